What follows belongs to an exercise in optimizing a design on an open flow for small area, a short achievable clock period and few clock cycles per item; a production flow would make more cautious choices. At most, simulation tests tie the RTL to the original design; equivalence was not proved. The runs stand in the order in which they began. Some may have run side by side, so a run need not build on the results above it, and the first need not be the original design. Not every run is shown, and edits may drop behaviour that the tests do not exercise. No functional check of the RTL was part of runs 4 to 10, 15 to 19 and 22 to 24. Power figures rest on the tool's default switching activity, not on a simulated workload.

`flow/config.mk`:
```
export PLATFORM = sky130hd
export DESIGN_NAME = hmvf_codec
export DESIGN_NICKNAME = hmvf_codec
export VERILOG_FILES = /design/flow/design.v
export SDC_FILE = /design/flow/constraint.sdc
export NUM_CORES = 4
export LEC_CHECK = 0
export CAP_MARGIN = 20
export CORE_MARGIN = 2
export CORE_UTILIZATION = 40
export SLEW_MARGIN = 20
```
`flow/constraint.sdc`:
```
create_clock -name core_clock -period 4.0 [get_ports {clk}]
set_input_delay 0.8000 -clock core_clock [delete_from_list [all_inputs] [get_ports {clk}]]
set_output_delay 0.8000 -clock core_clock [all_outputs]
set_load 0.01 [all_outputs]
```
`flow/design.v`:
```
`default_nettype none
module hmvf_tx (
    input  wire        clk,
    input  wire        rst,
    input  wire        cmd_valid,
    output wire        cmd_ready,
    input  wire [3:0]  cmd_op,
    input  wire [63:0] cmd_value,
    output wire        out_valid,
    input  wire        out_ready,
    output wire [7:0]  out_data,
    output wire        out_last
);
    localparam OP_VI   = 4'd0;
    localparam OP_VL   = 4'd1;
    localparam OP_U8   = 4'd2;
    localparam OP_BOOL = 4'd3;
    localparam OP_I16  = 4'd4;
    localparam OP_U16  = 4'd5;
    localparam OP_I32  = 4'd6;
    localparam OP_U32  = 4'd7;
    localparam OP_I64  = 4'd8;
    localparam OP_U64  = 4'd9;
    reg        busy;
    reg        varint;      
    reg [63:0] sreg;        
    reg [3:0]  nbytes;      
    reg [3:0]  idx;         
    function [3:0] be_bytes(input [3:0] op);
        case (op)
            OP_I16, OP_U16: be_bytes = 4'd2;
            OP_I32, OP_U32: be_bytes = 4'd4;
            OP_I64, OP_U64: be_bytes = 4'd8;
            default:        be_bytes = 4'd1;
        endcase
    endfunction
    wire [63:0] vrest   = sreg >> 7;
    wire        v_more  = (vrest != 64'd0);
    assign cmd_ready = !busy;
    assign out_valid = busy;
    assign out_data  = varint ? {v_more, sreg[6:0]} : sreg[63:56];
    assign out_last  = varint ? !v_more : (idx == nbytes - 4'd1);
    always @(posedge clk) begin
        if (rst) begin
            busy   <= 1'b0;
            varint <= 1'b0;
            sreg   <= 64'd0;
            nbytes <= 4'd0;
            idx    <= 4'd0;
        end else if (!busy) begin
            if (cmd_valid) begin
                busy   <= 1'b1;
                idx    <= 4'd0;
                nbytes <= be_bytes(cmd_op);
                case (cmd_op)
                    OP_VI: begin
                        varint <= 1'b1;
                        sreg   <= {32'd0, cmd_value[31:0]};
                    end
                    OP_VL: begin
                        varint <= 1'b1;
                        sreg   <= cmd_value;
                    end
                    OP_BOOL: begin
                        varint <= 1'b0;
                        sreg   <= {7'd0, cmd_value[0], 56'd0};
                    end
                    OP_I16, OP_U16: begin
                        varint <= 1'b0;
                        sreg   <= {cmd_value[15:0], 48'd0};
                    end
                    OP_I32, OP_U32: begin
                        varint <= 1'b0;
                        sreg   <= {cmd_value[31:0], 32'd0};
                    end
                    OP_I64, OP_U64: begin
                        varint <= 1'b0;
                        sreg   <= cmd_value;
                    end
                    default: begin  
                        varint <= 1'b0;
                        sreg   <= {cmd_value[7:0], 56'd0};
                    end
                endcase
            end
        end else if (out_ready) begin
            idx <= idx + 4'd1;
            if (out_last)
                busy <= 1'b0;
            if (varint)
                sreg <= vrest;
            else
                sreg <= {sreg[55:0], 8'd0};
        end
    end
endmodule
`default_nettype wire
`default_nettype none
module hmvf_rx (
    input  wire        clk,
    input  wire        rst,
    input  wire        cmd_valid,
    output wire        cmd_ready,
    input  wire [3:0]  cmd_op,
    input  wire        in_valid,
    output wire        in_ready,
    input  wire [7:0]  in_data,
    output wire        done,
    output reg  [63:0] value,
    output wire        ovf,
    output wire [3:0]  cblen,
    output wire [79:0] cb
);
    localparam OP_VI   = 4'd0;
    localparam OP_VL   = 4'd1;
    localparam OP_U8   = 4'd2;
    localparam OP_BOOL = 4'd3;
    localparam OP_I16  = 4'd4;
    localparam OP_U16  = 4'd5;
    localparam OP_I32  = 4'd6;
    localparam OP_U32  = 4'd7;
    localparam OP_I64  = 4'd8;
    localparam OP_U64  = 4'd9;
    reg        busy;
    reg        done_r;
    reg        ovf_r;
    reg [3:0]  op;
    reg [3:0]  gi;          
    reg [63:0] acc;         
    reg [79:0] cb_r;        
    reg [3:0]  cblen_r;
    wire       is_var   = (op == OP_VI) || (op == OP_VL);
    wire [3:0] var_n    = (op == OP_VL) ? 4'd10 : 4'd5;
    wire [7:0] fin_mask = (op == OP_VL) ? 8'h01 : 8'h0F;
    reg [3:0] be_n;
    always @(*) begin
        case (op)
            OP_I16, OP_U16: be_n = 4'd2;
            OP_I32, OP_U32: be_n = 4'd4;
            OP_I64, OP_U64: be_n = 4'd8;
            default:        be_n = 4'd1;
        endcase
    end
    wire        take     = busy && in_valid;
    wire        last_grp = (gi == var_n - 4'd1);
    wire [7:0]  grp_mask = last_grp ? fin_mask : 8'h7F;
    wire [63:0] grp_val  = {56'd0, in_data & grp_mask} << (7 * gi);
    assign cmd_ready = !busy;
    assign in_ready  = busy;
    assign done      = done_r;
    assign ovf       = ovf_r;
    assign cblen     = cblen_r;
    assign cb        = cb_r;
    always @(*) begin
        case (op)
            OP_VI:   value = {{32{acc[31]}}, acc[31:0]};
            OP_BOOL: value = {63'd0, acc[0]};
            OP_I16:  value = {{48{acc[15]}}, acc[15:0]};
            OP_I32:  value = {{32{acc[31]}}, acc[31:0]};
            default: value = acc;
        endcase
    end
    always @(posedge clk) begin
        if (rst) begin
            busy    <= 1'b0;
            done_r  <= 1'b0;
            ovf_r   <= 1'b0;
            op      <= 4'd0;
            gi      <= 4'd0;
            acc     <= 64'd0;
            cb_r    <= 80'd0;
            cblen_r <= 4'd0;
        end else begin
            done_r <= 1'b0;
            if (!busy) begin
                if (cmd_valid) begin
                    busy    <= 1'b1;
                    op      <= cmd_op;
                    gi      <= 4'd0;
                    acc     <= 64'd0;
                    ovf_r   <= 1'b0;
                    cb_r    <= 80'd0;
                    cblen_r <= 4'd0;
                end
            end else if (take) begin
                gi <= gi + 4'd1;
                if (is_var) begin
                    acc                <= acc | grp_val;
                    cb_r[8*gi +: 8]    <= in_data;
                    cblen_r            <= gi + 4'd1;
                    if (!in_data[7]) begin
                        busy   <= 1'b0;
                        done_r <= 1'b1;
                    end else if (last_grp) begin
                        busy   <= 1'b0;
                        done_r <= 1'b1;
                        ovf_r  <= 1'b1;
                    end
                end else begin
                    acc <= {acc[55:0], in_data};
                    if (gi == be_n - 4'd1) begin
                        busy   <= 1'b0;
                        done_r <= 1'b1;
                    end
                end
            end
        end
    end
endmodule
`default_nettype wire
`default_nettype none
module hmvf_codec (
    input  wire        clk,
    input  wire        rst,
    input  wire        tx_cmd_valid,
    output wire        tx_cmd_ready,
    input  wire [3:0]  tx_cmd_op,
    input  wire [63:0] tx_cmd_value,
    output wire        tx_out_valid,
    input  wire        tx_out_ready,
    output wire [7:0]  tx_out_data,
    output wire        tx_out_last,
    input  wire        rx_cmd_valid,
    output wire        rx_cmd_ready,
    input  wire [3:0]  rx_cmd_op,
    input  wire        rx_in_valid,
    output wire        rx_in_ready,
    input  wire [7:0]  rx_in_data,
    output wire        rx_done,
    output wire [63:0] rx_value,
    output wire        rx_ovf,
    output wire [3:0]  rx_cblen,
    output wire [79:0] rx_cb
);
    hmvf_tx u_tx (
        .clk       (clk),
        .rst       (rst),
        .cmd_valid (tx_cmd_valid),
        .cmd_ready (tx_cmd_ready),
        .cmd_op    (tx_cmd_op),
        .cmd_value (tx_cmd_value),
        .out_valid (tx_out_valid),
        .out_ready (tx_out_ready),
        .out_data  (tx_out_data),
        .out_last  (tx_out_last)
    );
    hmvf_rx u_rx (
        .clk       (clk),
        .rst       (rst),
        .cmd_valid (rx_cmd_valid),
        .cmd_ready (rx_cmd_ready),
        .cmd_op    (rx_cmd_op),
        .in_valid  (rx_in_valid),
        .in_ready  (rx_in_ready),
        .in_data   (rx_in_data),
        .done      (rx_done),
        .value     (rx_value),
        .ovf       (rx_ovf),
        .cblen     (rx_cblen),
        .cb        (rx_cb)
    );
endmodule
`default_nettype wire
```
`flow/run.sh`:
```
#!/bin/bash
# synth_recipe.tcl (not shown) runs the flow's synth.tcl, then flattens the netlist and writes it again
# the make line also repeats each setting of config.mk as NAME=value (left out here)
make -C /OpenROAD-flow-scripts/flow DESIGN_CONFIG=/design/flow/config.mk WORK_HOME=/design/flow/orfs CLKGATE_MAP_FILE= SYNTH_SCRIPT=/design/flow/synth_recipe.tcl finish
```
==> notes.md, run 1 <==
- Unrepaired setup endpoints after global routing: no
- Outcome: timing/DRC/antenna clean
- Worst path slowest cell: clkdlybuf4s50_1
- Min-delay src: u_rx.ovf_r$_SDFFE_PP0P_
- Root buffer cell: clkbuf_16
- Hold slack: 0.460 ns
- Critical-path maximum fanout: 4
- Die X: 185 um
- Synth Net Count: 1738
- Most instantiated cells after synthesis: dfxtp_1 (233), nand2_1 (156), nor2_1 (144)
- Syn Inst Count: ~1600
- Number of core rows: 66
- Warnings, synthesis: 2
- Num Clock Sinks: 233
- CTS resizes: 0
- Die area: between 30000 and 40000 um2
- CP Cell Sequence: or4_1 -> nor3_1 -> nand4_1 -> o21ai_0 -> clkdlybuf4s50_1
- Via count: 13819
- Final cell count without fillers: 2279
- Reg-to-reg slack, setup: roughly 0.57 ns
- Endpoints failing setup: 0
- # fillers: 3136
- Initial antenna violation count: 0
- Max_cap viols: 0
- Critical path's top delay family: simple AND/OR/NAND/NOR gates
- Max IR drop VDD: 333 uV
- Setup_tns: 0 ns
- Async S/R FF share, synth: 0
- Mean post-synth cell area: between 8 and 9 um2
- Commonest register cell after synthesis: dfxtp_1
- Pwr Total: ~5.9 mW
- Clock latency (worst-skew pair): ~0.54 ns
- Post-CTS setup buffer count: 0
- Residual DRC: 0
- Routability cong.: 0.968
- DR iter-0 viols: 1414
- Final Hold Vio Count: 0
- Detail Route Antenna Nets: 0
- Finished Core Util: 0.522
- Share of cells above drive strength 1: 0.0991
- Detail Placement HPWL: 36800 um
- CTS H-tree lvls: 1
- Most common cell in the synthesized netlist: dfxtp_1
- Port Buffers: 248
- Routed vias/inst: 6.06
- I/O pin count: 249
- Placed Instances: 2231
- WL/cell: roughly 23 um
- Fmax: 264 MHz
- Worst min path class: reg2reg
- CTS tree: built
- Cell area after synthesis: roughly 13000 um2
- Worst reg2reg startpoint: u_rx.gi[2]$_SDFFE_PP0P_
- Core box area: about 32000 um2
- Slew margin rel.: 0.288
- Tcrit/Tclk final: 0.948
- Initial Utilization: 0.405
- Area growth, synth to finish: 29.1%
- Critical path buffer and inverter count: 1
- Top post-synthesis cells by area: dfxtp_1 (36%), a21oi_1 (4.7%), mux2_2 (4.6%)
- First-pass GRT wire length: 77000 um
- Slew Limit Fails: 0
- Sequential area share after synthesis: 0.356
- CP Class: reg2out
- Pleak: slightly above 6 nW
- Share of the synthesized area in the top cell type: 0.356
- Critical path origin: u_tx.sreg[17]$_SDFFE_PP0P_
- Vias in the first global route: 12652
- Worst setup SP type: register
- Tot GR Track Use: 0.287
- CTS buffer count: 26
- Post-synth EDFFs: 0
- Register clock-pin slew on the reported worst setup and hold paths: 0.06 ns
- Hold buffers post-CTS: 0
- Yosys reg bits: about 230
- Die height: ~180 um
- Kind of end point of the critical path: output pin
- Grt ovf: 0
- Final Critical Period: between 3 and 4 ns
- Arrival @ worst endpoint: 2.99 ns
- Routed Wire Length: 51500 um
- CP required: approximately 3.2 ns
- Cell Pwr Density: about 350 nW/um2
- First-pass iteration count of the detailed router: 8
- Yosys top cell by area: dfxtp_1
- Worst Max-Slew Pin Slew: 1.07 ns
- Crit-path max cell delay: 0.64 ns
- Distinct cell type count after synthesis: 79
- Clock buffer depth: 3
- Largest net degree at the start of global routing: 92
- Nets: 1920
- Worst Clk Skew: between 0.015 and 0.02 ns
metrics by stage:
step	setup slack, ns	area [um2]
after floorplan	0.748	13100
after global placement	0.690	16000
after detailed placement	0.670	16000
after CTS	0.243	16900
after global routing	0.0873	16900
final	0.208	16900
layer usage:
layer	track usage	vias up	routed length, um
li1	-	6449	-
met1	0.392	6601	21900
met2	0.472	677	24100
met3	0.0378	92	3990
met4	0.0892	0	1470
met5	0	-	0
where the power goes:
part           switching (mW)  internal (mW)
registers               0.114           2.40
clock network            1.00           1.44
logic                   0.591          0.395
logic make-up after synthesis:
kind of cell / share of synthesized area
simple gates: 0.233
xor+xnor: 0.00936
fa+ha+maj: 0.0185
buf+inv: 0.0510
compound gates: 0.264
mux: 0.0685
flops: 0.356
placed cells by master (no fill, tap or decap), types with 21 or more instances in the layout:
master,count
a21oi_1,121
buf_4,54
a21o_1,37
nor2b_1,26
dfxtp_1,231
nor2_1,144
a211oi_1,22
a221oi_1,49
a22oi_1,21
nand2_1,155
nand3_1,87
clkbuf_16,27
mux2i_1,30
mux2_2,53
nor3_1,92
clkdlybuf4s50_1,247
o21ai_0,64
inv_1,24
flip-flops by register name (all words and copies together), names as in the netlist, 4 cells and up:
name,cells
u_rx.gi,4
u_tx.nbytes,4
u_tx.sreg,64
u_rx.op,4
u_rx.cblen_r,4
u_rx.acc,64
u_rx.cb_r,80
u_tx.idx,4
area by class of cell:
cell class,instances,area (um2),share of cell area
Sequential cell,233,4670,0.276
Inverter,24,90.1,0.00533
Tap cell,442,553,0.0327
Timing Repair Buffer,303,2910,0.172
Antenna cell,1,2.50,0.000148
Multi-Input combinational cell,1229,7820,0.462
Clock inverter,6,57.6,0.00340
Clock buffer,41,808,0.0478
worst min-delay path: stages, from the launching register on:
cell and delay (ns):
dfxtp_1 0.31, inv_1 0.05, a21oi_1 0.05
final timing paths:
kind                                                  end  depth (start not counted)
worst min-delay path              u_rx.ovf_r$_SDFFE_PP0P_                          2
worst max-delay path                          tx_out_last                          5
worst max register to register  u_rx.acc[37]$_SDFFE_PP0P_                          8
worst min register to register    u_rx.ovf_r$_SDFFE_PP0P_                          2
Testbench counts, summed over its fixed seeds: cycles 28,958, items 11,200.
==> run 2, diff against run 1 <==
==> flow/design.v (replaced) <==
`default_nettype none
module hmvf_tx (
    input  wire        clk,
    input  wire        rst,
    input  wire        cmd_valid,
    output wire        cmd_ready,
    input  wire [3:0]  cmd_op,
    input  wire [63:0] cmd_value,
    output wire        out_valid,
    input  wire        out_ready,
    output wire [7:0]  out_data,
    output wire        out_last
);
    localparam OP_VI   = 4'd0;
    localparam OP_VL   = 4'd1;
    localparam OP_U8   = 4'd2;
    localparam OP_BOOL = 4'd3;
    reg        a_valid;
    reg        a_last;      
    reg        a_var;       
    reg        a_vi;        
    reg        a_b16;       
    reg        a_b32;       
    reg        a_b64;       
    reg [2:0]  a_rem;       
    reg [63:0] a;
    reg        o_valid, o_last;
    reg [7:0]  o_data;
    reg        s_valid, s_last;
    reg [7:0]  s_data;
    wire push = a_valid && !s_valid;
    assign cmd_ready = !a_valid || (a_last && !s_valid);
    wire [7:0] a_byte = a_var ? {!a_last, a[6:0]} :
                        a_b16 ? a[15:8] :
                        a_b32 ? a[31:24] :
                        a_b64 ? a[63:56] : a[7:0];
    wire [63:0] a_shr = {7'd0, a[63:39], a_vi ? 7'd0 : a[38:32], a[31:7]};
    wire        shr_last = (a[31:14] == 18'd0) && (a_vi || a[63:32] == 32'd0);
    wire in_vi   = (cmd_op == OP_VI);
    wire in_var  = (cmd_op[3:1] == 3'd0);
    wire in_bool = (cmd_op == OP_BOOL);
    wire in_b16  = (cmd_op[3:1] == 3'd2);
    wire in_b32  = (cmd_op[3:1] == 3'd3);
    wire in_b64  = cmd_op[3];
    wire in_vlast = (cmd_value[31:7] == 25'd0) && (in_vi || cmd_value[63:32] == 32'd0);
    wire o_free = !o_valid || out_ready;
    always @(posedge clk) begin
        if (rst) begin
            a_valid <= 1'b0;
            o_valid <= 1'b0;
            s_valid <= 1'b0;
        end else begin
            if (s_valid) begin
                if (out_ready) begin
                    o_data  <= s_data;
                    o_last  <= s_last;
                    s_valid <= 1'b0;
                end
            end else if (push) begin
                if (o_free) begin
                    o_valid <= 1'b1;
                    o_data  <= a_byte;
                    o_last  <= a_last;
                end else begin
                    s_valid <= 1'b1;
                    s_data  <= a_byte;
                    s_last  <= a_last;
                end
            end else if (out_ready) begin
                o_valid <= 1'b0;
            end
            if (cmd_ready) begin
                a_valid <= cmd_valid;
                a_var   <= in_var;
                a_vi    <= in_vi;
                a_b16   <= in_b16;
                a_b32   <= in_b32;
                a_b64   <= in_b64;
                a_last  <= in_var ? in_vlast : !(in_b16 || in_b32 || in_b64);
                a_rem   <= {in_b64, in_b64 || in_b32, in_b64 || in_b32 || in_b16};
                a       <= {cmd_value[63:8], cmd_value[7:1] & {7{!in_bool}}, cmd_value[0]};
            end else if (push) begin
                if (a_var) begin
                    a      <= a_shr;
                    a_last <= shr_last;
                end else begin
                    a      <= {a[55:0], 8'd0};
                    a_rem  <= a_rem - 3'd1;
                    a_last <= (a_rem == 3'd1);
                end
            end
        end
    end
    assign out_valid = o_valid;
    assign out_data  = o_data;
    assign out_last  = o_last;
endmodule
`default_nettype wire
`default_nettype none
module hmvf_rx (
    input  wire        clk,
    input  wire        rst,
    input  wire        cmd_valid,
    output wire        cmd_ready,
    input  wire [3:0]  cmd_op,
    input  wire        in_valid,
    output wire        in_ready,
    input  wire [7:0]  in_data,
    output wire        done,
    output wire [63:0] value,
    output wire        ovf,
    output wire [3:0]  cblen,
    output wire [79:0] cb
);
    localparam OP_VI   = 4'd0;
    localparam OP_VL   = 4'd1;
    localparam OP_U8   = 4'd2;
    localparam OP_BOOL = 4'd3;
    localparam OP_I16  = 4'd4;
    localparam OP_U16  = 4'd5;
    localparam OP_I32  = 4'd6;
    localparam OP_U32  = 4'd7;
    localparam OP_I64  = 4'd8;
    localparam OP_U64  = 4'd9;
    reg        cur_v, pend_v;
    reg [3:0]  cur_op, pend_op;
    reg [3:0]  gi;          
    reg        done_r;
    reg        ovf_r;
    reg        res_vi;      
    reg [3:0]  cblen_r;
    reg [63:0] v;
    reg [5:0]  x;           
    wire acc   = cmd_valid && !pend_v;
    wire take  = cur_v && in_valid;
    wire first = (gi == 4'd0);
    wire c_vi   = (cur_op == OP_VI);
    wire c_vl   = (cur_op == OP_VL);
    wire c_var  = (cur_op[3:1] == 3'd0);
    wire c_bool = (cur_op == OP_BOOL);
    wire c_sext = (cur_op == OP_I16) || (cur_op == OP_I32);
    reg [3:0] last_gi;
    always @(*) begin
        case (cur_op)
            OP_VI:          last_gi = 4'd4;
            OP_VL:          last_gi = 4'd9;
            OP_I16, OP_U16: last_gi = 4'd1;
            OP_I32, OP_U32: last_gi = 4'd3;
            OP_I64, OP_U64: last_gi = 4'd7;
            default:        last_gi = 4'd0;
        endcase
    end
    wire at_end = (gi == last_gi);
    wire fin    = take && (at_end || (c_var && !in_data[7]));
    assign cmd_ready = !pend_v;
    assign in_ready  = cur_v;
    wire [7:0] be_in = c_bool ? {7'd0, in_data[0]} : in_data;
    reg [63:0] v_nxt;
    integer k;
    always @(*) begin
        if (c_var) begin
            if (first)
                v_nxt = {57'd0, in_data[6:0]};
            else begin
                v_nxt = v;
                for (k = 1; k < 9; k = k + 1)
                    if (gi == k) v_nxt[7*k +: 7] = in_data[6:0];
                if (gi == 4'd9) v_nxt[63] = in_data[0];
            end
        end else begin
            if (first)
                v_nxt = {{56{c_sext && in_data[7]}}, be_in};
            else
                v_nxt = {v[55:0], in_data};
        end
    end
    always @(posedge clk) begin
        if (rst) begin
            cur_v  <= 1'b0;
            pend_v <= 1'b0;
            gi     <= 4'd0;
            done_r <= 1'b0;
        end else begin
            done_r <= fin;
            if (!cur_v || fin) begin
                cur_v  <= pend_v || acc;
                cur_op <= pend_v ? pend_op : cmd_op;
            end
            pend_v <= cur_v && !fin && (pend_v || acc);
            if (acc)
                pend_op <= cmd_op;
            if (take)
                gi <= fin ? 4'd0 : gi + 4'd1;
        end
        if (take) begin
            v <= v_nxt;
            if (first)
                x <= 6'd0;
            else if (gi == 4'd9)
                x <= in_data[6:1];
        end
        if (fin) begin
            cblen_r <= gi + 4'd1;
            ovf_r   <= c_var && in_data[7];
            res_vi  <= c_vi;
        end
    end
    assign done  = done_r;
    assign ovf   = ovf_r;
    assign cblen = cblen_r;
    assign value = {res_vi ? {32{v[31]}} : v[63:32], v[31:0]};
    wire [9:0] cont;
    assign cont[0] = (cblen_r > 4'd1);
    assign cont[1] = (cblen_r > 4'd2);
    assign cont[2] = (cblen_r > 4'd3);
    assign cont[3] = (cblen_r > 4'd4);
    assign cont[4] = (cblen_r > 4'd5) || ovf_r;
    assign cont[5] = (cblen_r > 4'd6);
    assign cont[6] = (cblen_r > 4'd7);
    assign cont[7] = (cblen_r > 4'd8);
    assign cont[8] = (cblen_r > 4'd9);
    assign cont[9] = ovf_r && cblen_r[3];
    genvar g;
    generate
        for (g = 0; g < 9; g = g + 1) begin : g_cb
            assign cb[8*g +: 8] = {cont[g], v[7*g +: 7]};
        end
    endgenerate
    assign cb[79:72] = {cont[9], x, v[63]};
endmodule
`default_nettype wire
`default_nettype none
module hmvf_codec (
    input  wire        clk,
    input  wire        rst,
    input  wire        tx_cmd_valid,
    output wire        tx_cmd_ready,
    input  wire [3:0]  tx_cmd_op,
    input  wire [63:0] tx_cmd_value,
    output wire        tx_out_valid,
    input  wire        tx_out_ready,
    output wire [7:0]  tx_out_data,
    output wire        tx_out_last,
    input  wire        rx_cmd_valid,
    output wire        rx_cmd_ready,
    input  wire [3:0]  rx_cmd_op,
    input  wire        rx_in_valid,
    output wire        rx_in_ready,
    input  wire [7:0]  rx_in_data,
    output wire        rx_done,
    output wire [63:0] rx_value,
    output wire        rx_ovf,
    output wire [3:0]  rx_cblen,
    output wire [79:0] rx_cb
);
    hmvf_tx u_tx (
        .clk       (clk),
        .rst       (rst),
        .cmd_valid (tx_cmd_valid),
        .cmd_ready (tx_cmd_ready),
        .cmd_op    (tx_cmd_op),
        .cmd_value (tx_cmd_value),
        .out_valid (tx_out_valid),
        .out_ready (tx_out_ready),
        .out_data  (tx_out_data),
        .out_last  (tx_out_last)
    );
    hmvf_rx u_rx (
        .clk       (clk),
        .rst       (rst),
        .cmd_valid (rx_cmd_valid),
        .cmd_ready (rx_cmd_ready),
        .cmd_op    (rx_cmd_op),
        .in_valid  (rx_in_valid),
        .in_ready  (rx_in_ready),
        .in_data   (rx_in_data),
        .done      (rx_done),
        .value     (rx_value),
        .ovf       (rx_ovf),
        .cblen     (rx_cblen),
        .cb        (rx_cb)
    );
endmodule
`default_nettype wire
==> run 2 against run 1 <==
Net effect: largest cell class is now flip-flops and latches; still clean on timing, DRC and antenna; via count is 45% lower; largest power group unchanged; non-clock buffer count fell by 45; clock skew decreased by 0.0049 ns; total power decreased by 16%; sequential power fell by 2%; flip-flop and latch count decreased by 44; synthesized cell count shrank 45%; worst hold slack better by 0.075 ns; critical path type unchanged.
==> notes.md, run 2 <==
- Outcome: timing/DRC/antenna clean
- Worst Max-Slew Pin Slew: about 0.91 ns
- Die X: 161 um
- Final Critical Period: around 3.6 ns
- Critical path buffer and inverter count: 1
- Worst min path class: reg2reg
- First-pass GRT wire length: around 43000 um
- CTS buffer count: 17
- DR iter-0 viols: just over 700
- Worst Clk Skew: between 0.01 and 0.015 ns
- Top post-synthesis cells by area: edfxtp_1 (54%), mux2i_1 (5.6%), o21ai_0 (4.7%)
- Setup_tns: 0 ns
- Async S/R FF share, synth: 0
- Share of cells above drive strength 1: 0.0745
- Cell Pwr Density: roughly 390 nW/um2
- Warnings, synthesis: 2
- Critical path's top delay family: flip-flops
- Residual DRC: 0
- ANT cells: 0
- Slew margin rel.: 0.394
- Sequential area share after synthesis: 0.564
- CP Class: reg2out
- Yosys reg bits: 189
- First-pass iteration count of the detailed router: 7
- Initial Utilization: 0.406
- Arrival @ worst endpoint: around 2.8 ns
- Most common cell in the synthesized netlist: edfxtp_1
- Unrepaired setup endpoints after global routing: no
- Clock latency (worst-skew pair): 0.44 ns
- Post-synth EDFFs: approximately 180
- CP required: ~3.2 ns
- Mean post-synth cell area: between 10 and 15 um2
- Initial antenna violation count: 0
- Hold buffers post-CTS: 0
- Routed Wire Length: 28500 um
- WL/cell: 20.0 um
- Core box area: 24200 um2
- Via count: 7641
- Syn Inst Count: 904
- Most frequent cells in the layout: clkdlybuf4s50_1 (248), edfxtp_1 (175), nand2_1 (96)
- I/O pin count: 249
- Reg-to-reg slack, setup: 1.37 ns
- CTS resizes: 0
- Clock buffer depth: 2
- Nets: 1179
- Finished Core Util: 0.531
- Share of the synthesized area in the top cell type: 0.536
- Die height: 161 um
- Routability cong.: 0.836
- WP depth: 3
- Tot GR Track Use: 0.218
- CTS H-tree lvls: 4
- Largest net degree at the start of global routing: 97
- Worst Reg-to-Reg Cells: 7
- Detail Placement HPWL: roughly 21000 um
- Cell area after synthesis: 9810 um2
- Most instantiated cells after synthesis: edfxtp_1 (175), nand2_1 (96), o21ai_0 (92)
- Grt ovf: 0
- Max IR drop VDD: between 300 and 400 uV
- Kind of end point of the critical path: output pin
- Final Hold Vio Count: 0
- Area growth, synth to finish: 31.0%
- Detail Route Antenna Nets: 0
- Yosys top cell by area: edfxtp_1
- Routed vias/inst: 5.37
- Max_cap viols: 0
- Tcrit/Tclk final: 0.899
- Slew Limit Fails: 0
- Pwr Total: 4.97 mW
- Vias in the first global route: around 7000
- Number of core rows: 57
- Hold slack: around 0.53 ns
- Commonest non-fill, non-tap cell in the layout: clkdlybuf4s50_1
- Num Clock Sinks: about 190
- Critical-path maximum fanout: 33
- Die area: roughly 26000 um2
- Register clock-pin slew on the reported worst setup and hold paths: about 0.080 ns
- CTS tree: built
- Largest regs: u_rx.v (64), u_tx.a (64)
- Crit-path max cell delay: 0.86 ns
- Commonest register cell after synthesis: edfxtp_1
- Distinct cell type count after synthesis: 53
- Post-CTS setup buffer count: 0
- Fmax: 278 MHz
- Root buffer cell: clkbuf_16
- Pleak: 4.66 nW
- Synth Net Count: 996
- Endpoints failing setup: 0
- Port Buffers: ~250
- CP Cell Sequence: nand2_1 -> o21ai_0 -> clkdlybuf4s50_1
- Worst setup SP type: register
- Hold Crit Depth: 2
- Worst path slowest cell: edfxtp_1
-- run 2: kinds of logic after synthesis --
kind of cell    Yosys count  synth area share
xor+xnor                 10           0.00893
buf+inv                 143            0.0768
fa+ha+maj                 6           0.00765
compound gates          256             0.144
flops                   189             0.564
simple gates            220             0.113
mux                      80            0.0848
-- run 2: routing by layer --
metal,GRT usage,wire length (um),up-vias
li1,-,-,3629
met1,0.322,12700,3668
met2,0.333,13000,313
met3,0.0323,2090,31
met4,0.0676,591,0
met5,0,0,-
-- run 2: path summary, 6_finish.rpt --
check	from	to
setup / recovery	u_rx.res_vi$_DFFE_PP_	rx_value[51]
hold / removal	u_tx.s_last$_DFFE_PP_	u_tx.o_last$_DFFE_PP_
setup reg to reg	u_tx.s_valid$_SDFF_PP0_	u_tx.a_last$_DFFE_PP_
hold reg to reg	u_tx.s_last$_DFFE_PP_	u_tx.o_last$_DFFE_PP_
-- run 2: layout make-up --
| cell class | count | area [um2] |
|---|---|---|
| Multi-Input combinational cell | 572 | 3540 |
| Timing Repair Buffer | 258 | 2580 |
| Clock buffer | 17 | 425 |
| Inverter | 49 | 184 |
| Fill cell | 2165 | 11300 |
| Tap cell | 324 | 405 |
| Sequential cell | 189 | 5540 |
| Clock inverter | 15 | 171 |
-- run 2: power by group --
group	switching [mW]	internal (mW)	total (mW)
sequential	0.142	2.32	2.47
combinational	0.390	0.401	0.791
clock	0.817	0.895	1.71
total	1.35	3.62	4.97
-- run 2: worst min-delay path, cell delays in order, from the launching register on --
cell and delay [ns]:
edfxtp_1 0.33, nand2_1 0.05, nand2_1 0.05
-- run 2: stage by stage --
stage	area, um2	cells	setup WS (ns)
after floorplan	9810	904	0.425
after global placement	12200	1392	1.07
after detailed placement	12200	1392	0.911
after CTS	12800	1424	0.432
after global routing	12800	1424	0.158
final	12800	1424	0.405
Testbench counts for the RTL of run 2, summed over its fixed seeds: cycles 23,371, items 11,200.
==> run 3, diff against run 2 <==
--- a/flow/design.v
+++ b/flow/design.v
@@ -12,16 +12,12 @@
     output wire        out_last
 );
     localparam OP_VI   = 4'd0;
-    localparam OP_VL   = 4'd1;
-    localparam OP_U8   = 4'd2;
     localparam OP_BOOL = 4'd3;
+    reg        rdy;         
     reg        a_valid;
     reg        a_last;      
     reg        a_var;       
     reg        a_vi;        
-    reg        a_b16;       
-    reg        a_b32;       
-    reg        a_b64;       
     reg [2:0]  a_rem;       
     reg [63:0] a;
     reg        o_valid, o_last;
@@ -29,68 +25,66 @@
     reg        s_valid, s_last;
     reg [7:0]  s_data;
     wire push = a_valid && !s_valid;
-    assign cmd_ready = !a_valid || (a_last && !s_valid);
-    wire [7:0] a_byte = a_var ? {!a_last, a[6:0]} :
-                        a_b16 ? a[15:8] :
-                        a_b32 ? a[31:24] :
-                        a_b64 ? a[63:56] : a[7:0];
-    wire [63:0] a_shr = {7'd0, a[63:39], a_vi ? 7'd0 : a[38:32], a[31:7]};
+    wire [7:0] be_byte = a[8*a_rem +: 8];
+    wire [7:0] a_byte  = a_var ? {!a_last, a[6:0]} : be_byte;
+    wire [63:0] a_shr    = {7'd0, a[63:39], a_vi ? 7'd0 : a[38:32], a[31:7]};
     wire        shr_last = (a[31:14] == 18'd0) && (a_vi || a[63:32] == 32'd0);
-    wire in_vi   = (cmd_op == OP_VI);
-    wire in_var  = (cmd_op[3:1] == 3'd0);
-    wire in_bool = (cmd_op == OP_BOOL);
-    wire in_b16  = (cmd_op[3:1] == 3'd2);
-    wire in_b32  = (cmd_op[3:1] == 3'd3);
-    wire in_b64  = cmd_op[3];
+    wire in_vi    = (cmd_op == OP_VI);
+    wire in_var   = (cmd_op[3:1] == 3'd0);
+    wire in_bool  = (cmd_op == OP_BOOL);
+    wire in_b16   = (cmd_op[3:1] == 3'd2);
+    wire in_b32   = (cmd_op[3:1] == 3'd3);
+    wire in_b64   = cmd_op[3];
     wire in_vlast = (cmd_value[31:7] == 25'd0) && (in_vi || cmd_value[63:32] == 32'd0);
+    wire in_last  = in_var ? in_vlast : !(in_b16 || in_b32 || in_b64);
+    wire s_valid_n = !out_ready && (s_valid || (a_valid && o_valid));
+    wire a_last_n  = rdy ? in_last : (!push ? a_last : a_var ? shr_last : (a_rem == 3'd1));
+    wire a_valid_n = rdy ? cmd_valid : a_valid;
+    wire rdy_n     = !a_valid_n || (a_last_n && !s_valid_n);
     wire o_free = !o_valid || out_ready;
     always @(posedge clk) begin
         if (rst) begin
+            rdy     <= 1'b1;
             a_valid <= 1'b0;
             o_valid <= 1'b0;
             s_valid <= 1'b0;
         end else begin
-            if (s_valid) begin
-                if (out_ready) begin
-                    o_data  <= s_data;
-                    o_last  <= s_last;
-                    s_valid <= 1'b0;
-                end
-            end else if (push) begin
-                if (o_free) begin
-                    o_valid <= 1'b1;
-                    o_data  <= a_byte;
-                    o_last  <= a_last;
-                end else begin
-                    s_valid <= 1'b1;
-                    s_data  <= a_byte;
-                    s_last  <= a_last;
-                end
-            end else if (out_ready) begin
+            rdy     <= rdy_n;
+            a_valid <= a_valid_n;
+            s_valid <= s_valid_n;
+            if (s_valid || push)
+                o_valid <= 1'b1;
+            else if (out_ready)
                 o_valid <= 1'b0;
-            end
-            if (cmd_ready) begin
-                a_valid <= cmd_valid;
-                a_var   <= in_var;
-                a_vi    <= in_vi;
-                a_b16   <= in_b16;
-                a_b32   <= in_b32;
-                a_b64   <= in_b64;
-                a_last  <= in_var ? in_vlast : !(in_b16 || in_b32 || in_b64);
-                a_rem   <= {in_b64, in_b64 || in_b32, in_b64 || in_b32 || in_b16};
-                a       <= {cmd_value[63:8], cmd_value[7:1] & {7{!in_bool}}, cmd_value[0]};
-            end else if (push) begin
-                if (a_var) begin
-                    a      <= a_shr;
-                    a_last <= shr_last;
-                end else begin
-                    a      <= {a[55:0], 8'd0};
-                    a_rem  <= a_rem - 3'd1;
-                    a_last <= (a_rem == 3'd1);
-                end
-            end
-        end
-    end
+        end
+        if (s_valid) begin
+            if (out_ready) begin
+                o_data <= s_data;
+                o_last <= s_last;
+            end
+        end else if (push) begin
+            if (o_free) begin
+                o_data <= a_byte;
+                o_last <= a_last;
+            end else begin
+                s_data <= a_byte;
+                s_last <= a_last;
+            end
+        end
+        a_last <= a_last_n;
+        if (rdy) begin
+            a_var <= in_var;
+            a_vi  <= in_vi;
+            a_rem <= {in_b64, in_b64 || in_b32, in_b64 || in_b32 || in_b16};
+            a     <= {cmd_value[63:8], cmd_value[7:1] & {7{!in_bool}}, cmd_value[0]};
+        end else if (push) begin
+            if (a_var)
+                a <= a_shr;
+            else
+                a_rem <= a_rem - 3'd1;
+        end
+    end
+    assign cmd_ready = rdy;
     assign out_valid = o_valid;
     assign out_data  = o_data;
     assign out_last  = o_last;
==> flow/flow/run.sh (new file) <==
#!/bin/bash
# Standard ORFS layout, with the I/O port buffers made from the smallest
# buffer cell (timing repair upsizes the ones on critical paths).
set -euo pipefail
export BUFFER_PORTS_ARGS="-buffer_cell sky130_fd_sc_hd__buf_1"
bash standard.sh > standard.log 2>&1
==> flow/standard.sh (new file) <==
#!/bin/bash
# synth_recipe.tcl (not shown) runs the flow's synth.tcl, then flattens the netlist and writes it again
# the make line also repeats each setting of config.mk as NAME=value (left out here)
make -C /OpenROAD-flow-scripts/flow DESIGN_CONFIG=/design/flow/config.mk WORK_HOME=/design/flow/orfs CLKGATE_MAP_FILE= SYNTH_SCRIPT=/design/flow/synth_recipe.tcl "${@:-finish}"
--- a/flow/config.mk
+++ b/flow/config.mk
@@ -5,7 +5,9 @@
 export SDC_FILE = /design/flow/constraint.sdc
 export NUM_CORES = 4
 export LEC_CHECK = 0
+export ABC_CLOCK_PERIOD_IN_PS = 1700
 export CAP_MARGIN = 20
 export CORE_MARGIN = 2
 export CORE_UTILIZATION = 40
+export SETUP_SLACK_MARGIN = 2.3
 export SLEW_MARGIN = 20
removed: flow/run.sh
==> run 3 against run 2 <==
Net effect: critical path type unchanged; largest cell class unchanged; clock skew increased by 0.0028 ns; via count is 1.6% higher; non-clock buffer count up 109.
==> notes.md, run 3 <==
- Share of the synthesized area in the top cell type: 0.546
- Nets: 1187
- Routed vias/inst: approximately 5.4
- Final Hold Vio Count: 0
- Routability cong.: a little over 0.8
- Sequential area share after synthesis: 0.580
- Tcrit/Tclk final: 0.573
- Mean post-synth cell area: 12.0 um2
- Max_cap viols: 0
- Initial Utilization: 0.404
- Unrepaired setup endpoints after global routing: yes
- CP Class: reg2out
- First-pass GRT wire length: 39800 um
- Most instantiated cells after synthesis: edfxtp_1 (171), a21oi_1 (76), o21ai_0 (60)
- Slew Limit Fails: 0
- Clock buffer depth: 2
- Sequential share of power: 0.471
- Endpoints failing setup: 0
- Reg-to-reg slack, setup: 1.92 ns
- Arrival @ worst endpoint: 1.49 ns
- Hold slack: 0.552 ns
- CTS buffer count: 17
- Grt ovf: 0
- Largest net degree at the start of global routing: 63
- FF-to-FF End: u_tx.o_data[7]$_DFFE_PP_
- Clock latency (worst-skew pair): 0.44 ns
- Share of cells above drive strength 1: 0.491
- Die height: 157 um
- Most frequent cells in the layout: edfxtp_1 (171), clkbuf_2 (104), buf_1 (95)
- Fmax: 436 MHz
- Initial antenna violation count: 2
- Slew margin rel.: 0.559
- Die X: 157 um
- Worst Reg-to-Reg Cells: 6
- Number of core rows: 56
- Worst min path class: reg2reg
- Syn Inst Count: 781
- Detail Route Antenna Nets: 0
- Synth Net Count: 873
- Num Clock Sinks: between 150 and 200
- Pint: 3.77 mW
- Register clock-pin slew on the reported worst setup and hold paths: roughly 0.07 ns
- Commonest non-fill, non-tap cell in the layout: edfxtp_1
- Routed Wire Length: between 20000 and 30000 um
- Pleak: around 5.2 nW
- WL/cell: 20.2 um
- Commonest register cell after synthesis: edfxtp_1
- Root buffer cell: clkbuf_16
- I/O pin count: roughly 250
- Gate power share: 0.218
- Setup_tns: 0 ns
- Async S/R FF share, synth: 0
- Core box area: 23300 um2
- Final worst slack: ~1.7 ns
- Area growth, synth to finish: 42.7%
- Sw Share: 0.297
- Final Critical Period: about 2.3 ns
- Tot GR Track Use: 0.214
- Yosys reg bits: approximately 190
- Worst path slowest cell: edfxtp_1
- Min-delay src: u_rx.gi[1]$_SDFFE_PP0P_
- Via count: 7765
- CTS tree: built
- Distinct cell type count after synthesis: 55
- Worst Max-Slew Pin Slew: 0.662 ns
- Worst Clk Skew: 0.0134 ns
- Post-synth EDFFs: 171
- Die area: 24800 um2
- Cell Pwr Density: between 300 and 400 nW/um2
- Detail Placement HPWL: between 15000 and 20000 um
- Kind of end point of the critical path: output pin
- Residual DRC: 0
- Worst reg2reg startpoint: u_tx.a_rem[0]$_DFFE_PP_
- Critical path origin: u_rx.res_vi$_DFFE_PP_
- Clock network power share: 0.312
- CP required: between 3 and 4 ns
- Worst setup SP type: register
- Psw: 1.59 mW
- Crit-path max cell delay: 0.42 ns
- First-pass iteration count of the detailed router: 5
- Warnings, synthesis: 2
- Cell area after synthesis: 9410 um2
- CP Cell Sequence: buf_6 -> buf_12 -> nand2_8 -> o21ai_1 -> buf_2
- Outcome: timing/DRC/antenna clean
- Max IR drop VDD: about 310 uV
- Most common cell in the synthesized netlist: edfxtp_1
- DR iter-0 viols: 802
- Largest regs: u_rx.v (64), u_tx.a (64)
- Last element of the critical path: rx_value[55]
- CTS H-tree lvls: 4
- Top post-synthesis cells by area: edfxtp_1 (55%), mux2_2 (6.5%), a21oi_1 (4.0%)
- Vias in the first global route: about 7000
- Critical-path maximum fanout: 8
- Place WS: 0.933 ns
- Port Buffers: 248
- Yosys top cell by area: edfxtp_1
-- run 3: worst min path at each step --
| stage | to | slack [ns] | cells after the start |
|---|---|---|---|
| floorplan | u_tx.s_last$_DFFE_PP_ | 0.47 | 0 |
| global placement | u_tx.o_last$_DFFE_PP_ | 0.53 | 1 |
| detailed placement | u_tx.o_last$_DFFE_PP_ | 0.53 | 1 |
| CTS | u_rx.gi[1]$_SDFFE_PP0P_ | 0.53 | 2 |
| global route | u_tx.o_data[1]$_DFFE_PP_ | 0.57 | 1 |
| finish | u_rx.gi[1]$_SDFFE_PP0P_ | 0.55 | 2 |
-- run 3: final cells by class --
cell class	count	area, um2
Antenna cell	1	2.50
Multi-Input combinational cell	479	4210
Tap cell	319	399
Fill cell	1902	9840
Clock inverter	14	149
Timing Repair Buffer	367	2570
Clock buffer	18	429
Inverter	43	174
Sequential cell	187	5480
-- run 3: per-stage QoR --
stage / total power, mW / util / cells / instance area, um2
final: 5.36 / 0.577 / 1428 / 13400
after global placement: 3.34 / 0.449 / 1275 / 10500
after global routing: 5.56 / 0.577 / 1428 / 13400
after floorplan: 3.09 / - / 781 / 9560
after detailed placement: 3.35 / 0.449 / 1275 / 10500
after CTS: 5.20 / 0.530 / 1386 / 12300
-- run 3: power groups by stage --
| stage | registers [mW] | logic (mW) | clock network (mW) |
|---|---|---|---|
| after floorplan | 2.51 | 0.573 | 0 |
| after global placement | 2.59 | 0.755 | 0 |
| after detailed placement | 2.59 | 0.761 | 0 |
| after CTS | 2.52 | 1.00 | 1.69 |
| after global routing | 2.54 | 1.25 | 1.77 |
| final | 2.52 | 1.17 | 1.67 |
-- run 3: critical path: cells and delay by family, from the launching register on --
family	cells	cell delay, ns
simple gates	1	0.11
compound gates	1	0.09
buf+inv	3	0.44
flops	1	0.42
-- run 3: layer usage --
layer  GRT usage  routed length [um]
met5           0                  12
met4      0.0593                 455
met3      0.0493                1950
met2       0.355               14600
met1       0.282               11800
-- run 3: cells by family after synthesis --
logic type      Yosys count  share of synthesized area
fa+ha+maj                 6                    0.00798
buf+inv                 121                     0.0662
mux                      86                      0.123
xor+xnor                 10                    0.00931
simple gates            163                     0.0913
flops                   187                      0.580
compound gates          208                      0.122
-- run 3: repair_timing --
item	in CTS	in global routing
pin swaps	17	31
hold buffers	0	0
setup buffers	66	37
gates cloned	13	4
resized for setup	160	255
hold endpoints to repair	0	0
setup endpoints to repair	409	406
Testbench counts for the RTL of run 3, summed over its fixed seeds: cycles 23,371, items 11,200.
==> run 4, diff against run 3 <==
--- a/flow/design.v
+++ b/flow/design.v
@@ -117,15 +117,18 @@
     localparam OP_I64  = 4'd8;
     localparam OP_U64  = 4'd9;
     reg        cur_v, pend_v;
+    reg        rdy;         
     reg [3:0]  cur_op, pend_op;
     reg [3:0]  gi;          
     reg        done_r;
     reg        ovf_r;
-    reg        res_vi;      
     reg [3:0]  cblen_r;
     reg [63:0] v;
     reg [5:0]  x;           
-    wire acc   = cmd_valid && !pend_v;
+    reg [2:0]  x4;          
+    reg [9:0]  cont;        
+    reg        neg;         
+    wire acc   = cmd_valid && rdy;
     wire take  = cur_v && in_valid;
     wire first = (gi == 4'd0);
     wire c_vi   = (cur_op == OP_VI);
@@ -146,7 +149,7 @@
     end
     wire at_end = (gi == last_gi);
     wire fin    = take && (at_end || (c_var && !in_data[7]));
-    assign cmd_ready = !pend_v;
+    assign cmd_ready = rdy;
     assign in_ready  = cur_v;
     wire [7:0] be_in = c_bool ? {7'd0, in_data[0]} : in_data;
     reg [63:0] v_nxt;
@@ -160,6 +163,7 @@
                 for (k = 1; k < 9; k = k + 1)
                     if (gi == k) v_nxt[7*k +: 7] = in_data[6:0];
                 if (gi == 4'd9) v_nxt[63] = in_data[0];
+                if (c_vi) v_nxt[34:32] = 3'd0;
             end
         end else begin
             if (first)
@@ -172,6 +176,7 @@
         if (rst) begin
             cur_v  <= 1'b0;
             pend_v <= 1'b0;
+            rdy    <= 1'b1;
             gi     <= 4'd0;
             done_r <= 1'b0;
         end else begin
@@ -181,6 +186,7 @@
                 cur_op <= pend_v ? pend_op : cmd_op;
             end
             pend_v <= cur_v && !fin && (pend_v || acc);
+            rdy    <= !(cur_v && !fin && (pend_v || acc));
             if (acc)
                 pend_op <= cmd_op;
             if (take)
@@ -188,39 +194,39 @@
         end
         if (take) begin
             v <= v_nxt;
-            if (first)
-                x <= 6'd0;
-            else if (gi == 4'd9)
-                x <= in_data[6:1];
+            if (first) begin
+                x    <= 6'd0;
+                x4   <= 3'd0;
+                cont <= {9'd0, in_data[7]};
+            end else begin
+                if (gi == 4'd9)
+                    x <= in_data[6:1];
+                if (gi == 4'd4)
+                    x4 <= in_data[6:4] & {3{c_vi}};
+                cont[gi] <= in_data[7];
+            end
         end
         if (fin) begin
             cblen_r <= gi + 4'd1;
             ovf_r   <= c_var && in_data[7];
-            res_vi  <= c_vi;
+            neg     <= c_vi && (gi == 4'd4) && in_data[3];
         end
     end
     assign done  = done_r;
     assign ovf   = ovf_r;
     assign cblen = cblen_r;
-    assign value = {res_vi ? {32{v[31]}} : v[63:32], v[31:0]};
-    wire [9:0] cont;
-    assign cont[0] = (cblen_r > 4'd1);
-    assign cont[1] = (cblen_r > 4'd2);
-    assign cont[2] = (cblen_r > 4'd3);
-    assign cont[3] = (cblen_r > 4'd4);
-    assign cont[4] = (cblen_r > 4'd5) || ovf_r;
-    assign cont[5] = (cblen_r > 4'd6);
-    assign cont[6] = (cblen_r > 4'd7);
-    assign cont[7] = (cblen_r > 4'd8);
-    assign cont[8] = (cblen_r > 4'd9);
-    assign cont[9] = ovf_r && cblen_r[3];
+    assign value = {v[63:32] | {32{neg}}, v[31:0]};
     genvar g;
     generate
         for (g = 0; g < 9; g = g + 1) begin : g_cb
-            assign cb[8*g +: 8] = {cont[g], v[7*g +: 7]};
+            if (g == 4)
+                assign {cb[39], cb[35:32]} = {cont[4], v[31:28]};
+            else
+                assign cb[8*g +: 8] = {cont[g], v[7*g +: 7]};
         end
     endgenerate
     assign cb[79:72] = {cont[9], x, v[63]};
+    assign cb[38:36] = v[34:32] | x4;
 endmodule
 `default_nettype wire
 `default_nettype none
--- a/flow/config.mk
+++ b/flow/config.mk
@@ -5,9 +5,8 @@
 export SDC_FILE = /design/flow/constraint.sdc
 export NUM_CORES = 4
 export LEC_CHECK = 0
-export ABC_CLOCK_PERIOD_IN_PS = 1700
 export CAP_MARGIN = 20
 export CORE_MARGIN = 2
 export CORE_UTILIZATION = 40
-export SETUP_SLACK_MARGIN = 2.3
+export SETUP_SLACK_MARGIN = 2.2
 export SLEW_MARGIN = 20
==> run 4 against run 3 <==
Net effect: maximum frequency decreased by 2.4%; critical endpoint is now rx_value[41]; first-iteration DRC count decreased by 16%; clock-buffer cell count increased by 10; die area increased by 12%; synthesized cell count increased by 14%; area after synthesis increased by 12%; total power increased by 9.3%; wire length increased by 1.9%; setup slack got worse by 0.058 ns; via count increased by 0.99%; largest power group unchanged; still clean.
==> notes.md, run 4 <==
- Outcome: timing/DRC/antenna clean
- Hold buffers post-CTS: 0
- Initial antenna violation count: 1
- Async S/R FF share, synth: 0
- Placed Instances: 1333
- Finished Core Util: 0.514
- Max IR drop VDD: 285 uV
- Warnings, synthesis: 2
- Clock buffer depth: 3
- Cell Pwr Density: ~440 nW/um2
- Routability cong.: 0.824
- Largest regs: u_rx.v (64), u_tx.a (64), u_rx.cont (10)
- First-pass iteration count of the detailed router: 5
- Max_cap viols: 0
- I/O pin count: 249
- Yosys reg bits: 201
- Final worst slack: 1.65 ns
- Setup_tns: 0 ns
- Endpoints failing setup: 0
- Synth Net Count: just under 1000
- Worst path slowest cell: edfxtp_1
- Crit-path max cell delay: around 0.44 ns
- Detail Route Antenna Nets: 0
- Yosys top cell by area: edfxtp_1
- Detail Placement HPWL: about 19000 um
- Worst Max-Slew Pin Slew: 0.850 ns
- Die area: 27600 um2
- # fillers: 2298
- CTS H-tree lvls: 1
- Largest net degree at the start of global routing: 65
- Mean post-synth cell area: 11.8 um2
- Kind of end point of the critical path: output pin
- Place WS: 1.38 ns
- Area growth, synth to finish: 26.6%
- Vias in the first global route: about 7500
- First-pass GRT wire length: 44100 um
- Commonest non-fill, non-tap cell in the layout: edfxtp_1
- Placed cell areas: 11100 um2
- Worst Clk Skew: 0.0127 ns
- Core box area: 25900 um2
- Min-delay src: rx_cmd_op[1]
- Distinct cell type count after synthesis: 54
- Root buffer cell: clkbuf_16
- Residual DRC: 0
- CTS tree: built
- Worst reg2reg startpoint: u_tx.a_rem[0]$_DFFE_PP_
- Tot GR Track Use: 0.203
- Hold Crit Depth: 1
- Most frequent cells in the layout: edfxtp_1 (184), buf_1 (177), buf_4 (77)
- Cell area after synthesis: 10500 um2
- Worst min path class: in2reg
- Initial Utilization: 0.406
- Storage element area: 5890 um2
- Die height: about 170 um
- Grt ovf: 0
- Number of core rows: 59
- Port Buffers: about 250
- Tcrit/Tclk final: 0.588
- CP Class: reg2out
- Worst Reg-to-Reg Cells: 6
- Hold slack: 0.502 ns
- Syn Inst Count: 889
- WL/cell: about 20 um
- Slew margin rel.: 0.431
- Final Critical Period: 2.35 ns
- Final cell count without fillers: 1472
- CP Cell Sequence: buf_6 -> or2_2 -> buf_1
- Fmax: around 430 MHz
- Fin area: 13300 um2
- Most instantiated cells after synthesis: edfxtp_1 (184), buf_4 (96), a21oi_1 (82)
- Num Clock Sinks: 201
- Register clock-pin slew on the reported worst setup and hold paths: 0.06 ns
- DR iter-0 viols: between 600 and 700
- Critical path origin: u_rx.neg$_DFFE_PP_
- Final Hold Vio Count: 0
- Via count: 7842
- Multi-input combinational cell area: 4050 um2
- CP required: about 3.2 ns
- Most common cell in the synthesized netlist: edfxtp_1
- Slew Limit Fails: 0
- Unrepaired setup endpoints after global routing: yes
- Post-synth EDFFs: between 150 and 200
- CTS buffer count: 23
- Pwr Total: 5.86 mW
- Commonest register cell after synthesis: edfxtp_1
- Nets: 1216
- Arrival @ worst endpoint: 1.55 ns
- Sequential area share after synthesis: 0.557
- Clock latency (worst-skew pair): 0.50 ns
- Share of cells above drive strength 1: 0.337
- Routed vias/inst: 5.33
- Share of the synthesized area in the top cell type: 0.525
- Pleak: 4.84 nW
- Top post-synthesis cells by area: edfxtp_1 (53%), buf_4 (6.8%), mux2_2 (5.9%)
- Critical-path maximum fanout: 14
- Routed Wire Length: 29400 um
- Die X: 166 um
- Worst setup SP type: register
-- run 4: cell count changes after synthesis, sizes merged, moves of 5 or more --
cell | previous run | this run
buf | 56 | 123
or2 | 3 | 36
nand2 | 48 | 54
nand3 | 5 | 12
o21ai | 109 | 82
inv | 42 | 11
edfxtp | 171 | 184
a21oi | 76 | 82
xor2 | 6 | 1
nor2 | 27 | 37
xnor2 | 4 | 9
-- run 4: kinds of logic (layout without fill, tap and decap cells) --
kind of cell / Yosys count / count (layout) / share of synthesized area
AO/OA/AOI/OAI: 189 / 189 / 0.100
XOR/XNOR: 10 / 10 / 0.00832
adder cells (fa/ha/maj): 9 / 9 / 0.0107
buffers and inverters: 159 / 406 / 0.0957
flip-flops: 201 / 201 / 0.557
multiplexers: 86 / 86 / 0.108
other: 0 / 1 / 0
AND/OR/NAND/NOR: 235 / 235 / 0.119
-- run 4: per-layer routing --
metal,vias up,part of all wire,GRT usage
met5,-,0,0
met4,0,0.014,0.0408
met3,32,0.075,0.0415
met2,334,0.48,0.331
met1,3815,0.43,0.282
li1,3661,-,-
-- run 4: area by class of cell --
| class | instances | area share |
|---|---|---|
| antenna | 1 | 0.000188 |
| clock buffer | 28 | 0.0446 |
| clock inverter | 12 | 0.00968 |
| inverter | 12 | 0.00432 |
| multi-input combinational | 529 | 0.304 |
| sequential | 201 | 0.443 |
| tap | 335 | 0.0315 |
| timing repair buffer | 354 | 0.163 |
-- run 4: where the power goes --
part           internal (mW)  total, mW  switching (mW)  leakage, nW
Combinational          0.540       1.10           0.560         2.54
Clock                   1.24       2.07           0.832        0.355
Sequential              2.54       2.68           0.145         1.94
Total                   4.32       5.86            1.54         4.84
-- run 4: path summary, 6_finish.rpt --
path / endpoint / slack, ns
worst max-delay path: rx_value[41] / 1.65
worst min-delay path: u_rx.pend_op[1]$_DFFE_PP_ / 0.50
worst max register to register: u_tx.o_data[2]$_DFFE_PP_ / 2.00
worst min register to register: u_rx.cur_v$_SDFFE_PP0N_ / 0.54
-- run 4: worst max-delay path, delay by kind of cell (launching register included) --
kind                   cells  cell delay (ns)
buffers and inverters      2             0.31
flip-flops                 1             0.44
AND/OR/NAND/NOR            1             0.29
-- run 4: repair_timing --
action / in CTS / in global routing
pin swaps: 14 / 20
gates resized for setup: 91 / 96
setup buffers: 55 / 35
setup endpoints to repair: 424 / 377
cloned: 5 / 3
hold endpoints to repair: 0 / 0
==> run 5, diff against run 4 <==
--- a/flow/config.mk
+++ b/flow/config.mk
@@ -7,6 +7,6 @@
 export LEC_CHECK = 0
 export CAP_MARGIN = 20
 export CORE_MARGIN = 2
-export CORE_UTILIZATION = 40
+export CORE_UTILIZATION = 60
 export SETUP_SLACK_MARGIN = 2.2
 export SLEW_MARGIN = 20
==> run 5 against run 4 <==
Net effect: area after synthesis is the same; sequential power is essentially flat; cell count down 6.5%; clock-buffer cell count increased by 1; non-clock buffer count rose by 15; synthesized cell count is the same; clock skew shrank 0.0031 ns; flip-flop and latch count stayed put; die area down 33%; critical endpoint is now rx_value[55]; largest cell class unchanged.
==> notes.md, run 5 <==
- Outcome: timing/DRC/antenna clean
- Cell Pwr Density: 437 nW/um2
- Core box area: 17200 um2
- Placed Instances: 1222
- Die height: 136 um
- Setup_tns: 0 ns
- Synth Net Count: 984
- Vias in the first global route: 7822
- First-pass iteration count of the detailed router: 5
- Pwr Total: 5.88 mW
- WL/cell: 21.2 um
- Num Clock Sinks: 201
- Endpoints failing setup: 0
- CP required: 3.20 ns
- First-pass GRT wire length: ~42000 um
- Worst setup SP type: register
- CP Class: reg2out
- Initial antenna violation count: 0
- Worst Max-Slew Pin Slew: 0.757 ns
- CTS tree: built
- Routed Wire Length: slightly below 30000 um
- Pleak: 5.12 nW
- Final cell count without fillers: about 1400
- Most instantiated cells after synthesis: edfxtp_1 (184), buf_4 (96), a21oi_1 (82)
- Routed vias/inst: about 6.0
- Port Buffers: 248
- Max IR drop VDD: 352 uV
- Final Critical Period: 2.35 ns
- Post-synth EDFFs: 184
- Detail Route Antenna Nets: 0
- I/O pin count: 249
- Detail Placement HPWL: 18400 um
- Share of cells above drive strength 1: 0.394
- CP Cell Sequence: buf_6 -> or2_2 -> buf_1
- Grt ovf: 0
- Largest regs: u_rx.v (64), u_tx.a (64), u_rx.cont (10)
- Cell area after synthesis: 10500 um2
- Area growth, synth to finish: 27.9%
- Root buffer cell: clkbuf_16
- Commonest non-fill, non-tap cell in the layout: edfxtp_1
- Via count: 8234
- Die X: 136 um
- Sequential area share after synthesis: 0.557
- Warnings, synthesis: 2
- Tot GR Track Use: 0.293
- Slew margin rel.: 0.493
- Syn Inst Count: approximately 890
- Worst path slowest cell: edfxtp_1
- Max_cap viols: 0
- Unrepaired setup endpoints after global routing: yes
- Arrival @ worst endpoint: 1.55 ns
- CTS buffer count: 22
- Worst min path class: in2reg
- Clock buffer depth: 3
- Share of the synthesized area in the top cell type: 0.525
- CTS H-tree lvls: 1
- Critical-path maximum fanout: 16
- Yosys reg bits: 201
- Final Hold Vio Count: 0
- Kind of end point of the critical path: output pin
- Distinct cell type count after synthesis: 54
- Hold buffers post-CTS: 0
- Clock latency (worst-skew pair): about 0.5 ns
- Yosys top cell by area: edfxtp_1
- Top post-synthesis cells by area: edfxtp_1 (53%), buf_4 (6.8%), mux2_2 (5.9%)
- Nets: 1232
- Slew Limit Fails: 0
- Register clock-pin slew on the reported worst setup and hold paths: around 0.06 ns
- Initial Utilization: 0.610
- Storage element area: between 5000 and 6000 um2
- ANT cells: 0
- Most frequent cells in the layout: edfxtp_1 (184), buf_1 (132), clkbuf_2 (103)
- Async S/R FF share, synth: 0
- Crit-path max cell delay: ~0.42 ns
- Die area: 18600 um2
- Number of core rows: between 40 and 50
- Multi-input combinational cell area: 4170 um2
- Fmax: 426 MHz
- Most common cell in the synthesized netlist: edfxtp_1
- Tcrit/Tclk final: 0.587
- Largest net degree at the start of global routing: 65
- # fillers: 1110
- Worst Clk Skew: 0.00968 ns
- DR iter-0 viols: 581
- Residual DRC: 0
- Mean post-synth cell area: 11.8 um2
- Routability cong.: 0.862
- Commonest register cell after synthesis: edfxtp_1
==> run 5: cell counts after synthesis <==
No cell type changed its count.
==> run 5: routing by layer <==
metal | routed length, um | vias to the layer above | global-route usage
li1 | - | 3683 | -
met1 | 10500 | 3975 | 0.355
met2 | 15500 | 490 | 0.527
met3 | 2070 | 86 | 0.0369
met4 | 1150 | 0 | 0.128
met5 | 0 | - | 0
==> run 5: where the power goes <==
group	switching, mW	internal, mW	total (mW)
clock	0.805	1.24	2.05
sequential	0.150	2.54	2.69
combinational	0.585	0.557	1.14
total	1.54	4.34	5.88
==> run 5: what timing repair did <==
action	CTS	global route
pin swaps	21	23
cloned	7	3
endpoints found under the setup margin	417	367
setup buffers	64	42
resized for setup	89	161
==> run 5: final cells by class <==
type,count,share of cell area
Clock inverter,9,0.00902
Multi-Input combinational cell,531,0.310
Timing Repair Buffer,369,0.174
Tap cell,225,0.0209
Clock buffer,29,0.0444
Sequential cell,201,0.438
Inverter,12,0.00381
==> run 5: final timing paths <==
path	startpoint	end	slack, ns	depth (start not counted)
max	u_rx.neg$_DFFE_PP_	rx_value[55]	1.65	3
min	rx_cmd_op[1]	u_rx.pend_op[1]$_DFFE_PP_	0.52	1
max reg2reg	u_tx.a_rem[0]$_DFFE_PP_	u_tx.o_data[1]$_DFFE_PP_	1.95	6
min reg2reg	u_tx.s_data[4]$_DFFE_PP_	u_tx.o_data[4]$_DFFE_PP_	0.55	1
==> run 5: critical path, delay by kind of cell (launching register included) <==
family | cells | cell delay (ns)
buf+inv | 2 | 0.32
flops | 1 | 0.42
simple gates | 1 | 0.32
==> run 5: kinds of logic after synthesis <==
kind of cell,count (synthesis),share of synthesized area
multiplexers,86,0.108
buffers and inverters,159,0.0957
XOR/XNOR,10,0.00832
AO/OA/AOI/OAI,189,0.100
adder cells (fa/ha/maj),9,0.0107
AND/OR/NAND/NOR,235,0.119
flip-flops,201,0.557
==> run 5: metrics by stage <==
| step | area (um2) | worst slack [ns] | hold slack, ns | utilization |
|---|---|---|---|---|
| 3_5_place_dp | 11000 | 1.19 | 0.480 | 0.638 |
| 3_3_place_gp | 11000 | 1.29 | 0.470 | 0.638 |
| 5_1_grt | 13500 | 1.63 | 0.519 | 0.781 |
| 2_1_floorplan | 10700 | 2.05 | 0.465 | - |
| 6_report | 13500 | 1.65 | 0.518 | 0.781 |
| 4_1_cts | 12700 | 1.67 | 0.507 | 0.737 |
==> run 6, diff against run 5 <==
--- a/flow/design.v
+++ b/flow/design.v
@@ -124,15 +124,12 @@
     reg        ovf_r;
     reg [3:0]  cblen_r;
     reg [63:0] v;
-    reg [5:0]  x;           
-    reg [2:0]  x4;          
+    reg [37:0] ch;          
     reg [9:0]  cont;        
-    reg        neg;         
     wire acc   = cmd_valid && rdy;
     wire take  = cur_v && in_valid;
     wire first = (gi == 4'd0);
     wire c_vi   = (cur_op == OP_VI);
-    wire c_vl   = (cur_op == OP_VL);
     wire c_var  = (cur_op[3:1] == 3'd0);
     wire c_bool = (cur_op == OP_BOOL);
     wire c_sext = (cur_op == OP_I16) || (cur_op == OP_I32);
@@ -149,6 +146,7 @@
     end
     wire at_end = (gi == last_gi);
     wire fin    = take && (at_end || (c_var && !in_data[7]));
+    wire pend_n = cur_v && !fin && (pend_v || acc);
     assign cmd_ready = rdy;
     assign in_ready  = cur_v;
     wire [7:0] be_in = c_bool ? {7'd0, in_data[0]} : in_data;
@@ -163,7 +161,7 @@
                 for (k = 1; k < 9; k = k + 1)
                     if (gi == k) v_nxt[7*k +: 7] = in_data[6:0];
                 if (gi == 4'd9) v_nxt[63] = in_data[0];
-                if (c_vi) v_nxt[34:32] = 3'd0;
+                if (c_vi && gi == 4'd4) v_nxt[63:32] = {32{in_data[3]}};
             end
         end else begin
             if (first)
@@ -185,8 +183,8 @@
                 cur_v  <= pend_v || acc;
                 cur_op <= pend_v ? pend_op : cmd_op;
             end
-            pend_v <= cur_v && !fin && (pend_v || acc);
-            rdy    <= !(cur_v && !fin && (pend_v || acc));
+            pend_v <= pend_n;
+            rdy    <= !pend_n;
             if (acc)
                 pend_op <= cmd_op;
             if (take)
@@ -195,38 +193,35 @@
         if (take) begin
             v <= v_nxt;
             if (first) begin
-                x    <= 6'd0;
-                x4   <= 3'd0;
+                ch   <= 38'd0;
                 cont <= {9'd0, in_data[7]};
             end else begin
-                if (gi == 4'd9)
-                    x <= in_data[6:1];
                 if (gi == 4'd4)
-                    x4 <= in_data[6:4] & {3{c_vi}};
+                    ch[2:0] <= in_data[6:4];
+                for (k = 5; k < 10; k = k + 1)
+                    if (gi == k) ch[7*k-32 +: 7] <= in_data[6:0];
                 cont[gi] <= in_data[7];
             end
         end
         if (fin) begin
             cblen_r <= gi + 4'd1;
             ovf_r   <= c_var && in_data[7];
-            neg     <= c_vi && (gi == 4'd4) && in_data[3];
         end
     end
     assign done  = done_r;
     assign ovf   = ovf_r;
     assign cblen = cblen_r;
-    assign value = {v[63:32] | {32{neg}}, v[31:0]};
+    assign value = v;
     genvar g;
     generate
-        for (g = 0; g < 9; g = g + 1) begin : g_cb
-            if (g == 4)
-                assign {cb[39], cb[35:32]} = {cont[4], v[31:28]};
-            else
-                assign cb[8*g +: 8] = {cont[g], v[7*g +: 7]};
+        for (g = 0; g < 4; g = g + 1) begin : g_cb
+            assign cb[8*g +: 8] = {cont[g], v[7*g +: 7]};
+        end
+        for (g = 5; g < 10; g = g + 1) begin : g_cbh
+            assign cb[8*g +: 8] = {cont[g], ch[7*g-32 +: 7]};
         end
     endgenerate
-    assign cb[79:72] = {cont[9], x, v[63]};
-    assign cb[38:36] = v[34:32] | x4;
+    assign cb[39:32] = {cont[4], ch[2:0], v[31:28]};
 endmodule
 `default_nettype wire
 `default_nettype none
--- a/flow/config.mk
+++ b/flow/config.mk
@@ -7,6 +7,6 @@
 export LEC_CHECK = 0
 export CAP_MARGIN = 20
 export CORE_MARGIN = 2
-export CORE_UTILIZATION = 60
+export CORE_UTILIZATION = 40
 export SETUP_SLACK_MARGIN = 2.2
 export SLEW_MARGIN = 20
==> run 6 against run 5 <==
Net effect: first-iteration DRC count up 34%; clock-buffer cell count is 1 higher; clock power grew 13%; largest power group unchanged.
==> notes.md, run 6 <==
- Critical path's top delay family: simple AND/OR/NAND/NOR gates
- CP Cell Sequence: clkinvlp_4 -> ha_4 -> or4_4 -> nand2_4 -> o21ai_4 -> or3_1 -> a21oi_1
- Worst reg2reg startpoint: u_rx.gi[0]$_SDFFE_PP0P_
- Critical path origin: u_rx.gi[0]$_SDFFE_PP0P_
- CTS tree: built
- Core box area: 26700 um2
- Hold buffers post-CTS: 0
- Fmax: 488 MHz
- Adder-cell share of the synthesized area: 0.0104
- Largest net degree at the start of global routing: 65
- Commonest non-fill, non-tap cell in the layout: edfxtp_1
- Die area: ~28000 um2
- Top post-synthesis cells by area: edfxtp_1 (59%), mux2_2 (5.7%), a21oi_1 (3.8%)
- Min-delay src: rx_cmd_op[3]
- Worst min path class: in2reg
- CP required: roughly 4.4 ns
- Clock latency (worst-skew pair): approximately 0.53 ns
- WL/cell: 20.9 um
- Tcrit/Tclk final: 0.512
- Async S/R FF share, synth: 0
- Arrival @ worst endpoint: 2.42 ns
- Critical-path maximum fanout: 6
- DR iter-0 viols: 781
- Detail Placement HPWL: 19900 um
- Syn Inst Count: 825
- Sw Share: 0.268
- CP Class: reg2reg
- Die height: 169 um
- Detail Route Antenna Nets: 0
- Share of the synthesized area in the top cell type: 0.588
- Final Hold Vio Count: 0
- Yosys reg bits: approximately 230
- Grt ovf: 0
- Pleak: around 5.8 nW
- Psw: 1.80 mW
- Initial antenna violation count: 2
- Routed Wire Length: 32300 um
- Yosys top cell by area: edfxtp_1
- Mux cell area share after synthesis: 0.109
- Mean post-synth cell area: 13.1 um2
- Initial Utilization: 0.405
- Pint: 4.91 mW
- Register clock-pin slew on the reported worst setup and hold paths: 0.06 ns
- Post-synth EDFFs: 212
- Most common cell in the synthesized netlist: edfxtp_1
- Warnings, synthesis: 2
- Post-synthesis xor/xnor area fraction: 0.00809
- Crit-path max cell delay: roughly 0.58 ns
- Via count: between 8000 and 9000
- CTS buffer count: 26
- Pwr Total: 6.70 mW
- Unrepaired setup endpoints after global routing: yes
- First-pass GRT wire length: 44700 um
- Outcome: timing/DRC/antenna clean
- CTS H-tree lvls: 1
- Tot GR Track Use: 0.203
- Final Critical Period: a little over 2 ns
- Vias in the first global route: 7819
- Sequential share of power: 0.457
- I/O pin count: 249
- Max IR drop VDD: 270 uV
- Gate power share: 0.198
- Root buffer cell: clkbuf_16
- Clock buffer depth: 3
- Setup_tns: 0 ns
- Most instantiated cells after synthesis: edfxtp_1 (212), a21oi_1 (83), o21ai_0 (74)
- Distinct cell type count after synthesis: 57
- Endpoints failing setup: 0
- Num Clock Sinks: about 230
- Largest family of logic cells by synthesized area: multiplexers
- Commonest register cell after synthesis: edfxtp_1
- Cell area after synthesis: 10800 um2
- Synth Net Count: approximately 900
- First-pass iteration count of the detailed router: 7
- Worst Clk Skew: 0.0111 ns
- Compound-Gate Fraction of Synth Area: 0.107
- Nets: about 1300
- Simple-Gate Fraction of Synth Area: 0.0914
- Worst path slowest cell: or4_4
- Slew Limit Fails: 0
- Clock network power share: 0.345
- Area growth, synth to finish: 42.8%
- Slew margin rel.: 0.445
- Max_cap viols: 0
- Largest regs: u_rx.v (64), u_tx.a (64), u_rx.ch (38)
- Share of cells above drive strength 1: 0.489
- Worst Max-Slew Pin Slew: between 0.8 and 0.9 ns
- Routability cong.: 0.812
- Number of core rows: 60
- Sequential area share after synthesis: 0.620
- Critical path buffer and inverter count: 1
- Residual DRC: 0
- Die X: 169 um
- Cell Pwr Density: ~430 nW/um2
- Port Buffers: ~250
- Kind of end point of the critical path: register
- Routed vias/inst: 5.42
- Most frequent cells in the layout: edfxtp_1 (212), clkbuf_2 (118), buf_1 (110)
- Worst setup SP type: register
==> run 6: final timing paths <==
kind	end	slack, ns	cells after the start
worst max-delay path	u_rx.cont[3]$_SDFFCE_PP0P_	1.95	7
worst min-delay path	u_rx.pend_op[3]$_DFFE_PP_	0.50	1
worst min register to register	u_tx.o_data[4]$_DFFE_PP_	0.55	1
worst max register to register	u_rx.cont[3]$_SDFFCE_PP0P_	1.95	7
==> run 6: area by class of cell <==
class,count,area (um2)
diodes,2,5.00
clock buffers,30,687
clock inverters,16,135
fillers,2124,11300
inverters,15,70.1
multi-input cells,504,4470
flip-flops and latches,229,6740
well taps,341,427
repair buffers,410,2930
==> run 6: per-layer routing <==
layer  global-route usage  share of wire
met1                0.264           0.40
met2                0.350           0.51
met3               0.0386          0.070
met4               0.0517          0.023
met5                    0              0
==> run 6: kinds of logic after synthesis <==
| kind of cell | Yosys count |
|---|---|
| multiplexers | 88 |
| buffers and inverters | 94 |
| flip-flops | 229 |
| XOR/XNOR | 10 |
| AND/OR/NAND/NOR | 195 |
| AO/OA/AOI/OAI | 200 |
| adder cells (fa/ha/maj) | 9 |
==> run 6: metrics by stage <==
step	area [um2]	utilization	hold slack, ns	worst slack (ns)	std cells
detailed placement	12200	0.455	0.450	1.29	1344
global placement	12200	0.455	0.445	0.960	1344
global route	15500	0.578	0.491	1.89	1545
finish	15500	0.579	0.504	1.95	1547
floorplan	11400	-	0.456	1.92	825
CTS	14100	0.529	0.490	1.96	1479
==> run 6: power groups by stage <==
stage | Sequential (mW) | Clock, mW | Combinational, mW
6_report | 3.06 | 2.31 | 1.33
5_1_grt | 3.08 | 2.45 | 1.42
4_1_cts | 3.05 | 2.34 | 1.09
3_5_place_dp | 3.14 | 0 | 0.879
3_3_place_gp | 3.13 | 0 | 0.871
2_1_floorplan | 3.07 | 0 | 0.698
==> run 6: what timing repair did <==
| item | in CTS | in global routing |
|---|---|---|
| pin swaps | 17 | 41 |
| resized for setup | 77 | 265 |
| setup buffers | 83 | 53 |
| endpoints found under the setup margin | 504 | 450 |
| gates cloned | 6 | 13 |
==> run 7, diff against run 6 <==
--- a/flow/design.v
+++ b/flow/design.v
@@ -18,15 +18,20 @@
     reg        a_last;      
     reg        a_var;       
     reg        a_vi;        
-    reg [2:0]  a_rem;       
+    reg [7:0]  a_sel;       
     reg [63:0] a;
     reg        o_valid, o_last;
     reg [7:0]  o_data;
     reg        s_valid, s_last;
     reg [7:0]  s_data;
     wire push = a_valid && !s_valid;
-    wire [7:0] be_byte = a[8*a_rem +: 8];
-    wire [7:0] a_byte  = a_var ? {!a_last, a[6:0]} : be_byte;
+    reg [7:0] a_byte;
+    integer k;
+    always @(*) begin
+        a_byte = {8{a_sel[0]}} & {a_var ? !a_last : a[7], a[6:0]};
+        for (k = 1; k < 8; k = k + 1)
+            a_byte = a_byte | ({8{a_sel[k]}} & a[8*k +: 8]);
+    end
     wire [63:0] a_shr    = {7'd0, a[63:39], a_vi ? 7'd0 : a[38:32], a[31:7]};
     wire        shr_last = (a[31:14] == 18'd0) && (a_vi || a[63:32] == 32'd0);
     wire in_vi    = (cmd_op == OP_VI);
@@ -38,7 +43,7 @@
     wire in_vlast = (cmd_value[31:7] == 25'd0) && (in_vi || cmd_value[63:32] == 32'd0);
     wire in_last  = in_var ? in_vlast : !(in_b16 || in_b32 || in_b64);
     wire s_valid_n = !out_ready && (s_valid || (a_valid && o_valid));
-    wire a_last_n  = rdy ? in_last : (!push ? a_last : a_var ? shr_last : (a_rem == 3'd1));
+    wire a_last_n  = rdy ? in_last : (!push ? a_last : a_var ? shr_last : a_sel[1]);
     wire a_valid_n = rdy ? cmd_valid : a_valid;
     wire rdy_n     = !a_valid_n || (a_last_n && !s_valid_n);
     wire o_free = !o_valid || out_ready;
@@ -75,13 +80,13 @@
         if (rdy) begin
             a_var <= in_var;
             a_vi  <= in_vi;
-            a_rem <= {in_b64, in_b64 || in_b32, in_b64 || in_b32 || in_b16};
+            a_sel <= {in_b64, 3'd0, in_b32, 1'b0, in_b16, !(in_b16 || in_b32 || in_b64)};
             a     <= {cmd_value[63:8], cmd_value[7:1] & {7{!in_bool}}, cmd_value[0]};
         end else if (push) begin
             if (a_var)
                 a <= a_shr;
             else
-                a_rem <= a_rem - 3'd1;
+                a_sel <= {1'b0, a_sel[7:1]};
         end
     end
     assign cmd_ready = rdy;
--- a/flow/config.mk
+++ b/flow/config.mk
@@ -8,5 +8,6 @@
 export CAP_MARGIN = 20
 export CORE_MARGIN = 2
 export CORE_UTILIZATION = 40
-export SETUP_SLACK_MARGIN = 2.2
+export SETUP_SLACK_MARGIN = 1.9
 export SLEW_MARGIN = 20
+export TNS_END_PERCENT = 5
==> run 7 against run 6 <==
Net effect: sequential power hardly changed; maximum frequency is 4.9% lower; global-route usage is 0.51 points higher; die area is 1.6% lower; core utilization is 8.9 points lower; total power is 7.9% lower; wire length is 6.9% lower; register-to-register slack worse by 0.02 ns; first-iteration DRC count is 20% higher; highest routed layer is now met5.
==> notes.md, run 7 <==
- Warnings, synthesis: 2
- Setup_tns: 0 ns
- Outcome: timing/DRC/antenna clean
- Gr busiest metal: met2
- Die height: 167 um
- Share of the synthesized area in the top cell type: 0.601
- Grt ovf: 0
- Distinct cell type count after synthesis: 54
- Most frequent cells in the layout: buf_1 (248), edfxtp_1 (213), a21oi_1 (80)
- Yosys top cell by area: edfxtp_1
- Sw Share: 0.254
- Worst Clk Skew: 0.00859 ns
- WL/cell: 21.2 um
- Area growth, synth to finish: 19.7%
- Top post-synthesis cells by area: edfxtp_1 (60%), mux2_2 (5.8%), dfxtp_1 (4.0%)
- CTS tree: built
- Sequential share of power: 0.501
- Synth Net Count: between 900 and 1000
- CP Cell Sequence: buf_1
- Port Buffers: 248
- Die X: 167 um
- Critical path's top delay family: flip-flops
- Critical path buffer and inverter count: 1
- Largest regs: u_rx.v (64), u_tx.a (64), u_rx.ch (38)
- Worst min path class: reg2reg
- Yosys reg bits: 234
- Endpoints failing setup: 0
- Worst setup SP type: register
- Mean post-synth cell area: 12.4 um2
- I/O pin count: 249
- GRT met2 Usage: 0.331
- Slew Limit Fails: 0
- Pint: 4.60 mW
- Unrepaired setup endpoints after global routing: yes
- CTS buffer count: 26
- First-pass GRT wire length: approximately 45000 um
- Largest net degree at the start of global routing: 57
- Arrival @ worst endpoint: approximately 1.4 ns
- Core box area: 26100 um2
- Nets: 1158
- Async S/R FF share, synth: 0
- Clock buffer depth: 3
- Max IR drop VDD: 308 uV
- Hold slack: roughly 0.45 ns
- Most instantiated cells after synthesis: edfxtp_1 (213), a21oi_1 (83), o21ai_0 (78)
- Detail Route Antenna Nets: 0
- # fillers: 2390
- Placed Instances: 1362
- CP required: 3.20 ns
- Tot GR Track Use: 0.208
- Tcrit/Tclk final: 0.539
- First-pass iteration count of the detailed router: 6
- Worst path slowest cell: dfxtp_4
- Met3 usage: 0.0392
- Routed vias/inst: ~5.6
- Syn Inst Count: around 860
- Crit-path max cell delay: a little over 0.6 ns
- Place WS: 0.990 ns
- Cell Pwr Density: just under 500 nW/um2
- Gate power share: 0.111
- Max_cap viols: 0
- Met1 usage: 0.289
- Final worst slack: between 1.5 and 2 ns
- CTS H-tree lvls: 1
- Initial Utilization: 0.408
- Register clock-pin slew on the reported worst setup and hold paths: 0.06 ns
- Share of cells above drive strength 1: 0.141
- Final Hold Vio Count: 0
- Kind of end point of the critical path: output pin
- Final cell count without fillers: about 1400
- Via count: 7990
- Final Critical Period: about 2.2 ns
- ANT cells: 0
- Sequential area share after synthesis: 0.640
- Commonest non-fill, non-tap cell in the layout: buf_1
- Clock network power share: 0.388
- Vias in the first global route: 7571
- CP Class: reg2out
- Commonest register cell after synthesis: edfxtp_1
- Pwr Total: 6.17 mW
- Root buffer cell: clkbuf_16
- DR iter-0 viols: 938
- Critical-path maximum fanout: 35
- Pleak: 4.19 nW
- Most common cell in the synthesized netlist: edfxtp_1
- Cell area after synthesis: 10600 um2
- Slew margin rel.: 0.444
- Clock latency (worst-skew pair): 0.52 ns
- Hold buffers post-CTS: 0
- Psw: 1.57 mW
- Routed Wire Length: 30100 um
- Initial antenna violation count: 1
- Residual DRC: 0
- Num Clock Sinks: 234
- Number of core rows: 59
- Post-synth EDFFs: 213
- Die area: 27900 um2
- Fmax: around 460 MHz
- Detail Placement HPWL: 21500 um
- Routability cong.: 0.862
- Worst Max-Slew Pin Slew: 0.833 ns
[run 7: path summary, 6_finish.rpt]
kind	startpoint	to	slack [ns]	cells after the start
worst max-delay path	u_tx.rdy$_SDFF_PP1_	tx_cmd_ready	1.85	1
worst min-delay path	u_rx.cur_v$_SDFFE_PP0N_	u_rx.rdy$_SDFF_PP1_	0.45	1
worst max register to register	u_rx.gi[0]$_SDFFE_PP0P_	u_rx.cont[5]$_SDFFCE_PP0P_	1.93	7
worst min register to register	u_rx.cur_v$_SDFFE_PP0N_	u_rx.rdy$_SDFF_PP1_	0.45	1
[run 7: timing repair]
action	CTS	global route
cloned	2	1
pin swaps	2	1
endpoints found under the hold margin	0	0
resized for setup	23	14
setup buffers	4	3
setup endpoints to repair	289	205
[run 7: area by class of cell]
cell class / count / area, um2 / share of cell area
clock inverters: 13 / 146 / 0.0115
repair buffers: 266 / 1090 / 0.0859
well taps: 335 / 419 / 0.0329
flip-flops and latches: 234 / 6830 / 0.536
multi-input cells: 520 / 3480 / 0.273
repair inverters: 1 / 5.00 / 0.000393
inverters: 16 / 63.8 / 0.00501
clock buffers: 35 / 706 / 0.0554
[run 7: routing by layer]
metal,share of wire,routed length [um]
met1,0.42,12700
met4,0.029,863
met3,0.090,2720
met2,0.46,13800
met5,0.00043,13
[run 7: power by group through the flow]
| stage | Combinational (mW) | Clock [mW] | Sequential, mW |
|---|---|---|---|
| 2_1_floorplan | 0.416 | 0 | 3.08 |
| 3_3_place_gp | 0.638 | 0 | 3.13 |
| 3_5_place_dp | 0.649 | 0 | 3.14 |
| 6_report | 0.686 | 2.39 | 3.09 |
| 5_1_grt | 0.754 | 2.52 | 3.10 |
| 4_1_cts | 0.673 | 2.44 | 3.09 |
[run 7: metrics by stage]
| step | area, um2 | utilization |
|---|---|---|
| final | 12700 | 0.489 |
| after floorplan | 10700 | - |
| after global routing | 12700 | 0.489 |
| after CTS | 12700 | 0.486 |
| after detailed placement | 11700 | 0.448 |
| after global placement | 11700 | 0.448 |
[run 7: cells by family after synthesis]
kind of cell | synth area share
DFF | 0.640
muxes | 0.0657
buffers and inverters | 0.0510
adders and majority gates | 0.00823
AOI/OAI and AO/OA | 0.124
and+or+nand+nor | 0.103
xor gates and xnor gates | 0.00741
==> run 8, diff against run 7 <==
--- a/flow/config.mk
+++ b/flow/config.mk
@@ -8,6 +8,7 @@
 export CAP_MARGIN = 20
 export CORE_MARGIN = 2
 export CORE_UTILIZATION = 40
+export CTS_BUF_LIST = sky130_fd_sc_hd__clkbuf_8
 export SETUP_SLACK_MARGIN = 1.9
 export SLEW_MARGIN = 20
 export TNS_END_PERCENT = 5
==> run 8 against run 7 <==
Net effect: wire length rose by 0.64%; clock power shrank 14%; total power is 5.5% lower.
==> notes.md, run 8 <==
- DR iter-0 viols: roughly 850
- Register clock-pin slew on the reported worst setup and hold paths: about 0.06 ns
- Arrival @ worst endpoint: between 1 and 1.5 ns
- Critical path's top delay family: flip-flops
- Routed Wire Length: a little over 30000 um
- CP Cell Sequence: buf_1
- Crit-path max cell delay: 0.61 ns
- Min-delay src: u_rx.cur_v$_SDFFE_PP0N_
- Compound-Gate Fraction of Synth Area: 0.124
- Finished Core Util: 0.484
- Area growth, synth to finish: 18.4%
- Most common cell in the synthesized netlist: edfxtp_1
- Hold buffers post-CTS: 0
- CTS H-tree lvls: 2
- Kind of end point of the critical path: output pin
- Place WS: 0.990 ns
- Tot GR Track Use: 0.211
- Largest net degree at the start of global routing: 57
- Die X: 167 um
- CP required: between 3 and 4 ns
- Commonest register cell after synthesis: edfxtp_1
- Share of the synthesized area in the top cell type: 0.601
- Worst min path class: reg2reg
- Pint: 4.24 mW
- Share of cells above drive strength 1: 0.145
- Detail Route Antenna Nets: 0
- Critical path buffer and inverter count: 1
- Top post-synthesis cells by area: edfxtp_1 (60%), mux2_2 (5.8%), dfxtp_1 (4.0%)
- CTS buffer count: 40
- Yosys reg bits: approximately 230
- Worst reg2reg startpoint: u_rx.gi[0]$_SDFFE_PP0P_
- Slew margin rel.: 0.451
- Worst setup SP type: register
- Vias in the first global route: 7687
- CTS tree: built
- Die area: 27900 um2
- Async S/R FF share, synth: 0
- Distinct cell type count after synthesis: 54
- # fillers: 2423
- Most frequent cells in the layout: buf_1 (248), edfxtp_1 (213), a21oi_1 (80)
- Routability cong.: about 0.86
- Tcrit/Tclk final: 0.543
- Port Buffers: 248
- Via count: 8019
- Max_cap viols: 0
- Setup_tns: 0 ns
- Warnings, synthesis: 2
- CP Class: reg2out
- Storage element area: 6830 um2
- Gate power share: 0.116
- Final cell count without fillers: 1442
- Mux cell area share after synthesis: 0.0657
- Core box area: roughly 26000 um2
- Clock buffer depth: 3
- Worst path slowest cell: dfxtp_4
- First-pass iteration count of the detailed router: 6
- Adder-cell share of the synthesized area: 0.00823
- Sequential share of power: 0.530
- Clock network power share: 0.354
- Synth Net Count: 948
- Worst Max-Slew Pin Slew: 0.823 ns
- I/O pin count: 249
- Largest regs: u_rx.v (64), u_tx.a (64), u_rx.ch (38)
- Sw Share: 0.272
- Final worst slack: 1.83 ns
- Critical-path maximum fanout: 35
- Root buffer cell: clkbuf_8
- WL/cell: 21.0 um
- Syn Inst Count: 855
- Sequential area share after synthesis: 0.640
- Commonest non-fill, non-tap cell in the layout: buf_1
- Num Clock Sinks: 234
- Simple-Gate Fraction of Synth Area: 0.103
- ANT cells: 0
- Number of core rows: about 60
- Routed vias/inst: about 5.6
- First-pass GRT wire length: 45600 um
- Multi-input combinational cell area: 3450 um2
- Initial Utilization: 0.408
- Cell area after synthesis: 10600 um2
- Final Critical Period: between 2 and 2.5 ns
- Max IR drop VDD: around 250 uV
- Slew Limit Fails: 0
- Final Hold Vio Count: 0
- Clock latency (worst-skew pair): 0.56 ns
- Residual DRC: 0
- Largest family of logic cells by synthesized area: compound AO/OA/AOI/OAI gates
- Post-synthesis xor/xnor area fraction: 0.00741
- Grt ovf: 0
- Critical path origin: u_tx.rdy$_SDFF_PP1_
- Post-synth EDFFs: 213
- Yosys top cell by area: edfxtp_1
- Worst Clk Skew: 0.0302 ns
- Initial antenna violation count: 1
- Pleak: 4.21 nW
- Endpoints failing setup: 0
- Nets: 1168
- Placed Instances: approximately 1400
- Outcome: timing/DRC/antenna clean
- Cell Pwr Density: around 460 nW/um2
- Mean post-synth cell area: 12.4 um2
- Detail Placement HPWL: about 22000 um
- Die height: 167 um
- Most instantiated cells after synthesis: edfxtp_1 (213), a21oi_1 (83), o21ai_0 (78)
- Unrepaired setup endpoints after global routing: yes
- Psw: 1.58 mW
- Fmax: 460 MHz
==> run 8: final cells by class <==
cell class | instances | share of cell area
clock buffer | 47 | 0.0513
clock inverter | 27 | 0.00963
inverter | 16 | 0.00506
multi-input combinational | 519 | 0.274
sequential | 234 | 0.542
tap | 335 | 0.0333
timing repair buffer | 263 | 0.0851
timing repair inverter | 1 | 0.000397
==> run 8: logic make-up (layout without fill, tap and decap cells) <==
group / after synthesis / in the layout
DFF: 234 / 234
AOI/OAI and AO/OA: 227 / 228
and+or+nand+nor: 212 / 212
buffers and inverters: 103 / 354
muxes: 63 / 63
xor gates and xnor gates: 9 / 9
adders and majority gates: 7 / 7
==> run 8: routing by layer <==
metal,vias up,track usage,share of wire
met2,481,0.330,0.46
met1,3804,0.288,0.42
met3,80,0.0494,0.095
met4,2,0.0780,0.032
met5,-,0,0.00043
li1,3652,-,-
==> run 8: repair_timing <==
| action | CTS | global route |
|---|---|---|
| setup buffers | 4 | 0 |
| endpoints found under the hold margin | 0 | 0 |
| gates resized for setup | 24 | 6 |
| cloned | 2 | 0 |
| pin swaps | 1 | 2 |
| setup endpoints to repair | 294 | 216 |
==> run 8: worst paths after layout <==
path,endpoint,slack (ns),cells past startpoint
min reg2reg,u_rx.rdy$_SDFF_PP1_,0.46,1
min,u_rx.rdy$_SDFF_PP1_,0.46,1
max reg2reg,u_rx.cont[2]$_SDFFCE_PP0P_,1.86,7
max,tx_cmd_ready,1.83,1
==> run 8: through the flow <==
step | hold WS (ns) | area, um2 | power [mW]
3_5_place_dp | 0.443 | 11700 | 3.79
5_1_grt | 0.455 | 12600 | 6.07
2_1_floorplan | 0.442 | 10700 | 3.50
4_1_cts | 0.447 | 12600 | 5.87
3_3_place_gp | 0.434 | 11700 | 3.77
6_report | 0.459 | 12600 | 5.83
==> run 8: power groups by stage <==
stage                     Combinational, mW  Sequential [mW]  Clock [mW]
final                                 0.675             3.09        2.06
after global routing                  0.741             3.11        2.22
after CTS                             0.670             3.09        2.11
after detailed placement              0.649             3.14           0
after global placement                0.638             3.13           0
after floorplan                       0.416             3.08           0
==> run 9, diff against run 8 <==
--- a/flow/design.v
+++ b/flow/design.v
@@ -25,6 +25,7 @@
     reg        s_valid, s_last;
     reg [7:0]  s_data;
     wire push = a_valid && !s_valid;
+    wire ld   = !a_valid || (a_last && !s_valid);
     reg [7:0] a_byte;
     integer k;
     always @(*) begin
@@ -43,8 +44,8 @@
     wire in_vlast = (cmd_value[31:7] == 25'd0) && (in_vi || cmd_value[63:32] == 32'd0);
     wire in_last  = in_var ? in_vlast : !(in_b16 || in_b32 || in_b64);
     wire s_valid_n = !out_ready && (s_valid || (a_valid && o_valid));
-    wire a_last_n  = rdy ? in_last : (!push ? a_last : a_var ? shr_last : a_sel[1]);
-    wire a_valid_n = rdy ? cmd_valid : a_valid;
+    wire a_last_n  = ld ? in_last : (!push ? a_last : a_var ? shr_last : a_sel[1]);
+    wire a_valid_n = ld ? cmd_valid : a_valid;
     wire rdy_n     = !a_valid_n || (a_last_n && !s_valid_n);
     wire o_free = !o_valid || out_ready;
     always @(posedge clk) begin
@@ -77,7 +78,7 @@
             end
         end
         a_last <= a_last_n;
-        if (rdy) begin
+        if (ld) begin
             a_var <= in_var;
             a_vi  <= in_vi;
             a_sel <= {in_b64, 3'd0, in_b32, 1'b0, in_b16, !(in_b16 || in_b32 || in_b64)};
@@ -113,106 +114,102 @@
 );
     localparam OP_VI   = 4'd0;
     localparam OP_VL   = 4'd1;
-    localparam OP_U8   = 4'd2;
     localparam OP_BOOL = 4'd3;
     localparam OP_I16  = 4'd4;
-    localparam OP_U16  = 4'd5;
     localparam OP_I32  = 4'd6;
-    localparam OP_U32  = 4'd7;
-    localparam OP_I64  = 4'd8;
-    localparam OP_U64  = 4'd9;
     reg        cur_v, pend_v;
     reg        rdy;         
     reg [3:0]  cur_op, pend_op;
-    reg [3:0]  gi;          
+    reg [9:0]  pos;         
+    reg        lastb;       
     reg        done_r;
     reg        ovf_r;
     reg [3:0]  cblen_r;
     reg [63:0] v;
     reg [37:0] ch;          
     reg [9:0]  cont;        
-    wire acc   = cmd_valid && rdy;
+    wire acc   = cmd_valid && !pend_v;
     wire take  = cur_v && in_valid;
-    wire first = (gi == 4'd0);
     wire c_vi   = (cur_op == OP_VI);
+    wire c_vl   = (cur_op == OP_VL);
     wire c_var  = (cur_op[3:1] == 3'd0);
     wire c_bool = (cur_op == OP_BOOL);
     wire c_sext = (cur_op == OP_I16) || (cur_op == OP_I32);
-    reg [3:0] last_gi;
-    always @(*) begin
-        case (cur_op)
-            OP_VI:          last_gi = 4'd4;
-            OP_VL:          last_gi = 4'd9;
-            OP_I16, OP_U16: last_gi = 4'd1;
-            OP_I32, OP_U32: last_gi = 4'd3;
-            OP_I64, OP_U64: last_gi = 4'd7;
-            default:        last_gi = 4'd0;
-        endcase
-    end
-    wire at_end = (gi == last_gi);
-    wire fin    = take && (at_end || (c_var && !in_data[7]));
+    wire c_b16  = (cur_op[3:1] == 3'd2);
+    wire c_b32  = (cur_op[3:1] == 3'd3);
+    wire c_b64  = cur_op[3];
+    wire fin    = take && (lastb || (c_var && !in_data[7]));
     wire pend_n = cur_v && !fin && (pend_v || acc);
+    wire [3:0] nx_op  = pend_v ? pend_op : cmd_op;
+    wire       nx_one = (nx_op[3:1] == 3'd1);       
+    wire lastb_sh = (c_vi && pos[3]) || (c_vl && pos[8]) || (c_b16 && pos[0]) ||
+                    (c_b32 && pos[2]) || (c_b64 && pos[6]);
     assign cmd_ready = rdy;
     assign in_ready  = cur_v;
     wire [7:0] be_in = c_bool ? {7'd0, in_data[0]} : in_data;
-    reg [63:0] v_nxt;
-    integer k;
-    always @(*) begin
-        if (c_var) begin
-            if (first)
-                v_nxt = {57'd0, in_data[6:0]};
-            else begin
-                v_nxt = v;
-                for (k = 1; k < 9; k = k + 1)
-                    if (gi == k) v_nxt[7*k +: 7] = in_data[6:0];
-                if (gi == 4'd9) v_nxt[63] = in_data[0];
-                if (c_vi && gi == 4'd4) v_nxt[63:32] = {32{in_data[3]}};
-            end
-        end else begin
-            if (first)
-                v_nxt = {{56{c_sext && in_data[7]}}, be_in};
-            else
-                v_nxt = {v[55:0], in_data};
-        end
-    end
+    wire       fill  = c_sext && in_data[7];
     always @(posedge clk) begin
         if (rst) begin
             cur_v  <= 1'b0;
             pend_v <= 1'b0;
             rdy    <= 1'b1;
-            gi     <= 4'd0;
+            pos    <= 10'd1;
             done_r <= 1'b0;
         end else begin
             done_r <= fin;
-            if (!cur_v || fin) begin
-                cur_v  <= pend_v || acc;
-                cur_op <= pend_v ? pend_op : cmd_op;
-            end
+            if (!cur_v || fin)
+                cur_v <= pend_v || acc;
             pend_v <= pend_n;
             rdy    <= !pend_n;
-            if (acc)
-                pend_op <= cmd_op;
             if (take)
-                gi <= fin ? 4'd0 : gi + 4'd1;
-        end
-        if (take) begin
-            v <= v_nxt;
-            if (first) begin
-                ch   <= 38'd0;
-                cont <= {9'd0, in_data[7]};
-            end else begin
-                if (gi == 4'd4)
-                    ch[2:0] <= in_data[6:4];
-                for (k = 5; k < 10; k = k + 1)
-                    if (gi == k) ch[7*k-32 +: 7] <= in_data[6:0];
-                cont[gi] <= in_data[7];
-            end
-        end
+                pos <= fin ? 10'd1 : {pos[8:0], 1'b0};
+        end
+        if (!cur_v || fin) begin
+            cur_op <= nx_op;
+            lastb  <= nx_one;
+        end else if (take)
+            lastb  <= lastb_sh;
+        if (acc)
+            pend_op <= cmd_op;
         if (fin) begin
-            cblen_r <= gi + 4'd1;
+            cblen_r <= {pos[7] | pos[8] | pos[9],
+                        pos[3] | pos[4] | pos[5] | pos[6],
+                        pos[1] | pos[2] | pos[5] | pos[6] | pos[9],
+                        pos[0] | pos[2] | pos[4] | pos[6] | pos[8]};
             ovf_r   <= c_var && in_data[7];
         end
     end
+    genvar i;
+    generate
+        for (i = 0; i < 64; i = i + 1) begin : g_v
+            localparam integer G = (i < 63) ? i / 7 : 9;     
+            wire first_d = c_var ? ((i < 7) ? in_data[i] : 1'b0)
+                                 : ((i < 8) ? be_in[i] : fill);
+            wire var_d   = (c_vi && i >= 32) ? in_data[3] : in_data[i % 7];
+            wire be_d    = (i < 8) ? in_data[i] : v[(i < 8) ? 0 : i - 8];
+            wire wr      = pos[0] || !c_var || pos[G] || (c_vi && i >= 32 && pos[4]);
+            always @(posedge clk)
+                if (take && wr)
+                    v[i] <= pos[0] ? first_d : (c_var ? var_d : be_d);
+        end
+    endgenerate
+    always @(posedge clk) begin
+        if (take && (pos[0] || pos[4]))
+            ch[2:0] <= pos[0] ? 3'd0 : in_data[6:4];
+    end
+    genvar k;
+    generate
+        for (k = 5; k < 10; k = k + 1) begin : g_ch
+            always @(posedge clk)
+                if (take && (pos[0] || pos[k]))
+                    ch[7*k-32 +: 7] <= pos[0] ? 7'd0 : in_data[6:0];
+        end
+        for (k = 0; k < 10; k = k + 1) begin : g_cont
+            always @(posedge clk)
+                if (take && (pos[0] || pos[k]))
+                    cont[k] <= (pos[0] && k != 0) ? 1'b0 : in_data[7];
+        end
+    endgenerate
     assign done  = done_r;
     assign ovf   = ovf_r;
     assign cblen = cblen_r;
--- a/flow/config.mk
+++ b/flow/config.mk
@@ -8,7 +8,6 @@
 export CAP_MARGIN = 20
 export CORE_MARGIN = 2
 export CORE_UTILIZATION = 40
-export CTS_BUF_LIST = sky130_fd_sc_hd__clkbuf_8
 export SETUP_SLACK_MARGIN = 1.9
 export SLEW_MARGIN = 20
 export TNS_END_PERCENT = 5
==> run 9 against run 8 <==
Net effect: via count decreased by 2.6%; wire length decreased by 1.1%; non-clock buffer count decreased by 7; critical path type is now reg2reg; largest cell class unchanged.
==> notes.md, run 9 <==
- Outcome: timing/DRC/antenna clean
- Routed vias/inst: 5.43
- Hold buffers post-CTS: 0
- Commonest register cell after synthesis: edfxtp_1
- Detail Route Antenna Nets: 0
- Die X: 168 um
- Die height: 168 um
- Die area: approximately 28000 um2
- Share of cells above drive strength 1: 0.0839
- Unrepaired setup endpoints after global routing: yes
- Area growth, synth to finish: 13.0%
- Reg-to-reg slack, setup: 1.84 ns
- WL/cell: 20.8 um
- Register clock-pin slew on the reported worst setup and hold paths: about 0.06 ns
- Fmax: 464 MHz
- I/O pin count: 249
- Warnings, synthesis: 2
- Yosys reg bits: 237
- Share of the synthesized area in the top cell type: 0.595
- Most common cell in the synthesized netlist: edfxtp_1
- Worst setup SP type: register
- Max IR drop VDD: 302 uV
- Final worst slack: ~1.8 ns
- Final cell count without fillers: 1438
- Mean post-synth cell area: 11.6 um2
- Routed Wire Length: 29900 um
- Port Buffers: 248
- ANT cells: 0
- Most instantiated cells after synthesis: edfxtp_1 (214), nand2_1 (164), buf_4 (95)
- Tot GR Track Use: 0.205
- CP Class: reg2reg
- Vias in the first global route: 7368
- Post-synth EDFFs: 214
- Tcrit/Tclk final: 0.539
- Grt ovf: 0
- Initial Utilization: 0.404
- Clock latency (worst-skew pair): approximately 0.52 ns
- Cell area after synthesis: 10800 um2
- CP required: 4.24 ns
- Core box area: 26700 um2
- Yosys top cell by area: edfxtp_1
- Top post-synthesis cells by area: edfxtp_1 (60%), buf_4 (6.6%), nand2_1 (5.7%)
- Worst Max-Slew Pin Slew: 0.861 ns
- Arrival @ worst endpoint: between 2 and 2.5 ns
- Critical-path maximum fanout: 17
- CTS buffer count: 26
- Number of core rows: 60
- CTS tree: built
- Num Clock Sinks: about 240
- Hold slack: 0.498 ns
- Placed Instances: about 1400
- Kind of end point of the critical path: register
- Finished Core Util: 0.457
- Place WS: 1.20 ns
- CTS H-tree lvls: 1
- Worst min path class: in2reg
- Synth Net Count: 1017
- Pleak: 4.29 nW
- Initial antenna violation count: 0
- Root buffer cell: clkbuf_16
- First-pass GRT wire length: 44700 um
- Worst Clk Skew: 0.0107 ns
- Residual DRC: 0
- DR iter-0 viols: 1064
- Largest net degree at the start of global routing: 70
- Nets: roughly 1200
- Endpoints failing setup: 0
- First-pass iteration count of the detailed router: 6
- Most frequent cells in the layout: buf_1 (248), edfxtp_1 (214), nand2_1 (163)
- Async S/R FF share, synth: 0
- Via count: 7807
- Final Hold Vio Count: 0
- Clock buffer depth: 3
- Final Critical Period: 2.16 ns
- Max_cap viols: 0
- Routability cong.: 0.907
- Commonest non-fill, non-tap cell in the layout: buf_1
- Slew Limit Fails: 0
- Detail Placement HPWL: 21000 um
- Cell Pwr Density: 498 nW/um2
- Sequential area share after synthesis: 0.638
- Largest regs: u_rx.v (64), u_tx.a (64), u_rx.ch (38)
- Setup_tns: 0 ns
- Distinct cell type count after synthesis: 52
- Syn Inst Count: slightly above 900
- Slew margin rel.: 0.424
==> run 9: cell types whose count changed in the layout (fill, tap and decap cells not counted), sizes merged, moves of 11 or more <==
cell | before | now
a21oi | 83 | 70
mux2 | 55 | 13
nand2 | 64 | 164
inv | 34 | 5
nor2b | 4 | 15
nor2 | 33 | 62
clkbuf | 47 | 34
o21ai | 83 | 62
==> run 9: critical path, cell delays in order (launching register included) <==
cell and delay (ns):
edfxtp_1 0.53, or3_4 0.58, nor2_2 0.20, nor2_1 0.06
buf_4 0.21, a21o_1 0.28
==> run 9: stage by stage <==
stage          area [um2]  total power [mW]
2_1_floorplan       10800              3.54
3_3_place_gp        11300              3.76
3_5_place_dp        11300              3.77
4_1_cts             12200              6.11
5_1_grt             12200              6.31
6_report            12200              6.08
==> run 9: area by class of cell <==
cell class / instances / area, um2
Fill cell: 2513 / 14500
Tap cell: 341 / 427
Sequential cell: 237 / 6890
Multi-Input combinational cell: 553 / 3040
Timing Repair Buffer: 256 / 995
Clock inverter: 13 / 116
Clock buffer: 34 / 712
Inverter: 4 / 17.5
==> run 9: cell families after synthesis <==
kind of cell | after synthesis | share of synthesized area
AOI/OAI and AO/OA | 191 | 0.108
buffers and inverters | 144 | 0.0861
and+or+nand+nor | 341 | 0.150
DFF | 237 | 0.638
muxes | 18 | 0.0182
==> run 9: report_power, final <==
| group | total [mW] | switching [mW] | leakage, nW | internal, mW |
|---|---|---|---|---|
| logic | 0.599 | 0.395 | 1.59 | 0.205 |
| clock network | 2.34 | 0.959 | 0.406 | 1.38 |
| registers | 3.14 | 0.193 | 2.29 | 2.95 |
| total | 6.08 | 1.55 | 4.29 | 4.53 |
==> run 9: worst paths after layout <==
| kind | start | endpoint | cells after the start |
|---|---|---|---|
| hold reg to reg | u_tx.s_last$_DFFE_PP_ | u_tx.o_last$_DFFE_PP_ | 2 |
| setup / recovery | u_rx.cur_op[1]$_DFFE_PN_ | u_rx.v[22]$_DFFE_PP_ | 5 |
| hold / removal | rx_cmd_op[0] | u_rx.pend_op[0]$_DFFE_PP_ | 1 |
| setup reg to reg | u_rx.cur_op[1]$_DFFE_PN_ | u_rx.v[22]$_DFFE_PP_ | 5 |
==> run 9: repair_timing <==
item,4_1_cts,5_1_grt
setup endpoints to repair,266,222
setup buffers,0,0
pin swaps,1,1
gates cloned,2,1
resized for setup,5,9
==> run 9: layer usage <==
| metal | vias up | wire length, um | GRT usage |
|---|---|---|---|
| met5 | - | 0 | 0 |
| met4 | 0 | 626 | 0.0521 |
| met3 | 44 | 2330 | 0.0324 |
| met2 | 412 | 14600 | 0.343 |
| met1 | 3757 | 12400 | 0.280 |
| li1 | 3594 | - | - |
==> run 10, diff against run 9 <==
--- a/flow/config.mk
+++ b/flow/config.mk
@@ -7,7 +7,7 @@
 export LEC_CHECK = 0
 export CAP_MARGIN = 20
 export CORE_MARGIN = 2
-export CORE_UTILIZATION = 40
-export SETUP_SLACK_MARGIN = 1.9
+export CORE_UTILIZATION = 55
+export SETUP_SLACK_MARGIN = 2.0
 export SLEW_MARGIN = 20
 export TNS_END_PERCENT = 5
==> run 10 against run 9 <==
Net effect: flip-flop and latch count unchanged; maximum frequency increased by 4.3%; combinational power increased by 1%; cell area decreased by 0.47%; sequential share of layout area increased by 0.27 points; sequential power about the same; wire length decreased by 6.9%; still clean on timing, DRC and antenna; register-to-register slack improved by 0.09 ns; core utilization increased by 17 points; worst hold slack got worse by 0.017 ns.
==> notes.md, run 10 <==
- Unrepaired setup endpoints after global routing: yes
- Multi-input combinational cell area: 3030 um2
- Mean post-synth cell area: about 12 um2
- Endpoints failing setup: 0
- Slew margin rel.: 0.421
- Grt ovf: 0
- Kind of end point of the critical path: register
- Commonest register cell after synthesis: edfxtp_1
- Area growth, synth to finish: 12.5%
- Warnings, synthesis: 2
- Die area: 20800 um2
- Nets: 1164
- Setup_tns: 0 ns
- CTS buffer count: 26
- CP Class: reg2reg
- Largest regs: u_rx.v (64), u_tx.a (64), u_rx.ch (38)
- Final Critical Period: 2.07 ns
- Vias in the first global route: 7415
- # fillers: ~1600
- Sequential share of power: 0.512
- Port Buffers: about 250
- Gate power share: 0.099
- Routed vias/inst: 5.73
- Max_cap viols: 0
- DR iter-0 viols: 627
- Routed Wire Length: 27900 um
- Hold buffers post-CTS: 0
- First-pass iteration count of the detailed router: 6
- Detail Placement HPWL: around 19000 um
- CTS H-tree lvls: 1
- Syn Inst Count: 931
- Sequential area share after synthesis: 0.638
- Worst min path class: in2reg
- Max IR drop VDD: 362 uV
- Core box area: 19300 um2
- Storage element area: 6890 um2
- Residual DRC: 0
- Distinct cell type count after synthesis: 52
- Clock network power share: 0.388
- Clock buffer depth: 3
- Root buffer cell: clkbuf_16
- Worst Clk Skew: 0.0146 ns
- Fin area: around 12000 um2
- Cell area after synthesis: 10800 um2
- Commonest non-fill, non-tap cell in the layout: buf_1
- Number of core rows: 51
- Initial Utilization: 0.558
- CP required: 4.32 ns
- Fmax: ~480 MHz
- Die X: between 100 and 150 um
- CP Cell Sequence: nor3_1 -> buf_4 -> and2_1 -> a21oi_1 -> o21ai_0
- ANT cells: 0
- Most frequent cells in the layout: buf_1 (248), edfxtp_1 (214), nand2_1 (164)
- Share of the synthesized area in the top cell type: 0.595
- Tcrit/Tclk final: 0.517
- Yosys reg bits: 237
- Post-synth EDFFs: roughly 210
- Slew Limit Fails: 0
- Synth Net Count: 1017
- Critical-path maximum fanout: 9
- Register clock-pin slew on the reported worst setup and hold paths: about 0.060 ns
- Die height: between 100 and 150 um
- Yosys top cell by area: edfxtp_1
- Hold slack: 0.480 ns
- Pleak: 4.32 nW
- Psw: 1.52 mW
- Async S/R FF share, synth: 0
- Outcome: timing/DRC/antenna clean
- I/O pin count: 249
- Final Hold Vio Count: 0
- Cell Pwr Density: between 500 and 600 nW/um2
- Tot GR Track Use: 0.263
- Most common cell in the synthesized netlist: edfxtp_1
- Detail Route Antenna Nets: 0
- Most instantiated cells after synthesis: edfxtp_1 (214), nand2_1 (164), buf_4 (95)
- CTS tree: built
- Placed cell areas: 11200 um2
- Share of cells above drive strength 1: 0.0821
- Routability cong.: 0.863
- Top post-synthesis cells by area: edfxtp_1 (60%), buf_4 (6.6%), nand2_1 (5.7%)
- Pint: 4.58 mW
- Sw Share: 0.250
- Worst setup SP type: register
- Crit-path max cell delay: 0.53 ns
- Initial antenna violation count: 0
- Worst Max-Slew Pin Slew: 0.869 ns
- Worst path slowest cell: edfxtp_1
- Largest net degree at the start of global routing: 70
- Clock latency (worst-skew pair): about 0.52 ns
- WL/cell: 20.5 um
- Via count: 7804
- First-pass GRT wire length: 41400 um
- Num Clock Sinks: 237
- Arrival @ worst endpoint: between 2 and 2.5 ns
- Pwr Total: between 6 and 7 mW
[run 10: critical path: cells and delay by family, from the launching register on]
family	cells	cell delay, ns
AOI/OAI and AO/OA	2	0.36
buffers and inverters	1	0.21
DFF	1	0.53
and+or+nand+nor	2	0.76
[run 10: layer usage]
layer,global-route usage,share of wire,vias to the layer above,wire [um]
li1,-,-,3592,-
met3,0.0295,0.065,69,1810
met4,0.109,0.038,0,1060
met2,0.450,0.49,389,13800
met5,0,0,-,0
met1,0.344,0.40,3754,11200
[run 10: area by class of cell]
class | instances | share of cell area
flip-flops and latches | 237 | 0.567
multi-input cells | 552 | 0.250
repair buffers | 257 | 0.0842
clock buffers | 30 | 0.0566
well taps | 265 | 0.0273
clock inverters | 16 | 0.0132
inverters | 4 | 0.00165
[run 10: what timing repair did]
| item | 4_1_cts | 5_1_grt |
|---|---|---|
| setup endpoints to repair | 163 | 90 |
| setup buffers | 2 | 0 |
| gates resized for setup | 9 | 5 |
| cloned | 2 | 0 |
| pin swaps | 1 | 0 |
[run 10: cells by family after synthesis]
kind of cell,share of synthesized area
AO/OA/AOI/OAI,0.108
multiplexers,0.0182
AND/OR/NAND/NOR,0.150
flip-flops,0.638
buffers and inverters,0.0861
[run 10: power groups by stage]
stage | combinational (mW) | clock (mW) | sequential, mW
3_5_place_dp | 0.595 | 0 | 3.17
5_1_grt | 0.677 | 2.50 | 3.14
2_1_floorplan | 0.443 | 0 | 3.10
4_1_cts | 0.607 | 2.41 | 3.12
6_report | 0.605 | 2.37 | 3.13
3_3_place_gp | 0.587 | 0 | 3.17
[run 10: per-stage QoR]
stage	instances	setup WS, ns	utilization
after floorplan	931	1.95	-
after global placement	1311	1.47	0.580
after detailed placement	1311	1.40	0.580
after CTS	1361	1.96	0.627
after global routing	1361	1.88	0.628
final	1361	1.93	0.628
[run 10: final timing paths]
check / start / endpoint / slack (ns) / cells past startpoint
max: u_rx.cur_op[3]$_DFFE_PN_ / u_rx.v[38]$_DFFE_PP_ / 1.93 / 5
min: rx_cmd_op[1] / u_rx.pend_op[1]$_DFFE_PP_ / 0.48 / 1
max reg2reg: u_rx.cur_op[3]$_DFFE_PN_ / u_rx.v[38]$_DFFE_PP_ / 1.93 / 5
min reg2reg: u_tx.a_last$_DFF_P_ / u_tx.s_last$_DFFE_PP_ / 0.54 / 0
==> run 11, diff against run 10 <==
--- a/flow/design.v
+++ b/flow/design.v
@@ -120,6 +120,7 @@
     reg        cur_v, pend_v;
     reg        rdy;         
     reg [3:0]  cur_op, pend_op;
+    reg        c_vi, c_var;   
     reg [9:0]  pos;         
     reg        lastb;       
     reg        done_r;
@@ -130,9 +131,7 @@
     reg [9:0]  cont;        
     wire acc   = cmd_valid && !pend_v;
     wire take  = cur_v && in_valid;
-    wire c_vi   = (cur_op == OP_VI);
     wire c_vl   = (cur_op == OP_VL);
-    wire c_var  = (cur_op[3:1] == 3'd0);
     wire c_bool = (cur_op == OP_BOOL);
     wire c_sext = (cur_op == OP_I16) || (cur_op == OP_I32);
     wire c_b16  = (cur_op[3:1] == 3'd2);
@@ -166,6 +165,8 @@
         end
         if (!cur_v || fin) begin
             cur_op <= nx_op;
+            c_vi   <= (nx_op == OP_VI);
+            c_var  <= (nx_op[3:1] == 3'd0);
             lastb  <= nx_one;
         end else if (take)
             lastb  <= lastb_sh;
==> run 11 against run 10 <==
Net effect: cell count is 0.44% lower; flip-flop and latch count grew 2; still clean on timing, DRC and antenna; sequential power about the same.
==> notes.md, run 11 <==
- Outcome: timing/DRC/antenna clean
- Reg-to-reg slack, setup: 2.10 ns
- Initial antenna violation count: 0
- Unrepaired setup endpoints after global routing: yes
- CP required: 3.20 ns
- Most instantiated cells after synthesis: edfxtp_1 (216), nand2_1 (171), buf_4 (94)
- Critical path's top delay family: flip-flops
- Slew Limit Fails: 0
- Commonest register cell after synthesis: edfxtp_1
- Clock latency (worst-skew pair): 0.52 ns
- FF-to-FF End: u_tx.a[1]$_DFFE_PP_
- WP depth: 1
- Post-synth EDFFs: about 220
- Tot GR Track Use: 0.252
- Die height: 145 um
- Num Clock Sinks: 239
- Worst Max-Slew Pin Slew: 0.841 ns
- Critical-path maximum fanout: 3
- Port Buffers: roughly 250
- Max_cap viols: 0
- Largest regs: u_rx.v (64), u_tx.a (64), u_rx.ch (38)
- Hold buffers post-CTS: 0
- Worst reg2reg startpoint: u_tx.s_valid$_SDFF_PP0_
- Root buffer cell: clkbuf_16
- Nets: around 1200
- Slew margin rel.: 0.439
- Warnings, synthesis: 2
- CTS H-tree lvls: 1
- Yosys top cell by area: edfxtp_1
- Sequential area share after synthesis: 0.638
- Cell Pwr Density: 492 nW/um2
- Mean post-synth cell area: 11.7 um2
- CTS buffer count: 25
- Yosys reg bits: roughly 240
- CTS tree: built
- Endpoints failing setup: 0
- Number of core rows: 51
- Routability cong.: 0.837
- Cell area after synthesis: 10900 um2
- Grt ovf: 0
- Most frequent cells in the layout: buf_1 (248), edfxtp_1 (216), nand2_1 (171)
- Setup_tns: 0 ns
- Worst Clk Skew: between 0.006 and 0.007 ns
- Worst path slowest cell: edfxtp_1
- Clock buffer depth: 3
- Pwr Total: 5.97 mW
- Share of cells above drive strength 1: 0.0624
- Most common cell in the synthesized netlist: edfxtp_1
- First-pass iteration count of the detailed router: 5
- Final Hold Vio Count: 0
- Core box area: ~19000 um2
- Placed cell areas: 11300 um2
- Area growth, synth to finish: 11.4%
- WL/cell: 19.9 um
- Hold slack: 0.487 ns
- Initial Utilization: 0.560
- Routed vias/inst: about 5.7
- Residual DRC: 0
- I/O pin count: 249
- Worst setup SP type: register
- Die X: 145 um
- ANT cells: 0
- Worst Reg-to-Reg Cells: 5
- Pleak: around 4.3 nW
- Routed Wire Length: 27000 um
- Min-delay src: rx_cmd_op[1]
- Async S/R FF share, synth: 0
- Hold Crit Depth: 1
- Largest net degree at the start of global routing: 70
- Vias in the first global route: 7061
- Max IR drop VDD: 307 uV
- DR iter-0 viols: 485
- CP Class: reg2out
- Detail Placement HPWL: 19600 um
- Synth Net Count: ~1000
- Top post-synthesis cells by area: edfxtp_1 (60%), buf_4 (6.5%), nand2_1 (5.9%)
- Arrival @ worst endpoint: 1.15 ns
- Detail Route Antenna Nets: 0
- Tcrit/Tclk final: 0.487
- Die area: 20900 um2
- Fin area: around 12000 um2
- Hold EP: u_rx.pend_op[1]$_DFFE_PP_
- Kind of end point of the critical path: output pin
- Critical path buffer and inverter count: 1
- Crit-path max cell delay: 0.46 ns
- Register clock-pin slew on the reported worst setup and hold paths: 0.06 ns
- Via count: 7684
- Fmax: 513 MHz
- Worst min path class: in2reg
- Distinct cell type count after synthesis: 51
- Share of the synthesized area in the top cell type: 0.595
- CP Cell Sequence: buf_1
- First-pass GRT wire length: between 30000 and 40000 um
- Syn Inst Count: roughly 930
- Commonest non-fill, non-tap cell in the layout: buf_1
- Final Critical Period: about 1.9 ns
==> run 11: changes by cell type after synthesis, sizes merged, moves of 4 or more <==
cell	previous run	this run
o21ai	61	65
nand2b	4	9
a21oi	70	50
mux2i	5	24
and2	24	18
nand2	164	171
nor2	62	51
==> run 11: area by class of cell <==
class | instances | area [um2]
Clock inverter | 8 | 70.1
Inverter | 6 | 30.0
Timing Repair Buffer | 255 | 998
Sequential cell | 239 | 6950
Multi-Input combinational cell | 546 | 3050
Clock buffer | 36 | 697
Tap cell | 265 | 332
Fill cell | 1641 | 7330
==> run 11: layer usage <==
metal / part of all wire / routed length, um / track usage
met1: 0.39 / 10600 / 0.317
met2: 0.50 / 13400 / 0.435
met3: 0.067 / 1800 / 0.0359
met4: 0.044 / 1180 / 0.111
met5: 0 / 0 / 0
==> run 11: timing repair <==
| item | 4_1_cts | 5_1_grt |
|---|---|---|
| setup endpoints to repair | 122 | 138 |
| hold endpoints to repair | 0 | 0 |
| gates resized for setup | 5 | 10 |
| setup buffers | 0 | 0 |
==> run 11: report_power, final <==
part	switching, mW	internal (mW)	leakage (nW)
Clock	0.922	1.27	0.377
Combinational	0.410	0.213	1.62
Sequential	0.175	2.98	2.32
==> run 11: worst max path at each step <==
stage	end	slack [ns]	start
final	rx_cb[29]	2.05	u_rx.v[26]$_DFFE_PP_
after global routing	u_rx.ch[22]$_DFFE_PP_	1.94	u_rx.cur_v$_SDFFE_PP0N_
after CTS	u_rx.v[56]$_DFFE_PP_	1.87	u_rx.pos[0]$_SDFFE_PP1P_
after detailed placement	u_tx.a[2]$_DFFE_PP_	1.42	u_tx.s_valid$_SDFF_PP0_
after global placement	u_tx.a[7]$_DFFE_PP_	1.48	u_tx.s_valid$_SDFF_PP0_
after floorplan	u_tx.a[0]$_DFFE_PP_	1.95	u_tx.s_valid$_SDFF_PP0_
==> run 11: cell families (layout without fill, tap and decap cells) <==
kind of cell,count (synthesis),in the layout,share of synthesized area
buf+inv,146,305,0.0852
flops,239,239,0.638
mux,36,36,0.0345
compound gates,174,174,0.0962
simple gates,336,336,0.146
==> run 11: metrics by stage <==
step / utilization / cells / setup WS, ns
after detailed placement: 0.582 / 1311 / 1.42
after global routing: 0.623 / 1355 / 1.94
after CTS: 0.622 / 1355 / 1.87
after global placement: 0.582 / 1311 / 1.48
final: 0.623 / 1355 / 2.05
after floorplan: - / 931 / 1.95
Testbench counts for the RTL of run 11, summed over its fixed seeds: cycles 23,371, items 11,200.
==> run 12, diff against run 11 <==
==> flow/design.v: back to that of run 3 <==
--- a/flow/config.mk
+++ b/flow/config.mk
@@ -7,7 +7,6 @@
 export LEC_CHECK = 0
 export CAP_MARGIN = 20
 export CORE_MARGIN = 2
-export CORE_UTILIZATION = 55
+export CORE_UTILIZATION = 40
 export SETUP_SLACK_MARGIN = 2.0
 export SLEW_MARGIN = 20
-export TNS_END_PERCENT = 5
==> run 12 against run 11 <==
Net effect: still clean on timing, DRC and antenna; cell count down 1.8%; area after synthesis decreased by 14%; non-clock buffer count up 17; die area rose by 18%; critical path depth rose by 2; register-to-register slack worse by 0.11 ns; combinational power is 38% higher; highest routed layer is now met5.
==> notes.md, run 12 <==
- Outcome: timing/DRC/antenna clean
- Post-synth EDFFs: 171
- Initial Utilization: 0.404
- # fillers: 2142
- Sequential area share after synthesis: 0.580
- CTS buffer count: 17
- Unrepaired setup endpoints after global routing: yes
- Final Hold Vio Count: 0
- Cell Pwr Density: 441 nW/um2
- Clock latency (worst-skew pair): 0.43 ns
- Detail Placement HPWL: 17200 um
- Yosys top cell by area: edfxtp_1
- Share of the synthesized area in the top cell type: 0.546
- Fmax: 446 MHz
- Reg-to-reg slack, setup: 1.99 ns
- Worst setup SP type: register
- Distinct cell type count after synthesis: 55
- Worst Reg-to-Reg Cells: 5
- Die height: between 150 and 200 um
- Pleak: 4.06 nW
- Root buffer cell: clkbuf_16
- Register clock-pin slew on the reported worst setup and hold paths: around 0.070 ns
- Arrival @ worst endpoint: 1.44 ns
- Synth Net Count: roughly 870
- CP Class: reg2out
- Worst Max-Slew Pin Slew: 0.798 ns
- Residual DRC: 0
- Final Critical Period: around 2.2 ns
- Worst reg2reg startpoint: u_tx.a_rem[0]$_DFFE_PP_
- Routed Wire Length: 24700 um
- Via count: 6930
- Clock buffer depth: 2
- CTS H-tree lvls: 4
- Syn Inst Count: 781
- Top post-synthesis cells by area: edfxtp_1 (55%), mux2_2 (6.5%), a21oi_1 (4.0%)
- Worst min path class: reg2reg
- Yosys reg bits: 187
- Largest net degree at the start of global routing: 65
- Slew Limit Fails: 0
- Tcrit/Tclk final: 0.561
- Core box area: 23300 um2
- Routed vias/inst: 5.21
- First-pass GRT wire length: 36400 um
- Initial antenna violation count: 4
- Vias in the first global route: 6444
- Max_cap viols: 0
- Placed cell areas: 10300 um2
- Max IR drop VDD: 315 uV
- DR iter-0 viols: 486
- Most instantiated cells after synthesis: edfxtp_1 (171), a21oi_1 (76), o21ai_0 (60)
- Cell area after synthesis: 9410 um2
- Num Clock Sinks: 187
- First-pass iteration count of the detailed router: 5
- Share of cells above drive strength 1: 0.197
- Async S/R FF share, synth: 0
- Warnings, synthesis: 2
- Kind of end point of the critical path: output pin
- Die X: ~160 um
- Endpoints failing setup: 0
- Commonest register cell after synthesis: edfxtp_1
- Detail Route Antenna Nets: 0
- Critical-path maximum fanout: 7
- Most frequent cells in the layout: buf_1 (221), edfxtp_1 (171), a21oi_1 (68)
- Setup_tns: 0 ns
- Slew margin rel.: 0.466
- WL/cell: 18.6 um
- Place WS: 1.47 ns
- Fin area: 11400 um2
- I/O pin count: approximately 250
- CP required: 3.20 ns
- Largest regs: u_rx.v (64), u_tx.a (64)
- Worst Clk Skew: 0.0148 ns
- Tot GR Track Use: 0.193
- Min-delay src: u_tx.s_data[5]$_DFFE_PP_
- Commonest non-fill, non-tap cell in the layout: buf_1
- Most common cell in the synthesized netlist: edfxtp_1
- Port Buffers: roughly 250
- Area growth, synth to finish: 21.4%
- Nets: 1087
- Grt ovf: 0
- Routability cong.: about 0.83
- Die area: 24800 um2
- Hold Crit Depth: 1
- Mean post-synth cell area: around 12 um2
- Hold EP: u_tx.o_data[5]$_DFFE_PP_
- Number of core rows: 56
- FF-to-FF End: u_tx.o_data[7]$_DFFE_PP_
- CTS tree: built
- Final worst slack: 1.76 ns
## run 12: changes by cell type after synthesis, moves of 11 or more
cell      change
inv_1        +38
buf_4        -56
a21oi_1      +26
edfxtp_1     -45
nor2_1       -25
mux2_2       +42
a22oi_1      -39
mux4_2       +11
nand2_1     -127
o21ai_1      +47
## run 12: layout make-up
| type | instances | area [um2] | area share |
|---|---|---|---|
| flip-flops and latches | 187 | 5460 | 0.478 |
| multi-input cells | 474 | 3470 | 0.304 |
| repair buffers | 272 | 1340 | 0.117 |
| clock buffers | 18 | 429 | 0.0376 |
| well taps | 319 | 399 | 0.0349 |
| inverters | 43 | 163 | 0.0142 |
| clock inverters | 14 | 154 | 0.0135 |
| diodes | 3 | 7.51 | 0.000657 |
## run 12: cells by family (layout without fill, tap and decap cells)
kind of cell | after synthesis | count (layout) | synth area share
other | 0 | 3 | 0
DFF | 187 | 187 | 0.580
and+or+nand+nor | 163 | 164 | 0.0913
AOI/OAI and AO/OA | 208 | 208 | 0.122
muxes | 86 | 86 | 0.123
buffers and inverters | 121 | 347 | 0.0662
adders and majority gates | 6 | 6 | 0.00798
xor gates and xnor gates | 10 | 10 | 0.00931
## run 12: repair_timing
item | in CTS | in global routing
hold buffers | 0 | 0
resized for setup | 49 | 54
setup endpoints to repair | 219 | 171
setup buffers | 8 | 5
pin swaps | 6 | 5
gates cloned | 3 | 2
## run 12: through the flow
stage	total power [mW]	instances	hold WS, ns	util
3_5_place_dp	3.33	1277	0.532	0.445
2_1_floorplan	3.06	781	0.471	-
5_1_grt	5.24	1328	0.555	0.491
6_report	5.03	1330	0.549	0.491
4_1_cts	5.03	1320	0.550	0.482
3_3_place_gp	3.32	1277	0.529	0.445
## run 12: how the worst max path moves through the flow
| stage | from | endpoint | slack, ns | cells past startpoint |
|---|---|---|---|---|
| floorplan | rx_in_data[7] | u_rx.last_gi[3]$_SDFF_PP0_ | 2.01 | 5 |
| global placement | rx_in_valid | u_rx.v[63]$_DFFE_PP_ | 1.47 | 4 |
| detailed placement | rx_in_valid | u_rx.v[63]$_DFFE_PP_ | 1.47 | 4 |
| CTS | u_rx.cblen_r[2]$_DFFE_PP_ | rx_cb[15] | 1.71 | 3 |
| global route | u_rx.cblen_r[2]$_DFFE_PP_ | rx_cb[15] | 1.69 | 3 |
| finish | u_rx.cblen_r[2]$_DFFE_PP_ | rx_cb[15] | 1.76 | 3 |
## run 12: where the power goes
group          leakage (nW)  switching (mW)  internal (mW)
clock                 0.282           0.812          0.838
combinational          1.97           0.468          0.392
sequential             1.81           0.158           2.37
## run 12: layer usage
metal	wire length, um	vias up	track usage
met1	10700	3353	0.254
met4	445	2	0.0597
met3	1490	24	0.0421
met2	12100	248	0.320
li1	-	3303	-
met5	13	-	0
## run 12: critical path, cell delays in order, from the launching register on
cell	delay [ns]
edfxtp_1	0.48
or2_4	0.27
a21o_1	0.15
buf_1	0.12
Testbench counts for the RTL of run 12, summed over its fixed seeds: cycles 23,371, items 11,200.
==> run 13, diff against run 12 <==
==> flow/design.v: back to that of run 11 <==
--- a/flow/config.mk
+++ b/flow/config.mk
@@ -5,8 +5,10 @@
 export SDC_FILE = /design/flow/constraint.sdc
 export NUM_CORES = 4
 export LEC_CHECK = 0
+export ABC_AREA = 1
 export CAP_MARGIN = 20
 export CORE_MARGIN = 2
-export CORE_UTILIZATION = 40
+export CORE_UTILIZATION = 55
 export SETUP_SLACK_MARGIN = 2.0
 export SLEW_MARGIN = 20
+export TNS_END_PERCENT = 5
==> run 13 against run 12 <==
Net effect: sequential share of layout area is 8.4 points higher; register-to-register slack got worse by 0.05 ns; via count is 17% higher; global-route usage up 6.3 points; area after synthesis grew 17%; clock-buffer cell count up 15; sequential power increased by 24%; total power rose by 20%; setup slack improved by 0.18 ns; wire length rose by 11%; synthesized cell count increased by 37%; largest power group unchanged.
==> notes.md, run 13 <==
- Worst reg2reg startpoint: u_rx.pos[0]$_SDFFE_PP1P_
- Nets: 1312
- Reg-to-reg slack, setup: 1.94 ns
- Die area: 21100 um2
- Vias in the first global route: ~7400
- Detail Placement HPWL: 19700 um
- Most common cell in the synthesized netlist: edfxtp_1
- First-pass GRT wire length: 42200 um
- Largest regs: u_rx.v (64), u_tx.a (64), u_rx.ch (38)
- Tcrit/Tclk final: 0.516
- Hold Crit Depth: 2
- Max_cap viols: 0
- Met2 wire len: 11700 um
- Most instantiated cells after synthesis: edfxtp_1 (216), nand2_1 (199), inv_1 (89)
- Endpoints failing setup: 0
- Core box area: just under 20000 um2
- Top post-synthesis cells by area: edfxtp_1 (59%), nand2_1 (6.8%), buf_4 (6.0%)
- Worst Reg-to-Reg Cells: 5
- Detail Route Antenna Nets: 0
- Slew Limit Fails: 0
- Routability cong.: 0.859
- Arrival @ worst endpoint: 2.42 ns
- Pleak: 4.60 nW
- Top Layer Used: met4
- Kind of end point of the critical path: register
- ANT cells: 0
- Share of the synthesized area in the top cell type: 0.591
- Synth Net Count: 1158
- Area growth, synth to finish: 12.6%
- Clock buffer depth: 3
- Mux cell area share after synthesis: 0.00182
- WL/cell: 18.2 um
- Commonest non-fill, non-tap cell in the layout: buf_1
- Register clock-pin slew on the reported worst setup and hold paths: ~0.06 ns
- DR iter-0 viols: 809
- Initial Utilization: 0.562
- Largest family of logic cells by synthesized area: simple AND/OR/NAND/NOR gates
- Clock latency (worst-skew pair): around 0.53 ns
- CTS tree: built
- Worst Max-Slew Pin Slew: 0.816 ns
- CP Class: reg2reg
- Worst setup SP type: register
- I/O pin count: between 200 and 250
- Post-synth EDFFs: 216
- Compound-Gate Fraction of Synth Area: 0.118
- Routed vias/inst: about 5.4
- Yosys reg bits: roughly 240
- CTS H-tree lvls: 1
- Final cell count without fillers: 1509
- Mean post-synth cell area: between 10 and 15 um2
- Final Hold Vio Count: 0
- Largest net degree at the start of global routing: 72
- Share of cells above drive strength 1: 0.0796
- Tot GR Track Use: 0.256
- CTS buffer count: 25
- FF-to-FF End: u_rx.v[10]$_DFFE_PP_
- Cell area after synthesis: 11000 um2
- # fillers: approximately 1700
- Adder-cell share of the synthesized area: 0
- Die X: 145 um
- Final Critical Period: 2.06 ns
- Worst Clk Skew: 0.0181 ns
- Pwr Total: a little over 6 mW
- Worst min path class: reg2reg
- Initial antenna violation count: 0
- First-pass iteration count of the detailed router: 5
- Met1 WL: 12800 um
- Max IR drop VDD: 345 uV
- Placed Instances: 1461
- Met3 WL: 2480 um
- Critical path origin: u_rx.pos[0]$_SDFFE_PP1P_
- Port Buffers: 248
- Setup_tns: 0 ns
- Fmax: 485 MHz
- Last element of the critical path: u_rx.v[10]$_DFFE_PP_
- Async S/R FF share, synth: 0
- Via count: 8082
- Number of core rows: 51
- Commonest register cell after synthesis: edfxtp_1
- Critical-path maximum fanout: 56
- Root buffer cell: clkbuf_16
- Sequential area share after synthesis: 0.633
- Outcome: timing/DRC/antenna clean
- Syn Inst Count: approximately 1100
- Post-synthesis xor/xnor area fraction: 0
- Warnings, synthesis: 2
- Unrepaired setup endpoints after global routing: yes
- Cell Pwr Density: 489 nW/um2
- Yosys top cell by area: edfxtp_1
- Grt ovf: 0
- Die height: 145 um
- CP required: 4.36 ns
- Most frequent cells in the layout: buf_1 (248), edfxtp_1 (216), nand2_1 (197)
- Slew margin rel.: 0.454
- Distinct cell type count after synthesis: 37
- Routed Wire Length: between 20000 and 30000 um
- Residual DRC: 0
- Simple-Gate Fraction of Synth Area: 0.133
- Hold slack: 0.491 ns
- Num Clock Sinks: 239
==> run 13: changes by cell type in the layout (fill, tap and decap cells not counted), moves of 13 or more <==
cell / previous run / this run
nand2_1: 37 / 197
nor2_1: 25 / 81
mux2_2: 52 / 0
inv_1: 41 / 89
edfxtp_1: 171 / 216
nand3_1: 5 / 37
buf_1: 221 / 248
and2_1: 21 / 0
nor4_1: 25 / 4
a21oi_1: 68 / 85
mux4_2: 16 / 0
o21ai_1: 52 / 68
buf_6: 15 / 0
buf_2: 13 / 0
==> run 13: power breakdown <==
| part | total (mW) | switching [mW] | internal (mW) | leakage, nW |
|---|---|---|---|---|
| sequential | 3.13 | 0.145 | 2.98 | 2.32 |
| clock | 2.21 | 0.942 | 1.27 | 0.381 |
| combinational | 0.713 | 0.500 | 0.213 | 1.90 |
==> run 13: kinds of logic (layout without fill, tap and decap cells) <==
group                  count (synthesis)  after routing
multiplexers                           2              2
buffers and inverters                240            411
AO/OA/AOI/OAI                        237            238
AND/OR/NAND/NOR                      354            354
flip-flops                           239            239
==> run 13: how the worst min path moves through the flow <==
stage | startpoint | slack (ns) | to
3_5_place_dp | u_tx.a_last$_DFF_P_ | 0.48 | u_tx.s_last$_DFFE_PP_
2_1_floorplan | u_tx.a_last$_DFF_P_ | 0.44 | u_tx.s_last$_DFFE_PP_
3_3_place_gp | u_rx.pos[5]$_SDFFE_PP0P_ | 0.47 | u_rx.pos[5]$_SDFFE_PP0P_
4_1_cts | rx_cmd_op[2] | 0.49 | u_rx.pend_op[2]$_DFFE_PP_
5_1_grt | rx_cmd_op[2] | 0.50 | u_rx.pend_op[2]$_DFFE_PP_
6_report | u_rx.pos[5]$_SDFFE_PP0P_ | 0.49 | u_rx.pos[5]$_SDFFE_PP0P_
==> run 13: per-stage QoR <==
step,util,instance area (um2),worst slack (ns)
finish,0.633,12400,1.94
global route,0.633,12400,1.79
floorplan,-,11000,1.78
detailed placement,0.589,11500,1.35
global placement,0.589,11500,1.43
CTS,0.631,12300,1.89
==> run 13: metal layers <==
| metal | track usage | vias up |
|---|---|---|
| met2 | 0.364 | 373 |
| met5 | 0 | - |
| met4 | 0.0627 | 0 |
| met3 | 0.0487 | 36 |
| met1 | 0.405 | 3769 |
| li1 | - | 3904 |
==> run 13: critical path, cell delays in order, from the launching register on <==
cell,delay [ns]
dfxtp_2,0.77
inv_2,0.28
nor3_2,0.26
nand2_1,0.08
buf_4,0.29
o21ai_0,0.16
==> run 13: what timing repair did <==
action,4_1_cts,5_1_grt
setup buffers,0,2
hold buffers,0,0
gates resized for setup,9,7
setup endpoints to repair,110,202
gates cloned,1,0
pin swaps,1,0
==> run 13: area by class of cell <==
| cell class | count | area [um2] | share of cell area |
|---|---|---|---|
| Clock buffer | 33 | 686 | 0.0554 |
| Inverter | 103 | 402 | 0.0325 |
| Clock inverter | 12 | 91.3 | 0.00739 |
| Timing Repair Buffer | 263 | 1040 | 0.0844 |
| Multi-Input combinational cell | 594 | 2860 | 0.231 |
| Sequential cell | 239 | 6950 | 0.562 |
| Tap cell | 265 | 332 | 0.0268 |
Testbench counts for the RTL of run 13, summed over its fixed seeds: cycles 23,371, items 11,200.
==> run 14, diff against run 13 <==
--- a/flow/config.mk
+++ b/flow/config.mk
@@ -8,7 +8,7 @@
 export ABC_AREA = 1
 export CAP_MARGIN = 20
 export CORE_MARGIN = 2
-export CORE_UTILIZATION = 55
+export CORE_UTILIZATION = 70
 export SETUP_SLACK_MARGIN = 2.0
 export SLEW_MARGIN = 20
 export TNS_END_PERCENT = 5
==> run 14 against run 13 <==
Net effect: setup slack improved by 0.14 ns; worst hold slack lost 0.014 ns; maximum frequency grew 7.3%.
==> notes.md, run 14 <==
- Most frequent cells in the layout: buf_1 (248), edfxtp_1 (216), nand2_1 (196)
- Final Hold Vio Count: 0
- CTS H-tree lvls: 1
- Storage element area: around 7000 um2
- Syn Inst Count: 1072
- Unrepaired setup endpoints after global routing: yes
- Warnings, synthesis: 2
- Commonest non-fill, non-tap cell in the layout: buf_1
- Mean post-synth cell area: 10.2 um2
- Multi-input combinational cell area: 2870 um2
- Register clock-pin slew on the reported worst setup and hold paths: 0.06 ns
- Most common cell in the synthesized netlist: edfxtp_1
- Worst path slowest cell: edfxtp_1
- Kind of end point of the critical path: output pin
- Sequential area share after synthesis: 0.633
- Via count: a little over 8000
- Routability cong.: 0.881
- Max_cap viols: 0
- Share of the synthesized area in the top cell type: 0.591
- Yosys top cell by area: edfxtp_1
- CP Cell Sequence: buf_1
- Async S/R FF share, synth: 0
- Cell area after synthesis: approximately 11000 um2
- CTS buffer count: 24
- CP required: 3.20 ns
- Yosys reg bits: 239
- Post-synth EDFFs: between 200 and 250
- Outcome: timing/DRC/antenna clean
- Share of cells above drive strength 1: 0.0830
- Port Buffers: 248
- I/O pin count: approximately 250
- Clock buffer depth: 3
- Top post-synthesis cells by area: edfxtp_1 (59%), nand2_1 (6.8%), buf_4 (6.0%)
- Detail Route Antenna Nets: 0
- First-pass GRT wire length: 39300 um
- Critical path's top delay family: flip-flops
- Max IR drop VDD: approximately 360 uV
- CP Class: reg2out
- DR iter-0 viols: 1191
- Fmax: 520 MHz
- Most instantiated cells after synthesis: edfxtp_1 (216), nand2_1 (199), inv_1 (89)
- Vias in the first global route: 7432
- Die X: 129 um
- Number of core rows: 45
- Commonest register cell after synthesis: edfxtp_1
- Cell Pwr Density: 489 nW/um2
- Initial Utilization: 0.719
- Tot GR Track Use: 0.307
- Detail Placement HPWL: between 15000 and 20000 um
- Worst setup SP type: register
- Hold slack: between 0.4 and 0.5 ns
- Critical path buffer and inverter count: 1
- Worst Max-Slew Pin Slew: 0.843 ns
- WL/cell: 17.8 um
- Arrival @ worst endpoint: 1.12 ns
- Worst Clk Skew: 0.0169 ns
- Setup_tns: 0 ns
- Initial antenna violation count: 0
- CTS tree: built
- Root buffer cell: clkbuf_16
- Core box area: roughly 15000 um2
- Die height: 129 um
- Largest regs: u_rx.v (64), u_tx.a (64), u_rx.ch (38)
- Critical-path maximum fanout: 3
- Nets: ~1300
- Endpoints failing setup: 0
- Slew margin rel.: 0.438
- # fillers: 957
- Tcrit/Tclk final: 0.480
- First-pass iteration count of the detailed router: 6
- Clock latency (worst-skew pair): 0.52 ns
- Routed Wire Length: 25900 um
- Synth Net Count: 1158
- Largest net degree at the start of global routing: between 70 and 80
- Slew Limit Fails: 0
- Die area: 16700 um2
- Routed vias/inst: 5.73
- Worst min path class: reg2reg
- Residual DRC: 0
- Area growth, synth to finish: 12.0%
- Distinct cell type count after synthesis: 37
- Num Clock Sinks: 239
- Pleak: 4.58 nW
- ANT cells: 0
- Crit-path max cell delay: approximately 0.44 ns
- Final Critical Period: 1.92 ns
- Grt ovf: 0
-- run 14: cell types whose count changed in the layout (fill, tap and decap cells not counted), moves of 3 or more --
cell	change
buf_6	+3
buf_4	-4
clkbuf_1	-4
a21oi_1	-6
clkinv_1	+4
clkbuf_8	-3
a21oi_2	+5
-- run 14: where the power goes --
group          internal (mW)  leakage, nW  switching, mW  total (mW)
logic                  0.215         1.89          0.497       0.712
registers               2.98         2.32          0.138        3.12
clock network           1.23        0.373          0.944        2.18
-- run 14: metrics by stage --
stage | power (mW) | util | worst slack (ns) | instances | area, um2
2_1_floorplan | 3.63 | - | 1.78 | 1072 | 11000
3_3_place_gp | 3.82 | 0.747 | 1.40 | 1402 | 11400
3_5_place_dp | 3.84 | 0.747 | 1.27 | 1402 | 11400
4_1_cts | 5.99 | 0.804 | 1.94 | 1452 | 12300
5_1_grt | 6.21 | 0.805 | 1.94 | 1452 | 12300
6_report | 6.01 | 0.805 | 2.08 | 1452 | 12300
-- run 14: cells by family after synthesis --
group / after synthesis / share of synthesized area
compound gates: 237 / 0.118
buf+inv: 240 / 0.114
flops: 239 / 0.633
mux: 2 / 0.00182
simple gates: 354 / 0.133
-- run 14: area by class of cell --
| cell class | count | area share |
|---|---|---|
| clock buffers | 25 | 0.0492 |
| clock inverters | 19 | 0.0128 |
| inverters | 103 | 0.0319 |
| multi-input cells | 593 | 0.234 |
| flip-flops and latches | 239 | 0.566 |
| well taps | 211 | 0.0215 |
| repair buffers | 262 | 0.0852 |
-- run 14: final timing paths --
path	endpoint	slack [ns]	start	depth (start not counted)
max	rx_cb[27]	2.08	u_rx.v[24]$_DFFE_PP_	1
min	u_tx.s_last$_DFFE_PP_	0.48	u_tx.a_last$_DFF_P_	0
max reg2reg	u_tx.a[32]$_DFFE_PP_	2.08	u_tx.s_valid$_SDFF_PP0_	6
min reg2reg	u_tx.s_last$_DFFE_PP_	0.48	u_tx.a_last$_DFF_P_	0
-- run 14: per-layer routing --
metal	GRT usage	wire [um]	part of all wire
met3	0.0524	2710	0.10
met4	0.0652	445	0.017
met5	0	0	0
met1	0.467	10900	0.42
met2	0.474	11800	0.46
-- run 14: repair_timing --
action,in CTS,in global routing
hold buffers,0,0
gates resized for setup,17,5
pin swaps,1,0
setup buffers,6,0
endpoints found under the setup margin,147,120
==> run 15, diff against run 14 <==
--- a/flow/design.v
+++ b/flow/design.v
@@ -129,6 +129,7 @@
     reg [63:0] v;
     reg [37:0] ch;          
     reg [9:0]  cont;        
+    integer kk;
     wire acc   = cmd_valid && !pend_v;
     wire take  = cur_v && in_valid;
     wire c_vl   = (cur_op == OP_VL);
@@ -172,13 +173,13 @@
             lastb  <= lastb_sh;
         if (acc)
             pend_op <= cmd_op;
-        if (fin) begin
-            cblen_r <= {pos[7] | pos[8] | pos[9],
-                        pos[3] | pos[4] | pos[5] | pos[6],
-                        pos[1] | pos[2] | pos[5] | pos[6] | pos[9],
-                        pos[0] | pos[2] | pos[4] | pos[6] | pos[8]};
-            ovf_r   <= c_var && in_data[7];
-        end
+        cblen_r <= {pos[7] | pos[8] | pos[9],
+                    pos[3] | pos[4] | pos[5] | pos[6],
+                    pos[1] | pos[2] | pos[5] | pos[6] | pos[9],
+                    pos[0] | pos[2] | pos[4] | pos[6] | pos[8]};
+        ovf_r   <= c_var && in_data[7];
+        for (kk = 0; kk < 10; kk = kk + 1)
+            cont[kk] <= (pos >> (kk + 1)) != 10'd0 || (pos[kk] && in_data[7]);
     end
     genvar i;
     generate
@@ -204,11 +205,6 @@
             always @(posedge clk)
                 if (take && (pos[0] || pos[k]))
                     ch[7*k-32 +: 7] <= pos[0] ? 7'd0 : in_data[6:0];
-        end
-        for (k = 0; k < 10; k = k + 1) begin : g_cont
-            always @(posedge clk)
-                if (take && (pos[0] || pos[k]))
-                    cont[k] <= (pos[0] && k != 0) ? 1'b0 : in_data[7];
         end
     endgenerate
     assign done  = done_r;
--- a/flow/config.mk
+++ b/flow/config.mk
@@ -5,10 +5,9 @@
 export SDC_FILE = /design/flow/constraint.sdc
 export NUM_CORES = 4
 export LEC_CHECK = 0
-export ABC_AREA = 1
 export CAP_MARGIN = 20
 export CORE_MARGIN = 2
-export CORE_UTILIZATION = 70
+export CORE_UTILIZATION = 55
 export SETUP_SLACK_MARGIN = 2.0
 export SLEW_MARGIN = 20
 export TNS_END_PERCENT = 5
==> run 15 against run 14 <==
Net effect: clock-buffer cell count rose by 5; area after synthesis fell by 1.3%; worst hold slack improved by 0.011 ns; critical endpoint is now u_rx.v[45]$_DFFE_PP_; wire length rose by 8.0%.
==> notes.md, run 15 <==
- Distinct cell type count after synthesis: 48
- Clock network power share: 0.378
- Worst min path class: in2reg
- Pleak: ~4.4 nW
- Arrival @ worst endpoint: approximately 2.2 ns
- Pint: 4.50 mW
- Area growth, synth to finish: 11.4%
- Initial antenna violation count: 0
- Detail Placement HPWL: 20200 um
- Most frequent cells in the layout: buf_1 (248), edfxtp_1 (201), nand2_1 (178)
- Cell Pwr Density: 499 nW/um2
- Root buffer cell: clkbuf_16
- Syn Inst Count: 945
- Critical-path maximum fanout: 29
- Vias in the first global route: 7096
- Share of the synthesized area in the top cell type: 0.557
- Slew Limit Fails: 0
- Commonest register cell after synthesis: edfxtp_1
- Top post-synthesis cells by area: edfxtp_1 (56%), dfxtp_1 (7.0%), buf_4 (6.6%)
- # fillers: 1585
- First-pass iteration count of the detailed router: 5
- Grt ovf: 0
- Unrepaired setup endpoints after global routing: yes
- Sequential area share after synthesis: 0.627
- Routed Wire Length: 27900 um
- Tot GR Track Use: 0.262
- Post-synth EDFFs: 201
- Routability cong.: about 0.9
- Outcome: timing/DRC/antenna clean
- WL/cell: 20.4 um
- Reg-to-reg slack, setup: 1.94 ns
- Residual DRC: 0
- I/O pin count: 249
- Worst Max-Slew Pin Slew: 0.834 ns
- Num Clock Sinks: 239
- Share of cells above drive strength 1: 0.0626
- Async S/R FF share, synth: 0
- Gate power share: 0.104
- Post-CTS setup buffer count: 0
- ANT cells: 0
- Clock buffer depth: 3
- Warnings, synthesis: 2
- Setup_tns: 0 ns
- Synth Net Count: around 1000
- Final Critical Period: between 2 and 2.5 ns
- Port Buffers: 248
- Slew margin rel.: 0.444
- Nets: 1170
- FF-to-FF End: u_rx.v[45]$_DFFE_PP_
- Largest net degree at the start of global routing: 70
- Worst setup SP type: register
- Hold EP: u_rx.pend_op[0]$_DFFE_PP_
- Most instantiated cells after synthesis: edfxtp_1 (201), nand2_1 (178), buf_4 (95)
- Tcrit/Tclk final: 0.516
- Max IR drop VDD: 338 uV
- Kind of end point of the critical path: register
- Final worst slack: 1.94 ns
- Min-delay src: rx_cmd_op[0]
- Worst Reg-to-Reg Cells: 4
- Mean post-synth cell area: around 11 um2
- Die height: 144 um
- Hold Crit Depth: 1
- Via count: 7734
- Die area: 20800 um2
- Yosys reg bits: 239
- Endpoints failing setup: 0
- Largest regs: u_rx.v (64), u_tx.a (64), u_rx.ch (38)
- Finished Core Util: 0.622
- Place WS: about 1.6 ns
- Yosys top cell by area: edfxtp_1
- Clock latency (worst-skew pair): around 0.52 ns
- Detail Route Antenna Nets: 0
- CP required: about 4.2 ns
- Hold slack: a little under 0.5 ns
- Number of core rows: between 50 and 60
- Max_cap viols: 0
- CP Class: reg2reg
- Hold buffers post-CTS: 0
- Psw: around 1.5 mW
- Final Hold Vio Count: 0
- Initial Utilization: 0.559
- Routed vias/inst: 5.66
- CTS buffer count: 25
- Core box area: 19400 um2
- CTS tree: built
- DR iter-0 viols: 604
- Die X: 144 um
- First-pass GRT wire length: 41300 um
- Sequential share of power: 0.519
- Commonest non-fill, non-tap cell in the layout: buf_1
- Most common cell in the synthesized netlist: edfxtp_1
- Fmax: between 400 and 500 MHz
- Register clock-pin slew on the reported worst setup and hold paths: 0.06 ns
- Worst Clk Skew: between 0.015 and 0.02 ns
- CTS H-tree lvls: 1
- Sw Share: 0.253
- Cell area after synthesis: 10800 um2
- Worst reg2reg startpoint: u_rx.c_var$_DFFE_PN_
run 15: what timing repair did:
item	CTS	global route
resized for setup	5	0
endpoints found under the setup margin	178	139
pin swaps	0	1
cloned	0	1
run 15: per-stage QoR:
stage / total power [mW] / std cells / instance area (um2)
3_3_place_gp: 3.79 / 1321 / 11300
6_report: 6.03 / 1367 / 12100
5_1_grt: 6.25 / 1367 / 12100
4_1_cts: 6.06 / 1366 / 12100
2_1_floorplan: 3.56 / 945 / 10900
3_5_place_dp: 3.80 / 1321 / 11300
run 15: layout make-up:
type | count | area, um2 | share of cell area
clock inverters | 15 | 153 | 0.0126
multi-input cells | 557 | 3130 | 0.259
clock buffers | 30 | 644 | 0.0534
repair buffers | 256 | 991 | 0.0821
inverters | 5 | 25.0 | 0.00207
well taps | 265 | 332 | 0.0275
flip-flops and latches | 239 | 6800 | 0.563
run 15: kinds of logic (layout without fill, tap and decap cells):
| family | after synthesis | after routing | share of synthesized area |
|---|---|---|---|
| mux | 38 | 38 | 0.0365 |
| flops | 239 | 239 | 0.627 |
| simple gates | 339 | 339 | 0.148 |
| buf+inv | 150 | 306 | 0.0872 |
| compound gates | 179 | 180 | 0.101 |
run 15: worst max-delay path by stage:
stage,slack (ns),start,to
3_5_place_dp,1.59,rx_in_valid,u_rx.ch[9]$_DFFE_PP_
2_1_floorplan,1.95,u_tx.s_valid$_SDFF_PP0_,u_tx.a[0]$_DFFE_PP_
4_1_cts,1.84,u_tx.a_var$_DFFE_PN_,u_tx.a[37]$_DFFE_PP_
6_report,1.94,u_rx.c_var$_DFFE_PN_,u_rx.v[45]$_DFFE_PP_
3_3_place_gp,1.55,tx_cmd_value[39],u_tx.rdy$_SDFF_PP1_
5_1_grt,1.81,u_rx.c_var$_DFFE_PN_,u_rx.v[58]$_DFFE_PP_
run 15: layer usage:
| metal | GRT usage | wire length, um |
|---|---|---|
| met1 | 0.346 | 11300 |
| met2 | 0.457 | 14200 |
| met3 | 0.0298 | 1680 |
| met4 | 0.0772 | 718 |
| met5 | 0 | 0 |
run 15: critical path, stage by stage, from the launching register on:
cell and delay [ns]:
edfxtp_1 0.37, buf_4 0.42, nand2_1 0.09, o21ai_0 0.46
nand2_1 0.36
run 15: power groups by stage:
stage / Clock (mW) / Sequential [mW] / Combinational [mW]
6_report: 2.28 / 3.13 / 0.624
5_1_grt: 2.41 / 3.14 / 0.699
4_1_cts: 2.31 / 3.12 / 0.626
3_5_place_dp: 0 / 3.18 / 0.623
3_3_place_gp: 0 / 3.18 / 0.618
2_1_floorplan: 0 / 3.10 / 0.463
==> run 16, diff against run 15 <==
--- a/flow/config.mk
+++ b/flow/config.mk
@@ -7,7 +7,7 @@
 export LEC_CHECK = 0
 export CAP_MARGIN = 20
 export CORE_MARGIN = 2
-export CORE_UTILIZATION = 55
+export CORE_UTILIZATION = 70
 export SETUP_SLACK_MARGIN = 2.0
 export SLEW_MARGIN = 20
 export TNS_END_PERCENT = 5
==> run 16 against run 15 <==
Net effect: first-iteration DRC count up 33%; sequential share of layout area up 0.30 points; worst hold slack better by 0.0026 ns; area after synthesis unchanged; critical endpoint is now u_tx.a[7]$_DFFE_PP_; largest power group unchanged.
==> notes.md, run 16 <==
- Outcome: timing/DRC/antenna clean
- Nets: 1166
- FF-to-FF End: u_tx.a[7]$_DFFE_PP_
- Vias in the first global route: 7280
- Share of cells above drive strength 1: 0.0719
- Syn Inst Count: about 950
- Hold slack: between 0.4 and 0.5 ns
- Most instantiated cells after synthesis: edfxtp_1 (201), nand2_1 (178), buf_4 (95)
- Post-synth EDFFs: 201
- I/O pin count: around 250
- Final cell count without fillers: 1286
- Routed Wire Length: 26200 um
- CP Cell Sequence: nand2b_1 -> and2_2 -> buf_6 -> a31oi_4 -> a22o_1
- Pleak: 4.40 nW
- Last element of the critical path: u_tx.a[7]$_DFFE_PP_
- Max IR drop VDD: 504 uV
- Port Buffers: 248
- DR iter-0 viols: 804
- Die area: 16500 um2
- Clock buffer depth: 3
- Yosys top cell by area: edfxtp_1
- Async S/R FF share, synth: 0
- Met1 usage: 0.403
- Register clock-pin slew on the reported worst setup and hold paths: 0.06 ns
- WL/cell: roughly 20 um
- Clock latency (worst-skew pair): 0.51 ns
- Tot GR Track Use: 0.316
- Gr busiest metal: met2
- Worst path slowest cell: dfxtp_2
- Pwr Total: 6.05 mW
- Largest regs: u_rx.v (64), u_tx.a (64), u_rx.ch (38)
- Critical path's top delay family: flip-flops
- CTS buffer count: 24
- Routed vias/inst: between 6 and 7
- Slew Limit Fails: 0
- Distinct cell type count after synthesis: 48
- Final Hold Vio Count: 0
- Routability cong.: 0.875
- # fillers: 983
- Number of core rows: 45
- CTS resizes: 7
- CTS tree: built
- Top post-synthesis cells by area: edfxtp_1 (56%), dfxtp_1 (7.0%), buf_4 (6.6%)
- Synth Net Count: between 1000 and 1500
- GRT met2 Usage: 0.549
- Multi-input combinational cell area: 3140 um2
- CTS H-tree lvls: 1
- Arrival @ worst endpoint: 2.28 ns
- Commonest register cell after synthesis: edfxtp_1
- Num Clock Sinks: around 240
- CP required: 4.26 ns
- Critical path buffer and inverter count: 1
- Hold buffers post-CTS: 0
- Cell Pwr Density: 504 nW/um2
- Die height: 128 um
- Kind of end point of the critical path: register
- Storage element area: 6800 um2
- Worst reg2reg startpoint: u_tx.s_valid$_SDFF_PP0_
- Reg-to-reg slack, setup: 1.98 ns
- Worst Clk Skew: 0.0124 ns
- Critical path origin: u_tx.s_valid$_SDFF_PP0_
- First-pass iteration count of the detailed router: 5
- Die X: 128 um
- Detail Route Antenna Nets: 0
- Tcrit/Tclk final: 0.504
- Cell area after synthesis: 10800 um2
- First-pass GRT wire length: 39700 um
- Unrepaired setup endpoints after global routing: yes
- Worst setup SP type: register
- Worst min path class: in2reg
- Slew margin rel.: 0.460
- Mean post-synth cell area: 11.5 um2
- Met3 usage: 0.0507
- Post-CTS setup buffer count: 0
- Residual DRC: 0
- Initial Utilization: 0.715
- Sequential area share after synthesis: 0.627
- Finished Core Util: 0.793
- Most frequent cells in the layout: buf_1 (248), edfxtp_1 (201), nand2_1 (175)
- WP depth: 5
- Warnings, synthesis: 2
- Placed Instances: 1242
- Area growth, synth to finish: 10.9%
- Setup_tns: 0 ns
- Max_cap viols: 0
- ANT cells: 0
- Grt ovf: 0
- Worst Reg-to-Reg Cells: 5
- Share of the synthesized area in the top cell type: 0.557
- Most common cell in the synthesized netlist: edfxtp_1
- Final Critical Period: 2.02 ns
- Fmax: 496 MHz
- CP Class: reg2reg
- Initial antenna violation count: 0
- Crit-path max cell delay: 0.61 ns
- Largest net degree at the start of global routing: 70
- Detail Placement HPWL: 18200 um
- Core box area: 15100 um2
- Worst Max-Slew Pin Slew: 0.809 ns
- Commonest non-fill, non-tap cell in the layout: buf_1
- Root buffer cell: clkbuf_16
- Critical-path maximum fanout: 63
- Yosys reg bits: 239
- Via count: slightly below 8000
- Endpoints failing setup: 0
[run 16: cell count changes in the layout (fill, tap and decap cells not counted), sizes merged]
cell / delta
buf: -2
clkinv: -2
clkinvlp: +1
o21ai: -1
[run 16: through the flow]
step / setup slack, ns / instance area (um2)
after floorplan: 1.95 / 10900
after global placement: 1.50 / 11100
after detailed placement: 1.47 / 11100
after CTS: 1.82 / 12000
after global routing: 1.82 / 12000
final: 1.98 / 12000
[run 16: cell type report]
| cell class | instances | share of cell area |
|---|---|---|
| clock buffers | 30 | 0.0562 |
| repair buffers | 254 | 0.0819 |
| clock inverters | 14 | 0.0124 |
| inverters | 5 | 0.00198 |
| well taps | 188 | 0.0196 |
| multi-input cells | 556 | 0.262 |
| flip-flops and latches | 239 | 0.566 |
[run 16: how the worst min path moves through the flow]
stage | start | to | slack [ns] | depth (start not counted)
6_report | rx_cmd_op[0] | u_rx.pend_op[0]$_DFFE_PP_ | 0.49 | 1
3_3_place_gp | u_tx.s_last$_DFFE_PP_ | u_tx.o_last$_DFFE_PP_ | 0.52 | 2
2_1_floorplan | u_tx.a_last$_DFF_P_ | u_tx.s_last$_DFFE_PP_ | 0.48 | 0
5_1_grt | rx_cmd_op[2] | u_rx.pend_op[2]$_DFFE_PP_ | 0.49 | 1
4_1_cts | rx_cmd_op[0] | u_rx.pend_op[0]$_DFFE_PP_ | 0.48 | 1
3_5_place_dp | u_tx.s_last$_DFFE_PP_ | u_tx.o_last$_DFFE_PP_ | 0.51 | 2
[run 16: kinds of logic (layout without fill, tap and decap cells)]
kind of cell,after synthesis,after routing,share of synthesized area
AND/OR/NAND/NOR,339,339,0.148
flip-flops,239,239,0.627
AO/OA/AOI/OAI,179,179,0.101
buffers and inverters,150,303,0.0872
multiplexers,38,38,0.0365
[run 16: where the power goes]
part / total [mW] / internal [mW] / switching [mW]
sequential: 3.12 / 2.95 / 0.174
combinational: 0.626 / 0.214 / 0.412
clock: 2.31 / 1.39 / 0.917
total: 6.05 / 4.55 / 1.50
[run 16: per-layer routing]
layer	part of all wire	vias up
li1	-	3611
met1	0.36	3738
met2	0.51	536
met3	0.097	68
met4	0.032	0
met5	0	-
==> run 17, diff against run 16 <==
--- a/flow/config.mk
+++ b/flow/config.mk
@@ -7,7 +7,7 @@
 export LEC_CHECK = 0
 export CAP_MARGIN = 20
 export CORE_MARGIN = 2
-export CORE_UTILIZATION = 70
-export SETUP_SLACK_MARGIN = 2.0
+export CORE_UTILIZATION = 55
+export SETUP_SLACK_MARGIN = 1.95
 export SLEW_MARGIN = 20
-export TNS_END_PERCENT = 5
+export TNS_END_PERCENT = 100
==> run 17 against run 16 <==
Net effect: sequential share of layout area down 0.41 points; total power down 0.22%; global-route usage down 5.3 points; cell count up 6.4%; worst hold slack worse by 0.0041 ns; via count down 2.1%; setup slack better by 0.056 ns; non-clock buffer count up 2; still clean on timing, DRC and antenna; first-iteration DRC count down 17%; maximum frequency up 2.8%; critical path type is now reg2out.
==> notes.md, run 17 <==
- First-pass GRT wire length: approximately 41000 um
- Commonest non-fill, non-tap cell in the layout: buf_1
- ANT cells: 0
- Share of the synthesized area in the top cell type: 0.557
- Tcrit/Tclk final: 0.490
- CP Class: reg2out
- FF-to-FF End: u_rx.v[39]$_DFFE_PP_
- Hold Crit Depth: 1
- Unrepaired setup endpoints after global routing: no
- Warnings, synthesis: 2
- DR iter-0 viols: 667
- First-pass iteration count of the detailed router: 5
- Detail Route Antenna Nets: 0
- Core box area: 19400 um2
- Multi-input combinational cell area: 3150 um2
- Hold slack: 0.487 ns
- Outcome: timing/DRC/antenna clean
- Syn Inst Count: 945
- Initial antenna violation count: 0
- Worst reg2reg startpoint: u_rx.c_var$_DFFE_PN_
- CTS H-tree lvls: 1
- Yosys reg bits: between 200 and 250
- Root buffer cell: clkbuf_16
- Routed Wire Length: 28300 um
- Tot GR Track Use: 0.263
- Critical-path maximum fanout: 3
- Async S/R FF share, synth: 0
- Sequential area share after synthesis: 0.627
- Largest regs: u_rx.v (64), u_tx.a (64), u_rx.ch (38)
- Routability cong.: 0.898
- Max IR drop VDD: 338 uV
- Clock latency (worst-skew pair): approximately 0.52 ns
- Final Hold Vio Count: 0
- Pwr Total: 6.04 mW
- Worst path slowest cell: edfxtp_1
- Initial Utilization: 0.559
- Via count: 7786
- Die height: 144 um
- Worst Reg-to-Reg Cells: 5
- CTS buffer count: 25
- Kind of end point of the critical path: output pin
- Register clock-pin slew on the reported worst setup and hold paths: roughly 0.06 ns
- CP required: ~3.2 ns
- Die area: approximately 21000 um2
- Share of cells above drive strength 1: 0.0671
- Finished Core Util: 0.624
- Worst Max-Slew Pin Slew: 0.827 ns
- Most instantiated cells after synthesis: edfxtp_1 (201), nand2_1 (178), buf_4 (95)
- Most common cell in the synthesized netlist: edfxtp_1
- Worst min path class: in2reg
- Cell Pwr Density: 499 nW/um2
- Cell area after synthesis: 10800 um2
- Crit-path max cell delay: 0.49 ns
- Worst Clk Skew: 0.0201 ns
- # fillers: between 1500 and 2000
- Arrival @ worst endpoint: roughly 1.2 ns
- Fin area: about 12000 um2
- Number of core rows: 51
- Slew margin rel.: 0.449
- Post-CTS setup buffer count: 0
- Min-delay src: rx_cmd_op[0]
- Most frequent cells in the layout: buf_1 (248), edfxtp_1 (201), nand2_1 (178)
- Post-synth EDFFs: 201
- Placed cell areas: 11300 um2
- Yosys top cell by area: edfxtp_1
- Reg-to-reg slack, setup: ~2.1 ns
- Area growth, synth to finish: 11.6%
- Worst setup SP type: register
- Storage element area: 6800 um2
- CP Cell Sequence: buf_1
- Routed vias/inst: about 5.7
- Endpoints failing setup: 0
- Synth Net Count: 1031
- Critical path's top delay family: flip-flops
- Port Buffers: 248
- Grt ovf: 0
- Distinct cell type count after synthesis: 48
- Vias in the first global route: 7112
- Top post-synthesis cells by area: edfxtp_1 (56%), dfxtp_1 (7.0%), buf_4 (6.6%)
- CTS tree: built
- Clock buffer depth: 3
- Detail Placement HPWL: 20200 um
- Fmax: 510 MHz
- Nets: 1171
- Num Clock Sinks: 239
- Final Critical Period: between 1.5 and 2 ns
- Commonest register cell after synthesis: edfxtp_1
- Critical path buffer and inverter count: 1
- Residual DRC: 0
- Die X: 144 um
- Max_cap viols: 0
- Largest net degree at the start of global routing: 70
- Pleak: 4.40 nW
- Setup_tns: 0 ns
- Mean post-synth cell area: 11.5 um2
- I/O pin count: 249
- Hold EP: u_rx.pend_op[0]$_DFFE_PP_
- WL/cell: 20.7 um
- Slew Limit Fails: 0
run 17: cell counts after synthesis:
Identical to the previous run, type by type.
run 17: per-stage QoR:
stage | setup slack (ns) | cells
after floorplan | 1.95 | 945
after global placement | 1.55 | 1321
after detailed placement | 1.59 | 1321
after CTS | 1.95 | 1367
after global routing | 1.96 | 1368
final | 2.04 | 1368
run 17: worst reg2reg max path, cell delays in order, from the launching register on:
cell and delay, ns:
edfxtp_1 0.37, clkinv_2 0.28, buf_4 0.34, a21oi_1 0.52
a21oi_1 0.07, o21ai_0 0.18
run 17: how the worst max path moves through the flow:
stage / start / to / slack (ns) / cells past startpoint
floorplan: u_tx.s_valid$_SDFF_PP0_ / u_tx.a[0]$_DFFE_PP_ / 1.95 / 3
global placement: tx_cmd_value[39] / u_tx.rdy$_SDFF_PP1_ / 1.55 / 6
detailed placement: rx_in_valid / u_rx.ch[9]$_DFFE_PP_ / 1.59 / 3
CTS: u_rx.c_var$_DFFE_PN_ / u_rx.v[45]$_DFFE_PP_ / 1.95 / 4
global route: u_rx.c_var$_DFFE_PN_ / u_rx.v[60]$_DFFE_PP_ / 1.96 / 5
finish: u_rx.v[9]$_DFFE_PP_ / rx_cb[10] / 2.04 / 1
run 17: final cells by class:
class                      count  area share
sequential                   239       0.562
multi-input combinational    558       0.260
timing repair buffer         256      0.0822
clock buffer                  30      0.0533
tap                          265      0.0274
clock inverter                15      0.0126
inverter                       5     0.00207
run 17: logic make-up (layout without fill, tap and decap cells):
family                 Yosys count  after routing  share of synthesized area
DFF                            239            239                      0.627
muxes                           38             38                     0.0365
buffers and inverters          150            306                     0.0872
and+or+nand+nor                339            340                      0.148
AOI/OAI and AO/OA              179            180                      0.101
run 17: metal layers:
| metal | share of wire | track usage | vias up |
|---|---|---|---|
| met5 | 0 | 0 | - |
| met4 | 0.029 | 0.0823 | 0 |
| met3 | 0.062 | 0.0298 | 49 |
| met2 | 0.51 | 0.457 | 346 |
| met1 | 0.40 | 0.348 | 3773 |
| li1 | - | - | 3618 |
run 17: where the power goes:
group	switching (mW)	leakage [nW]	internal [mW]	total [mW]
Sequential	0.180	2.30	2.95	3.13
Clock	0.941	0.395	1.34	2.28
Combinational	0.416	1.70	0.215	0.631
run 17: timing repair:
item | 4_1_cts | 5_1_grt
resized for setup | 4 | 7
cloned | 1 | 1
endpoints found under the setup margin | 162 | 95
pin swaps | 1 | 1
hold buffers | 0 | 0
==> run 18, diff against run 17 <==
--- a/flow/design.v
+++ b/flow/design.v
@@ -123,6 +123,8 @@
     reg        c_vi, c_var;   
     reg [9:0]  pos;         
     reg        lastb;       
+    reg        wall;        
+    reg        vi4;         
     reg        done_r;
     reg        ovf_r;
     reg [3:0]  cblen_r;
@@ -144,6 +146,10 @@
     wire       nx_one = (nx_op[3:1] == 3'd1);       
     wire lastb_sh = (c_vi && pos[3]) || (c_vl && pos[8]) || (c_b16 && pos[0]) ||
                     (c_b32 && pos[2]) || (c_b64 && pos[6]);
+    wire       newc    = !cur_v || fin;
+    wire [9:0] pos_n   = !take ? pos : fin ? 10'd1 : {pos[8:0], 1'b0};
+    wire       c_var_n = newc ? (nx_op[3:1] == 3'd0) : c_var;
+    wire       c_vi_n  = newc ? (nx_op == OP_VI) : c_vi;
     assign cmd_ready = rdy;
     assign in_ready  = cur_v;
     wire [7:0] be_in = c_bool ? {7'd0, in_data[0]} : in_data;
@@ -154,6 +160,8 @@
             pend_v <= 1'b0;
             rdy    <= 1'b1;
             pos    <= 10'd1;
+            wall   <= 1'b1;
+            vi4    <= 1'b0;
             done_r <= 1'b0;
         end else begin
             done_r <= fin;
@@ -161,13 +169,14 @@
                 cur_v <= pend_v || acc;
             pend_v <= pend_n;
             rdy    <= !pend_n;
-            if (take)
-                pos <= fin ? 10'd1 : {pos[8:0], 1'b0};
-        end
+            pos    <= pos_n;
+            wall   <= pos_n[0] || !c_var_n;
+            vi4    <= c_vi_n && pos_n[4];
+        end
+        c_vi  <= c_vi_n;
+        c_var <= c_var_n;
         if (!cur_v || fin) begin
             cur_op <= nx_op;
-            c_vi   <= (nx_op == OP_VI);
-            c_var  <= (nx_op[3:1] == 3'd0);
             lastb  <= nx_one;
         end else if (take)
             lastb  <= lastb_sh;
@@ -189,21 +198,21 @@
                                  : ((i < 8) ? be_in[i] : fill);
             wire var_d   = (c_vi && i >= 32) ? in_data[3] : in_data[i % 7];
             wire be_d    = (i < 8) ? in_data[i] : v[(i < 8) ? 0 : i - 8];
-            wire wr      = pos[0] || !c_var || pos[G] || (c_vi && i >= 32 && pos[4]);
+            wire wr      = wall || pos[G] || (i >= 32 && vi4);
             always @(posedge clk)
                 if (take && wr)
                     v[i] <= pos[0] ? first_d : (c_var ? var_d : be_d);
         end
     endgenerate
     always @(posedge clk) begin
-        if (take && (pos[0] || pos[4]))
+        if (take && (wall || pos[4]))
             ch[2:0] <= pos[0] ? 3'd0 : in_data[6:4];
     end
     genvar k;
     generate
         for (k = 5; k < 10; k = k + 1) begin : g_ch
             always @(posedge clk)
-                if (take && (pos[0] || pos[k]))
+                if (take && (wall || pos[k]))
                     ch[7*k-32 +: 7] <= pos[0] ? 7'd0 : in_data[6:0];
         end
     endgenerate
--- a/flow/config.mk
+++ b/flow/config.mk
@@ -8,6 +8,6 @@
 export CAP_MARGIN = 20
 export CORE_MARGIN = 2
 export CORE_UTILIZATION = 55
-export SETUP_SLACK_MARGIN = 1.95
+export SETUP_SLACK_MARGIN = 2.0
 export SLEW_MARGIN = 20
-export TNS_END_PERCENT = 100
+export TNS_END_PERCENT = 5
==> run 18 against run 17 <==
Net effect: critical path depth is the same; total power grew 0.71%; non-clock buffer count shrank 1; setup slack lost 0.024 ns; cell area grew 1.1%; flip-flop and latch count grew 2; global-route usage shrank 0.62 points; area after synthesis grew 0.87%; clock power grew 3%; still clean on timing, DRC and antenna; worst hold slack lost 0.021 ns.
==> notes.md, run 18 <==
- First-pass iteration count of the detailed router: 6
- WP depth: 1
- Max IR drop VDD: 385 uV
- Sequential area share after synthesis: 0.624
- Crit-path max cell delay: 0.45 ns
- Warnings, synthesis: 2
- DR iter-0 viols: about 670
- Final Hold Vio Count: 0
- Number of core rows: between 50 and 60
- Slew margin rel.: 0.475
- Worst Clk Skew: between 0.01 and 0.015 ns
- Hold Crit Depth: 1
- Sw Share: 0.253
- Largest net degree at the start of global routing: 71
- Slew Limit Fails: 0
- Final Critical Period: just under 2 ns
- Die height: 145 um
- Pleak: 4.42 nW
- Psw: around 1.5 mW
- Hold buffers post-CTS: 0
- Arrival @ worst endpoint: 1.19 ns
- Register clock-pin slew on the reported worst setup and hold paths: 0.06 ns
- Port Buffers: 248
- Die X: 145 um
- ANT cells: 0
- Cell Pwr Density: 497 nW/um2
- CP Cell Sequence: buf_1
- Top post-synthesis cells by area: edfxtp_1 (55%), dfxtp_1 (7.7%), buf_4 (6.4%)
- Residual DRC: 0
- Max_cap viols: 0
- CP required: 3.20 ns
- Most frequent cells in the layout: buf_1 (248), edfxtp_1 (199), nand2_1 (162)
- Setup_tns: 0 ns
- Commonest non-fill, non-tap cell in the layout: buf_1
- Area growth, synth to finish: 11.9%
- Worst min path class: in2reg
- Tcrit/Tclk final: 0.496
- Post-synth EDFFs: 199
- Kind of end point of the critical path: output pin
- First-pass GRT wire length: 42400 um
- CTS H-tree lvls: 1
- Async S/R FF share, synth: 0
- Grt ovf: 0
- Finished Core Util: 0.628
- I/O pin count: 249
- Nets: 1182
- Critical path buffer and inverter count: 1
- Most common cell in the synthesized netlist: edfxtp_1
- CTS tree: built
- Reg-to-reg slack, setup: approximately 2.0 ns
- Num Clock Sinks: 241
- Critical-path maximum fanout: 7
- Vias in the first global route: 7471
- Worst path slowest cell: dfxtp_1
- Root buffer cell: clkbuf_16
- Critical path's top delay family: flip-flops
- Unrepaired setup endpoints after global routing: yes
- Distinct cell type count after synthesis: 50
- Routed Wire Length: 27700 um
- Clock network power share: 0.384
- Initial Utilization: 0.561
- Cell area after synthesis: ~11000 um2
- Synth Net Count: ~1000
- Endpoints failing setup: 0
- Clock latency (worst-skew pair): 0.54 ns
- Routed vias/inst: 5.62
- Outcome: timing/DRC/antenna clean
- Detail Placement HPWL: 19600 um
- Share of the synthesized area in the top cell type: 0.547
- Routability cong.: 0.874
- Worst setup SP type: register
- Fmax: 504 MHz
- Via count: 7760
- Initial antenna violation count: 0
- Most instantiated cells after synthesis: edfxtp_1 (199), nand2_1 (162), buf_4 (93)
- CP Class: reg2out
- Yosys top cell by area: edfxtp_1
- Die area: 21000 um2
- Tot GR Track Use: 0.257
- Syn Inst Count: 957
- Pint: roughly 4.5 mW
- CTS buffer count: 25
- Largest regs: u_rx.v (64), u_tx.a (64), u_rx.ch (38)
- Core box area: 19500 um2
- Clock buffer depth: 3
- Mean post-synth cell area: around 11 um2
- Commonest register cell after synthesis: edfxtp_1
- Detail Route Antenna Nets: 0
- Sequential share of power: 0.516
- Worst Max-Slew Pin Slew: 0.787 ns
- Share of cells above drive strength 1: 0.0735
- Gate power share: 0.100
- Yosys reg bits: ~240
- WL/cell: 20.1 um
- # fillers: 1674
- Worst Reg-to-Reg Cells: 5
run 18: changes by cell type after synthesis, sizes merged, moves of 2 or more:
cell    before  now
nor2b       18   20
nor4        27   25
a21o         3    5
edfxtp     201  199
inv          4    9
clkbuf      41   34
nor3         9   18
nor2        45   56
buf        104  111
nand2      178  162
dfxtp       38   42
run 18: what timing repair did:
item | CTS | global route
hold endpoints to repair | 0 | 0
cloned | 1 | 1
endpoints found under the setup margin | 131 | 111
setup buffers | 0 | 0
gates resized for setup | 5 | 7
pin swaps | 1 | 0
run 18: final timing paths:
| path | to | startpoint |
|---|---|---|
| hold reg to reg | u_tx.a[0]$_DFFE_PP_ | u_tx.a[7]$_DFFE_PP_ |
| setup / recovery | rx_in_ready | u_rx.cur_v$_SDFFE_PP0N_ |
| setup reg to reg | u_rx.v[55]$_DFFE_PP_ | u_rx.c_var$_DFF_P_ |
| hold / removal | u_rx.pend_op[1]$_DFFE_PP_ | rx_cmd_op[1] |
run 18: layout make-up:
class	instances	area, um2	share of cell area
Sequential cell	241	6820	0.558
Tap cell	265	332	0.0271
Inverter	9	41.3	0.00338
Multi-Input combinational cell	564	3210	0.262
Clock buffer	35	746	0.0610
Clock inverter	11	90.1	0.00736
Timing Repair Buffer	255	991	0.0810
run 18: kinds of logic after synthesis:
group | after synthesis | synth area share
compound gates | 181 | 0.103
buf+inv | 154 | 0.0883
flops | 241 | 0.624
mux | 38 | 0.0361
simple gates | 343 | 0.149
run 18: metrics by stage:
step,worst slack [ns],hold slack (ns),power (mW),area [um2],std cells
finish,2.01,0.466,6.08,12200,1380
global route,1.89,0.459,6.28,12200,1380
CTS,1.94,0.450,6.10,12200,1379
detailed placement,1.35,0.537,3.79,11300,1332
global placement,1.42,0.530,3.78,11300,1332
floorplan,1.95,0.477,3.56,11000,957
run 18: per-layer routing:
metal | vias to the layer above | track usage | part of all wire
met4 | 0 | 0.0797 | 0.029
met3 | 61 | 0.0333 | 0.065
li1 | 3651 | - | -
met1 | 3702 | 0.327 | 0.39
met2 | 346 | 0.459 | 0.52
met5 | - | 0 | 0
run 18: power groups by stage:
stage	registers [mW]	clock network (mW)	logic, mW
2_1_floorplan	3.12	0	0.444
3_3_place_gp	3.19	0	0.594
3_5_place_dp	3.19	0	0.601
4_1_cts	3.14	2.35	0.607
5_1_grt	3.16	2.45	0.675
6_report	3.14	2.34	0.610
==> run 19, diff against run 18 <==
--- a/flow/config.mk
+++ b/flow/config.mk
@@ -8,6 +8,6 @@
 export CAP_MARGIN = 20
 export CORE_MARGIN = 2
 export CORE_UTILIZATION = 55
-export SETUP_SLACK_MARGIN = 2.0
+export SETUP_SLACK_MARGIN = 2.05
 export SLEW_MARGIN = 20
-export TNS_END_PERCENT = 5
+export TNS_END_PERCENT = 100
==> run 19 against run 18 <==
Net effect: still clean; register-to-register slack improved by 0.03 ns; sequential power about the same; cell count increased by 0.43%; critical endpoint is now rx_value[7].
==> notes.md, run 19 <==
- Core box area: about 20000 um2
- Critical-path maximum fanout: 3
- Port Buffers: 248
- Yosys top cell by area: edfxtp_1
- Yosys reg bits: 241
- Max_cap viols: 0
- Share of cells above drive strength 1: 0.112
- Vias in the first global route: 7475
- Distinct cell type count after synthesis: 50
- Detail Route Antenna Nets: 0
- Worst path slowest cell: edfxtp_1
- Syn Inst Count: 957
- WL/cell: 19.7 um
- Arrival @ worst endpoint: 1.17 ns
- Unrepaired setup endpoints after global routing: yes
- Die height: 145 um
- Grt ovf: 0
- Routed Wire Length: between 20000 and 30000 um
- CP required: 3.20 ns
- # fillers: 1625
- Critical path buffer and inverter count: 1
- Hold buffers post-CTS: 0
- Via count: 7804
- Tot GR Track Use: 0.254
- Met2 wire len: 14000 um
- Share of the synthesized area in the top cell type: 0.547
- Setup_tns: 0 ns
- Commonest non-fill, non-tap cell in the layout: buf_1
- Number of core rows: 51
- Slew margin rel.: 0.447
- Sequential area share after synthesis: 0.624
- Initial Utilization: 0.561
- Endpoints failing setup: 0
- Nets: 1187
- Storage element area: 6820 um2
- First-pass GRT wire length: between 40000 and 50000 um
- Root buffer cell: clkbuf_16
- Commonest register cell after synthesis: edfxtp_1
- Tcrit/Tclk final: 0.493
- Placed Instances: 1331
- Initial antenna violation count: 0
- Met3 WL: 1610 um
- Post-synth EDFFs: 199
- Cell Pwr Density: 499 nW/um2
- Pleak: 4.53 nW
- CP Cell Sequence: clkbuf_2
- Routability cong.: 0.858
- CP Class: reg2out
- Routed vias/inst: 5.63
- Most frequent cells in the layout: buf_1 (225), edfxtp_1 (199), nand2_1 (162)
- Max IR drop VDD: 323 uV
- Crit-path max cell delay: 0.47 ns
- ANT cells: 0
- Outcome: timing/DRC/antenna clean
- Num Clock Sinks: 241
- Slew Limit Fails: 0
- Most common cell in the synthesized netlist: edfxtp_1
- Warnings, synthesis: 2
- Worst min path class: in2reg
- Fmax: 507 MHz
- Critical path's top delay family: flip-flops
- I/O pin count: 249
- Register clock-pin slew on the reported worst setup and hold paths: 0.06 ns
- Largest net degree at the start of global routing: 71
- Top post-synthesis cells by area: edfxtp_1 (55%), dfxtp_1 (7.7%), buf_4 (6.4%)
- Mean post-synth cell area: 11.4 um2
- Largest regs: u_rx.v (64), u_tx.a (64), u_rx.ch (38)
- Kind of end point of the critical path: output pin
- Clock buffer depth: 3
- Die area: 21000 um2
- Residual DRC: 0
- Met1 WL: ~11000 um
- CTS H-tree lvls: 1
- CTS tree: built
- Synth Net Count: 1043
- CTS buffer count: 26
- Clock latency (worst-skew pair): approximately 0.53 ns
- First-pass iteration count of the detailed router: 6
- Multi-input combinational cell area: 3210 um2
- Area growth, synth to finish: 13.1%
- Detail Placement HPWL: between 15000 and 20000 um
- Final Hold Vio Count: 0
- Worst Clk Skew: about 0.018 ns
- Die X: 145 um
- Cell area after synthesis: 10900 um2
- Top Layer Used: met4
- Worst setup SP type: register
- Worst Max-Slew Pin Slew: 0.830 ns
- Final Critical Period: 1.97 ns
- Most instantiated cells after synthesis: edfxtp_1 (199), nand2_1 (162), buf_4 (93)
- Final cell count without fillers: 1386
- Async S/R FF share, synth: 0
- DR iter-0 viols: 535
==> run 19: cell count changes in the layout (fill, tap and decap cells not counted), moves of 2 or more <==
cell,delta
buf_4,+5
clkbuf_8,+3
clkbuf_1,+2
nor2_2,+13
clkbuf_2,+23
nor2_1,-13
clkinv_1,-4
buf_1,-23
==> run 19: metrics by stage <==
stage / instance area [um2] / setup WS, ns / power (mW) / utilization / hold slack [ns]
after global placement: 11400 / 1.63 / 3.79 / 0.584 / 0.506
after global routing: 12400 / 1.99 / 6.39 / 0.635 / 0.449
after detailed placement: 11400 / 1.60 / 3.79 / 0.584 / 0.518
final: 12400 / 2.03 / 6.17 / 0.635 / 0.461
after CTS: 12300 / 2.00 / 6.19 / 0.630 / 0.439
after floorplan: 11000 / 1.95 / 3.57 / - / 0.477
==> run 19: metal layers <==
metal,global-route usage,up-vias
met5,0,-
met4,0.0970,0
met3,0.0371,60
met2,0.448,334
met1,0.317,3750
li1,-,3660
==> run 19: timing repair <==
item / 4_1_cts / 5_1_grt
endpoints found under the setup margin: 109 / 110
cloned: 0 / 0
setup buffers: 1 / 6
gates resized for setup: 5 / 29
==> run 19: logic make-up after synthesis <==
kind of cell,count (synthesis),synth area share
mux,38,0.0361
simple gates,343,0.149
compound gates,181,0.103
buf+inv,154,0.0883
flops,241,0.624
==> run 19: worst paths after layout <==
kind | cells past startpoint | end | slack (ns) | startpoint
worst max-delay path | 1 | rx_value[7] | 2.03 | u_rx.v[7]$_DFFE_PP_
worst min-delay path | 1 | u_rx.pend_op[1]$_DFFE_PP_ | 0.46 | rx_cmd_op[1]
worst max register to register | 5 | u_tx.rdy$_SDFF_PP1_ | 2.06 | u_tx.a[21]$_DFFE_PP_
worst min register to register | 2 | u_rx.pos[5]$_SDFFE_PP0P_ | 0.52 | u_rx.cur_v$_SDFFE_PP0N_
==> run 19: final cells by class <==
| type | instances | area share |
|---|---|---|
| multi-input combinational | 562 | 0.260 |
| inverter | 9 | 0.00314 |
| clock inverter | 9 | 0.00891 |
| sequential | 241 | 0.552 |
| tap | 265 | 0.0268 |
| clock buffer | 39 | 0.0623 |
| timing repair buffer | 261 | 0.0868 |
==> run 19: power by group <==
part	switching, mW	total (mW)	internal [mW]
sequential	0.176	3.14	2.97
clock	0.952	2.41	1.46
combinational	0.398	0.614	0.216
total	1.53	6.17	4.64
==> run 20, diff against run 19 <==
--- a/flow/design.v
+++ b/flow/design.v
@@ -44,8 +44,8 @@
     wire in_vlast = (cmd_value[31:7] == 25'd0) && (in_vi || cmd_value[63:32] == 32'd0);
     wire in_last  = in_var ? in_vlast : !(in_b16 || in_b32 || in_b64);
     wire s_valid_n = !out_ready && (s_valid || (a_valid && o_valid));
-    wire a_last_n  = ld ? in_last : (!push ? a_last : a_var ? shr_last : a_sel[1]);
-    wire a_valid_n = ld ? cmd_valid : a_valid;
+    wire a_last_n  = rdy ? in_last : (s_valid ? a_last : a_var ? shr_last : a_sel[1]);
+    wire a_valid_n = rdy ? cmd_valid : 1'b1;
     wire rdy_n     = !a_valid_n || (a_last_n && !s_valid_n);
     wire o_free = !o_valid || out_ready;
     always @(posedge clk) begin
--- a/flow/config.mk
+++ b/flow/config.mk
@@ -8,6 +8,6 @@
 export CAP_MARGIN = 20
 export CORE_MARGIN = 2
 export CORE_UTILIZATION = 55
-export SETUP_SLACK_MARGIN = 2.05
+export SETUP_SLACK_MARGIN = 1.95
 export SLEW_MARGIN = 20
 export TNS_END_PERCENT = 100
==> run 20 against run 19 <==
Net effect: flip-flop and latch count did not move; clock skew fell by 0.010 ns; cell area shrank 1.5%; largest power group unchanged.
==> notes.md, run 20 <==
- Slew Limit Fails: 0
- Hold buffers post-CTS: 0
- Pint: 4.62 mW
- Syn Inst Count: between 900 and 1000
- Tcrit/Tclk final: 0.494
- Gate power share: 0.100
- Max_cap viols: 0
- Async S/R FF share, synth: 0
- Placed Instances: 1334
- Area growth, synth to finish: 11.9%
- Final Hold Vio Count: 0
- Clock buffer depth: 3
- Fmax: 506 MHz
- Unrepaired setup endpoints after global routing: no
- Outcome: timing/DRC/antenna clean
- Detail Route Antenna Nets: 0
- Die X: 145 um
- Setup_tns: 0 ns
- Reg-to-reg slack, setup: 2.09 ns
- Mean post-synth cell area: 11.3 um2
- Met3 WL: between 1500 and 2000 um
- CTS H-tree lvls: 1
- Clock latency (worst-skew pair): ~0.52 ns
- Critical path buffer and inverter count: 1
- Met2 wire len: 14100 um
- Worst setup SP type: register
- Warnings, synthesis: 2
- Register clock-pin slew on the reported worst setup and hold paths: 0.06 ns
- First-pass GRT wire length: between 40000 and 50000 um
- Pwr Total: 6.16 mW
- Share of cells above drive strength 1: 0.0716
- CP Cell Sequence: buf_1
- Slew margin rel.: 0.420
- Worst Max-Slew Pin Slew: 0.870 ns
- Initial antenna violation count: 0
- Top post-synthesis cells by area: edfxtp_1 (55%), dfxtp_1 (7.7%), buf_4 (6.1%)
- Top Layer Used: met4
- CP required: 3.20 ns
- Number of core rows: 51
- Routed Wire Length: 27400 um
- DR iter-0 viols: between 500 and 600
- Grt ovf: 0
- Sw Share: 0.250
- WL/cell: 19.8 um
- Synth Net Count: 1045
- CTS buffer count: 26
- Largest net degree at the start of global routing: 74
- Routability cong.: 0.885
- Post-synth EDFFs: between 150 and 200
- Nets: 1183
- Finished Core Util: 0.625
- Largest regs: u_rx.v (64), u_tx.a (64), u_rx.ch (38)
- Routed vias/inst: 5.65
- Met1 WL: ~11000 um
- Pleak: roughly 4.4 nW
- Psw: roughly 1.5 mW
- ANT cells: 0
- # fillers: 1629
- Tot GR Track Use: 0.257
- Via count: 7804
- Cell area after synthesis: 10900 um2
- Worst Clk Skew: ~0.0074 ns
- Cell Pwr Density: 506 nW/um2
- Port Buffers: 248
- Core box area: 19500 um2
- CP Class: reg2out
- Most instantiated cells after synthesis: edfxtp_1 (199), nand2_1 (161), buf_4 (89)
- Sequential share of power: 0.516
- Die height: about 140 um
- Die area: roughly 21000 um2
- Hold slack: approximately 0.48 ns
- Placed cell areas: 11300 um2
- Crit-path max cell delay: between 0.4 and 0.5 ns
- Worst path slowest cell: edfxtp_1
- Vias in the first global route: 7217
- Kind of end point of the critical path: output pin
- Clock network power share: 0.384
- Endpoints failing setup: 0
- Distinct cell type count after synthesis: 51
- Commonest non-fill, non-tap cell in the layout: buf_1
- Most frequent cells in the layout: buf_1 (248), edfxtp_1 (199), nand2_1 (160)
- Commonest register cell after synthesis: edfxtp_1
- Most common cell in the synthesized netlist: edfxtp_1
- Share of the synthesized area in the top cell type: 0.549
- Max IR drop VDD: 309 uV
- Fin area: roughly 12000 um2
- Critical path origin: u_rx.v[7]$_DFFE_PP_
- Worst reg2reg startpoint: u_tx.a_sel[1]$_DFFE_PP_
- Sequential area share after synthesis: 0.627
- Yosys top cell by area: edfxtp_1
- Final cell count without fillers: between 1000 and 1500
- I/O pin count: ~250
- Residual DRC: 0
- Yosys reg bits: 241
- Initial Utilization: 0.559
- Critical path's top delay family: flip-flops
- Worst min path class: in2reg
- Detail Placement HPWL: about 19000 um
- CTS tree: built
- First-pass iteration count of the detailed router: 5
- Num Clock Sinks: 241
- Arrival @ worst endpoint: 1.17 ns
- Critical-path maximum fanout: 3
- Place WS: 1.30 ns
- Final Critical Period: 1.97 ns
- Root buffer cell: clkbuf_16
- Min-delay src: rx_cmd_op[1]
- Final worst slack: a little over 2 ns
==> run 20: changes by cell type after synthesis, sizes merged, moves of 3 or more <==
cell	change
inv	+4
nand3b	-5
nand3	-4
nor2b	-6
o21ai	+12
nor3	-3
and2	+5
==> run 20: timing repair <==
item / in CTS / in global routing
gates resized for setup: 3 / 3
endpoints found under the setup margin: 107 / 9
setup buffers: 0 / 0
==> run 20: path summary, 6_finish.rpt <==
path | end | cells past startpoint
max | rx_cb[8] | 1
min | u_rx.pend_op[1]$_DFFE_PP_ | 1
max reg2reg | u_tx.o_data[7]$_DFFE_PP_ | 3
min reg2reg | u_tx.o_data[2]$_DFFE_PP_ | 1
==> run 20: area by class of cell <==
| type | count | area [um2] | share of cell area |
|---|---|---|---|
| timing repair buffer | 255 | 990 | 0.0813 |
| tap | 265 | 332 | 0.0272 |
| inverter | 14 | 55.1 | 0.00452 |
| sequential | 241 | 6820 | 0.561 |
| clock inverter | 8 | 68.8 | 0.00566 |
| clock buffer | 40 | 788 | 0.0648 |
| multi-input combinational | 559 | 3110 | 0.256 |
==> run 20: power by group through the flow <==
stage	logic, mW	registers (mW)	clock network, mW
floorplan	0.458	3.14	0
global placement	0.610	3.22	0
detailed placement	0.615	3.22	0
CTS	0.619	3.17	2.39
global route	0.689	3.19	2.49
finish	0.618	3.17	2.36
==> run 20: kinds of logic after synthesis <==
group | Yosys count | synth area share
AO/OA/AOI/OAI | 194 | 0.108
buffers and inverters | 159 | 0.0886
flip-flops | 241 | 0.627
multiplexers | 37 | 0.0353
AND/OR/NAND/NOR | 328 | 0.142
==> run 20: routing by layer <==
| metal | vias to the layer above | track usage |
|---|---|---|
| met3 | 71 | 0.0341 |
| met5 | - | 0 |
| met2 | 381 | 0.463 |
| li1 | 3645 | - |
| met4 | 0 | 0.0869 |
| met1 | 3707 | 0.319 |
Testbench counts for the RTL of run 20, summed over its fixed seeds: cycles 23,371, items 11,200.
==> run 21, diff against run 20 <==
--- a/flow/config.mk
+++ b/flow/config.mk
@@ -8,6 +8,8 @@
 export CAP_MARGIN = 20
 export CORE_MARGIN = 2
 export CORE_UTILIZATION = 55
+export CTS_CLUSTER_DIAMETER = 80
+export CTS_CLUSTER_SIZE = 24
 export SETUP_SLACK_MARGIN = 1.95
 export SLEW_MARGIN = 20
 export TNS_END_PERCENT = 100
==> run 21 against run 20 <==
Net effect: sequential power about the same; maximum frequency shrank 0.57%; worst hold slack better by 0.031 ns; sequential share of layout area rose by 1.9 points; die area is the same; largest cell class unchanged; largest power group unchanged.
==> notes.md, run 21 <==
- Unrepaired setup endpoints after global routing: no
- Core box area: 19500 um2
- Yosys reg bits: 241
- Sw Share: 0.262
- Initial antenna violation count: 0
- Pwr Total: roughly 5.3 mW
- Syn Inst Count: 959
- Number of core rows: 51
- Slew margin rel.: 0.420
- Max_cap viols: 0
- Hold buffers post-CTS: 0
- First-pass GRT wire length: 40000 um
- Slew Limit Fails: 0
- Kind of end point of the critical path: output pin
- Worst Clk Skew: 0.0182 ns
- Area growth, synth to finish: 8.10%
- ANT cells: 0
- Max IR drop VDD: around 320 uV
- Yosys top cell by area: edfxtp_1
- Final Hold Vio Count: 0
- WL/cell: a little under 20 um
- Setup_tns: 0 ns
- Largest regs: u_rx.v (64), u_tx.a (64), u_rx.ch (38)
- Hold slack: 0.507 ns
- Post-synth EDFFs: 199
- Crit-path max cell delay: 0.49 ns
- CP required: ~3.2 ns
- CP Cell Sequence: buf_1
- Die height: around 140 um
- # fillers: about 1700
- CTS H-tree lvls: 1
- Psw: 1.39 mW
- Residual DRC: 0
- DR iter-0 viols: 535
- Initial Utilization: 0.559
- Final Critical Period: 1.99 ns
- Vias in the first global route: 7042
- Most common cell in the synthesized netlist: edfxtp_1
- Root buffer cell: clkbuf_16
- Most instantiated cells after synthesis: edfxtp_1 (199), nand2_1 (161), buf_4 (89)
- Largest net degree at the start of global routing: 74
- Routed Wire Length: 26900 um
- Sequential share of power: 0.596
- Via count: 7576
- Critical path buffer and inverter count: 1
- Clock latency (worst-skew pair): 0.49 ns
- Pint: about 3.9 mW
- Fmax: 504 MHz
- Post-CTS setup buffer count: 0
- CP Class: reg2out
- Gate power share: 0.116
- Synth Net Count: 1045
- Die X: roughly 140 um
- Most frequent cells in the layout: buf_1 (248), edfxtp_1 (199), nand2_1 (160)
- Commonest non-fill, non-tap cell in the layout: buf_1
- Final worst slack: 2.01 ns
- Endpoints failing setup: 0
- Pleak: 4.21 nW
- CTS buffer count: 14
- Port Buffers: 248
- Grt ovf: 0
- Share of the synthesized area in the top cell type: 0.549
- Async S/R FF share, synth: 0
- Clock buffer depth: 3
- Warnings, synthesis: 2
- Register clock-pin slew on the reported worst setup and hold paths: 0.09 ns
- Worst setup SP type: register
- First-pass iteration count of the detailed router: 5
- Num Clock Sinks: 241
- Finished Core Util: 0.604
- Commonest register cell after synthesis: edfxtp_1
- Top post-synthesis cells by area: edfxtp_1 (55%), dfxtp_1 (7.7%), buf_4 (6.1%)
- Nets: 1171
- Arrival @ worst endpoint: 1.19 ns
- Worst min path class: in2reg
- Routed vias/inst: 5.58
- Worst Max-Slew Pin Slew: 0.870 ns
- Mean post-synth cell area: between 10 and 15 um2
- Tcrit/Tclk final: 0.496
- Outcome: timing/DRC/antenna clean
- Cell Pwr Density: between 400 and 500 nW/um2
- Place WS: approximately 1.3 ns
- Sequential area share after synthesis: 0.627
- Critical-path maximum fanout: 7
- Routability cong.: 0.885
- CTS tree: built
- Cell area after synthesis: 10900 um2
- Detail Route Antenna Nets: 0
- Tot GR Track Use: 0.253
- Distinct cell type count after synthesis: 51
- Clock network power share: 0.288
- Worst path slowest cell: dfxtp_1
- Die area: 20900 um2
- Critical path's top delay family: flip-flops
- Detail Placement HPWL: 19500 um
- Share of cells above drive strength 1: 0.0558
- I/O pin count: between 200 and 250
run 21: cell counts after synthesis:
Identical to the previous run, type by type.
run 21: path summary, 6_finish.rpt:
kind                            cells past startpoint                         to  slack, ns                       from
worst max-delay path                                1                rx_in_ready       2.01    u_rx.cur_v$_SDFFE_PP0N_
worst min-delay path                                1  u_rx.pend_op[1]$_DFFE_PP_       0.51               rx_cmd_op[1]
worst max register to register                      3   u_tx.o_data[7]$_DFFE_PP_       2.11    u_tx.a_sel[1]$_DFFE_PP_
worst min register to register                      2  u_tx.o_valid$_SDFFE_PP0P_       0.55  u_tx.o_valid$_SDFFE_PP0P_
run 21: cell type report:
cell class	count	area, um2	share of cell area
flip-flops and latches	241	6820	0.580
multi-input cells	559	3130	0.266
repair buffers	255	990	0.0842
clock buffers	21	408	0.0347
well taps	265	332	0.0282
inverters	14	55.1	0.00468
clock inverters	3	28.8	0.00245
run 21: repair_timing:
item                       CTS  global route
cloned                       0             0
resized for setup            8             2
hold endpoints to repair     0             0
setup endpoints to repair  108             9
run 21: metal layers:
metal / share of wire / track usage / wire length (um) / vias to the layer above
met5: 0 / 0 / 0 / -
met4: 0.030 / 0.0838 / 819 / 0
met3: 0.063 / 0.0258 / 1690 / 58
met2: 0.51 / 0.455 / 13800 / 349
met1: 0.40 / 0.322 / 10600 / 3567
li1: - / - / - / 3602
run 21: cells by family after synthesis:
logic type | Yosys count | share of synthesized area
mux | 37 | 0.0353
buf+inv | 159 | 0.0886
simple gates | 328 | 0.142
flops | 241 | 0.627
compound gates | 194 | 0.108
run 21: worst register-to-register path: stages, from the launching register on:
cell and delay, ns:
edfxtp_1 0.59, a222oi_1 0.48, nand4_1 0.26, mux2_2 0.33
run 21: power by group through the flow:
stage	logic, mW	registers, mW	clock network, mW
final	0.616	3.17	1.53
after global routing	0.689	3.19	1.64
after CTS	0.619	3.16	1.55
after detailed placement	0.615	3.22	0
after global placement	0.610	3.22	0
after floorplan	0.458	3.14	0
run 21: metrics by stage:
stage,instance area [um2],std cells
2_1_floorplan,10900,959
3_3_place_gp,11300,1334
3_5_place_dp,11300,1334
4_1_cts,11800,1358
5_1_grt,11800,1358
6_report,11800,1358
==> run 22, diff against run 21 <==
--- a/flow/design.v
+++ b/flow/design.v
@@ -119,6 +119,7 @@
     localparam OP_I32  = 4'd6;
     reg        cur_v, pend_v;
     reg        rdy;         
+    reg        irdy;        
     reg [3:0]  cur_op, pend_op;
     reg        c_vi, c_var;   
     reg [9:0]  pos;         
@@ -151,7 +152,7 @@
     wire       c_var_n = newc ? (nx_op[3:1] == 3'd0) : c_var;
     wire       c_vi_n  = newc ? (nx_op == OP_VI) : c_vi;
     assign cmd_ready = rdy;
-    assign in_ready  = cur_v;
+    assign in_ready  = irdy;
     wire [7:0] be_in = c_bool ? {7'd0, in_data[0]} : in_data;
     wire       fill  = c_sext && in_data[7];
     always @(posedge clk) begin
@@ -159,6 +160,7 @@
             cur_v  <= 1'b0;
             pend_v <= 1'b0;
             rdy    <= 1'b1;
+            irdy   <= 1'b0;
             pos    <= 10'd1;
             wall   <= 1'b1;
             vi4    <= 1'b0;
@@ -169,6 +171,7 @@
                 cur_v <= pend_v || acc;
             pend_v <= pend_n;
             rdy    <= !pend_n;
+            irdy   <= pend_v || acc || (cur_v && !fin);
             pos    <= pos_n;
             wall   <= pos_n[0] || !c_var_n;
             vi4    <= c_vi_n && pos_n[4];
==> run 22 against run 21 <==
Net effect: clock power about the same; via count grew 0.86%; sequential power about the same; sequential share of layout area grew 0.087 points; clock skew shrank 0.0078 ns; non-clock buffer count unchanged; die area grew 0.19%; global-route usage shrank 0.48 points; area after synthesis grew 0.20%; cell area rose by 0.18%; wire length down 1.0%; maximum frequency grew 0.17%; critical path type unchanged; largest cell class unchanged; highest routed layer unchanged.
==> notes.md, run 22 <==
- Port Buffers: ~250
- Clock latency (worst-skew pair): 0.48 ns
- Final Hold Vio Count: 0
- Most instantiated cells after synthesis: edfxtp_1 (199), nand2_1 (161), buf_4 (89)
- Kind of end point of the critical path: output pin
- Core box area: 19500 um2
- Nets: 1173
- Outcome: timing/DRC/antenna clean
- Critical path's top delay family: flip-flops
- Tcrit/Tclk final: 0.496
- Critical path buffer and inverter count: 1
- Syn Inst Count: between 900 and 1000
- CTS H-tree lvls: 1
- Worst reg2reg startpoint: u_tx.s_valid$_SDFF_PP0_
- Residual DRC: 0
- Commonest register cell after synthesis: edfxtp_1
- First-pass GRT wire length: 39500 um
- Met2 wire len: 13600 um
- Yosys reg bits: 242
- Vias in the first global route: 6991
- Post-synth EDFFs: between 150 and 200
- Placed Instances: 1336
- Placed cell areas: 11300 um2
- Most common cell in the synthesized netlist: edfxtp_1
- WL/cell: slightly below 20 um
- Top Layer Used: met4
- Cell Pwr Density: roughly 450 nW/um2
- Root buffer cell: clkbuf_16
- Routability cong.: 0.884
- Setup_tns: 0 ns
- Critical-path maximum fanout: 6
- Warnings, synthesis: 2
- Commonest non-fill, non-tap cell in the layout: buf_1
- Distinct cell type count after synthesis: 50
- Final cell count without fillers: 1360
- Worst min path class: in2reg
- Crit-path max cell delay: 0.51 ns
- CP Class: reg2out
- Max IR drop VDD: 230 uV
- Slew margin rel.: 0.453
- Num Clock Sinks: 242
- Share of the synthesized area in the top cell type: 0.548
- CP required: 3.20 ns
- Pleak: 4.22 nW
- ANT cells: 0
- Slew Limit Fails: 0
- Cell area after synthesis: 10900 um2
- Die height: between 100 and 150 um
- Unrepaired setup endpoints after global routing: no
- Via count: 7641
- DR iter-0 viols: approximately 630
- Final Critical Period: roughly 2.0 ns
- Synth Net Count: 1047
- Mean post-synth cell area: 11.3 um2
- Async S/R FF share, synth: 0
- Met3 WL: 1600 um
- CP Cell Sequence: buf_1
- Die area: roughly 21000 um2
- Worst path slowest cell: dfxtp_1
- Detail Route Antenna Nets: 0
- Sequential area share after synthesis: 0.627
- I/O pin count: around 250
- Min-delay src: rx_cmd_op[0]
- Clock buffer depth: 3
- Register clock-pin slew on the reported worst setup and hold paths: 0.09 ns
- Largest net degree at the start of global routing: 74
- CTS buffer count: 14
- First-pass iteration count of the detailed router: 5
- Post-CTS setup buffer count: 0
- Die X: 145 um
- Tot GR Track Use: 0.249
- Routed Wire Length: approximately 27000 um
- Fin area: around 12000 um2
- Grt ovf: 0
- Finished Core Util: 0.605
- Met1 WL: ~11000 um
- Share of cells above drive strength 1: 0.0502
- Initial antenna violation count: 0
- Most frequent cells in the layout: buf_1 (248), edfxtp_1 (199), nand2_1 (160)
- Arrival @ worst endpoint: 1.18 ns
- Max_cap viols: 0
- Critical path origin: u_tx.rdy$_SDFF_PP1_
- Endpoints failing setup: 0
- Worst Max-Slew Pin Slew: 0.820 ns
- Area growth, synth to finish: 8.08%
- Yosys top cell by area: edfxtp_1
- Initial Utilization: 0.560
- Top post-synthesis cells by area: edfxtp_1 (55%), dfxtp_1 (7.9%), buf_4 (6.1%)
- Routed vias/inst: 5.62
- Worst setup SP type: register
- Hold buffers post-CTS: 0
- CTS tree: built
- Worst Clk Skew: 0.0104 ns
- # fillers: ~1700
- Detail Placement HPWL: roughly 19000 um
- Largest regs: u_rx.v (64), u_tx.a (64), u_rx.ch (38)
- Number of core rows: approximately 50
- Fmax: just over 500 MHz
-- run 22: path summary, 6_finish.rpt --
| check | to | slack, ns | depth (start not counted) |
|---|---|---|---|
| max | tx_cmd_ready | 2.02 | 1 |
| min | u_rx.pend_op[0]$_DFFE_PP_ | 0.52 | 1 |
| max reg2reg | u_tx.a[3]$_DFFE_PP_ | 2.09 | 5 |
| min reg2reg | u_tx.o_last$_DFFE_PP_ | 0.54 | 2 |
-- run 22: logic make-up after synthesis --
family,count (synthesis),share of synthesized area
simple gates,328,0.141
flops,242,0.627
compound gates,195,0.108
buf+inv,159,0.0883
mux,37,0.0352
-- run 22: metrics by stage --
stage          hold WS, ns  total power [mW]  setup slack [ns]
6_report             0.523              5.35              2.02
4_1_cts              0.513              5.37              1.90
3_5_place_dp         0.525              3.85              1.28
3_3_place_gp         0.521              3.84              1.30
2_1_floorplan        0.487              3.61              2.02
5_1_grt              0.526              5.54              1.96
-- run 22: metal layers --
metal  GRT usage  up-vias
li1            -     3621
met1       0.314     3624
met2       0.446      333
met3      0.0299       63
met4      0.0797        0
met5           0        -
-- run 22: final cells by class --
cell class,count,area (um2),share of cell area
multi-input cells,560,3120,0.265
clock buffers,21,419,0.0356
well taps,265,332,0.0281
clock inverters,3,21.3,0.00181
repair buffers,255,990,0.0840
flip-flops and latches,242,6840,0.581
inverters,14,57.6,0.00489
-- run 22: where the power goes --
group          internal, mW  total (mW)  switching (mW)
clock                 0.744        1.55           0.807
combinational         0.215       0.615           0.400
sequential             2.99        3.18           0.191
total                  3.95        5.35            1.40
-- run 22: timing repair --
item                       4_1_cts  5_1_grt
setup endpoints to repair      106       18
resized for setup                4        4
pin swaps                        0        0
==> run 23, diff against run 22 <==
--- a/flow/config.mk
+++ b/flow/config.mk
@@ -7,7 +7,7 @@
 export LEC_CHECK = 0
 export CAP_MARGIN = 20
 export CORE_MARGIN = 2
-export CORE_UTILIZATION = 55
+export CORE_UTILIZATION = 70
 export CTS_CLUSTER_DIAMETER = 80
 export CTS_CLUSTER_SIZE = 24
 export SETUP_SLACK_MARGIN = 1.95
==> run 23 against run 22 <==
Net effect: via count rose by 2.4%; synthesized cell count unchanged; core utilization increased by 16 points; critical path depth unchanged; sequential share of layout area grew 0.57 points; non-clock buffer count is the same; worst hold slack improved by 0.012 ns; global-route usage is 5.8 points higher; die area down 21%; total power decreased by 1.1%; clock-buffer cell count unchanged; wire length decreased by 4.3%.
==> notes.md, run 23 <==
- Routability cong.: 0.951
- CP required: 3.20 ns
- Num Clock Sinks: about 240
- Place WS: 1.32 ns
- DR iter-0 viols: 699
- CTS H-tree lvls: 1
- Initial Utilization: 0.717
- Worst setup SP type: register
- Top post-synthesis cells by area: edfxtp_1 (55%), dfxtp_1 (7.9%), buf_4 (6.1%)
- Critical path buffer and inverter count: 1
- Slew margin rel.: 0.449
- Final Hold Vio Count: 0
- First-pass iteration count of the detailed router: 6
- First-pass GRT wire length: 38800 um
- Fmax: 500 MHz
- Detail Placement HPWL: approximately 18000 um
- Final Critical Period: 2.00 ns
- Hold buffers post-CTS: 0
- CTS tree: built
- Root buffer cell: clkbuf_16
- Most instantiated cells after synthesis: edfxtp_1 (199), nand2_1 (161), buf_4 (89)
- Worst Clk Skew: around 0.026 ns
- Commonest register cell after synthesis: edfxtp_1
- Nets: about 1200
- Unrepaired setup endpoints after global routing: no
- Mean post-synth cell area: roughly 11 um2
- Grt ovf: 0
- Routed vias/inst: 6.11
- Distinct cell type count after synthesis: 50
- Clock latency (worst-skew pair): 0.49 ns
- Cell area after synthesis: 10900 um2
- Sequential area share after synthesis: 0.627
- ANT cells: 0
- Cell Pwr Density: 453 nW/um2
- # fillers: 1075
- Via count: between 7000 and 8000
- Largest regs: u_rx.v (64), u_tx.a (64), u_rx.ch (38)
- Yosys reg bits: 242
- Die height: 129 um
- CP Cell Sequence: buf_1
- Die X: between 100 and 150 um
- Hold slack: 0.536 ns
- Core box area: 15200 um2
- Finished Core Util: 0.767
- Max IR drop VDD: 401 uV
- Routed Wire Length: 25500 um
- CP Class: reg2out
- Number of core rows: 45
- CTS buffer count: 14
- Syn Inst Count: 961
- Final worst slack: 2.00 ns
- Slew Limit Fails: 0
- Post-CTS setup buffer count: 0
- Warnings, synthesis: 2
- Share of the synthesized area in the top cell type: 0.548
- Arrival @ worst endpoint: between 1 and 1.5 ns
- Synth Net Count: 1047
- Most frequent cells in the layout: buf_1 (248), edfxtp_1 (199), nand2_1 (160)
- Kind of end point of the critical path: output pin
- WL/cell: between 15 and 20 um
- Die area: 16600 um2
- Largest net degree at the start of global routing: 74
- Share of cells above drive strength 1: 0.0494
- Tcrit/Tclk final: 0.500
- Critical-path maximum fanout: 6
- Port Buffers: 248
- Worst Max-Slew Pin Slew: 0.827 ns
- Setup_tns: 0 ns
- Initial antenna violation count: 0
- Outcome: timing/DRC/antenna clean
- Critical path's top delay family: flip-flops
- Final cell count without fillers: 1282
- Vias in the first global route: 7196
- Endpoints failing setup: 0
- Placed Instances: 1259
- Tot GR Track Use: 0.306
- I/O pin count: about 250
- Crit-path max cell delay: 0.53 ns
- Post-synth EDFFs: 199
- Pleak: about 4.2 nW
- Max_cap viols: 0
- Worst min path class: reg2reg
- Residual DRC: 0
- Most common cell in the synthesized netlist: edfxtp_1
- Yosys top cell by area: edfxtp_1
- Detail Route Antenna Nets: 0
- Register clock-pin slew on the reported worst setup and hold paths: approximately 0.1 ns
- Commonest non-fill, non-tap cell in the layout: buf_1
- Area growth, synth to finish: 6.99%
- Worst path slowest cell: dfxtp_1
- Async S/R FF share, synth: 0
- Clock buffer depth: 3
==> run 23: cell counts after synthesis <==
No cell type changed its count.
==> run 23: logic make-up after synthesis <==
group / after synthesis / synth area share
compound gates: 195 / 0.108
buf+inv: 159 / 0.0883
flops: 242 / 0.627
mux: 37 / 0.0352
simple gates: 328 / 0.141
==> run 23: final cells by class <==
| cell class | instances | area [um2] | share of cell area |
|---|---|---|---|
| inverters | 14 | 55.1 | 0.00472 |
| repair buffers | 255 | 987 | 0.0847 |
| flip-flops and latches | 242 | 6840 | 0.586 |
| clock inverters | 2 | 27.5 | 0.00236 |
| clock buffers | 21 | 398 | 0.0341 |
| multi-input cells | 560 | 3120 | 0.267 |
| well taps | 188 | 235 | 0.0202 |
==> run 23: final timing paths <==
kind,from,end,slack (ns),cells past startpoint
max,u_tx.rdy$_SDFF_PP1_,tx_cmd_ready,2.00,1
min,u_tx.s_last$_DFFE_PP_,u_tx.o_last$_DFFE_PP_,0.54,2
max reg2reg,u_rx.pos[0]$_SDFF_PP1_,u_rx.lastb$_DFFE_PP_,2.09,6
min reg2reg,u_tx.s_last$_DFFE_PP_,u_tx.o_last$_DFFE_PP_,0.54,2
==> run 23: worst min-delay path: cells and delay by family (launching register included) <==
kind / cells / cell delay [ns]
flops: 1 / 0.34
simple gates: 2 / 0.10
==> run 23: routing by layer <==
| metal | routed length [um] | GRT usage | up-vias |
|---|---|---|---|
| met5 | 0 | 0 | - |
| met4 | 1190 | 0.141 | 0 |
| met3 | 2170 | 0.0387 | 87 |
| met2 | 12700 | 0.525 | 463 |
| met1 | 9480 | 0.394 | 3656 |
| li1 | - | - | 3621 |
==> run 23: metrics by stage <==
step	power (mW)	area, um2
floorplan	3.61	10900
global placement	3.82	11200
detailed placement	3.83	11200
CTS	5.29	11700
global route	5.48	11700
finish	5.29	11700
==> run 23: repair_timing <==
item | 4_1_cts | 5_1_grt
pin swaps | 0 | 0
gates resized for setup | 4 | 1
setup endpoints to repair | 106 | 10
==> run 23: report_power, final <==
group	internal [mW]	switching (mW)
Sequential	2.99	0.186
Clock	0.710	0.785
Combinational	0.214	0.402
Total	3.91	1.37
==> run 24, diff against run 23 <==
--- a/flow/config.mk
+++ b/flow/config.mk
@@ -7,7 +7,7 @@
 export LEC_CHECK = 0
 export CAP_MARGIN = 20
 export CORE_MARGIN = 2
-export CORE_UTILIZATION = 70
+export CORE_UTILIZATION = 80
 export CTS_CLUSTER_DIAMETER = 80
 export CTS_CLUSTER_SIZE = 24
 export SETUP_SLACK_MARGIN = 1.95
==> run 24 against run 23 <==
Net effect: total power up 2.2%; clock-buffer cell count up 2; global-route usage up 9.6 points; register-to-register slack worse by 0.15 ns; non-clock buffer count unchanged; cell count down 0.86%; still clean on timing, DRC and antenna; core utilization up 12 points; wire length up 21%; flip-flop and latch count unchanged; worst hold slack better by 0.0097 ns.
==> notes.md, run 24 <==
- Initial antenna violation count: 1
- WL/cell: roughly 24 um
- Most common cell in the synthesized netlist: edfxtp_1
- Top post-synthesis cells by area: edfxtp_1 (55%), dfxtp_1 (7.9%), buf_4 (6.1%)
- Placed Instances: around 1200
- Fmax: 474 MHz
- CTS tree: built
- Cell area after synthesis: 10900 um2
- Crit-path max cell delay: 0.68 ns
- Min-delay src: rx_cmd_op[1]
- DR iter-0 viols: 1700
- Warnings, synthesis: 2
- CP Class: in2reg
- Final cell count without fillers: ~1300
- Multi-input combinational cell area: approximately 3200 um2
- Via count: 8807
- Pleak: 4.23 nW
- Synth Net Count: 1047
- Reg-to-reg slack, setup: 1.94 ns
- Syn Inst Count: 961
- Grt ovf: 0
- Nets: 1173
- Routed vias/inst: 6.93
- Storage element area: between 6000 and 7000 um2
- Register clock-pin slew on the reported worst setup and hold paths: 0.09 ns
- Clock latency (worst-skew pair): 0.48 ns
- Max_cap viols: 0
- Most frequent cells in the layout: buf_1 (247), edfxtp_1 (199), nand2_1 (159)
- Sequential area share after synthesis: 0.627
- CTS buffer count: 14
- Mean post-synth cell area: 11.3 um2
- Post-synth EDFFs: 199
- First-pass iteration count of the detailed router: 8
- Routability cong.: 0.968
- CP Cell Sequence: buf_1 -> nand2_2 -> nor2_1
- Slew margin rel.: 0.449
- Hold EP: u_rx.pend_op[1]$_DFFE_PP_
- Clock buffer depth: 3
- Commonest non-fill, non-tap cell in the layout: buf_1
- Outcome: timing/DRC/antenna clean
- Distinct cell type count after synthesis: 50
- First-pass GRT wire length: ~44000 um
- Tot GR Track Use: 0.403
- Detail Placement HPWL: 19700 um
- Worst Clk Skew: 0.0272 ns
- Final Critical Period: 2.11 ns
- Worst path slowest cell: nor2_1
- Arrival @ worst endpoint: 2.23 ns
- Share of the synthesized area in the top cell type: 0.548
- I/O pin count: 249
- Worst Max-Slew Pin Slew: a little over 0.8 ns
- Max IR drop VDD: approximately 460 uV
- Area growth, synth to finish: 8.15%
- Kind of end point of the critical path: register
- ANT cells: 0
- Routed Wire Length: 30800 um
- Number of core rows: 42
- Slew Limit Fails: 0
- Hold Crit Depth: 1
- Die area: between 10000 and 15000 um2
- Initial Utilization: 0.820
- Die height: 121 um
- Endpoints failing setup: 0
- Critical-path maximum fanout: 29
- Worst reg2reg startpoint: u_rx.pos[0]$_SDFF_PP1_
- Port Buffers: roughly 250
- Worst Reg-to-Reg Cells: 5
- Unrepaired setup endpoints after global routing: yes
- Yosys top cell by area: edfxtp_1
- CP required: 4.12 ns
- Worst setup SP type: input port
- Detail Route Antenna Nets: 0
- Final Hold Vio Count: 0
- Share of cells above drive strength 1: 0.0639
- Largest net degree at the start of global routing: 76
- Num Clock Sinks: 242
- Commonest register cell after synthesis: edfxtp_1
- Most instantiated cells after synthesis: edfxtp_1 (199), nand2_1 (161), buf_4 (89)
- Async S/R FF share, synth: 0
- Setup_tns: 0 ns
- Vias in the first global route: 7899
- FF-to-FF End: u_rx.v[59]$_DFFE_PP_
- CTS H-tree lvls: 1
- Core box area: roughly 13000 um2
- Tcrit/Tclk final: 0.528
- Largest regs: u_rx.v (64), u_tx.a (64), u_rx.ch (38)
- Yosys reg bits: 242
- # fillers: 610
- Worst min path class: in2reg
- Cell Pwr Density: 459 nW/um2
- Residual DRC: 0
- Root buffer cell: clkbuf_16
- Die X: between 100 and 150 um
## run 24: cell counts after synthesis
No cell type changed its count.
## run 24: final cells by class
cell class,instances,area share
well taps,176,0.0187
inverters,14,0.00467
clock buffers,23,0.0344
clock inverters,1,0.00255
multi-input cells,560,0.273
repair buffers,255,0.0864
flip-flops and latches,242,0.580
## run 24: per-layer routing
layer / vias to the layer above / share of wire / track usage
li1: 3620 / - / -
met1: 4022 / 0.31 / 0.499
met2: 964 / 0.50 / 0.699
met3: 201 / 0.12 / 0.0608
met4: 0 / 0.066 / 0.191
met5: - / 0 / 0
## run 24: stage by stage
stage | utilization | hold slack (ns) | cell area [um2] | setup slack, ns | power, mW
4_1_cts | 0.880 | 0.550 | 11700 | 1.89 | 5.33
2_1_floorplan | - | 0.487 | 10900 | 2.02 | 3.61
3_5_place_dp | 0.842 | 0.525 | 11200 | 1.18 | 3.84
3_3_place_gp | 0.842 | 0.523 | 11200 | 1.35 | 3.81
5_1_grt | 0.887 | 0.555 | 11800 | 1.84 | 5.52
6_report | 0.887 | 0.545 | 11800 | 1.89 | 5.41
## run 24: cells by family after synthesis
family                 count (synthesis)  synth area share
AND/OR/NAND/NOR                      328             0.141
flip-flops                           242             0.627
AO/OA/AOI/OAI                        195             0.108
buffers and inverters                159            0.0883
multiplexers                          37            0.0352
## run 24: what timing repair did
item                                    CTS  global route
hold buffers                              0             0
endpoints found under the setup margin  162            42
pin swaps                                 0             0
setup buffers                             0             1
endpoints found under the hold margin     0             0
gates resized for setup                  23            12
## run 24: critical path, delay by kind of cell
family,cells,cell delay [ns]
buf+inv,1,0.24
simple gates,2,1.19
## run 24: how the worst max path moves through the flow
stage	startpoint	endpoint	slack [ns]	depth (start not counted)
floorplan	u_tx.a_var$_DFFE_PN_	u_tx.a[0]$_DFFE_PP_	2.02	2
global placement	rx_in_valid	u_rx.ch[3]$_DFFE_PP_	1.35	3
detailed placement	rx_in_valid	u_rx.ch[17]$_DFFE_PP_	1.18	3
CTS	u_rx.pos[0]$_SDFF_PP1_	u_rx.v[59]$_DFFE_PP_	1.89	5
global route	rx_in_valid	u_rx.v[43]$_DFFE_PP_	1.84	3
finish	rx_in_valid	u_rx.v[43]$_DFFE_PP_	1.89	3
## run 24: power breakdown
part	internal [mW]	leakage, nW	total [mW]	switching, mW
registers	2.99	2.32	3.19	0.197
clock network	0.718	0.206	1.54	0.824
logic	0.222	1.71	0.677	0.455

==> separate check: timing with driven ports <==
How much do the figures lean on ideal ports? The routed layouts below were timed once more, with nothing changed but the port constraints.
Step 1: set_driving_cell puts a clkbuf_16 on clk and a buf_2 on each other input, an assumption about the parent block.
Step 2, shift: input delay + t, output delay - t, t = (earliest + latest rising clock arrival at the registers) / 2. This alone moves slack from input paths to output paths.
a / b / c = ideal ports / drivers / drivers and shift; a / b = the first two.
run	shift t [ns]	setup slack, ns	hold WS [ns]	slew at the worst register clock pin (ns)	worst slew at a driven data input, ns
run 1	0.585	0.208 / 0.156 / 0.570	0.460 / 0.460 / 0.460	0.07 / 0.07	0.08
run 2	0.478	0.405 / 0.357 / 0.835	0.535 / 0.535 / 0.535	0.08 / 0.08	0.06
run 3	0.481	1.707 / 1.660 / 1.752	0.552 / 0.552 / 0.552	0.08 / 0.08	0.09
run 4	0.541	1.649 / 1.603 / 1.759	0.502 / 0.481 / 0.543	0.06 / 0.06	0.07
run 5	0.533	1.653 / 1.611 / 1.679	0.518 / 0.504 / 0.550	0.07 / 0.07	0.05
run 6	0.571	1.951 / 1.951 / 1.617	0.504 / 0.529 / 0.552	0.06 / 0.06	0.08
run 7	0.565	1.846 / 1.799 / 1.472	0.454 / 0.454 / 0.454	0.06 / 0.06	0.06
run 8	0.585	1.828 / 1.787 / 1.426	0.459 / 0.454 / 0.459	0.06 / 0.06	0.06
run 9	0.562	1.843 / 1.843 / 1.547	0.498 / 0.477 / 0.525	0.06 / 0.06	0.06
run 10	0.561	1.933 / 1.933 / 1.653	0.480 / 0.465 / 0.538	0.07 / 0.07	0.05
run 11	0.564	2.052 / 2.005 / 1.601	0.487 / 0.465 / 0.547	0.06 / 0.06	0.04
run 12	0.473	1.757 / 1.708 / 1.703	0.549 / 0.549 / 0.549	0.08 / 0.08	0.09
run 13	0.566	1.937 / 1.937 / 1.580	0.491 / 0.473 / 0.491	0.06 / 0.06	0.05
run 14	0.556	2.078 / 2.035 / 1.644	0.478 / 0.465 / 0.478	0.07 / 0.07	0.07
run 15	0.552	1.936 / 1.936 / 1.556	0.489 / 0.470 / 0.522	0.06 / 0.06	0.04
run 16	0.548	1.983 / 1.983 / 1.462	0.491 / 0.475 / 0.523	0.06 / 0.06	0.05
run 17	0.553	2.039 / 1.994 / 1.547	0.487 / 0.469 / 0.523	0.06 / 0.06	0.04
run 18	0.572	2.015 / 1.971 / 1.478	0.466 / 0.447 / 0.542	0.07 / 0.07	0.04
run 19	0.573	2.029 / 1.982 / 1.589	0.461 / 0.438 / 0.517	0.06 / 0.06	0.05
run 20	0.559	2.025 / 1.984 / 1.605	0.477 / 0.460 / 0.546	0.06 / 0.06	0.06
run 21	0.524	2.014 / 1.969 / 1.594	0.507 / 0.487 / 0.554	0.09 / 0.09	0.05
run 22	0.521	2.017 / 1.973 / 1.629	0.523 / 0.505 / 0.541	0.10 / 0.10	0.04
run 23	0.519	2.001 / 1.960 / 1.601	0.536 / 0.535 / 0.536	0.10 / 0.10	0.04
run 24	0.518	1.890 / 1.893 / 1.375	0.545 / 0.524 / 0.556	0.11 / 0.11	0.06
After both steps every run listed still meets setup and hold. The setup slack of run 18, which loses most, moves by -0.044 ns with the drivers and by -0.537 ns with both steps.
